Source: an optimization exercise on an open RTL-to-GDS flow (aim: small area, a short achievable clock period and few clock cycles). Production flows keep margins and buffers that such runs may drop. RTL that was checked went through simulation tests only; none was proved equivalent to the original. Runs are listed by start time; runs that overlapped did not see each other's results, and the first one shown may already differ from the original design. Not every run is shown, and edits may drop behaviour that the tests do not exercise. For runs 3, 5 and 14, only the layout was checked, not whether the RTL still works.

--- design.v ---
module m10_numeng #(
    parameter [31:0] REF_CLK   = 32'd50000000,
    parameter [31:0] K_MS      = 32'd1000,
    parameter [31:0] K_US      = 32'd1,
    parameter [7:0]  FINE_WRAP = 8'd127
) (
    input  wire        clk,
    input  wire        rst,
    input  wire        tick,
    input  wire        cmd_valid,
    output wire        cmd_ready,
    input  wire [7:0]  cmd_op,
    input  wire [7:0]  cmd_imm,
    input  wire [31:0] cmd_arg,
    output reg         rsp_valid,
    output reg  [2:0]  rsp_err,
    output reg  [31:0] rsp_data,
    output wire        tx_valid,
    input  wire        tx_ready,
    output reg  [7:0]  tx_data
);
    localparam [7:0] OP_SNAP_COARSE    = 8'h01;
    localparam [7:0] OP_ELAPSED_MILLIS = 8'h02;
    localparam [7:0] OP_ELAPSED_MICROS = 8'h03;
    localparam [7:0] OP_OPEN           = 8'h20;
    localparam [7:0] OP_CLOSE          = 8'h21;
    localparam [7:0] OP_PRINT_INT      = 8'h2C;
    localparam [7:0] OP_PRINTLN        = 8'h2D;
    localparam [7:0] OP_PRINT_U8       = 8'h2E;
    localparam [2:0] ERR_NONE            = 3'd0;
    localparam [2:0] ERR_ILLEGAL_COMMAND = 3'd1;
    localparam [2:0] ERR_CHANNEL_CLOSED  = 3'd2;
    localparam [2:0] ERR_BAD_RATE        = 3'd3;
    localparam [3:0] S_IDLE   = 4'd0;
    localparam [3:0] S_DECODE = 4'd1;
    localparam [3:0] S_MUL    = 4'd2;
    localparam [3:0] S_DIV    = 4'd3;
    localparam [3:0] S_DIGIT  = 4'd4;
    localparam [3:0] S_TXSIGN = 4'd5;
    localparam [3:0] S_TXDIG  = 4'd6;
    localparam [3:0] S_TXNL   = 4'd7;
    localparam [3:0] S_RESP   = 4'd8;
    localparam [1:0] DIV_FOR_OPEN    = 2'd0;
    localparam [1:0] DIV_FOR_ELAPSED = 2'd1;
    localparam [1:0] DIV_FOR_DIGIT   = 2'd2;
    reg [7:0]  fine;
    reg [31:0] coarse;
    always @(posedge clk) begin
        if (rst) begin
            fine   <= 8'd0;
            coarse <= 32'd0;
        end else if (tick) begin
            if (fine + 8'd1 == FINE_WRAP) begin
                fine   <= 8'd0;
                coarse <= coarse + 32'd1;
            end else begin
                fine <= fine + 8'd1;
            end
        end
    end
    reg [3:0]  state;
    reg [7:0]  op;
    reg [7:0]  imm;
    reg [31:0] arg;
    reg [31:0] snap;        
    reg        chan_open;
    reg [31:0] crf;         
    reg [31:0] mul_a;
    reg [31:0] mul_b;
    reg [31:0] mul_acc;
    reg [5:0]  mul_cnt;
    reg [31:0] div_n;       
    reg [31:0] div_d;
    reg [31:0] div_r;
    reg [5:0]  div_cnt;
    reg [1:0]  div_for;
    reg [31:0] mag;         
    reg [4:0]  base;
    reg        neg;
    reg        newline;
    reg [3:0]  digits [0:31];
    reg [5:0]  ndig;        
    reg [5:0]  tx_idx;      
    assign cmd_ready = (state == S_IDLE);
    assign tx_valid  = (state == S_TXSIGN) || (state == S_TXDIG) || (state == S_TXNL);
    wire [3:0] cur_digit = digits[tx_idx[4:0]];
    always @(*) begin
        case (state)
            S_TXSIGN: tx_data = 8'h2D;
            S_TXNL:   tx_data = 8'h0A;
            S_TXDIG:  tx_data = (cur_digit < 4'd10) ? (8'h30 + {4'd0, cur_digit})
                                                    : (8'h37 + {4'd0, cur_digit});
            default:  tx_data = 8'h00;
        endcase
    end
    reg        op_known;
    reg        form_z;
    reg        form_f;
    reg        needs_open;
    reg [2:0]  check_err;
    always @(*) begin
        op_known   = 1'b0;
        form_z     = 1'b0;
        form_f     = 1'b0;
        needs_open = 1'b0;
        case (op)
            OP_SNAP_COARSE, OP_ELAPSED_MILLIS, OP_ELAPSED_MICROS, OP_OPEN: begin
                op_known = 1'b1; form_z = 1'b1;
            end
            OP_CLOSE: begin
                op_known = 1'b1; form_z = 1'b1; needs_open = 1'b1;
            end
            OP_PRINT_INT, OP_PRINTLN: begin
                op_known = 1'b1; form_f = 1'b1; needs_open = 1'b1;
            end
            OP_PRINT_U8: begin
                op_known = 1'b1; needs_open = 1'b1;
            end
            default: ;
        endcase
        if (!op_known)
            check_err = ERR_ILLEGAL_COMMAND;
        else if (form_z && imm != 8'h00)
            check_err = ERR_ILLEGAL_COMMAND;
        else if (form_f && imm != 8'h02 && imm != 8'h08 && imm != 8'h0A && imm != 8'h10)
            check_err = ERR_ILLEGAL_COMMAND;
        else if (needs_open && !chan_open)
            check_err = ERR_CHANNEL_CLOSED;
        else if (op == OP_OPEN && (arg == 32'd0 || arg > REF_CLK))
            check_err = ERR_BAD_RATE;
        else
            check_err = ERR_NONE;
    end
    wire [32:0] div_shift = {div_r, div_n[31]};
    wire [32:0] div_diff  = div_shift - {1'b0, div_d};
    wire        div_ge    = !div_diff[32];
    wire [3:0] pow2_digit = (base == 5'd2) ? {3'd0, mag[0]} :
                            (base == 5'd8) ? {1'b0, mag[2:0]} : mag[3:0];
    wire [31:0] pow2_rest = (base == 5'd2) ? {1'b0, mag[31:1]} :
                            (base == 5'd8) ? {3'd0, mag[31:3]} : {4'd0, mag[31:4]};
    integer i;
    always @(posedge clk) begin
        if (rst) begin
            state     <= S_IDLE;
            op        <= 8'd0;
            imm       <= 8'd0;
            arg       <= 32'd0;
            snap      <= 32'd0;
            chan_open <= 1'b0;
            crf       <= 32'd0;
            mul_a     <= 32'd0;
            mul_b     <= 32'd0;
            mul_acc   <= 32'd0;
            mul_cnt   <= 6'd0;
            div_n     <= 32'd0;
            div_d     <= 32'd0;
            div_r     <= 32'd0;
            div_cnt   <= 6'd0;
            div_for   <= DIV_FOR_OPEN;
            mag       <= 32'd0;
            base      <= 5'd0;
            neg       <= 1'b0;
            newline   <= 1'b0;
            ndig      <= 6'd0;
            tx_idx    <= 6'd0;
            rsp_valid <= 1'b0;
            rsp_err   <= ERR_NONE;
            rsp_data  <= 32'd0;
            for (i = 0; i < 32; i = i + 1)
                digits[i] <= 4'd0;
        end else begin
            rsp_valid <= 1'b0;
            case (state)
                S_IDLE: begin
                    if (cmd_valid) begin
                        op    <= cmd_op;
                        imm   <= cmd_imm;
                        arg   <= cmd_arg;
                        snap  <= coarse;
                        state <= S_DECODE;
                    end
                end
                S_DECODE: begin
                    rsp_err  <= check_err;
                    rsp_data <= 32'd0;
                    if (check_err != ERR_NONE) begin
                        state <= S_RESP;
                    end else begin
                        case (op)
                            OP_SNAP_COARSE: begin
                                rsp_data <= snap;
                                state    <= S_RESP;
                            end
                            OP_ELAPSED_MILLIS, OP_ELAPSED_MICROS: begin
                                mul_a   <= snap;
                                mul_b   <= crf;
                                mul_acc <= 32'd0;
                                mul_cnt <= 6'd32;
                                state   <= S_MUL;
                            end
                            OP_OPEN: begin
                                div_n   <= REF_CLK;
                                div_d   <= arg;
                                div_r   <= 32'd0;
                                div_cnt <= 6'd32;
                                div_for <= DIV_FOR_OPEN;
                                state   <= S_DIV;
                            end
                            OP_CLOSE: begin
                                chan_open <= 1'b0;
                                state     <= S_RESP;
                            end
                            default: begin  
                                newline <= (op == OP_PRINTLN);
                                ndig    <= 6'd0;
                                if (op == OP_PRINT_U8) begin
                                    base <= 5'd10;
                                    neg  <= 1'b0;
                                    mag  <= {24'd0, imm};
                                end else if (imm == 8'h0A && arg[31]) begin
                                    base <= 5'd10;
                                    neg  <= 1'b1;
                                    mag  <= ~arg + 32'd1;
                                end else begin
                                    base <= imm[4:0];
                                    neg  <= 1'b0;
                                    mag  <= arg;
                                end
                                state <= S_DIGIT;
                            end
                        endcase
                    end
                end
                S_MUL: begin
                    if (mul_cnt == 6'd0) begin
                        div_n   <= mul_acc;
                        div_d   <= (op == OP_ELAPSED_MILLIS) ? K_MS : K_US;
                        div_r   <= 32'd0;
                        div_cnt <= 6'd32;
                        div_for <= DIV_FOR_ELAPSED;
                        state   <= S_DIV;
                    end else begin
                        if (mul_b[0])
                            mul_acc <= mul_acc + mul_a;
                        mul_a   <= {mul_a[30:0], 1'b0};
                        mul_b   <= {1'b0, mul_b[31:1]};
                        mul_cnt <= mul_cnt - 6'd1;
                    end
                end
                S_DIV: begin
                    if (div_cnt == 6'd0) begin
                        case (div_for)
                            DIV_FOR_OPEN: begin
                                crf       <= div_n;
                                chan_open <= 1'b1;
                                state     <= S_RESP;
                            end
                            DIV_FOR_ELAPSED: begin
                                rsp_data <= div_n;
                                state    <= S_RESP;
                            end
                            default: begin  
                                digits[ndig[4:0]] <= div_r[3:0];
                                ndig <= ndig + 6'd1;
                                mag  <= div_n;
                                if (div_n == 32'd0) begin
                                    tx_idx <= ndig;
                                    state  <= neg ? S_TXSIGN : S_TXDIG;
                                end else begin
                                    state <= S_DIGIT;
                                end
                            end
                        endcase
                    end else begin
                        div_r   <= div_ge ? div_diff[31:0] : div_shift[31:0];
                        div_n   <= {div_n[30:0], div_ge};
                        div_cnt <= div_cnt - 6'd1;
                    end
                end
                S_DIGIT: begin
                    if (base == 5'd10) begin
                        div_n   <= mag;
                        div_d   <= 32'd10;
                        div_r   <= 32'd0;
                        div_cnt <= 6'd32;
                        div_for <= DIV_FOR_DIGIT;
                        state   <= S_DIV;
                    end else begin
                        digits[ndig[4:0]] <= pow2_digit;
                        ndig <= ndig + 6'd1;
                        mag  <= pow2_rest;
                        if (pow2_rest == 32'd0) begin
                            tx_idx <= ndig;
                            state  <= S_TXDIG;
                        end
                    end
                end
                S_TXSIGN: begin
                    if (tx_ready)
                        state <= S_TXDIG;
                end
                S_TXDIG: begin
                    if (tx_ready) begin
                        if (tx_idx == 6'd0)
                            state <= newline ? S_TXNL : S_RESP;
                        else
                            tx_idx <= tx_idx - 6'd1;
                    end
                end
                S_TXNL: begin
                    if (tx_ready)
                        state <= S_RESP;
                end
                S_RESP: begin
                    rsp_valid <= 1'b1;
                    state     <= S_IDLE;
                end
                default: state <= S_IDLE;
            endcase
        end
    end
endmodule
--- run.sh ---
#!/bin/bash
# synth_recipe.tcl (not shown) runs the flow's synth.tcl, then flattens the netlist and writes it again
# the make line also repeats each setting of config.mk as NAME=value (left out here)
make -C /OpenROAD-flow-scripts/flow DESIGN_CONFIG=/design/flow/config.mk WORK_HOME=/design/flow/orfs CLKGATE_MAP_FILE= SYNTH_SCRIPT=/design/flow/synth_recipe.tcl finish
--- config.mk ---
export PLATFORM = sky130hd
export DESIGN_NAME = m10_numeng
export DESIGN_NICKNAME = m10_numeng
export VERILOG_FILES = /design/flow/design.v
export SDC_FILE = /design/flow/constraint.sdc
export NUM_CORES = 4
export LEC_CHECK = 0
export CAP_MARGIN = 20
export CORE_MARGIN = 2
export CORE_UTILIZATION = 40
export PLACE_DENSITY = 0.6
export SLEW_MARGIN = 20
--- constraint.sdc ---
create_clock -name core_clock -period 6.0 [get_ports {clk}]
set_input_delay 1.2000 -clock core_clock [delete_from_list [all_inputs] [get_ports {clk}]]
set_output_delay 1.2000 -clock core_clock [all_outputs]
set_load 0.01 [all_outputs]
==> summary.md, run 1 <==
| Metric | Value |
|---|---|
| Run status | finished clean |
| Core area | 72960 um2 |
| EDFF count, synth | 128 |
| Ports | 99 |
| Mapped Cells | 3482 |
| Clock Path Buffers | 3 |
| Fill cell count | 7170 |
| Routed vias/inst | 5.704 |
| Most frequent cells in the layout | nand2_1 (619), dfxtp_1 (453), nor2_1 (445) |
| Via Count | 25380 |
| DRC Markers | 0 |
| Post-DR wirelength/cell | 19.60 um |
| Skew final | 36.04 ps |
| Post-CTS setup buffer count | 0 |
| Final Wtd Congestion | 0.9366 |
| Root Driver | clkbuf_16 |
| Largest net degree at the start of global routing | 204 |
| Clk sinks | 582 |
| Rel. slew slack | 22.70% |
| Synth Area per Inst | 8.469 um2 |
| CTS hold repair buffers | 0 |
| Worst path required time | 4800 ps |
| Worst-path clk slew | 60 ps |
| Async S/R FF share, synth | 0% |
| Overflow after GRT | 0 |
| Resize count post-CTS | 0 |
| Synth-to-Final Area Change | 13.51% |
| Htree depth | 3 |
| Total negative slack | 0 ps |
| CTS tree | done |
| Vias in the first global route | 23670 |
| Post-Synthesis Cell Area | 29490 um2 |
| Hold Crit Class | flop to flop |
| Sequential area share after synthesis | 43.85% |
| Pins Over Slew Limit | 0 |
| Endpoints failing hold | 0 |
| Flops & latches, synth | 582 |
| Die Height | 275.5 um |
| Final Routed Wirelength | 87230 um |
| Final critical-path required period | 5290 ps |
| Setup crit end kind | output pin |
| Worst-Margin Slew | 1159 ps |
| Yosys Warn Count | 1 |
| Post-route clock period utilization | 88.16% |
| Gr usage total | 22.74% |
| CP Class | flop to output pin |
| Max cap viols | 0 |
| DR iter-0 viols | 2200 |
| Input/output buffers | 96 |
| Main synth FF type | dfxtp_1 |
| Fmax | 189.0 MHz |
| Main area contributors after synthesis | dfxtp_1 (31%), edfxtp_1 (13%), nand2_1 (7.9%) |
| Worst Path Max Fanout | 19 |
| TritonCTS Buffers | 66 |
| Initial Util | 40.42% |
| Antenna cell count | 0 |
| Setup violations, final | 0 |
| Nets | 3574 |
| DRT Pass-1 Iters | 6 |
| Share of post-route cells with drive strength above 1 | 7.104% |
| Setup crit start kind | flop |
| Post-route ant nets | 0 |
| Synth unique cells | 85 |
| CP arrival | 4090 ps |
| Largest area contributor in the netlist | dfxtp_1 |
| Initial antenna violation count | 1 |
| Leading cell type in the layout, fill and taps excluded | nand2_1 |
| Row cnt | 99 |
| Area fraction of the dominant cell type after synthesis | 30.82% |
| RSZ-0062 raised after global routing | no |
| Die width | 275.5 um |
| Die area | 75910 um2 |
| Clock latency (worst-skew pair) | 620 ps |
| First-pass GRT wire length | 137000 um |
| HPWL Detailed | 60380 um |
==> worst max-delay path, stage by stage (launching register included) <==
cell             delay [ps]
dfxtp_1                 870
buf_4                   310
mux4_2                  330
mux4_2                  480
mux2i_1                 350
nand2_1                  90
nand2_1                 150
xor2_1                  160
a21oi_1                  80
nor2_1                  110
clkdlybuf4s50_1         540
==> cell families after synthesis <==
family / synth area share, %
mux: 5.295
simple gates: 21.29
buf+inv: 4.302
other cells: 0.01272
flops: 43.85
xor+xnor: 3.356
fa+ha+maj: 3.403
compound gates: 18.49
==> stage by stage <==
| step | hold slack [ps] | setup slack, ps | cell area (um2) | std cells | util, % |
|---|---|---|---|---|---|
| finish | 444.8 | 710.4 | 33470 | 4450 | 45.88 |
| global route | 465.9 | 437.1 | 33470 | 4450 | 45.88 |
| CTS | 439.9 | 667.1 | 33420 | 4448 | 45.80 |
| detailed placement | 430.4 | 1338 | 31130 | 4331 | 42.66 |
| global placement | 431.2 | 1420 | 31100 | 4330 | 42.62 |
| floorplan | 416.7 | 1865 | 29490 | 3483 | - |
==> layer usage <==
| metal | part of all wire, % | vias to the layer above | track usage (%) | wire [um] |
|---|---|---|---|---|
| li1 | - | 12390 | - | - |
| met1 | 45 | 12000 | 31.39 | 39330 |
| met2 | 46 | 850 | 36.50 | 39690 |
| met3 | 6.6 | 140 | 3.419 | 5733 |
| met4 | 2.8 | 0 | 7.340 | 2463 |
| met5 | 0 | - | 0 | 0 |
==> path summary, 6_finish.rpt <==
| check | from | to | slack (ps) | depth (start not counted) |
|---|---|---|---|---|
| min reg2reg | base[0] | base[0] | 440 | 2 |
| min | base[0] | base[0] | 440 | 2 |
| max reg2reg | base[4] | flop | 1520 | 11 |
| max | flop | tx_data[0] | 710 | 10 |
==> registers in the layout, summed over array words and instances (netlist names), 2 cells and up, named ones only <==
| register | count |
|---|---|
| mul_cnt | 6 |
| ndig | 6 |
| rsp_data | 32 |
| mul_a | 32 |
| coarse | 32 |
| div_n | 32 |
| div_d | 32 |
| mul_b | 32 |
| base | 5 |
| crf | 32 |
| div_for | 2 |
| state | 4 |
| op | 8 |
| digits | 128 |
| tx_idx | 6 |
| snap | 32 |
| mag | 32 |
| fine | 8 |
| div_cnt | 6 |
| rsp_err | 2 |
| div_r | 32 |
| imm | 8 |
| arg | 32 |
| mul_acc | 32 |
==> layout make-up <==
| class | count | area [um2] | share of cell area (%) |
|---|---|---|---|
| clock buffer | 97 | 2024 | 6.048 |
| clock inverter | 20 | 265.3 | 0.7924 |
| inverter | 72 | 270.3 | 0.8074 |
| multi-input combinational | 2584 | 15430 | 46.09 |
| sequential | 582 | 12930 | 38.64 |
| tap | 959 | 1200 | 3.585 |
| timing repair buffer | 136 | 1351 | 4.037 |
==> synth_stat cells, drive strengths merged (11+ instances only) <==
library cell / count
mux4: 40
inv: 72
a221oi: 50
a22oi: 28
and2: 13
a311oi: 70
mux2i: 57
xor2: 58
nor2: 450
clkbuf: 202
nand4: 30
or2: 11
a222oi: 18
edfxtp: 128
or4: 11
nor3: 77
or3: 28
xnor2: 55
a21o: 30
nor3b: 11
ha: 77
o21ai: 160
dfxtp: 454
nand2b: 18
o31ai: 13
a31oi: 31
nand2: 621
a21oi: 287
nor4: 18
o21a: 12
nor2b: 24
buf: 43
and3: 16
nand3: 83
a211oi: 58
Testbench counts, summed over its fixed seeds: cycles 339,493.
Power of run 1 is not shown: the default activity estimate is doubtful for this run.
==> run 2: changes to the inputs <==
==> design.v (replaced) <==
module m10_numeng #(
    parameter [31:0] REF_CLK   = 32'd50000000,
    parameter [31:0] K_MS      = 32'd1000,
    parameter [31:0] K_US      = 32'd1,
    parameter [7:0]  FINE_WRAP = 8'd127
) (
    input  wire        clk,
    input  wire        rst,
    input  wire        tick,
    input  wire        cmd_valid,
    output wire        cmd_ready,
    input  wire [7:0]  cmd_op,
    input  wire [7:0]  cmd_imm,
    input  wire [31:0] cmd_arg,
    output wire        rsp_valid,
    output wire [2:0]  rsp_err,
    output wire [31:0] rsp_data,
    output wire        tx_valid,
    input  wire        tx_ready,
    output wire [7:0]  tx_data
);
    localparam integer MD_K = 4;                
    localparam [2:0]  MD_LAST = 24 / MD_K - 1;
    localparam [6:0]  FINE_LAST = FINE_WRAP[6:0] - 7'd1;
    localparam [25:0] NREF = REF_CLK[25:0];
    localparam [1:0] F_DEC = 2'd0;
    localparam [1:0] F_HEX = 2'd1;
    localparam [1:0] F_OCT = 2'd2;
    localparam [1:0] F_BIN = 2'd3;
    reg [6:0]  fine;
    reg [31:0] coarse;
    wire       cinc = tick && (fine == FINE_LAST);
    always @(posedge clk) begin
        if (rst) begin
            fine   <= 7'd0;
            coarse <= 32'd0;
        end else if (tick) begin
            if (fine == FINE_LAST) begin
                fine   <= 7'd0;
                coarse <= coarse + 32'd1;
            end else begin
                fine <= fine + 7'd1;
            end
        end
    end
    reg chan_open;
    wire i_snap  = (cmd_op == 8'h01);
    wire i_ms    = (cmd_op == 8'h02);
    wire i_us    = (cmd_op == 8'h03);
    wire i_open  = (cmd_op == 8'h20);
    wire i_close = (cmd_op == 8'h21);
    wire i_pi    = (cmd_op == 8'h2C);
    wire i_pl    = (cmd_op == 8'h2D);
    wire i_u8    = (cmd_op == 8'h2E);
    wire i_z     = i_snap | i_ms | i_us | i_open | i_close;
    wire i_f     = i_pi | i_pl;
    wire i_print = i_f | i_u8;
    wire imm_bin = (cmd_imm == 8'h02);
    wire imm_oct = (cmd_imm == 8'h08);
    wire imm_dec = (cmd_imm == 8'h0A);
    wire imm_hex = (cmd_imm == 8'h10);
    wire imm_fmt = imm_bin | imm_oct | imm_dec | imm_hex;
    wire rate_bad = (cmd_arg == 32'd0) || (cmd_arg > REF_CLK);
    reg [2:0] i_err;
    always @(*) begin
        if (!(i_z | i_print))
            i_err = 3'd1;
        else if (i_z && cmd_imm != 8'h00)
            i_err = 3'd1;
        else if (i_f && !imm_fmt)
            i_err = 3'd1;
        else if ((i_close | i_print) && !chan_open)
            i_err = 3'd2;
        else if (i_open && rate_bad)
            i_err = 3'd3;
        else
            i_err = 3'd0;
    end
    wire i_ok = (i_err == 3'd0);
    reg        rsp_q;       
    reg [2:0]  err_q;
    reg        res_q;       
    reg        ms_q;        
    reg        pr_act;      
    reg        md_act;      
    reg [2:0]  md_cnt;
    reg [9:0]  md_r;
    reg [1:0]  bg_st;       
    localparam [1:0] BG_IDLE = 2'd0;
    localparam [1:0] BG_DIV  = 2'd1;
    localparam [1:0] BG_MINI = 2'd2;
    localparam [1:0] BG_MUL  = 2'd3;
    wire bg_busy = (bg_st != BG_IDLE);
    reg        snd_act;
    reg [39:0] sd;
    reg [4:0]  sp;
    reg [1:0]  sfmt;
    reg        snl;
    reg [1:0]  sph;
    localparam [1:0] PH_SIGN = 2'd0;
    localparam [1:0] PH_DIG  = 2'd1;
    localparam [1:0] PH_NL   = 2'd2;
    reg [7:0]  txd;
    wire snd_last = (sph == PH_NL) || (sph == PH_DIG && sp == 5'd0 && !snl);
    wire snd_adv  = snd_act && tx_ready;
    wire snd_done = snd_adv && snd_last;
    wire cur_busy = rsp_q | md_act | pr_act;
    wire complete = rsp_q | snd_done;
    assign cmd_ready = (!cur_busy || complete) && !(bg_busy && cmd_op[7:2] == 6'd0);
    wire take = cmd_valid && cmd_ready;
    assign rsp_valid = rsp_q | snd_done;
    assign rsp_err   = err_q;
    reg [31:0] A;
    reg [31:0] T;
    reg [25:0] crf;
    reg [4:0]  bg_cnt;
    assign rsp_data = {T[31:24] & {8{res_q & !ms_q}}, T[23:0] & {24{res_q}}};
    wire        b_div = (bg_st == BG_DIV);
    wire        b_mul = (bg_st == BG_MUL);
    wire        nbit  = NREF[bg_cnt];
    wire [31:0] opa = b_div ? {5'd0, A[25:0], nbit} :
                      b_mul ? {A[30:0], 1'b0} : A;
    wire [31:0] opb = b_div ? ~{6'd0, T[25:0]} :
                      (b_mul && !T[bg_cnt]) ? 32'd0 : {6'd0, crf};
    wire [32:0] sum = {1'b0, opa} + {1'b0, opb} + {32'd0, b_div};
    wire        ge  = sum[32];
    reg [4:0] c_top;
    integer k;
    always @(*) begin
        c_top = 5'd0;
        for (k = 0; k < 32; k = k + 1)
            if (coarse[k]) c_top = k[4:0];
    end
    reg [9:0]  mdr_n;
    reg [31:0] mdt_n;
    reg [10:0] mdx;
    integer m;
    always @(*) begin
        mdr_n = md_r;
        mdt_n = T;
        for (m = 0; m < MD_K; m = m + 1) begin
            mdx = {mdr_n, mdt_n[23]};
            if (mdx >= K_MS[10:0]) begin
                mdr_n = mdx[9:0] - K_MS[9:0];
                mdt_n = {mdt_n[30:0], 1'b1};
            end else begin
                mdr_n = mdx[9:0];
                mdt_n = {mdt_n[30:0], 1'b0};
            end
        end
    end
    always @(posedge clk) begin
        if (rst) begin
            chan_open <= 1'b0;
            rsp_q     <= 1'b0;
            err_q     <= 3'd0;
            res_q     <= 1'b0;
            ms_q      <= 1'b0;
            pr_act    <= 1'b0;
            md_act    <= 1'b0;
            md_cnt    <= 3'd0;
            md_r      <= 10'd0;
            bg_st     <= BG_IDLE;
            bg_cnt    <= 5'd0;
            A         <= 32'd0;
            T         <= 32'd0;
            crf       <= 26'd0;
        end else begin
            rsp_q <= 1'b0;
            if (snd_done)
                pr_act <= 1'b0;
            if (md_act) begin
                md_r   <= mdr_n;
                T      <= mdt_n;
                md_cnt <= md_cnt - 3'd1;
                if (md_cnt == 3'd0) begin
                    md_act <= 1'b0;
                    rsp_q  <= 1'b1;
                end
            end
            case (bg_st)
                BG_IDLE: if (cinc) A <= sum[31:0];
                BG_DIV: begin
                    A      <= ge ? {6'd0, sum[25:0]} : {6'd0, opa[25:0]};
                    crf    <= {crf[24:0], ge};
                    bg_cnt <= bg_cnt - 5'd1;
                    if (bg_cnt == 5'd0) bg_st <= BG_MINI;
                end
                BG_MINI: begin
                    T      <= coarse;
                    A      <= 32'd0;
                    bg_cnt <= c_top;
                    if (!cinc) bg_st <= BG_MUL;
                end
                default: begin  
                    A      <= sum[31:0];
                    bg_cnt <= bg_cnt - 5'd1;
                    if (cinc)
                        bg_st <= BG_MINI;
                    else if (bg_cnt == 5'd0)
                        bg_st <= BG_IDLE;
                end
            endcase
            if (take) begin
                err_q <= i_err;
                res_q <= 1'b0;
                ms_q  <= 1'b0;
                if (!i_ok) begin
                    rsp_q <= 1'b1;
                end else if (i_snap) begin
                    T     <= coarse;
                    res_q <= 1'b1;
                    rsp_q <= 1'b1;
                end else if (i_us) begin
                    T     <= A;
                    res_q <= 1'b1;
                    rsp_q <= 1'b1;
                end else if (i_ms) begin
                    T      <= A;
                    md_r   <= {2'd0, A[31:24]};
                    md_cnt <= MD_LAST;
                    md_act <= 1'b1;
                    res_q  <= 1'b1;
                    ms_q   <= 1'b1;
                end else if (i_open) begin
                    chan_open <= 1'b1;
                    rsp_q     <= 1'b1;
                    bg_st     <= BG_DIV;
                    bg_cnt    <= 5'd25;
                    A         <= 32'd0;
                    T         <= {6'd0, cmd_arg[25:0]};
                end else if (i_close) begin
                    chan_open <= 1'b0;
                    rsp_q     <= 1'b1;
                end else begin
                    pr_act <= 1'b1;
                end
            end
        end
    end
    reg        eg_act;      
    reg        eg_com;      
    reg [1:0]  eg_st;
    localparam [1:0] EG_STEP = 2'd0;
    localparam [1:0] EG_FIN  = 2'd1;
    localparam [1:0] EG_DONE = 2'd2;
    reg [31:0] E;
    reg [39:0] C;
    reg [2:0]  eq;
    reg [1:0]  eg_fmt;
    reg        eg_neg;
    reg        eg_nl;
    reg [4:0]  eg_p0;
    wire        in_neg = i_f && imm_dec && cmd_arg[31];
    wire [1:0]  in_fmt = i_u8 ? F_DEC : imm_hex ? F_HEX : imm_oct ? F_OCT :
                         imm_bin ? F_BIN : F_DEC;
    wire [31:0] in_val = i_u8 ? {24'd0, cmd_imm} : in_neg ? (~cmd_arg + 32'd1) : cmd_arg;
    wire [31:0] nib_src = in_neg ? ~cmd_arg : cmd_arg;
    reg [2:0] in_tnib;      
    reg [3:0] in_toct;      
    reg [4:0] in_tbit;      
    integer j;
    always @(*) begin
        in_tnib = 3'd0;
        for (j = 0; j < 8; j = j + 1)
            if (nib_src[4*j +: 4] != 4'd0) in_tnib = j[2:0];
        in_toct = 4'd0;
        for (j = 0; j < 10; j = j + 1)
            if (cmd_arg[3*j +: 3] != 3'd0) in_toct = j[3:0];
        if (cmd_arg[31:30] != 2'd0) in_toct = 4'd10;
        in_tbit = 5'd0;
        for (j = 0; j < 32; j = j + 1)
            if (cmd_arg[j]) in_tbit = j[4:0];
    end
    wire [2:0] in_start = i_u8 ? {2'd0, cmd_imm[7:4] != 4'd0} :
                         (in_neg && in_tnib != 3'd7) ? in_tnib + 3'd1 : in_tnib;
    wire [4:0] in_p0 = (in_fmt == F_HEX) ? {2'd0, in_tnib} :
                       (in_fmt == F_OCT) ? {1'b0, in_toct} : in_tbit;
    reg [3:0] c_tdig;
    always @(*) begin
        c_tdig = 4'd0;
        for (j = 0; j < 10; j = j + 1)
            if (C[4*j +: 4] != 4'd0) c_tdig = j[3:0];
    end
    function [39:0] bcd_dbl;
        input [39:0] c;
        input        b;
        integer i;
        reg [3:0] d;
        reg       ci;
        begin
            ci = b;
            for (i = 0; i < 10; i = i + 1) begin
                d = c[4*i +: 4];
                bcd_dbl[4*i +: 4] = (d >= 4'd5) ? ({d[2:0], ci} + 4'd6) : {d[2:0], ci};
                ci = (d >= 4'd5);
            end
        end
    endfunction
    wire [3:0]  e_nib = E[4*eq +: 4];
    wire [39:0] c_n1 = bcd_dbl(C,    e_nib[3]);
    wire [39:0] c_n2 = bcd_dbl(c_n1, e_nib[2]);
    wire [39:0] c_n3 = bcd_dbl(c_n2, e_nib[1]);
    wire [39:0] c_n4 = bcd_dbl(c_n3, e_nib[0]);
    wire take_print = take && i_print && i_ok;
    wire take_other = take && !(i_print && i_ok);
    wire eg_ready   = eg_act && (eg_st == EG_DONE);
    wire snd_free   = !snd_act || snd_done;
    wire xfer       = eg_ready && (eg_com || take_print) && snd_free;
    wire eg_load = !take_other && cmd_valid && i_print &&
                   (take_print ? !eg_act : (!eg_act || (xfer && eg_com)));
    always @(posedge clk) begin
        if (rst) begin
            eg_act <= 1'b0;
            eg_com <= 1'b0;
            eg_st  <= EG_DONE;
            E      <= 32'd0;
            C      <= 40'd0;
            eq     <= 3'd0;
            eg_fmt <= F_DEC;
            eg_neg <= 1'b0;
            eg_nl  <= 1'b0;
            eg_p0  <= 5'd0;
        end else if (eg_load) begin
            eg_act <= 1'b1;
            eg_com <= take_print;
            eg_fmt <= in_fmt;
            eg_neg <= in_neg;
            eg_nl  <= i_pl;
            E      <= in_val;
            eq     <= in_start;
            eg_p0  <= in_p0;
            if (in_fmt == F_DEC) begin
                C     <= 40'd0;
                eg_st <= EG_STEP;
            end else begin
                C     <= {8'd0, cmd_arg};
                eg_st <= EG_DONE;
            end
        end else if (take_other || (eg_act && !eg_com && !take_print && !cmd_valid) || xfer) begin
            eg_act <= 1'b0;
        end else begin
            if (take_print)
                eg_com <= 1'b1;
            case (eg_st)
                EG_STEP: begin
                    C  <= c_n4;
                    eq <= eq - 3'd1;
                    if (eq == 3'd0) eg_st <= EG_FIN;
                end
                EG_FIN: begin
                    eg_p0 <= {1'b0, c_tdig};
                    eg_st <= EG_DONE;
                end
                default: ;
            endcase
        end
    end
    function [3:0] dsel;
        input [39:0] x;
        input [4:0]  idx;
        input [1:0]  fmt;
        begin
            case (fmt)
                F_OCT:   dsel = {1'b0, x[3*idx +: 3]};
                F_BIN:   dsel = {3'd0, x[idx]};
                default: dsel = x[4*idx +: 4];
            endcase
        end
    endfunction
    wire [39:0] dx  = xfer ? C : sd;
    wire [4:0]  dn  = xfer ? eg_p0 : (sph == PH_SIGN) ? sp : sp - 5'd1;
    wire [1:0]  df  = xfer ? eg_fmt : sfmt;
    wire [3:0]  dv  = dsel(dx, dn, df);
    wire [7:0]  dch = (dv < 4'd10) ? {4'h3, dv} : (8'h37 + {4'd0, dv});
    always @(posedge clk) begin
        if (rst) begin
            snd_act <= 1'b0;
            sd      <= 40'd0;
            sp      <= 5'd0;
            sfmt    <= F_DEC;
            snl     <= 1'b0;
            sph     <= PH_DIG;
            txd     <= 8'd0;
        end else if (xfer) begin
            snd_act <= 1'b1;
            sd      <= C;
            sp      <= eg_p0;
            sfmt    <= eg_fmt;
            snl     <= eg_nl;
            sph     <= eg_neg ? PH_SIGN : PH_DIG;
            txd     <= eg_neg ? 8'h2D : dch;
        end else if (snd_adv) begin
            if (snd_last) begin
                snd_act <= 1'b0;
            end else if (sph == PH_SIGN) begin
                sph <= PH_DIG;
                txd <= dch;
            end else if (sp != 5'd0) begin
                sp  <= sp - 5'd1;
                txd <= dch;
            end else begin
                sph <= PH_NL;
                txd <= 8'h0A;
            end
        end
    end
    assign tx_valid = snd_act;
    assign tx_data  = txd;
endmodule
==> run 2 against run 1 <==
Against the previous run:
- clock skew down 14 ps
- worst setup slack got worse by 330 ps
- first-iteration DRC count rose by 1.9%
- critical path type is now flop to flop
- critical endpoint is now T[0]
- worst hold slack hardly changed
- die area fell by 14%
- global-route usage rose by 4.2 points
- largest cell class unchanged
==> summary.md, run 2 <==
| Metric | Value |
|---|---|
| Synth top cells by count | nand2_1 (426), nor2_1 (377), dfxtp_1 (303) |
| Area fraction of the dominant cell type after synthesis | 23.97% |
| Routed vias/inst | 5.903 |
| Sequential area share after synthesis | 23.97% |
| Leading cell type in the layout, fill and taps excluded | nand2_1 |
| Largest area contributor in the netlist | dfxtp_1 |
| Placed standard-cell area | 27670 um2 |
| Flops & latches, synth | 303 |
| Initial antenna violation count | 2 |
| Post-route design area | 29030 um2 |
| Fmax | 178.0 MHz |
| Async S/R FF share, synth | 0% |
| Final worst setup slack | 382.4 ps |
| Resize count post-CTS | 0 |
| XOR/XNOR Fraction of Synth Area | 5.573% |
| Worst-path clk slew | 60 ps |
| Root Driver | clkbuf_16 |
| DR iter-0 viols | 2241 |
| Rel. slew slack | 34.79% |
| CP arrival | 6120 ps |
| EDFF count, synth | 0 |
| Die width | 255.5 um |
| Max cap viols | 0 |
| Via Count | 25740 |
| Post-DR wirelength/cell | 20.70 um |
| FF-to-FF setup slack | 380 ps |
| Row cnt | 92 |
| Htree depth | 2 |
| Clock latency (worst-skew pair) | 580 ps |
| Main synth FF type | dfxtp_1 |
| Skew final | 21.87 ps |
| Final Wtd Congestion | 0.9619 |
| Core area | 62850 um2 |
| Largest family of logic cells by synthesized area | compound AO/OA/AOI/OAI gates |
| Post-route clock period utilization | 93.63% |
| Mux cell area share after synthesis | 7.873% |
| Top flop regs | C (40), sd (40) |
| Post-CTS setup buffer count | 0 |
| Final critical-path required period | 5618 ps |
| Compound-Gate Fraction of Synth Area | 26.21% |
| CTS tree | done |
| Post-route ant nets | 0 |
| Post-Synthesis Cell Area | 25300 um2 |
| Most frequent cells in the layout | nand2_1 (424), nor2_1 (375), dfxtp_1 (300) |
| Synth unique cells | 113 |
| Hold Crit Class | flop to flop |
| Adder-cell share of the synthesized area | 6.330% |
| Synth Area per Inst | 7.342 um2 |
| Gr usage total | 26.90% |
| Final Routed Wirelength | 90290 um |
| Yosys Warn Count | 1 |
| Area share of and/or/nand/nor cells after synthesis | 23.87% |
| Worst-Margin Slew | 976.9 ps |
| Die Height | 255.5 um |
| Initial Util | 40.26% |
| Final Util | 46.18% |
| Total negative slack | 0 ps |
| Setup crit start kind | flop |
| First-pass GRT wire length | 141500 um |
| Most frequent cell after synthesis | nand2_1 |
| TritonCTS Buffers | 39 |
| Fill cell count | 6490 |
| Input/output buffers | 96 |
| HPWL Detailed | 67200 um |
| Largest net degree at the start of global routing | 169 |
| Mapped Cells | 3446 |
| Setup violations, final | 0 |
| DRC Markers | 0 |
| Clock Path Buffers | 3 |
| Endpoints failing hold | 0 |
| CTS hold repair buffers | 0 |
| Clk sinks | 303 |
| Post-place setup slack | 320.6 ps |
| Vias in the first global route | 23980 |
| Main area contributors after synthesis | dfxtp_1 (24%), nand2_1 (6.3%), ha_1 (6.1%) |
| Run status | finished clean |
| CP Class | flop to flop |
| Synth-to-Final Area Change | 14.72% |
| Nets | 3666 |
| Pins Over Slew Limit | 0 |
| DRT Pass-1 Iters | 5 |
| Share of post-route cells with drive strength above 1 | 11.07% |
| RSZ-0062 raised after global routing | no |
| Worst Path Max Fanout | 10 |
| Die area | 65280 um2 |
| Overflow after GRT | 0 |
| Ports | 99 |
| Worst path required time | 6510 ps |
| Setup crit end kind | flop |
-- run 2: final timing paths --
check          start      end  depth (start not counted)
min reg2reg  crf[14]  crf[15]                          2
min          crf[14]  crf[15]                          2
max          md_r[2]     T[0]                         24
max reg2reg  md_r[2]     T[0]                         24
-- run 2: final cells by class --
class | instances | area (um2) | area share (%)
timing repair buffer | 265 | 2308 | 7.953
multi-input combinational | 2750 | 17780 | 61.24
clock buffer | 53 | 1089 | 3.750
antenna | 1 | 2.502 | 0.008621
clock inverter | 15 | 242.7 | 0.8362
inverter | 128 | 480.5 | 1.655
sequential | 303 | 6070 | 20.91
tap | 846 | 1059 | 3.647
-- run 2: routing by layer --
layer	vias up	GRT usage, %	wire, um
li1	12450	-	-
met1	12120	36.88	39650
met2	981	42.81	40770
met3	188	3.575	6109
met4	0	10.54	3754
met5	-	0	0
-- run 2: critical path: stages, from the launching register on --
cell	delay, ps
dfxtp_1	490
or4b_4	550
o21ai_4	220
nand2_4	120
xnor2_1	230
ha_1	230
buf_4	160
nor3_2	310
nor3_1	120
a2111oi_4	440
inv_1	90
ha_1	250
o21ai_1	260
a21oi_4	110
xnor2_2	240
inv_1	70
ha_1	220
inv_1	140
a21oi_1	60
o21ai_0	130
o32ai_2	120
or4_1	490
nand3_1	120
o21ai_1	160
a31oi_1	230
-- run 2: metrics by stage --
stage / std cells / hold WS [ps]
2_1_floorplan: 3447 / 428.8
3_3_place_gp: 4292 / 440.4
3_5_place_dp: 4292 / 447.7
4_1_cts: 4360 / 451.0
5_1_grt: 4361 / 472.7
6_report: 4361 / 444.9
-- run 2: kinds of logic (layout without fill, tap and decap cells) --
family / Yosys count / count (layout)
XOR/XNOR: 161 / 161
buffers and inverters: 394 / 461
AO/OA/AOI/OAI: 1008 / 1008
other: 1 / 3
adder cells (fa/ha/maj): 127 / 127
flip-flops: 303 / 303
AND/OR/NAND/NOR: 1296 / 1296
multiplexers: 156 / 156
Testbench counts for the RTL of run 2, summed over its fixed seeds: cycles 26,314.
Power of run 2 is not shown: the default activity estimate is doubtful for this run.
==> run 3: changes to the inputs <==
==> design.v (replaced) <==
module m10_numeng #(
    parameter [31:0] REF_CLK   = 32'd50000000,
    parameter [31:0] K_MS      = 32'd1000,
    parameter [31:0] K_US      = 32'd1,
    parameter [7:0]  FINE_WRAP = 8'd127
) (
    input  wire        clk,
    input  wire        rst,
    input  wire        tick,
    input  wire        cmd_valid,
    output wire        cmd_ready,
    input  wire [7:0]  cmd_op,
    input  wire [7:0]  cmd_imm,
    input  wire [31:0] cmd_arg,
    output wire        rsp_valid,
    output wire [2:0]  rsp_err,
    output wire [31:0] rsp_data,
    output wire        tx_valid,
    input  wire        tx_ready,
    output wire [7:0]  tx_data
);
    localparam integer MD_K    = 2;             
    localparam [4:0]   MD_LAST = 24 / MD_K - 1;
    localparam [6:0]   FINE_LAST = FINE_WRAP[6:0] - 7'd1;
    localparam [25:0]  NREF = REF_CLK[25:0];
    localparam [1:0] F_DEC = 2'd0;
    localparam [1:0] F_HEX = 2'd1;
    localparam [1:0] F_OCT = 2'd2;
    localparam [1:0] F_BIN = 2'd3;
    function [2:0] top8;
        input [7:0] x;
        begin
            top8[2] = |x[7:4];
            top8[1] = top8[2] ? |x[7:6] : |x[3:2];
            top8[0] = top8[2] ? (top8[1] ? x[7] : x[5]) : (top8[1] ? x[3] : x[1]);
        end
    endfunction
    function [4:0] top32;
        input [31:0] x;
        reg   [3:0]  g;
        reg   [2:0]  gi;
        reg   [7:0]  b;
        integer i;
        begin
            for (i = 0; i < 4; i = i + 1)
                g[i] = |x[8*i +: 8];
            gi = top8({4'd0, g});
            case (gi[1:0])
                2'd0: b = x[7:0];
                2'd1: b = x[15:8];
                2'd2: b = x[23:16];
                default: b = x[31:24];
            endcase
            top32 = {gi[1:0], top8(b)};
        end
    endfunction
    function [3:0] dbl_dig;
        input [3:0] d;
        input       ci;
        begin
            dbl_dig[0] = ci;
            dbl_dig[1] = (!d[3] && !d[2] && d[0]) || (d[2] && d[1] && !d[0]) || (d[3] && !d[0]);
            dbl_dig[2] = (!d[2] && d[1]) || (d[2] && d[1] && d[0]) || (d[3] && !d[0]);
            dbl_dig[3] = (d[2] && !d[1] && !d[0]) || (d[3] && d[0]);
        end
    endfunction
    function [39:0] bcd_dbl;
        input [39:0] c;
        input        b;
        integer i;
        reg [3:0] d;
        reg       ci;
        begin
            ci = b;
            for (i = 0; i < 10; i = i + 1) begin
                d = c[4*i +: 4];
                bcd_dbl[4*i +: 4] = dbl_dig(d, ci);
                ci = d[3] || (d[2] && (d[1] || d[0]));
            end
        end
    endfunction
    reg [6:0]  fine;
    reg [31:0] coarse;
    wire       cinc = tick && (fine == FINE_LAST);
    always @(posedge clk) begin
        if (rst) begin
            fine   <= 7'd0;
            coarse <= 32'd0;
        end else if (tick) begin
            if (fine == FINE_LAST) begin
                fine   <= 7'd0;
                coarse <= coarse + 32'd1;
            end else begin
                fine <= fine + 7'd1;
            end
        end
    end
    reg chan_open;
    wire i_snap  = (cmd_op == 8'h01);
    wire i_ms    = (cmd_op == 8'h02);
    wire i_us    = (cmd_op == 8'h03);
    wire i_open  = (cmd_op == 8'h20);
    wire i_close = (cmd_op == 8'h21);
    wire i_pi    = (cmd_op == 8'h2C);
    wire i_pl    = (cmd_op == 8'h2D);
    wire i_u8    = (cmd_op == 8'h2E);
    wire i_z     = i_snap | i_ms | i_us | i_open | i_close;
    wire i_f     = i_pi | i_pl;
    wire i_print = i_f | i_u8;
    wire imm_bin = (cmd_imm == 8'h02);
    wire imm_oct = (cmd_imm == 8'h08);
    wire imm_dec = (cmd_imm == 8'h0A);
    wire imm_hex = (cmd_imm == 8'h10);
    wire imm_fmt = imm_bin | imm_oct | imm_dec | imm_hex;
    wire rate_bad = (cmd_arg == 32'd0) || (cmd_arg > REF_CLK);
    reg [2:0] i_err;
    always @(*) begin
        if (!(i_z | i_print))
            i_err = 3'd1;
        else if (i_z && cmd_imm != 8'h00)
            i_err = 3'd1;
        else if (i_f && !imm_fmt)
            i_err = 3'd1;
        else if ((i_close | i_print) && !chan_open)
            i_err = 3'd2;
        else if (i_open && rate_bad)
            i_err = 3'd3;
        else
            i_err = 3'd0;
    end
    wire i_ok = (i_err == 3'd0);
    wire        in_neg = i_f && imm_dec && cmd_arg[31];
    wire [1:0]  in_fmt = i_u8 ? F_DEC : imm_hex ? F_HEX : imm_oct ? F_OCT :
                         imm_bin ? F_BIN : F_DEC;
    wire [31:0] in_val = i_u8 ? {24'd0, cmd_imm} : in_neg ? (~cmd_arg + 32'd1) : cmd_arg;
    reg  [7:0]  nz_a, nz_n;
    reg  [10:0] nz_o;
    integer j;
    always @(*) begin
        for (j = 0; j < 8; j = j + 1) begin
            nz_a[j] = |cmd_arg[4*j +: 4];
            nz_n[j] = ~&cmd_arg[4*j +: 4];
        end
        for (j = 0; j < 10; j = j + 1)
            nz_o[j] = |cmd_arg[3*j +: 3];
        nz_o[10] = |cmd_arg[31:30];
    end
    wire [2:0] tn_a = top8(nz_a);             
    wire [2:0] tn_n = top8(nz_n);             
    wire [3:0] to_a = nz_o[10] ? 4'd10 : nz_o[9] ? 4'd9 : nz_o[8] ? 4'd8 :
                      {1'b0, top8(nz_o[7:0])};
    wire [4:0] tb_a = top32(cmd_arg);
    reg  [3:0] in_anib;
    always @(*) begin
        case (tn_a)
            3'd0: in_anib = cmd_arg[3:0];    3'd1: in_anib = cmd_arg[7:4];
            3'd2: in_anib = cmd_arg[11:8];   3'd3: in_anib = cmd_arg[15:12];
            3'd4: in_anib = cmd_arg[19:16];  3'd5: in_anib = cmd_arg[23:20];
            3'd6: in_anib = cmd_arg[27:24];  default: in_anib = cmd_arg[31:28];
        endcase
    end
    wire       u8_hi    = (cmd_imm[7:4] != 4'd0);
    wire [3:0] in_first = i_u8 ? (u8_hi ? cmd_imm[7:4] : cmd_imm[3:0]) : in_anib;
    wire [7:0] in_fbcd  = (in_first >= 4'd10) ? {4'd1, in_first - 4'd10} : {4'd0, in_first};
    wire [2:0] in_tnib  = i_u8 ? {2'd0, u8_hi} : tn_a;
    wire [2:0] in_nstart = (tn_n == 3'd7) ? 3'd7 : tn_n + 3'd1;
    wire [4:0] in_p0    = (in_fmt == F_OCT) ? {1'b0, to_a} : tb_a;
    reg [25:0] div_r0;
    always @(*) begin
        case (tn_a)
            3'd0: div_r0 = 26'd0;
            3'd1: div_r0 = NREF >> 22;
            3'd2: div_r0 = NREF >> 18;
            3'd3: div_r0 = NREF >> 14;
            3'd4: div_r0 = NREF >> 10;
            3'd5: div_r0 = NREF >> 6;
            default: div_r0 = NREF >> 2;
        endcase
    end
    wire [4:0] div_c0 = 5'd25 - {tn_a, 2'd0};
    reg        rsp_q;       
    reg [2:0]  err_q;
    reg        res_q;       
    reg        ms_q;        
    reg        pr_act;      
    reg        md_act;      
    reg        md_stale;    
    reg        qv;          
    reg        ms_wait;     
    reg [4:0]  md_cnt;
    reg [9:0]  md_r;
    reg [1:0]  bg_st;       
    localparam [1:0] BG_IDLE = 2'd0;
    localparam [1:0] BG_DIV  = 2'd1;
    localparam [1:0] BG_MINI = 2'd2;
    localparam [1:0] BG_MUL  = 2'd3;
    wire bg_busy = (bg_st != BG_IDLE);
    reg        snd_act;
    reg [39:0] sd;
    reg [4:0]  sp;
    reg [1:0]  sfmt;
    reg        snl;
    reg [1:0]  sph;
    localparam [1:0] PH_SIGN = 2'd0;
    localparam [1:0] PH_DIG  = 2'd1;
    localparam [1:0] PH_NL   = 2'd2;
    reg [7:0]  txd;
    wire snd_last = (sph == PH_NL) || (sph == PH_DIG && sp == 5'd0 && !snl);
    wire snd_adv  = snd_act && tx_ready;
    wire snd_done = snd_adv && snd_last;
    wire cur_busy = rsp_q | ms_wait | pr_act;
    wire complete = rsp_q | snd_done;
    assign cmd_ready = (!cur_busy || complete) && !(bg_busy && cmd_op[7:2] == 6'd0);
    wire take = cmd_valid && cmd_ready;
    assign rsp_valid = rsp_q | snd_done;
    assign rsp_err   = err_q;
    reg [31:0] A;
    reg [31:0] T;
    reg [25:0] crf;
    reg [4:0]  bg_cnt;
    reg        mb;          
    assign rsp_data = {T[31:24] & {8{res_q & !ms_q}}, T[23:0] & {24{res_q}}};
    wire        b_div = (bg_st == BG_DIV);
    wire        b_mul = (bg_st == BG_MUL);
    wire        nbit  = NREF[bg_cnt];
    wire [31:0] opa = b_div ? {5'd0, A[25:0], nbit} :
                      b_mul ? {A[30:0], 1'b0} : A;
    wire [31:0] opb = b_div ? ~{6'd0, T[25:0]} :
                      (b_mul && !mb) ? 32'd0 : {6'd0, crf};
    wire [32:0] sum = {1'b0, opa} + {1'b0, opb} + {32'd0, b_div};
    wire        ge  = sum[32];
    wire [4:0]  bg_cm1 = bg_cnt - 5'd1;
    reg [9:0]  mdr_n;
    reg [31:0] mdt_n;
    reg [10:0] mdx;
    integer m;
    always @(*) begin
        mdr_n = md_r;
        mdt_n = T;
        for (m = 0; m < MD_K; m = m + 1) begin
            mdx = {mdr_n, mdt_n[23]};
            if (mdx >= K_MS[10:0]) begin
                mdr_n = mdx[9:0] - K_MS[9:0];
                mdt_n = {mdt_n[30:0], 1'b1};
            end else begin
                mdr_n = mdx[9:0];
                mdt_n = {mdt_n[30:0], 1'b0};
            end
        end
    end
    wire md_start = !qv && !md_act && !bg_busy && !take && !cinc;
    always @(posedge clk) begin
        if (rst) begin
            chan_open <= 1'b0;
            rsp_q     <= 1'b0;
            err_q     <= 3'd0;
            res_q     <= 1'b0;
            ms_q      <= 1'b0;
            pr_act    <= 1'b0;
            md_act    <= 1'b0;
            qv        <= 1'b0;
            ms_wait   <= 1'b0;
            bg_st     <= BG_IDLE;
            A         <= 32'd0;
            crf       <= 26'd0;
        end else begin
            rsp_q <= 1'b0;
            if (snd_done)
                pr_act <= 1'b0;
            if (cinc)
                qv <= 1'b0;
            if (md_act) begin
                md_r   <= mdr_n;
                T      <= mdt_n;
                md_cnt <= md_cnt - 5'd1;
                if (cinc)
                    md_stale <= 1'b1;
                if (md_cnt == 5'd0) begin
                    md_act  <= 1'b0;
                    qv      <= !(md_stale || cinc);
                    ms_wait <= 1'b0;
                    if (ms_wait)
                        rsp_q <= 1'b1;
                end
            end else if (md_start) begin
                T        <= A;
                md_r     <= {2'd0, A[31:24]};
                md_cnt   <= MD_LAST;
                md_act   <= 1'b1;
                md_stale <= 1'b0;
            end
            case (bg_st)
                BG_IDLE: if (cinc) A <= sum[31:0];
                BG_DIV: begin
                    A      <= ge ? {6'd0, sum[25:0]} : {6'd0, opa[25:0]};
                    crf    <= {crf[24:0], ge};
                    bg_cnt <= bg_cm1;
                    if (bg_cnt == 5'd0) bg_st <= BG_MINI;
                end
                BG_MINI: begin
                    T      <= coarse;
                    A      <= 32'd0;
                    bg_cnt <= top32(coarse);
                    mb     <= (coarse != 32'd0);
                    if (!cinc) bg_st <= BG_MUL;
                end
                default: begin  
                    A      <= sum[31:0];
                    bg_cnt <= bg_cm1;
                    mb     <= T[bg_cm1];
                    if (cinc)
                        bg_st <= BG_MINI;
                    else if (bg_cnt == 5'd0)
                        bg_st <= BG_IDLE;
                end
            endcase
            if (take) begin
                err_q <= i_err;
                res_q <= 1'b0;
                ms_q  <= 1'b0;
                if (!i_ok) begin
                    rsp_q <= 1'b1;
                end else if (i_snap || i_us) begin
                    T      <= i_snap ? coarse : A;
                    qv     <= 1'b0;
                    md_act <= 1'b0;
                    res_q  <= 1'b1;
                    rsp_q  <= 1'b1;
                end else if (i_ms) begin
                    res_q <= 1'b1;
                    ms_q  <= 1'b1;
                    if (qv || (md_act && md_cnt == 5'd0 && !md_stale)) begin
                        rsp_q <= 1'b1;
                    end else begin
                        ms_wait <= 1'b1;
                        if (!md_act || md_stale) begin
                            T        <= A;
                            md_r     <= {2'd0, A[31:24]};
                            md_cnt   <= MD_LAST;
                            md_act   <= 1'b1;
                            md_stale <= cinc;
                        end
                    end
                end else if (i_open) begin
                    chan_open <= 1'b1;
                    rsp_q     <= 1'b1;
                    qv        <= 1'b0;
                    md_act    <= 1'b0;
                    bg_st     <= BG_DIV;
                    bg_cnt    <= div_c0;
                    A         <= {6'd0, div_r0};
                    crf       <= 26'd0;
                    T         <= {6'd0, cmd_arg[25:0]};
                end else if (i_close) begin
                    chan_open <= 1'b0;
                    rsp_q     <= 1'b1;
                end else begin
                    pr_act <= 1'b1;
                end
            end
        end
    end
    reg        eg_act;      
    reg        eg_com;      
    reg        eg_done;     
    reg [31:0] E;
    reg [39:0] C;
    reg [2:0]  eq;
    reg [1:0]  eg_fmt;
    reg        eg_neg;
    reg        eg_nl;
    reg [4:0]  eg_p0;
    reg [9:0] c_nz;
    always @(*)
        for (j = 0; j < 10; j = j + 1)
            c_nz[j] = |C[4*j +: 4];
    wire [3:0] c_tdig = c_nz[9] ? 4'd9 : c_nz[8] ? 4'd8 : {1'b0, top8(c_nz[7:0])};
    reg  [3:0]  e_nib;
    always @(*) begin
        case (eq)
            3'd0: e_nib = E[3:0];    3'd1: e_nib = E[7:4];
            3'd2: e_nib = E[11:8];   3'd3: e_nib = E[15:12];
            3'd4: e_nib = E[19:16];  3'd5: e_nib = E[23:20];
            3'd6: e_nib = E[27:24];  default: e_nib = E[31:28];
        endcase
    end
    wire [39:0] c_n1 = bcd_dbl(C,    e_nib[3]);
    wire [39:0] c_n2 = bcd_dbl(c_n1, e_nib[2]);
    wire [39:0] c_n3 = bcd_dbl(c_n2, e_nib[1]);
    wire [39:0] c_n4 = bcd_dbl(c_n3, e_nib[0]);
    wire take_print = take && i_print && i_ok;
    wire take_other = take && !(i_print && i_ok);
    wire eg_ready   = eg_act && eg_done;
    wire snd_free   = !snd_act || snd_done;
    wire xfer       = eg_ready && (eg_com || take_print) && snd_free;
    wire [4:0] x_p0 = (eg_fmt == F_DEC || eg_fmt == F_HEX) ? {1'b0, c_tdig} : eg_p0;
    wire eg_load = !take_other && cmd_valid && i_print &&
                   (take_print ? !eg_act : (!eg_act || (xfer && eg_com)));
    always @(posedge clk) begin
        if (rst) begin
            eg_act <= 1'b0;
        end else if (eg_load) begin
            eg_act <= 1'b1;
            eg_com <= take_print;
            eg_fmt <= in_fmt;
            eg_neg <= in_neg;
            eg_nl  <= i_pl;
            E      <= in_val;
            eg_p0  <= in_p0;
            if (in_fmt == F_DEC && in_neg) begin
                C       <= 40'd0;
                eq      <= in_nstart;
                eg_done <= 1'b0;
            end else if (in_fmt == F_DEC) begin
                C       <= {32'd0, in_fbcd};
                eq      <= in_tnib - 3'd1;
                eg_done <= (in_tnib == 3'd0);
            end else begin
                C       <= {8'd0, cmd_arg};
                eg_done <= 1'b1;
            end
        end else if (take_other || (eg_act && !eg_com && !take_print && !cmd_valid) || xfer) begin
            eg_act <= 1'b0;
        end else begin
            if (take_print)
                eg_com <= 1'b1;
            if (!eg_done) begin
                C  <= c_n4;
                eq <= eq - 3'd1;
                if (eq == 3'd0) eg_done <= 1'b1;
            end
        end
    end
    function [3:0] dsel;
        input [39:0] x;
        input [4:0]  idx;
        input [1:0]  fmt;
        reg   [3:0]  n;
        reg   [2:0]  o;
        begin
            case (idx[3:0])
                4'd0: n = x[3:0];    4'd1: n = x[7:4];
                4'd2: n = x[11:8];   4'd3: n = x[15:12];
                4'd4: n = x[19:16];  4'd5: n = x[23:20];
                4'd6: n = x[27:24];  4'd7: n = x[31:28];
                4'd8: n = x[35:32];  default: n = x[39:36];
            endcase
            case (idx[3:0])
                4'd0: o = x[2:0];    4'd1: o = x[5:3];
                4'd2: o = x[8:6];    4'd3: o = x[11:9];
                4'd4: o = x[14:12];  4'd5: o = x[17:15];
                4'd6: o = x[20:18];  4'd7: o = x[23:21];
                4'd8: o = x[26:24];  4'd9: o = x[29:27];
                default: o = x[32:30];
            endcase
            case (fmt)
                F_OCT:   dsel = {1'b0, o};
                F_BIN:   dsel = {3'd0, x[idx]};
                default: dsel = n;
            endcase
        end
    endfunction
    wire        nsel = !snd_act || snd_last;
    wire [39:0] dx   = nsel ? C : sd;
    wire [4:0]  dn   = nsel ? x_p0 : (sph == PH_SIGN) ? sp : sp - 5'd1;
    wire [1:0]  df   = nsel ? eg_fmt : sfmt;
    wire [3:0]  dv   = dsel(dx, dn, df);
    wire [7:0]  dch  = (dv < 4'd10) ? {4'h3, dv} : (8'h37 + {4'd0, dv});
    always @(posedge clk) begin
        if (rst) begin
            snd_act <= 1'b0;
        end else if (xfer) begin
            snd_act <= 1'b1;
            sd      <= C;
            sp      <= x_p0;
            sfmt    <= eg_fmt;
            snl     <= eg_nl;
            sph     <= eg_neg ? PH_SIGN : PH_DIG;
            txd     <= eg_neg ? 8'h2D : dch;
        end else if (snd_adv) begin
            if (snd_last) begin
                snd_act <= 1'b0;
            end else if (sph == PH_SIGN) begin
                sph <= PH_DIG;
                txd <= dch;
            end else if (sp != 5'd0) begin
                sp  <= sp - 5'd1;
                txd <= dch;
            end else begin
                sph <= PH_NL;
                txd <= 8'h0A;
            end
        end
    end
    assign tx_valid = snd_act;
    assign tx_data  = txd;
endmodule
--- a/config.mk
+++ b/config.mk
@@ -5,6 +5,7 @@
 export SDC_FILE = /design/flow/constraint.sdc
 export NUM_CORES = 4
 export LEC_CHECK = 0
+export ABC_AREA = 1
 export CAP_MARGIN = 20
 export CORE_MARGIN = 2
 export CORE_UTILIZATION = 40
==> run 3 against run 2 <==
Against the previous run:
- critical path depth down 3
- clock skew down 0.98 ps
- count of clock-buffer cells in the layout down 2
- register-to-register slack better by 650 ps
- maximum frequency up 13%
==> summary.md, run 3 <==
| Metric | Value |
|---|---|
| CP arrival | 5450 ps |
| Worst Path Max Fanout | 26 |
| Root Driver | clkbuf_16 |
| Worst-Margin Slew | 961.4 ps |
| Vias in the first global route | 23580 |
| Post-route design area | 27650 um2 |
| Clk sinks | 308 |
| DRT Pass-1 Iters | 6 |
| Hold Crit Class | flop to flop |
| Smallest hold slack | 467.7 ps |
| Resize count post-CTS | 0 |
| Post-DR wirelength/cell | 20.80 um |
| DR iter-0 viols | 3077 |
| Core area | 60580 um2 |
| Pins Over Slew Limit | 0 |
| RSZ-0062 raised after global routing | no |
| Routed vias/inst | 5.757 |
| Async S/R FF share, synth | 0% |
| Overflow after GRT | 0 |
| Top layer reached by signal wires | met4 |
| Setup violations, final | 0 |
| Worst-path clk slew | 60 ps |
| Die width | 251.8 um |
| Run status | finished clean |
| Area of the multi-input gates | 13690 um2 |
| Synth top cells by count | nand2_1 (755), inv_1 (555), nor2_1 (412) |
| Ports | 99 |
| Met2 WL | 38960 um |
| Finished Layout Cells | 4550 |
| CP Capture Point | A[0] |
| Htree depth | 2 |
| Clock Path Buffers | 3 |
| CTS hold repair buffers | 0 |
| EDFF count, synth | 197 |
| Register area | 8139 um2 |
| Clock latency (worst-skew pair) | 580 ps |
| Share of post-route cells with drive strength above 1 | 6.051% |
| First-pass GRT wire length | 143300 um |
| Endpoints failing hold | 0 |
| Met1 wire length | 42760 um |
| Area fraction of the dominant cell type after synthesis | 24.08% |
| Antenna cell count | 0 |
| Via Count | 26200 |
| Initial antenna violation count | 4 |
| Placed standard-cell area | 26400 um2 |
| Yosys Warn Count | 1 |
| Reg2reg end | A[0] |
| Mapped Cells | 3669 |
| Fmax | 201.2 MHz |
| Setup crit start kind | flop |
| Worst path required time | 6480 ps |
| DR WL met3 | 8865 um |
| Skew final | 20.89 ps |
| Leading cell type in the layout, fill and taps excluded | nand2_1 |
| Initial Util | 40.55% |
| R2R Path Start | bg_cnt[0] |
| Synth-to-Final Area Change | 12.54% |
| FF-to-FF setup slack | 1030 ps |
| Input/output buffers | 96 |
| Post-Synthesis Cell Area | 24570 um2 |
| Fill cell count | 6281 |
| Synth Area per Inst | 6.696 um2 |
| Top flop regs | C (40), sd (40) |
| Die area | 63410 um2 |
| Post-route ant nets | 0 |
| Final Wtd Congestion | 1.008 |
| Number of cells on the worst reg-to-reg path | 21 |
| Setup crit end kind | flop |
| Dpl cells | 4479 |
| CP Class | flop to flop |
| Final critical-path required period | 4971 ps |
| Post-CTS setup buffer count | 0 |
| Total negative slack | 0 ps |
| TritonCTS Buffers | 39 |
| Post-route clock period utilization | 82.85% |
| Final Routed Wirelength | 94640 um |
| Largest area contributor in the netlist | edfxtp_1 |
| HPWL Detailed | 72130 um |
| Largest net degree at the start of global routing | 68 |
| Sequential area share after synthesis | 33.13% |
| DRC Markers | 0 |
| Main synth FF type | edfxtp_1 |
| Rel. slew slack | 35.23% |
| Synth unique cells | 72 |
| CTS tree | done |
| Nets | 3852 |
| Max cap viols | 0 |
| Most frequent cell after synthesis | nand2_1 |
| Gr usage total | 29.29% |
| Flops & latches, synth | 308 |
| Most frequent cells in the layout | nand2_1 (754), inv_1 (554), nor2_1 (411) |
| Main area contributors after synthesis | edfxtp_1 (24%), nand2_1 (12%), dfxtp_1 (9.0%) |
| Die Height | 251.8 um |
| Row cnt | 90 |
| CP startpoint | bg_cnt[0] |
-- run 3: layout make-up --
cell class | instances | area share, %
Sequential cell | 308 | 29.44
Multi-Input combinational cell | 2651 | 49.51
Timing Repair Buffer | 147 | 4.933
Inverter | 591 | 8.074
Tap cell | 782 | 3.539
Clock inverter | 20 | 0.5476
Clock buffer | 51 | 3.955
-- run 3: kinds of logic (layout without fill, tap and decap cells) --
logic type | count (synthesis) | in the layout | share of synthesized area, %
buffers and inverters | 711 | 809 | 11.25
DFF | 308 | 308 | 33.13
other | 1 | 2 | 0.01526
muxes | 1 | 1 | 0.04075
adders and majority gates | 61 | 61 | 3.168
and+or+nand+nor | 1561 | 1561 | 27.07
AOI/OAI and AO/OA | 981 | 981 | 23.72
xor gates and xnor gates | 45 | 45 | 1.604
-- run 3: how the worst min path moves through the flow --
stage | depth (start not counted) | slack (ps) | end | from
after floorplan | 0 | 400 | snl | eg_nl
after global placement | 0 | 430 | sd[14] | C[14]
after detailed placement | 0 | 460 | sd[14] | C[14]
after CTS | 2 | 470 | chan_open | chan_open
after global routing | 0 | 470 | sd[14] | C[14]
final | 0 | 470 | sd[14] | C[14]
-- run 3: stage by stage --
step	worst slack, ps	util, %
2_1_floorplan	784.3	-
3_3_place_gp	700.0	43.58
3_5_place_dp	622.1	43.58
4_1_cts	1079	45.63
5_1_grt	626.9	45.63
6_report	1029	45.63
-- run 3: layer usage --
layer / GRT usage (%) / up-vias
met2: 42.70 / 1245
met3: 4.488 / 213
met4: 11.56 / 0
li1: - / 12640
met5: 0 / -
met1: 43.14 / 12100
-- run 3: worst max-delay path, cell delays in order, from the launching register on --
cell      delay (ps)
edfxtp_1         870
ha_1             250
o21ai_0           70
a21oi_1          150
a22oi_1          190
fa_1             480
fa_1             410
nand3b_1         190
nand2_1           90
nand2_1           50
nand2_1          120
a21boi_0         180
o21ai_0          310
a21o_1           190
inv_1             70
o21bai_2         350
nand2_2          220
nand2_1          220
nand2_1           70
nand2_1           60
nor3_1           110
a211oi_1         210
Power of run 3 is not shown: the default activity estimate is doubtful for this run.
==> run 4: changes to the inputs <==
--- a/design.v
+++ b/design.v
@@ -54,6 +54,43 @@
             top32 = {gi[1:0], top8(b)};
         end
     endfunction
+    function [32:0] padd;
+        input [31:0] a;
+        input [31:0] b;
+        input        ci;
+        reg   [31:0] g, p, hp;
+        integer l, i, q;
+        begin
+            hp = a ^ b;
+            g  = a & b;
+            p  = hp;
+            g[0] = g[0] | (p[0] & ci);
+            for (l = 0; l < 5; l = l + 1)
+                for (i = 0; i < 32; i = i + 1)
+                    if (((i >> l) & 1) == 1) begin
+                        q = ((i >> l) << l) - 1;
+                        g[i] = g[i] | (p[i] & g[q]);
+                        p[i] = p[i] & p[q];
+                    end
+            padd = {g[31], hp ^ {g[30:0], ci}};
+        end
+    endfunction
+    function [31:0] pinc;
+        input [31:0] x;
+        input        ci;
+        reg   [31:0] p;
+        integer l, i, q;
+        begin
+            p = x;
+            for (l = 0; l < 5; l = l + 1)
+                for (i = 0; i < 32; i = i + 1)
+                    if (((i >> l) & 1) == 1) begin
+                        q = ((i >> l) << l) - 1;
+                        p[i] = p[i] & p[q];
+                    end
+            pinc = x ^ ({p[30:0], 1'b1} & {32{ci}});
+        end
+    endfunction
     function [3:0] dbl_dig;
         input [3:0] d;
         input       ci;
@@ -82,6 +119,7 @@
     reg [6:0]  fine;
     reg [31:0] coarse;
     wire       cinc = tick && (fine == FINE_LAST);
+    wire [31:0] coarse_p1 = pinc(coarse, 1'b1);
     always @(posedge clk) begin
         if (rst) begin
             fine   <= 7'd0;
@@ -89,7 +127,7 @@
         end else if (tick) begin
             if (fine == FINE_LAST) begin
                 fine   <= 7'd0;
-                coarse <= coarse + 32'd1;
+                coarse <= coarse_p1;
             end else begin
                 fine <= fine + 7'd1;
             end
@@ -132,7 +170,7 @@
     wire        in_neg = i_f && imm_dec && cmd_arg[31];
     wire [1:0]  in_fmt = i_u8 ? F_DEC : imm_hex ? F_HEX : imm_oct ? F_OCT :
                          imm_bin ? F_BIN : F_DEC;
-    wire [31:0] in_val = i_u8 ? {24'd0, cmd_imm} : in_neg ? (~cmd_arg + 32'd1) : cmd_arg;
+    wire [31:0] in_val = i_u8 ? {24'd0, cmd_imm} : in_neg ? pinc(~cmd_arg, 1'b1) : cmd_arg;
     reg  [7:0]  nz_a, nz_n;
     reg  [10:0] nz_o;
     integer j;
@@ -189,12 +227,10 @@
     reg        ms_wait;     
     reg [4:0]  md_cnt;
     reg [9:0]  md_r;
-    reg [1:0]  bg_st;       
-    localparam [1:0] BG_IDLE = 2'd0;
-    localparam [1:0] BG_DIV  = 2'd1;
-    localparam [1:0] BG_MINI = 2'd2;
-    localparam [1:0] BG_MUL  = 2'd3;
-    wire bg_busy = (bg_st != BG_IDLE);
+    reg        b_div;
+    reg        b_mini;
+    reg        b_mul;
+    wire bg_busy = b_div | b_mini | b_mul;
     reg        snd_act;
     reg [39:0] sd;
     reg [4:0]  sp;
@@ -220,14 +256,12 @@
     reg [4:0]  bg_cnt;
     reg        mb;          
     assign rsp_data = {T[31:24] & {8{res_q & !ms_q}}, T[23:0] & {24{res_q}}};
-    wire        b_div = (bg_st == BG_DIV);
-    wire        b_mul = (bg_st == BG_MUL);
     wire        nbit  = NREF[bg_cnt];
     wire [31:0] opa = b_div ? {5'd0, A[25:0], nbit} :
                       b_mul ? {A[30:0], 1'b0} : A;
     wire [31:0] opb = b_div ? ~{6'd0, T[25:0]} :
                       (b_mul && !mb) ? 32'd0 : {6'd0, crf};
-    wire [32:0] sum = {1'b0, opa} + {1'b0, opb} + {32'd0, b_div};
+    wire [32:0] sum = padd(opa, opb, b_div);
     wire        ge  = sum[32];
     wire [4:0]  bg_cm1 = bg_cnt - 5'd1;
     reg [9:0]  mdr_n;
@@ -239,7 +273,7 @@
         mdt_n = T;
         for (m = 0; m < MD_K; m = m + 1) begin
             mdx = {mdr_n, mdt_n[23]};
-            if (mdx >= K_MS[10:0]) begin
+            if (mdx[10] || (&mdx[9:5] && (mdx[4] || mdx[3]))) begin   
                 mdr_n = mdx[9:0] - K_MS[9:0];
                 mdt_n = {mdt_n[30:0], 1'b1};
             end else begin
@@ -260,7 +294,9 @@
             md_act    <= 1'b0;
             qv        <= 1'b0;
             ms_wait   <= 1'b0;
-            bg_st     <= BG_IDLE;
+            b_div     <= 1'b0;
+            b_mini    <= 1'b0;
+            b_mul     <= 1'b0;
             A         <= 32'd0;
             crf       <= 26'd0;
         end else begin
@@ -289,31 +325,36 @@
                 md_act   <= 1'b1;
                 md_stale <= 1'b0;
             end
-            case (bg_st)
-                BG_IDLE: if (cinc) A <= sum[31:0];
-                BG_DIV: begin
-                    A      <= ge ? {6'd0, sum[25:0]} : {6'd0, opa[25:0]};
-                    crf    <= {crf[24:0], ge};
-                    bg_cnt <= bg_cm1;
-                    if (bg_cnt == 5'd0) bg_st <= BG_MINI;
+            if (b_div) begin
+                A      <= ge ? {6'd0, sum[25:0]} : {6'd0, opa[25:0]};
+                crf    <= {crf[24:0], ge};
+                bg_cnt <= bg_cm1;
+                if (bg_cnt == 5'd0) begin
+                    b_div  <= 1'b0;
+                    b_mini <= 1'b1;
                 end
-                BG_MINI: begin
-                    T      <= coarse;
-                    A      <= 32'd0;
-                    bg_cnt <= top32(coarse);
-                    mb     <= (coarse != 32'd0);
-                    if (!cinc) bg_st <= BG_MUL;
+            end else if (b_mini) begin
+                T      <= coarse;
+                A      <= 32'd0;
+                bg_cnt <= top32(coarse);
+                mb     <= (coarse != 32'd0);
+                if (!cinc) begin
+                    b_mini <= 1'b0;
+                    b_mul  <= 1'b1;
                 end
-                default: begin  
-                    A      <= sum[31:0];
-                    bg_cnt <= bg_cm1;
-                    mb     <= T[bg_cm1];
-                    if (cinc)
-                        bg_st <= BG_MINI;
-                    else if (bg_cnt == 5'd0)
-                        bg_st <= BG_IDLE;
+            end else if (b_mul) begin
+                A      <= sum[31:0];
+                bg_cnt <= bg_cm1;
+                mb     <= T[bg_cm1];
+                if (cinc) begin
+                    b_mul  <= 1'b0;
+                    b_mini <= 1'b1;
+                end else if (bg_cnt == 5'd0) begin
+                    b_mul  <= 1'b0;
                 end
-            endcase
+            end else if (cinc) begin
+                A <= sum[31:0];
+            end
             if (take) begin
                 err_q <= i_err;
                 res_q <= 1'b0;
@@ -346,7 +387,9 @@
                     rsp_q     <= 1'b1;
                     qv        <= 1'b0;
                     md_act    <= 1'b0;
-                    bg_st     <= BG_DIV;
+                    b_div     <= 1'b1;
+                    b_mini    <= 1'b0;
+                    b_mul     <= 1'b0;
                     bg_cnt    <= div_c0;
                     A         <= {6'd0, div_r0};
                     crf       <= 26'd0;
--- a/config.mk
+++ b/config.mk
@@ -10,4 +10,5 @@
 export CORE_MARGIN = 2
 export CORE_UTILIZATION = 40
 export PLACE_DENSITY = 0.6
+export SETUP_SLACK_MARGIN = 1.5
 export SLEW_MARGIN = 20
==> run 4 against run 3 <==
Against the previous run:
- still clean on timing, DRC and antenna
- sequential cell count is 1 higher
- design area is 1.2% higher
- area after synthesis is 0.53% lower
- count of clock-buffer cells in the layout is 1 lower
- register-to-register slack better by 600 ps
- via count is 1.5% lower
- die area is 0.53% lower
- final cell count is 1.1% lower
- routed wire length is 2.6% higher
- maximum frequency is 12% higher
- clock skew is 1.2 ps lower
- synthesized cell count is 1.9% lower
- critical path type is now input pin to flop
==> summary.md, run 4 <==
| Metric | Value |
|---|---|
| Run status | finished clean |
| Root Driver | clkbuf_16 |
| Initial antenna violation count | 2 |
| Worst-Margin Slew | 910.5 ps |
| CP Class | input pin to flop |
| RSZ-0062 raised after global routing | no |
| Flops & latches, synth | 309 |
| Skew final | 19.69 ps |
| Max cap viols | 0 |
| Main area contributors after synthesis | edfxtp_1 (24%), nand2_1 (11%), dfxtp_1 (9.2%) |
| Gr usage total | 29.99% |
| Top flop regs | C (40), sd (40) |
| Clk sinks | 309 |
| Final Wtd Congestion | 1.004 |
| Fill cell count | 6226 |
| Fmax | 226.2 MHz |
| Reg2reg end | A[1] |
| Share of post-route cells with drive strength above 1 | 8.392% |
| Rel. slew slack | 38.78% |
| Post-Synthesis Cell Area | 24430 um2 |
| DRT Pass-1 Iters | 6 |
| CTS tree | done |
| Number of cells on the worst reg-to-reg path | 27 |
| Setup crit start kind | input pin |
| Post-route ant nets | 0 |
| Most frequent cells in the layout | nand2_1 (697), inv_1 (572), nor2_1 (398) |
| Die area | 63080 um2 |
| Nets | 3814 |
| TritonCTS Buffers | 39 |
| Final Routed Wirelength | 97060 um |
| Area fraction of the dominant cell type after synthesis | 24.21% |
| Largest area contributor in the netlist | edfxtp_1 |
| Synth-to-Final Area Change | 14.53% |
| Synth unique cells | 76 |
| FF-to-FF setup slack | 1630 ps |
| R2R Path Start | bg_cnt[1] |
| CTS hold repair buffers | 0 |
| Clock latency (worst-skew pair) | 580 ps |
| Post-route clock period utilization | 73.67% |
| Leading cell type in the layout, fill and taps excluded | nand2_1 |
| Yosys Warn Count | 1 |
| Die width | 251.2 um |
| Largest net degree at the start of global routing | 53 |
| HPWL Detailed | 72960 um |
| Clock Path Buffers | 3 |
| Initial Util | 40.48% |
| Worst-path clk slew | 60 ps |
| Worst Path Max Fanout | 36 |
| First-pass GRT wire length | 144800 um |
| Post-DR wirelength/cell | 21.56 um |
| Row cnt | 90 |
| DR iter-0 viols | 2880 |
| Routed vias/inst | 5.731 |
| Most frequent cell after synthesis | nand2_1 |
| Pins Over Slew Limit | 0 |
| Hold Path End | sfmt[0] |
| Endpoints failing hold | 0 |
| Hold Path Stages | 0 |
| Hold Crit Class | flop to flop |
| Synth Area per Inst | 6.787 um2 |
| Die Height | 251.2 um |
| Main synth FF type | edfxtp_1 |
| Final critical-path required period | 4420 ps |
| CP arrival | 4670 ps |
| Worst path required time | 6250 ps |
| Ports | 99 |
| Input/output buffers | 96 |
| Synth top cells by count | nand2_1 (707), inv_1 (582), nor2_1 (410) |
| Sequential area share after synthesis | 33.39% |
| Total negative slack | 0 ps |
| Mapped Cells | 3600 |
| Setup violations, final | 0 |
| Vias in the first global route | 23570 |
| Overflow after GRT | 0 |
| DRC Markers | 0 |
| Final Util | 46.37% |
| EDFF count, synth | 197 |
| Async S/R FF share, synth | 0% |
| Core area | 60360 um2 |
| Htree depth | 2 |
| Hold Startpoint | eg_fmt[0] |
| Via Count | 25800 |
| Setup crit end kind | flop |
| Post-route design area | 27990 um2 |
| Placed standard-cell area | 26260 um2 |
-- run 4: cell type report --
type / instances / area [um2] / area share [%]
multi-input cells: 2550 / 13550 / 48.43
flip-flops and latches: 309 / 8160 / 29.16
inverters: 616 / 2340 / 8.361
repair buffers: 172 / 1609 / 5.750
clock buffers: 50 / 1100 / 3.930
well taps: 782 / 978.4 / 3.496
clock inverters: 21 / 240.2 / 0.8584
diodes: 2 / 5.005 / 0.01788
-- run 4: layer usage --
layer  share of wire (%)  track usage (%)
met1                  41            39.18
met2                  45            48.19
met3                 8.3            4.369
met4                 5.9            15.63
met5                   0                0
-- run 4: cells by family (layout without fill, tap and decap cells) --
logic type	after synthesis	after routing	synth area share, %
AO/OA/AOI/OAI	944	944	22.90
XOR/XNOR	40	40	1.434
adder cells (fa/ha/maj)	73	73	3.922
buffers and inverters	742	859	11.87
flip-flops	309	309	33.39
multiplexers	3	3	0.1229
other	1	4	0.01535
AND/OR/NAND/NOR	1488	1488	26.35
-- run 4: how the worst max path moves through the flow --
stage | start | cells past startpoint | end | slack, ps
floorplan | cmd_arg[26] | 15 | C[0] | 1640
global placement | cmd_arg[12] | 21 | eg_p0[0] | 570
detailed placement | cmd_arg[25] | 21 | C[2] | 570
CTS | bg_cnt[1] | 26 | A[0] | 1490
global route | bg_cnt[1] | 27 | A[1] | 1460
finish | cmd_arg[5] | 18 | E[19] | 1580
-- run 4: worst max-delay path: stages --
cell             delay [ps]
clkdlybuf4s50_1         600
nor2_1                  320
inv_1                   100
nor2_1                  150
inv_1                    60
nor2_1                  300
nand2_1                 150
o21ai_2                 280
nand2_1                 110
and3_1                  180
nand2_2                  80
nor2_1                   60
o31ai_2                 180
nand2_1                 110
inv_2                    60
nand2_1                 210
clkinvlp_4              230
buf_12                  220
-- run 4: through the flow --
step                      setup WS, ps  hold WS (ps)  instances
after floorplan                   1644         400.3       3601
final                             1580         481.7       4502
after CTS                         1490         484.9       4488
after global routing              1458         498.8       4500
after detailed placement         569.0         475.4       4412
after global placement           570.6         468.4       4411
-- run 4: timing repair --
action	CTS	global route
endpoints found under the setup margin	52	133
gates resized for setup	23	65
setup buffers	5	11
pin swaps	2	12
gates cloned	0	1
hold endpoints to repair	0	0
Testbench counts for the RTL of run 4, summed over its fixed seeds: cycles 24,282.
Power of run 4 is not shown: the default activity estimate is doubtful for this run.
==> run 5: changes to the inputs <==
--- a/design.v
+++ b/design.v
@@ -170,24 +170,16 @@
     wire        in_neg = i_f && imm_dec && cmd_arg[31];
     wire [1:0]  in_fmt = i_u8 ? F_DEC : imm_hex ? F_HEX : imm_oct ? F_OCT :
                          imm_bin ? F_BIN : F_DEC;
-    wire [31:0] in_val = i_u8 ? {24'd0, cmd_imm} : in_neg ? pinc(~cmd_arg, 1'b1) : cmd_arg;
     reg  [7:0]  nz_a, nz_n;
-    reg  [10:0] nz_o;
     integer j;
     always @(*) begin
         for (j = 0; j < 8; j = j + 1) begin
             nz_a[j] = |cmd_arg[4*j +: 4];
             nz_n[j] = ~&cmd_arg[4*j +: 4];
         end
-        for (j = 0; j < 10; j = j + 1)
-            nz_o[j] = |cmd_arg[3*j +: 3];
-        nz_o[10] = |cmd_arg[31:30];
     end
     wire [2:0] tn_a = top8(nz_a);             
     wire [2:0] tn_n = top8(nz_n);             
-    wire [3:0] to_a = nz_o[10] ? 4'd10 : nz_o[9] ? 4'd9 : nz_o[8] ? 4'd8 :
-                      {1'b0, top8(nz_o[7:0])};
-    wire [4:0] tb_a = top32(cmd_arg);
     reg  [3:0] in_anib;
     always @(*) begin
         case (tn_a)
@@ -197,12 +189,40 @@
             3'd6: in_anib = cmd_arg[27:24];  default: in_anib = cmd_arg[31:28];
         endcase
     end
+    wire [2:0] tb_lo = top8({4'd0, in_anib});
+    wire [4:0] tb_a = {tn_a, tb_lo[1:0]};
+    reg  [3:0] to_a;
+    always @(*) begin
+        case (tb_a)
+            5'd0, 5'd1, 5'd2:    to_a = 4'd0;
+            5'd3, 5'd4, 5'd5:    to_a = 4'd1;
+            5'd6, 5'd7, 5'd8:    to_a = 4'd2;
+            5'd9, 5'd10, 5'd11:  to_a = 4'd3;
+            5'd12, 5'd13, 5'd14: to_a = 4'd4;
+            5'd15, 5'd16, 5'd17: to_a = 4'd5;
+            5'd18, 5'd19, 5'd20: to_a = 4'd6;
+            5'd21, 5'd22, 5'd23: to_a = 4'd7;
+            5'd24, 5'd25, 5'd26: to_a = 4'd8;
+            5'd27, 5'd28, 5'd29: to_a = 4'd9;
+            default:             to_a = 4'd10;
+        endcase
+    end
     wire       u8_hi    = (cmd_imm[7:4] != 4'd0);
     wire [3:0] in_first = i_u8 ? (u8_hi ? cmd_imm[7:4] : cmd_imm[3:0]) : in_anib;
     wire [7:0] in_fbcd  = (in_first >= 4'd10) ? {4'd1, in_first - 4'd10} : {4'd0, in_first};
     wire [2:0] in_tnib  = i_u8 ? {2'd0, u8_hi} : tn_a;
+    reg  [31:0] in_low;
+    always @(*)
+        for (j = 0; j < 8; j = j + 1)
+            in_low[4*j +: 4] = (j < in_tnib) ? (i_u8 ? cmd_imm[4*j +: 4] : cmd_arg[4*j +: 4]) : 4'd0;
     wire [2:0] in_nstart = (tn_n == 3'd7) ? 3'd7 : tn_n + 3'd1;
-    wire [4:0] in_p0    = (in_fmt == F_OCT) ? {1'b0, to_a} : tb_a;
+    reg  [39:0] in_rev;
+    always @(*) begin
+        in_rev[7:0] = 8'd0;
+        for (j = 0; j < 8; j = j + 1)
+            in_rev[4*(9-j) +: 4] = cmd_arg[4*j +: 4];
+    end
+    wire [4:0] in_p0 = (in_fmt == F_OCT) ? 5'd10 - {1'b0, to_a} : 5'd31 - tb_a;
     reg [25:0] div_r0;
     always @(*) begin
         case (tn_a)
@@ -241,7 +261,9 @@
     localparam [1:0] PH_DIG  = 2'd1;
     localparam [1:0] PH_NL   = 2'd2;
     reg [7:0]  txd;
-    wire snd_last = (sph == PH_NL) || (sph == PH_DIG && sp == 5'd0 && !snl);
+    wire snd_end  = (sfmt == F_BIN) ? (sp == 5'd31) :
+                    (sfmt == F_OCT) ? (sp == 5'd10) : (sp == 5'd9);
+    wire snd_last = (sph == PH_NL) || (sph == PH_DIG && snd_end && !snl);
     wire snd_adv  = snd_act && tx_ready;
     wire snd_done = snd_adv && snd_last;
     wire cur_busy = rsp_q | ms_wait | pr_act;
@@ -255,15 +277,29 @@
     reg [25:0] crf;
     reg [4:0]  bg_cnt;
     reg        mb;          
+    reg        nb;          
     assign rsp_data = {T[31:24] & {8{res_q & !ms_q}}, T[23:0] & {24{res_q}}};
-    wire        nbit  = NREF[bg_cnt];
-    wire [31:0] opa = b_div ? {5'd0, A[25:0], nbit} :
-                      b_mul ? {A[30:0], 1'b0} : A;
-    wire [31:0] opb = b_div ? ~{6'd0, T[25:0]} :
+    wire        rneg = A[31];
+    wire [31:0] opa = (b_div || b_mul) ? {A[30:0], b_div && nb} : A;
+    wire [31:0] opb = b_div ? ({6'd0, T[25:0]} ^ {32{!rneg}}) :
                       (b_mul && !mb) ? 32'd0 : {6'd0, crf};
-    wire [32:0] sum = padd(opa, opb, b_div);
-    wire        ge  = sum[32];
+    wire [32:0] sum = padd(opa, opb, b_div && !rneg);
+    wire        ge  = !sum[31];
     wire [4:0]  bg_cm1 = bg_cnt - 5'd1;
+    reg  [7:0] nz_c;
+    reg        c_tb;
+    always @(*)
+        for (j = 0; j < 8; j = j + 1)
+            nz_c[j] = |coarse[4*j +: 4];
+    wire [2:0] c_tn = top8(nz_c);
+    always @(*) begin
+        case (c_tn)
+            3'd0: c_tb = coarse[3];   3'd1: c_tb = coarse[7];
+            3'd2: c_tb = coarse[11];  3'd3: c_tb = coarse[15];
+            3'd4: c_tb = coarse[19];  3'd5: c_tb = coarse[23];
+            3'd6: c_tb = coarse[27];  default: c_tb = coarse[31];
+        endcase
+    end
     reg [9:0]  mdr_n;
     reg [31:0] mdt_n;
     reg [10:0] mdx;
@@ -326,9 +362,10 @@
                 md_stale <= 1'b0;
             end
             if (b_div) begin
-                A      <= ge ? {6'd0, sum[25:0]} : {6'd0, opa[25:0]};
+                A      <= sum[31:0];
                 crf    <= {crf[24:0], ge};
                 bg_cnt <= bg_cm1;
+                nb     <= NREF[bg_cm1];
                 if (bg_cnt == 5'd0) begin
                     b_div  <= 1'b0;
                     b_mini <= 1'b1;
@@ -336,8 +373,8 @@
             end else if (b_mini) begin
                 T      <= coarse;
                 A      <= 32'd0;
-                bg_cnt <= top32(coarse);
-                mb     <= (coarse != 32'd0);
+                bg_cnt <= {c_tn, 2'b11};
+                mb     <= c_tb;
                 if (!cinc) begin
                     b_mini <= 1'b0;
                     b_mul  <= 1'b1;
@@ -391,6 +428,7 @@
                     b_mini    <= 1'b0;
                     b_mul     <= 1'b0;
                     bg_cnt    <= div_c0;
+                    nb        <= NREF[div_c0];
                     A         <= {6'd0, div_r0};
                     crf       <= 26'd0;
                     T         <= {6'd0, cmd_arg[25:0]};
@@ -406,7 +444,6 @@
     reg        eg_act;      
     reg        eg_com;      
     reg        eg_done;     
-    reg [31:0] E;
     reg [39:0] C;
     reg [2:0]  eq;
     reg [1:0]  eg_fmt;
@@ -417,26 +454,39 @@
     always @(*)
         for (j = 0; j < 10; j = j + 1)
             c_nz[j] = |C[4*j +: 4];
-    wire [3:0] c_tdig = c_nz[9] ? 4'd9 : c_nz[8] ? 4'd8 : {1'b0, top8(c_nz[7:0])};
+    reg [3:0] c_low;
+    always @(*) begin
+        c_low = 4'd9;
+        for (j = 8; j >= 0; j = j - 1)
+            if (c_nz[j]) c_low = j[3:0];
+    end
     reg  [3:0]  e_nib;
     always @(*) begin
         case (eq)
-            3'd0: e_nib = E[3:0];    3'd1: e_nib = E[7:4];
-            3'd2: e_nib = E[11:8];   3'd3: e_nib = E[15:12];
-            3'd4: e_nib = E[19:16];  3'd5: e_nib = E[23:20];
-            3'd6: e_nib = E[27:24];  default: e_nib = E[31:28];
+            3'd0: e_nib = C[3:0];    3'd1: e_nib = C[7:4];
+            3'd2: e_nib = C[11:8];   3'd3: e_nib = C[15:12];
+            3'd4: e_nib = C[19:16];  3'd5: e_nib = C[23:20];
+            3'd6: e_nib = C[27:24];  default: e_nib = C[31:28];
         endcase
     end
-    wire [39:0] c_n1 = bcd_dbl(C,    e_nib[3]);
-    wire [39:0] c_n2 = bcd_dbl(c_n1, e_nib[2]);
-    wire [39:0] c_n3 = bcd_dbl(c_n2, e_nib[1]);
-    wire [39:0] c_n4 = bcd_dbl(c_n3, e_nib[0]);
+    reg [39:0] bcd_in;
+    always @(*)
+        for (j = 0; j < 10; j = j + 1)
+            bcd_in[4*j +: 4] = (9 - j > 7 || 9 - j > eq) ? C[4*(9-j) +: 4] : 4'd0;
+    wire [39:0] c_n1 = bcd_dbl(bcd_in, e_nib[3]);
+    wire [39:0] c_n2 = bcd_dbl(c_n1,   e_nib[2]);
+    wire [39:0] c_n3 = bcd_dbl(c_n2,   e_nib[1]);
+    wire [39:0] c_n4 = bcd_dbl(c_n3,   e_nib[0]);
+    reg [39:0] c_step;
+    always @(*)
+        for (j = 0; j < 10; j = j + 1)
+            c_step[4*j +: 4] = (j > 7 || j >= eq) ? c_n4[4*(9-j) +: 4] : C[4*j +: 4];
     wire take_print = take && i_print && i_ok;
     wire take_other = take && !(i_print && i_ok);
     wire eg_ready   = eg_act && eg_done;
     wire snd_free   = !snd_act || snd_done;
     wire xfer       = eg_ready && (eg_com || take_print) && snd_free;
-    wire [4:0] x_p0 = (eg_fmt == F_DEC || eg_fmt == F_HEX) ? {1'b0, c_tdig} : eg_p0;
+    wire [4:0] x_p0 = (eg_fmt == F_DEC || eg_fmt == F_HEX) ? {1'b0, c_low} : eg_p0;
     wire eg_load = !take_other && cmd_valid && i_print &&
                    (take_print ? !eg_act : (!eg_act || (xfer && eg_com)));
     always @(posedge clk) begin
@@ -448,18 +498,17 @@
             eg_fmt <= in_fmt;
             eg_neg <= in_neg;
             eg_nl  <= i_pl;
-            E      <= in_val;
             eg_p0  <= in_p0;
             if (in_fmt == F_DEC && in_neg) begin
-                C       <= 40'd0;
+                C       <= {8'd0, pinc(~cmd_arg, 1'b1)};
                 eq      <= in_nstart;
                 eg_done <= 1'b0;
             end else if (in_fmt == F_DEC) begin
-                C       <= {32'd0, in_fbcd};
+                C       <= {in_fbcd[3:0], in_fbcd[7:4], in_low};
                 eq      <= in_tnib - 3'd1;
                 eg_done <= (in_tnib == 3'd0);
             end else begin
-                C       <= {8'd0, cmd_arg};
+                C       <= in_rev;
                 eg_done <= 1'b1;
             end
         end else if (take_other || (eg_act && !eg_com && !take_print && !cmd_valid) || xfer) begin
@@ -468,7 +517,7 @@
             if (take_print)
                 eg_com <= 1'b1;
             if (!eg_done) begin
-                C  <= c_n4;
+                C  <= c_step;
                 eq <= eq - 3'd1;
                 if (eq == 3'd0) eg_done <= 1'b1;
             end
@@ -480,7 +529,18 @@
         input [1:0]  fmt;
         reg   [3:0]  n;
         reg   [2:0]  o;
+        reg   [32:0] a;      
+        reg   [31:0] v;      
+        reg   [32:0] ov;     
+        integer i;
         begin
+            a[32] = 1'b0;
+            for (i = 0; i < 32; i = i + 1)
+                a[i] = x[4*(9 - i/4) + i%4];
+            for (i = 0; i < 32; i = i + 1)
+                v[i] = a[31 - i];
+            for (i = 0; i < 11; i = i + 1)
+                ov[3*i +: 3] = a[3*(10 - i) +: 3];
             case (idx[3:0])
                 4'd0: n = x[3:0];    4'd1: n = x[7:4];
                 4'd2: n = x[11:8];   4'd3: n = x[15:12];
@@ -489,23 +549,23 @@
                 4'd8: n = x[35:32];  default: n = x[39:36];
             endcase
             case (idx[3:0])
-                4'd0: o = x[2:0];    4'd1: o = x[5:3];
-                4'd2: o = x[8:6];    4'd3: o = x[11:9];
-                4'd4: o = x[14:12];  4'd5: o = x[17:15];
-                4'd6: o = x[20:18];  4'd7: o = x[23:21];
-                4'd8: o = x[26:24];  4'd9: o = x[29:27];
-                default: o = x[32:30];
+                4'd0: o = ov[2:0];    4'd1: o = ov[5:3];
+                4'd2: o = ov[8:6];    4'd3: o = ov[11:9];
+                4'd4: o = ov[14:12];  4'd5: o = ov[17:15];
+                4'd6: o = ov[20:18];  4'd7: o = ov[23:21];
+                4'd8: o = ov[26:24];  4'd9: o = ov[29:27];
+                default: o = ov[32:30];
             endcase
             case (fmt)
                 F_OCT:   dsel = {1'b0, o};
-                F_BIN:   dsel = {3'd0, x[idx]};
+                F_BIN:   dsel = {3'd0, v[idx]};
                 default: dsel = n;
             endcase
         end
     endfunction
     wire        nsel = !snd_act || snd_last;
     wire [39:0] dx   = nsel ? C : sd;
-    wire [4:0]  dn   = nsel ? x_p0 : (sph == PH_SIGN) ? sp : sp - 5'd1;
+    wire [4:0]  dn   = nsel ? x_p0 : (sph == PH_SIGN) ? sp : sp + 5'd1;
     wire [1:0]  df   = nsel ? eg_fmt : sfmt;
     wire [3:0]  dv   = dsel(dx, dn, df);
     wire [7:0]  dch  = (dv < 4'd10) ? {4'h3, dv} : (8'h37 + {4'd0, dv});
@@ -526,8 +586,8 @@
             end else if (sph == PH_SIGN) begin
                 sph <= PH_DIG;
                 txd <= dch;
-            end else if (sp != 5'd0) begin
-                sp  <= sp - 5'd1;
+            end else if (!snd_end) begin
+                sp  <= sp + 5'd1;
                 txd <= dch;
             end else begin
                 sph <= PH_NL;
--- a/config.mk
+++ b/config.mk
@@ -10,5 +10,5 @@
 export CORE_MARGIN = 2
 export CORE_UTILIZATION = 40
 export PLACE_DENSITY = 0.6
-export SETUP_SLACK_MARGIN = 1.5
+export SETUP_SLACK_MARGIN = 2.2
 export SLEW_MARGIN = 20
==> run 5 against run 4 <==
Against the previous run:
- maximum frequency grew 3.2%
- sequential cell count shrank 31
- count of clock-buffer cells in the layout shrank 4
- worst hold slack lost 41 ps
- worst setup slack gained 140 ps
- routed wire length shrank 1.1%
- clock skew grew 7.4 ps
- area after synthesis shrank 3.4%
- design area grew 2.9%
- die area shrank 3.3%
- largest cell class unchanged
==> summary.md, run 5 <==
| Metric | Value |
|---|---|
| Routed vias/inst | 5.681 |
| Endpoints failing hold | 0 |
| Clock latency (worst-skew pair) | 570 ps |
| Post-route ant nets | 0 |
| Die width | 247.0 um |
| Hold Path Stages | 0 |
| CP dominant cell by count | nand2_1 |
| Total negative slack | 0 ps |
| Clock Path Buffers | 3 |
| Skew final | 27.11 ps |
| Nets | 3935 |
| Pins Over Slew Limit | 0 |
| Yosys Warn Count | 7 |
| TritonCTS Buffers | 36 |
| Die area | 60990 um2 |
| CTS tree | done |
| Initial Util | 40.24% |
| Number of cells on the worst reg-to-reg path | 15 |
| Worst-path clk slew | 60 ps |
| Synth top cells by count | nand2_1 (722), inv_1 (566), nor2_1 (417) |
| Share of post-route cells with drive strength above 1 | 14.44% |
| Reg2reg end | C[37] |
| Final Routed Wirelength | 95980 um |
| Main area contributors after synthesis | edfxtp_1 (21%), nand2_1 (11%), dfxtp_1 (9.5%) |
| Hold Startpoint | eg_nl |
| Row cnt | 89 |
| CP max stage delay | 640 ps |
| Smallest hold slack | 440.2 ps |
| Post-route clock period utilization | 71.41% |
| DRC Markers | 0 |
| Worst-Margin Slew | 1035 ps |
| Post-Synthesis Cell Area | 23610 um2 |
| Area fraction of the dominant cell type after synthesis | 21.11% |
| Met2 Use GR | 50.35% |
| Setup crit start kind | input pin |
| HPWL Detailed | 71780 um |
| Htree depth | 2 |
| FF-to-FF setup slack | 2370 ps |
| Largest area contributor in the netlist | edfxtp_1 |
| Initial antenna violation count | 6 |
| CP Cell Sequence | buf_8 -> nor4_4 -> nand2_2 -> a21oi_4 -> inv_4 -> o21ai_2 -> inv_2 -> nor2_4 -> inv_4 -> ha_4 -> or4_4 -> o21ai_4 -> nand2_2 -> inv_2 -> nand2_2 -> nand2_1 -> nand2_1 -> nand2_1 -> o211ai_1 -> and2_4 -> ha_4 -> xnor2_2 -> nand2_1 -> o21ai_1 |
| Async S/R FF share, synth | 0% |
| Main synth FF type | edfxtp_1 |
| Hold Crit Class | flop to flop |
| Largest net degree at the start of global routing | 56 |
| Synth Area per Inst | 6.528 um2 |
| Via Count | 26160 |
| CP Class | input pin to flop |
| Final Wtd Congestion | 0.9885 |
| Ports | 99 |
| Setup violations, final | 0 |
| First-pass GRT wire length | 143400 um |
| Post-DR wirelength/cell | 20.85 um |
| Setup crit end kind | flop |
| DR iter-0 viols | 2541 |
| Vias in the first global route | 24210 |
| CP arrival | 4570 ps |
| Mapped Cells | 3617 |
| Leading cell type in the layout, fill and taps excluded | nand2_1 |
| Routing usage on met1 | 37.08% |
| DRT Pass-1 Iters | 6 |
| Final critical-path required period | 4285 ps |
| Dpl cells | 4407 |
| Max cap viols | 0 |
| R2R Path Start | eq[0] |
| Flops & latches, synth | 278 |
| Core area | 58690 um2 |
| RSZ-0062 raised after global routing | yes |
| Most frequent cells in the layout | nand2_1 (691), inv_1 (536), nor2_1 (370) |
| Top flop regs | C (40), sd (40) |
| Synth-to-Final Area Change | 21.91% |
| Clk sinks | 278 |
| Worst path required time | 6290 ps |
| Synth unique cells | 71 |
| Overflow after GRT | 0 |
| Finished Layout Cells | 4604 |
| Fill cell count | 5928 |
| Rel. slew slack | 30.93% |
| Most frequent cell after synthesis | nand2_1 |
| Root Driver | clkbuf_16 |
| Worst Path Max Fanout | 7 |
| Die Height | 247.0 um |
| Hold Path End | snl |
| Input/output buffers | 96 |
| EDFF count, synth | 166 |
| M3 GR Usage | 4.862% |
| Sequential area share after synthesis | 30.61% |
| Fmax | 233.4 MHz |
| Critical path's slowest cell | or4_4 |
| Run status | finished clean |
| GRT Max-Usage Layer | met2 |
| Gr usage total | 30.76% |
| Final Util | 49.05% |
run 5: metrics by stage:
| step | setup slack [ps] | instance area (um2) |
|---|---|---|
| floorplan | 1239 | 23780 |
| global placement | 410.7 | 25530 |
| detailed placement | 390.2 | 25530 |
| CTS | 1825 | 27830 |
| global route | 1531 | 28780 |
| finish | 1715 | 28790 |
run 5: layout make-up:
cell class	instances	area [um2]	share of cell area [%]
clock inverters	13	148.9	0.5172
repair inverters	3	32.53	0.1130
clock buffers	46	999.7	3.473
multi-input cells	2597	14510	50.40
diodes	2	5.005	0.01739
flip-flops and latches	278	7241	25.15
inverters	609	2387	8.293
repair buffers	283	2497	8.676
well taps	773	967.2	3.360
run 5: critical path: cells and delay by family:
kind / cells / cell delay (ps)
buf+inv: 5 / 360
fa+ha+maj: 2 / 320
xor+xnor: 1 / 120
simple gates: 11 / 1890
compound gates: 5 / 670
run 5: layer usage:
layer / vias up / share of wire (%)
met5: - / 0.040
met4: 6 / 7.9
met3: 345 / 8.0
met2: 1206 / 46
met1: 12050 / 39
li1: 12550 / -
run 5: repair_timing:
item                       4_1_cts  5_1_grt
pin swaps                       56       50
setup endpoints to repair      300      262
setup buffers                   65       60
hold buffers                     0        0
resized for setup              279      152
cloned                           6        5
run 5: logic make-up after synthesis:
group | Yosys count | synth area share, %
simple gates | 1522 | 27.65
flops | 278 | 30.61
buf+inv | 747 | 12.25
fa+ha+maj | 74 | 4.112
compound gates | 929 | 22.91
other cells | 1 | 0.01588
xor+xnor | 66 | 2.448
run 5: worst max path at each step:
| stage | from | end | slack [ps] | depth (start not counted) |
|---|---|---|---|---|
| 6_report | cmd_arg[15] | eg_p0[2] | 1720 | 24 |
| 5_1_grt | cmd_arg[15] | eg_p0[2] | 1530 | 24 |
| 4_1_cts | cmd_arg[12] | eg_p0[2] | 1820 | 24 |
| 3_5_place_dp | cmd_arg[20] | eg_p0[2] | 390 | 25 |
| 3_3_place_gp | cmd_arg[30] | eg_p0[2] | 410 | 26 |
| 2_1_floorplan | cmd_arg[12] | eg_p0[2] | 1240 | 24 |
Power of run 5 is not shown: the default activity estimate is doubtful for this run.
==> run 6: changes to the inputs <==
==> design.v: back to that of run 4 <==
==> run 6 against run 5 <==
Against the previous run:
- count of clock-buffer cells in the layout increased by 12
- worst hold slack improved by 44 ps
- design area increased by 4.5%
- maximum frequency increased by 8.6%
==> summary.md, run 6 <==
| Metric | Value |
|---|---|
| Run status | finished clean |
| Post-route ant nets | 0 |
| Final Wtd Congestion | 0.9981 |
| Fmax | 253.6 MHz |
| Post-route clock period utilization | 65.73% |
| Leading cell type in the layout, fill and taps excluded | nand2_1 |
| Htree depth | 2 |
| Endpoints failing hold | 0 |
| Yosys Warn Count | 1 |
| Main area contributors after synthesis | edfxtp_1 (24%), nand2_1 (11%), dfxtp_1 (9.2%) |
| Dpl cells | 4406 |
| CP Class | flop to flop |
| Clk sinks | 309 |
| Gr usage total | 30.60% |
| Row cnt | 90 |
| Setup crit end kind | flop |
| Critical path's slowest cell | fa_2 |
| Sequential area share after synthesis | 33.39% |
| Async S/R FF share, synth | 0% |
| Core area | 60360 um2 |
| Total negative slack | 0 ps |
| Largest area contributor in the netlist | edfxtp_1 |
| CP Cell Sequence | ha_2 -> o21ai_2 -> a21oi_2 -> a22oi_2 -> fa_2 -> fa_2 -> nor2_4 -> a211oi_4 -> o21ai_2 -> nand2_1 -> nand2_2 -> nand2_2 -> nand2_2 -> nand2_2 -> nand2_2 -> nand2_2 -> nand2_4 -> inv_4 -> fa_2 -> nor2_1 -> a21oi_1 -> o21ai_1 -> o21ai_1 -> o21ai_1 |
| Worst Path Max Fanout | 5 |
| Post-Synthesis Cell Area | 24430 um2 |
| Overflow after GRT | 0 |
| Nets | 3920 |
| Die width | 251.2 um |
| Final critical-path required period | 3944 ps |
| DRT Pass-1 Iters | 8 |
| Input/output buffers | 96 |
| Finished Layout Cells | 4606 |
| Worst-Margin Slew | 843.6 ps |
| Main synth FF type | edfxtp_1 |
| Share of post-route cells with drive strength above 1 | 15.90% |
| Top flop regs | C (40), sd (40) |
| HPWL Detailed | 72030 um |
| Area fraction of the dominant cell type after synthesis | 24.21% |
| Ports | 99 |
| Synth-to-Final Area Change | 23.16% |
| Synth top cells by count | nand2_1 (707), inv_1 (582), nor2_1 (410) |
| DRC Markers | 0 |
| Most frequent cells in the layout | nand2_1 (666), inv_1 (543), nor2_1 (357) |
| Skew final | 31.16 ps |
| Vias in the first global route | 24370 |
| Final Routed Wirelength | 100200 um |
| Post-DR wirelength/cell | 21.75 um |
| Rel. slew slack | 43.70% |
| Setup crit start kind | flop |
| CP dominant cell by count | nand2_2 |
| TritonCTS Buffers | 39 |
| Via Count | 26490 |
| Root Driver | clkbuf_16 |
| CP max stage delay | 540 ps |
| Max cap viols | 0 |
| Die area | 63080 um2 |
| DR iter-0 viols | 2928 |
| Pins Over Slew Limit | 0 |
| Clock Path Buffers | 3 |
| CP arrival | 4420 ps |
| Initial antenna violation count | 4 |
| EDFF count, synth | 197 |
| Setup violations, final | 0 |
| CTS tree | done |
| Hold Crit Class | flop to flop |
| Largest net degree at the start of global routing | 61 |
| Worst-path clk slew | 60 ps |
| RSZ-0062 raised after global routing | yes |
| Mapped Cells | 3600 |
| Synth Area per Inst | 6.787 um2 |
| Die Height | 251.2 um |
| Fill cell count | 6083 |
| Routed vias/inst | 5.752 |
| Synth unique cells | 76 |
| Most frequent cell after synthesis | nand2_1 |
| Worst path required time | 6470 ps |
| Flops & latches, synth | 309 |
| Clock latency (worst-skew pair) | 590 ps |
| Initial Util | 40.48% |
| First-pass GRT wire length | 148200 um |
## run 6: cell types whose count changed after synthesis, moves of 21 or more
| cell | delta |
|---|---|
| a31oi_1 | -21 |
| a21oi_1 | -24 |
| o21ai_0 | +71 |
| o21ai_1 | -42 |
| o211ai_1 | -24 |
| nand3_1 | -35 |
| edfxtp_1 | +31 |
## run 6: cell families after synthesis
| kind of cell | count (synthesis) | synth area share (%) |
|---|---|---|
| buffers and inverters | 742 | 11.87 |
| other | 1 | 0.01535 |
| muxes | 3 | 0.1229 |
| xor gates and xnor gates | 40 | 1.434 |
| DFF | 309 | 33.39 |
| AOI/OAI and AO/OA | 944 | 22.90 |
| and+or+nand+nor | 1488 | 26.35 |
| adders and majority gates | 73 | 3.922 |
## run 6: path summary, 6_finish.rpt
kind | start | endpoint | slack, ps | cells after the start
worst min register to register | ms_wait | ms_wait | 480 | 2
worst min-delay path | ms_wait | ms_wait | 480 | 2
worst max-delay path | bg_cnt[0] | A[16] | 2060 | 24
worst max register to register | bg_cnt[0] | A[16] | 2060 | 24
## run 6: critical path, delay by kind of cell (launching register included)
kind / cells / cell delay, ps
buf+inv: 1 / 70
compound gates: 9 / 1010
flops: 1 / 480
simple gates: 10 / 770
fa+ha+maj: 4 / 1500
## run 6: layout make-up
class / instances / area, um2 / area share [%]
flip-flops and latches: 309 / 8164 / 27.13
clock buffers: 58 / 1225 / 4.070
diodes: 1 / 2.502 / 0.008315
multi-input cells: 2555 / 14570 / 48.42
well taps: 782 / 978.4 / 3.251
inverters: 616 / 2412 / 8.016
clock inverters: 12 / 110.1 / 0.3659
repair inverters: 3 / 27.53 / 0.09147
repair buffers: 270 / 2601 / 8.644
## run 6: what timing repair did
action | 4_1_cts | 5_1_grt
hold buffers | 0 | 0
pin swaps | 61 | 85
cloned | 8 | 6
setup endpoints to repair | 307 | 292
setup buffers | 63 | 52
gates resized for setup | 254 | 232
## run 6: routing by layer
| metal | vias up | GRT usage (%) | routed length, um |
|---|---|---|---|
| met5 | - | 0 | 40 |
| met4 | 6 | 15.39 | 5635 |
| met3 | 322 | 5.156 | 8282 |
| met2 | 1259 | 49.68 | 45260 |
| met1 | 12350 | 39.32 | 40960 |
| li1 | 12560 | - | - |
## run 6: through the flow
stage / setup slack, ps / util, % / instance area, um2 / hold slack, ps
2_1_floorplan: 1890 / - / 24540 / 400.3
3_3_place_gp: 686.3 / 43.57 / 26300 / 472.9
3_5_place_dp: 686.3 / 43.57 / 26300 / 476.2
4_1_cts: 2081 / 48.03 / 28990 / 485.0
5_1_grt: 1878 / 49.85 / 30090 / 498.9
6_report: 2056 / 49.86 / 30090 / 484.6
Testbench counts for the RTL of run 6, summed over its fixed seeds: cycles 24,282.
Power of run 6 is not shown: the default activity estimate is doubtful for this run.
==> run 7: changes to the inputs <==
--- a/design.v
+++ b/design.v
@@ -170,24 +170,16 @@
     wire        in_neg = i_f && imm_dec && cmd_arg[31];
     wire [1:0]  in_fmt = i_u8 ? F_DEC : imm_hex ? F_HEX : imm_oct ? F_OCT :
                          imm_bin ? F_BIN : F_DEC;
-    wire [31:0] in_val = i_u8 ? {24'd0, cmd_imm} : in_neg ? pinc(~cmd_arg, 1'b1) : cmd_arg;
     reg  [7:0]  nz_a, nz_n;
-    reg  [10:0] nz_o;
     integer j;
     always @(*) begin
         for (j = 0; j < 8; j = j + 1) begin
             nz_a[j] = |cmd_arg[4*j +: 4];
             nz_n[j] = ~&cmd_arg[4*j +: 4];
         end
-        for (j = 0; j < 10; j = j + 1)
-            nz_o[j] = |cmd_arg[3*j +: 3];
-        nz_o[10] = |cmd_arg[31:30];
     end
     wire [2:0] tn_a = top8(nz_a);             
     wire [2:0] tn_n = top8(nz_n);             
-    wire [3:0] to_a = nz_o[10] ? 4'd10 : nz_o[9] ? 4'd9 : nz_o[8] ? 4'd8 :
-                      {1'b0, top8(nz_o[7:0])};
-    wire [4:0] tb_a = top32(cmd_arg);
     reg  [3:0] in_anib;
     always @(*) begin
         case (tn_a)
@@ -197,15 +189,43 @@
             3'd6: in_anib = cmd_arg[27:24];  default: in_anib = cmd_arg[31:28];
         endcase
     end
+    wire [2:0] tb_lo = top8({4'd0, in_anib});
+    wire [4:0] tb_a = {tn_a, tb_lo[1:0]};
     wire       u8_hi    = (cmd_imm[7:4] != 4'd0);
-    wire [3:0] in_first = i_u8 ? (u8_hi ? cmd_imm[7:4] : cmd_imm[3:0]) : in_anib;
-    wire [7:0] in_fbcd  = (in_first >= 4'd10) ? {4'd1, in_first - 4'd10} : {4'd0, in_first};
+    function [7:0] nib_bcd;
+        input [3:0] n;
+        nib_bcd = (n >= 4'd10) ? {4'd1, n - 4'd10} : {4'd0, n};
+    endfunction
+    reg  [7:0] in_abcd;
+    always @(*) begin
+        case (tn_a)
+            3'd0: in_abcd = nib_bcd(cmd_arg[3:0]);    3'd1: in_abcd = nib_bcd(cmd_arg[7:4]);
+            3'd2: in_abcd = nib_bcd(cmd_arg[11:8]);   3'd3: in_abcd = nib_bcd(cmd_arg[15:12]);
+            3'd4: in_abcd = nib_bcd(cmd_arg[19:16]);  3'd5: in_abcd = nib_bcd(cmd_arg[23:20]);
+            3'd6: in_abcd = nib_bcd(cmd_arg[27:24]);  default: in_abcd = nib_bcd(cmd_arg[31:28]);
+        endcase
+    end
+    wire [7:0] in_fbcd  = nib_bcd(i_u8 ? (u8_hi ? cmd_imm[7:4] : cmd_imm[3:0]) : in_anib);
     wire [2:0] in_tnib  = i_u8 ? {2'd0, u8_hi} : tn_a;
+    reg  [31:0] in_low;
+    always @(*)
+        for (j = 0; j < 8; j = j + 1)
+            in_low[4*j +: 4] = (j < in_tnib) ? (i_u8 ? cmd_imm[4*j +: 4] : cmd_arg[4*j +: 4]) : 4'd0;
     wire [2:0] in_nstart = (tn_n == 3'd7) ? 3'd7 : tn_n + 3'd1;
-    wire [4:0] in_p0    = (in_fmt == F_OCT) ? {1'b0, to_a} : tb_a;
+    reg  [39:0] in_rev;
+    always @(*) begin
+        in_rev[7:0] = 8'd0;
+        for (j = 0; j < 8; j = j + 1)
+            in_rev[4*(9-j) +: 4] = cmd_arg[4*j +: 4];
+    end
+    reg  [7:0] nz_t;
+    always @(*)
+        for (j = 0; j < 8; j = j + 1)
+            nz_t[j] = |T[4*j +: 4];
+    wire [2:0] tn_t = top8(nz_t);
     reg [25:0] div_r0;
     always @(*) begin
-        case (tn_a)
+        case (tn_t)
             3'd0: div_r0 = 26'd0;
             3'd1: div_r0 = NREF >> 22;
             3'd2: div_r0 = NREF >> 18;
@@ -215,7 +235,7 @@
             default: div_r0 = NREF >> 2;
         endcase
     end
-    wire [4:0] div_c0 = 5'd25 - {tn_a, 2'd0};
+    wire [4:0] div_c0 = 5'd25 - {tn_t, 2'd0};
     reg        rsp_q;       
     reg [2:0]  err_q;
     reg        res_q;       
@@ -227,10 +247,11 @@
     reg        ms_wait;     
     reg [4:0]  md_cnt;
     reg [9:0]  md_r;
+    reg        b_go;        
     reg        b_div;
     reg        b_mini;
     reg        b_mul;
-    wire bg_busy = b_div | b_mini | b_mul;
+    wire bg_busy = b_go | b_div | b_mini | b_mul;
     reg        snd_act;
     reg [39:0] sd;
     reg [4:0]  sp;
@@ -241,12 +262,15 @@
     localparam [1:0] PH_DIG  = 2'd1;
     localparam [1:0] PH_NL   = 2'd2;
     reg [7:0]  txd;
-    wire snd_last = (sph == PH_NL) || (sph == PH_DIG && sp == 5'd0 && !snl);
+    wire snd_end  = (sfmt == F_BIN) ? (sp == 5'd31) :
+                    (sfmt == F_OCT) ? (sp == 5'd10) : (sp == 5'd9);
+    wire snd_last = (sph == PH_NL) || (sph == PH_DIG && snd_end && !snl);
     wire snd_adv  = snd_act && tx_ready;
     wire snd_done = snd_adv && snd_last;
     wire cur_busy = rsp_q | ms_wait | pr_act;
     wire complete = rsp_q | snd_done;
-    assign cmd_ready = (!cur_busy || complete) && !(bg_busy && cmd_op[7:2] == 6'd0);
+    wire base_ready = !cur_busy || complete;
+    assign cmd_ready = base_ready && !(bg_busy && {cmd_op[7:6], cmd_op[4:2]} == 5'd0);
     wire take = cmd_valid && cmd_ready;
     assign rsp_valid = rsp_q | snd_done;
     assign rsp_err   = err_q;
@@ -255,15 +279,29 @@
     reg [25:0] crf;
     reg [4:0]  bg_cnt;
     reg        mb;          
+    reg        nb;          
     assign rsp_data = {T[31:24] & {8{res_q & !ms_q}}, T[23:0] & {24{res_q}}};
-    wire        nbit  = NREF[bg_cnt];
-    wire [31:0] opa = b_div ? {5'd0, A[25:0], nbit} :
-                      b_mul ? {A[30:0], 1'b0} : A;
-    wire [31:0] opb = b_div ? ~{6'd0, T[25:0]} :
+    wire        rneg = A[31];
+    wire [31:0] opa = (b_div || b_mul) ? {A[30:0], b_div && nb} : A;
+    wire [31:0] opb = b_div ? ({6'd0, T[25:0]} ^ {32{!rneg}}) :
                       (b_mul && !mb) ? 32'd0 : {6'd0, crf};
-    wire [32:0] sum = padd(opa, opb, b_div);
-    wire        ge  = sum[32];
+    wire [32:0] sum = padd(opa, opb, b_div && !rneg);
+    wire        ge  = !sum[31];
     wire [4:0]  bg_cm1 = bg_cnt - 5'd1;
+    reg  [7:0] nz_c;
+    reg        c_tb;
+    always @(*)
+        for (j = 0; j < 8; j = j + 1)
+            nz_c[j] = |coarse[4*j +: 4];
+    wire [2:0] c_tn = top8(nz_c);
+    always @(*) begin
+        case (c_tn)
+            3'd0: c_tb = coarse[3];   3'd1: c_tb = coarse[7];
+            3'd2: c_tb = coarse[11];  3'd3: c_tb = coarse[15];
+            3'd4: c_tb = coarse[19];  3'd5: c_tb = coarse[23];
+            3'd6: c_tb = coarse[27];  default: c_tb = coarse[31];
+        endcase
+    end
     reg [9:0]  mdr_n;
     reg [31:0] mdt_n;
     reg [10:0] mdx;
@@ -294,6 +332,7 @@
             md_act    <= 1'b0;
             qv        <= 1'b0;
             ms_wait   <= 1'b0;
+            b_go      <= 1'b0;
             b_div     <= 1'b0;
             b_mini    <= 1'b0;
             b_mul     <= 1'b0;
@@ -326,9 +365,10 @@
                 md_stale <= 1'b0;
             end
             if (b_div) begin
-                A      <= ge ? {6'd0, sum[25:0]} : {6'd0, opa[25:0]};
+                A      <= sum[31:0];
                 crf    <= {crf[24:0], ge};
                 bg_cnt <= bg_cm1;
+                nb     <= NREF[bg_cm1];
                 if (bg_cnt == 5'd0) begin
                     b_div  <= 1'b0;
                     b_mini <= 1'b1;
@@ -336,8 +376,8 @@
             end else if (b_mini) begin
                 T      <= coarse;
                 A      <= 32'd0;
-                bg_cnt <= top32(coarse);
-                mb     <= (coarse != 32'd0);
+                bg_cnt <= {c_tn, 2'b11};
+                mb     <= c_tb;
                 if (!cinc) begin
                     b_mini <= 1'b0;
                     b_mul  <= 1'b1;
@@ -352,6 +392,13 @@
                 end else if (bg_cnt == 5'd0) begin
                     b_mul  <= 1'b0;
                 end
+            end else if (b_go) begin
+                b_go   <= 1'b0;
+                b_div  <= 1'b1;
+                bg_cnt <= div_c0;
+                nb     <= NREF[div_c0];
+                A      <= {6'd0, div_r0};
+                crf    <= 26'd0;
             end else if (cinc) begin
                 A <= sum[31:0];
             end
@@ -359,46 +406,38 @@
                 err_q <= i_err;
                 res_q <= 1'b0;
                 ms_q  <= 1'b0;
-                if (!i_ok) begin
-                    rsp_q <= 1'b1;
-                end else if (i_snap || i_us) begin
-                    T      <= i_snap ? coarse : A;
+                rsp_q <= !i_ok || !(i_ms || i_print);
+                if (i_snap || i_us || i_open) begin
+                    T      <= i_snap ? coarse : i_us ? A : {6'd0, cmd_arg[25:0]};
                     qv     <= 1'b0;
                     md_act <= 1'b0;
-                    res_q  <= 1'b1;
-                    rsp_q  <= 1'b1;
-                end else if (i_ms) begin
-                    res_q <= 1'b1;
-                    ms_q  <= 1'b1;
-                    if (qv || (md_act && md_cnt == 5'd0 && !md_stale)) begin
-                        rsp_q <= 1'b1;
+                end
+                if (i_ms && !(qv || (md_act && md_cnt == 5'd0 && !md_stale)) &&
+                    (!md_act || md_stale)) begin
+                    T        <= A;
+                    md_r     <= {2'd0, A[31:24]};
+                    md_cnt   <= MD_LAST;
+                    md_act   <= 1'b1;
+                    md_stale <= cinc;
+                end
+                if (i_ok) begin
+                    if (i_snap || i_us) begin
+                        res_q <= 1'b1;
+                    end else if (i_ms) begin
+                        res_q <= 1'b1;
+                        ms_q  <= 1'b1;
+                        if (qv || (md_act && md_cnt == 5'd0 && !md_stale))
+                            rsp_q <= 1'b1;
+                        else
+                            ms_wait <= 1'b1;
+                    end else if (i_open) begin
+                        chan_open <= 1'b1;
+                        b_go      <= 1'b1;
+                    end else if (i_close) begin
+                        chan_open <= 1'b0;
                     end else begin
-                        ms_wait <= 1'b1;
-                        if (!md_act || md_stale) begin
-                            T        <= A;
-                            md_r     <= {2'd0, A[31:24]};
-                            md_cnt   <= MD_LAST;
-                            md_act   <= 1'b1;
-                            md_stale <= cinc;
-                        end
+                        pr_act <= 1'b1;
                     end
-                end else if (i_open) begin
-                    chan_open <= 1'b1;
-                    rsp_q     <= 1'b1;
-                    qv        <= 1'b0;
-                    md_act    <= 1'b0;
-                    b_div     <= 1'b1;
-                    b_mini    <= 1'b0;
-                    b_mul     <= 1'b0;
-                    bg_cnt    <= div_c0;
-                    A         <= {6'd0, div_r0};
-                    crf       <= 26'd0;
-                    T         <= {6'd0, cmd_arg[25:0]};
-                end else if (i_close) begin
-                    chan_open <= 1'b0;
-                    rsp_q     <= 1'b1;
-                end else begin
-                    pr_act <= 1'b1;
                 end
             end
         end
@@ -406,69 +445,102 @@
     reg        eg_act;      
     reg        eg_com;      
     reg        eg_done;     
-    reg [31:0] E;
+    reg        eg_ok;
+    reg        eg_dead;
     reg [39:0] C;
     reg [2:0]  eq;
     reg [1:0]  eg_fmt;
     reg        eg_neg;
     reg        eg_nl;
-    reg [4:0]  eg_p0;
+    reg [4:0]  eg_tb;       
     reg [9:0] c_nz;
     always @(*)
         for (j = 0; j < 10; j = j + 1)
             c_nz[j] = |C[4*j +: 4];
-    wire [3:0] c_tdig = c_nz[9] ? 4'd9 : c_nz[8] ? 4'd8 : {1'b0, top8(c_nz[7:0])};
+    reg [3:0] c_low;
+    always @(*) begin
+        c_low = 4'd9;
+        for (j = 8; j >= 0; j = j - 1)
+            if (c_nz[j]) c_low = j[3:0];
+    end
     reg  [3:0]  e_nib;
     always @(*) begin
         case (eq)
-            3'd0: e_nib = E[3:0];    3'd1: e_nib = E[7:4];
-            3'd2: e_nib = E[11:8];   3'd3: e_nib = E[15:12];
-            3'd4: e_nib = E[19:16];  3'd5: e_nib = E[23:20];
-            3'd6: e_nib = E[27:24];  default: e_nib = E[31:28];
+            3'd0: e_nib = C[3:0];    3'd1: e_nib = C[7:4];
+            3'd2: e_nib = C[11:8];   3'd3: e_nib = C[15:12];
+            3'd4: e_nib = C[19:16];  3'd5: e_nib = C[23:20];
+            3'd6: e_nib = C[27:24];  default: e_nib = C[31:28];
         endcase
     end
-    wire [39:0] c_n1 = bcd_dbl(C,    e_nib[3]);
-    wire [39:0] c_n2 = bcd_dbl(c_n1, e_nib[2]);
-    wire [39:0] c_n3 = bcd_dbl(c_n2, e_nib[1]);
-    wire [39:0] c_n4 = bcd_dbl(c_n3, e_nib[0]);
-    wire take_print = take && i_print && i_ok;
-    wire take_other = take && !(i_print && i_ok);
-    wire eg_ready   = eg_act && eg_done;
+    reg [39:0] bcd_in;
+    always @(*)
+        for (j = 0; j < 10; j = j + 1)
+            bcd_in[4*j +: 4] = (9 - j > 7 || 9 - j > eq) ? C[4*(9-j) +: 4] : 4'd0;
+    wire [39:0] c_n1 = bcd_dbl(bcd_in, e_nib[3]);
+    wire [39:0] c_n2 = bcd_dbl(c_n1,   e_nib[2]);
+    wire [39:0] c_n3 = bcd_dbl(c_n2,   e_nib[1]);
+    wire [39:0] c_n4 = bcd_dbl(c_n3,   e_nib[0]);
+    reg [39:0] c_step;
+    always @(*)
+        for (j = 0; j < 10; j = j + 1)
+            c_step[4*j +: 4] = (j > 7 || j >= eq) ? c_n4[4*(9-j) +: 4] : C[4*j +: 4];
+    wire i_pok      = chan_open && (i_u8 || (i_f && imm_fmt));
+    wire p_take     = cmd_valid && base_ready;
+    wire eg_spec    = eg_act && !eg_com && !eg_dead;
     wire snd_free   = !snd_act || snd_done;
-    wire xfer       = eg_ready && (eg_com || take_print) && snd_free;
-    wire [4:0] x_p0 = (eg_fmt == F_DEC || eg_fmt == F_HEX) ? {1'b0, c_tdig} : eg_p0;
-    wire eg_load = !take_other && cmd_valid && i_print &&
-                   (take_print ? !eg_act : (!eg_act || (xfer && eg_com)));
+    wire xfer       = eg_act && eg_done && !eg_dead &&
+                      (eg_com || (p_take && eg_ok)) && snd_free;
+    wire eg_free    = !eg_act || eg_dead || (xfer && eg_com);
+    reg  [3:0] eg_to;       
+    always @(*) begin
+        case (eg_tb)
+            5'd0, 5'd1, 5'd2:    eg_to = 4'd0;
+            5'd3, 5'd4, 5'd5:    eg_to = 4'd1;
+            5'd6, 5'd7, 5'd8:    eg_to = 4'd2;
+            5'd9, 5'd10, 5'd11:  eg_to = 4'd3;
+            5'd12, 5'd13, 5'd14: eg_to = 4'd4;
+            5'd15, 5'd16, 5'd17: eg_to = 4'd5;
+            5'd18, 5'd19, 5'd20: eg_to = 4'd6;
+            5'd21, 5'd22, 5'd23: eg_to = 4'd7;
+            5'd24, 5'd25, 5'd26: eg_to = 4'd8;
+            5'd27, 5'd28, 5'd29: eg_to = 4'd9;
+            default:             eg_to = 4'd10;
+        endcase
+    end
+    wire [4:0] x_p0 = (eg_fmt == F_BIN) ? ~eg_tb :
+                      (eg_fmt == F_OCT) ? 5'd10 - {1'b0, eg_to} : {1'b0, c_low};
+    wire eg_load = cmd_valid && i_print && eg_free;
     always @(posedge clk) begin
         if (rst) begin
             eg_act <= 1'b0;
         end else if (eg_load) begin
-            eg_act <= 1'b1;
-            eg_com <= take_print;
+            eg_act  <= 1'b1;
+            eg_com  <= p_take && i_pok;
+            eg_dead <= p_take && !i_pok;
+            eg_ok   <= i_pok;
             eg_fmt <= in_fmt;
             eg_neg <= in_neg;
             eg_nl  <= i_pl;
-            E      <= in_val;
-            eg_p0  <= in_p0;
+            eg_tb  <= tb_a;
             if (in_fmt == F_DEC && in_neg) begin
-                C       <= 40'd0;
+                C       <= {8'd0, pinc(~cmd_arg, 1'b1)};
                 eq      <= in_nstart;
                 eg_done <= 1'b0;
             end else if (in_fmt == F_DEC) begin
-                C       <= {32'd0, in_fbcd};
+                C       <= {in_fbcd[3:0], in_fbcd[7:4], in_low};
                 eq      <= in_tnib - 3'd1;
                 eg_done <= (in_tnib == 3'd0);
             end else begin
-                C       <= {8'd0, cmd_arg};
+                C       <= in_rev;
                 eg_done <= 1'b1;
             end
-        end else if (take_other || (eg_act && !eg_com && !take_print && !cmd_valid) || xfer) begin
+        end else if (eg_dead || (eg_spec && (!cmd_valid || (p_take && !eg_ok))) || xfer) begin
             eg_act <= 1'b0;
         end else begin
-            if (take_print)
+            if (eg_spec && p_take)
                 eg_com <= 1'b1;
             if (!eg_done) begin
-                C  <= c_n4;
+                C  <= c_step;
                 eq <= eq - 3'd1;
                 if (eq == 3'd0) eg_done <= 1'b1;
             end
@@ -480,7 +552,18 @@
         input [1:0]  fmt;
         reg   [3:0]  n;
         reg   [2:0]  o;
+        reg   [32:0] a;      
+        reg   [31:0] v;      
+        reg   [32:0] ov;     
+        integer i;
         begin
+            a[32] = 1'b0;
+            for (i = 0; i < 32; i = i + 1)
+                a[i] = x[4*(9 - i/4) + i%4];
+            for (i = 0; i < 32; i = i + 1)
+                v[i] = a[31 - i];
+            for (i = 0; i < 11; i = i + 1)
+                ov[3*i +: 3] = a[3*(10 - i) +: 3];
             case (idx[3:0])
                 4'd0: n = x[3:0];    4'd1: n = x[7:4];
                 4'd2: n = x[11:8];   4'd3: n = x[15:12];
@@ -489,23 +572,23 @@
                 4'd8: n = x[35:32];  default: n = x[39:36];
             endcase
             case (idx[3:0])
-                4'd0: o = x[2:0];    4'd1: o = x[5:3];
-                4'd2: o = x[8:6];    4'd3: o = x[11:9];
-                4'd4: o = x[14:12];  4'd5: o = x[17:15];
-                4'd6: o = x[20:18];  4'd7: o = x[23:21];
-                4'd8: o = x[26:24];  4'd9: o = x[29:27];
-                default: o = x[32:30];
+                4'd0: o = ov[2:0];    4'd1: o = ov[5:3];
+                4'd2: o = ov[8:6];    4'd3: o = ov[11:9];
+                4'd4: o = ov[14:12];  4'd5: o = ov[17:15];
+                4'd6: o = ov[20:18];  4'd7: o = ov[23:21];
+                4'd8: o = ov[26:24];  4'd9: o = ov[29:27];
+                default: o = ov[32:30];
             endcase
             case (fmt)
                 F_OCT:   dsel = {1'b0, o};
-                F_BIN:   dsel = {3'd0, x[idx]};
+                F_BIN:   dsel = {3'd0, v[idx]};
                 default: dsel = n;
             endcase
         end
     endfunction
     wire        nsel = !snd_act || snd_last;
     wire [39:0] dx   = nsel ? C : sd;
-    wire [4:0]  dn   = nsel ? x_p0 : (sph == PH_SIGN) ? sp : sp - 5'd1;
+    wire [4:0]  dn   = nsel ? x_p0 : (sph == PH_SIGN) ? sp : sp + 5'd1;
     wire [1:0]  df   = nsel ? eg_fmt : sfmt;
     wire [3:0]  dv   = dsel(dx, dn, df);
     wire [7:0]  dch  = (dv < 4'd10) ? {4'h3, dv} : (8'h37 + {4'd0, dv});
@@ -526,8 +609,8 @@
             end else if (sph == PH_SIGN) begin
                 sph <= PH_DIG;
                 txd <= dch;
-            end else if (sp != 5'd0) begin
-                sp  <= sp - 5'd1;
+            end else if (!snd_end) begin
+                sp  <= sp + 5'd1;
                 txd <= dch;
             end else begin
                 sph <= PH_NL;
==> run 7 against run 6 <==
Against the previous run:
- still clean
- register-to-register slack improved by 310 ps
- die area increased by 0.80%
- worst hold slack got worse by 54 ps
- design area decreased by 2.5%
- routed wire length decreased by 4.3%
- core utilization decreased by 1.4 points
==> summary.md, run 7 <==
| Metric | Value |
|---|---|
| Run status | finished clean |
| Die width | 252.2 um |
| Die area | 63580 um2 |
| CTS tree | done |
| CP arrival | 2620 ps |
| Endpoints failing hold | 0 |
| Leading cell type in the layout, fill and taps excluded | nand2_1 |
| Nets | 4103 |
| Sequential area share after synthesis | 29.99% |
| FF-to-FF setup slack | 2370 ps |
| Die Height | 252.2 um |
| Htree depth | 2 |
| Clock latency (worst-skew pair) | 570 ps |
| Post-route clock period utilization | 63.62% |
| Final Routed Wirelength | 95820 um |
| Via Count | 27120 |
| Hold Crit Class | flop to flop |
| EDFF count, synth | 168 |
| Rel. slew slack | 36.97% |
| Input/output buffers | 96 |
| Antenna cell count | 0 |
| CTS hold repair buffers | 0 |
| Synth top cells by count | nand2_1 (856), inv_1 (575), nor2_1 (415) |
| Final Wtd Congestion | 1.014 |
| Largest area contributor in the netlist | edfxtp_1 |
| HPWL Detailed | 71310 um |
| Worst-Margin Slew | 945.5 ps |
| First-pass GRT wire length | 143100 um |
| Synth-to-Final Area Change | 19.16% |
| Hold Path Stages | 0 |
| Clk sinks | 285 |
| Yosys Warn Count | 7 |
| R2R Path Start | b_div |
| Overflow after GRT | 0 |
| Hold Startpoint | eg_nl |
| Number of cells on the worst reg-to-reg path | 16 |
| Setup crit start kind | input pin |
| Initial Util | 40.66% |
| Setup violations, final | 0 |
| Worst-path clk slew | 60 ps |
| Synth unique cells | 74 |
| Vias in the first global route | 24430 |
| Top flop regs | C (40), sd (40) |
| CP Class | input pin to output pin |
| Post-route ant nets | 0 |
| Root Driver | clkbuf_16 |
| Skew final | 26.49 ps |
| Async S/R FF share, synth | 0% |
| Hold Path End | snl |
| Fmax | 262.0 MHz |
| Post-route design area | 29350 um2 |
| Row cnt | 90 |
| Worst Path Max Fanout | 2 |
| Setup crit end kind | output pin |
| Synth Area per Inst | 6.455 um2 |
| Core area | 60580 um2 |
| DRT Pass-1 Iters | 7 |
| Mapped Cells | 3816 |
| Routed vias/inst | 5.659 |
| Post-DR wirelength/cell | 20.00 um |
| Flops & latches, synth | 285 |
| Largest net degree at the start of global routing | 74 |
| Area fraction of the dominant cell type after synthesis | 20.48% |
| Max cap viols | 0 |
| Main area contributors after synthesis | edfxtp_1 (20%), nand2_1 (13%), dfxtp_1 (9.5%) |
| Most frequent cells in the layout | nand2_1 (840), inv_1 (549), nor2_1 (392) |
| Placed standard-cell area | 26270 um2 |
| DR iter-0 viols | 2667 |
| Initial antenna violation count | 0 |
| Total negative slack | 0 ps |
| Main synth FF type | edfxtp_1 |
| Worst path required time | 4800 ps |
| Pins Over Slew Limit | 0 |
| Clock Path Buffers | 3 |
| TritonCTS Buffers | 38 |
| Final critical-path required period | 3817 ps |
| Reg2reg end | T[27] |
| DRC Markers | 0 |
| Ports | 99 |
| RSZ-0062 raised after global routing | yes |
| Share of post-route cells with drive strength above 1 | 11.80% |
| Gr usage total | 28.88% |
| Most frequent cell after synthesis | nand2_1 |
| Post-Synthesis Cell Area | 24630 um2 |
-- run 7: changes by cell type after synthesis, moves of 19 or more --
cell      change
o22ai_1      -28
o211ai_1     +35
nand2_1     +149
a22oi_1      -19
clkbuf_1     +29
a21oi_1      +32
edfxtp_1     -29
nand3_1      +76
a31oi_1      +24
nor3_1       -24
o21ai_0      -20
-- run 7: routing by layer --
metal	part of all wire (%)	global-route usage, %	vias up
li1	-	-	13140
met1	40	36.48	12480
met2	47	48.58	1222
met3	7.2	3.347	281
met4	5.8	14.93	0
met5	0	0	-
-- run 7: worst max path at each step --
stage | cells past startpoint | startpoint | slack (ps) | to
floorplan | 25 | b_div | 2220 | crf[0]
global placement | 15 | cmd_op[4] | 1030 | C[21]
detailed placement | 17 | cmd_op[4] | 1020 | C[18]
CTS | 18 | cmd_op[4] | 2160 | C[16]
global route | 10 | cmd_op[4] | 2070 | cmd_ready
finish | 10 | cmd_op[4] | 2180 | cmd_ready
-- run 7: metrics by stage --
step / util [%] / setup WS, ps / instances / hold slack, ps
finish: 48.45 / 2183 / 4792 / 430.5
global route: 48.45 / 2074 / 4792 / 431.4
CTS: 46.21 / 2160 / 4678 / 425.1
detailed placement: 43.36 / 1023 / 4589 / 421.0
global placement: 43.36 / 1033 / 4589 / 419.1
floorplan: - / 2221 / 3817 / 400.3
-- run 7: area by class of cell --
cell class                 instances  area (um2)
timing repair buffer             258        2282
sequential                       285        7398
inverter                         604        2330
multi-input combinational       2792       15010
timing repair inverter             1       7.507
clock buffer                      51        1137
clock inverter                    19       211.5
tap                              782       978.4
fill                            6286       31230
-- run 7: what timing repair did --
action / 4_1_cts / 5_1_grt
gates resized for setup: 81 / 156
endpoints found under the setup margin: 152 / 151
setup buffers: 16 / 110
cloned: 3 / 4
pin swaps: 7 / 39
-- run 7: critical path, stage by stage --
cell	delay, ps
clkdlybuf4s50_1	440
nor3_4	220
inv_1	90
nor2_1	120
inv_2	70
nor2_2	90
inv_2	60
nand2_2	70
inv_1	40
clkdlybuf4s15_2	220
-- run 7: cells by family after synthesis --
group	synth area share, %
compound gates	22.22
xor+xnor	2.098
fa+ha+maj	3.738
flops	29.99
simple gates	30.25
buf+inv	11.70
other cells	0.01522
Testbench counts for the RTL of run 7, summed over its fixed seeds: cycles 24,638.
Power of run 7 is not shown: the default activity estimate is doubtful for this run.
==> run 8: changes to the inputs <==
--- a/config.mk
+++ b/config.mk
@@ -10,5 +10,5 @@
 export CORE_MARGIN = 2
 export CORE_UTILIZATION = 40
 export PLACE_DENSITY = 0.6
-export SETUP_SLACK_MARGIN = 2.2
+export SETUP_SLACK_MARGIN = 2.5
 export SLEW_MARGIN = 20
==> run 8 against run 7 <==
Against the previous run:
- routed wire length is 3.8% higher
- design area is 5.7% higher
- synthesized cell count stayed put
- area after synthesis stayed put
- core utilization is 2.8 points higher
- sequential share of layout area is 1.4 points lower
- critical path depth is 7 higher
==> summary.md, run 8 <==
| Metric | Value |
|---|---|
| Largest area contributor in the netlist | edfxtp_1 |
| Setup crit start kind | flop |
| Main area contributors after synthesis | edfxtp_1 (20%), nand2_1 (13%), dfxtp_1 (9.5%) |
| Max cap viols | 0 |
| Die Height | 252.2 um |
| Fmax | 282.3 MHz |
| Synth-to-Final Area Change | 26.01% |
| Nets | 4196 |
| Top flop regs | C (40), sd (40) |
| Die area | 63580 um2 |
| Area fraction of the dominant cell type after synthesis | 20.48% |
| Worst-path clk slew | 60 ps |
| Clock Path Buffers | 3 |
| DRC Markers | 0 |
| Largest net degree at the start of global routing | 73 |
| Flops & latches, synth | 285 |
| Crit path buf inv count | 3 |
| DR iter-0 viols | 2542 |
| Rel. slew slack | 34.56% |
| Vias in the first global route | 25060 |
| Gr usage total | 29.55% |
| Final critical-path required period | 3543 ps |
| Sequential area share after synthesis | 29.99% |
| Yosys Warn Count | 7 |
| Htree depth | 2 |
| Smallest hold slack | 416.2 ps |
| Dpl cells | 4581 |
| Endpoints failing hold | 0 |
| Synth Area per Inst | 6.455 um2 |
| Overflow after GRT | 0 |
| HPWL Detailed | 70760 um |
| CTS tree | done |
| Post-DR wirelength/cell | 20.37 um |
| First-pass GRT wire length | 146200 um |
| Total negative slack | 0 ps |
| Synth unique cells | 74 |
| Input/output buffers | 96 |
| Hold Crit Class | flop to flop |
| Async S/R FF share, synth | 0% |
| Most frequent cell after synthesis | nand2_1 |
| Leading cell type in the layout, fill and taps excluded | nand2_1 |
| Setup crit end kind | flop |
| Post-route design area | 31040 um2 |
| CP delay by family, top | adder cells |
| Post-route ant nets | 0 |
| Pins Over Slew Limit | 0 |
| CP Class | flop to flop |
| CP Cell Sequence | buf_6 -> nor2_4 -> a22oi_2 -> fa_2 -> fa_2 -> nor2_4 -> a211oi_4 -> o21ai_2 -> nand2_2 -> a21oi_2 -> buf_4 -> buf_6 -> nor2_4 -> fa_2 -> nand2_1 -> a21oi_2 -> a211oi_2 |
| CTS hold repair buffers | 0 |
| CP arrival | 3950 ps |
| Worst-Margin Slew | 980.3 ps |
| Clk sinks | 285 |
| Post-route clock period utilization | 59.04% |
| Root Driver | clkbuf_16 |
| DRT Pass-1 Iters | 8 |
| Core area | 60580 um2 |
| EDFF count, synth | 168 |
| Post-Synthesis Cell Area | 24630 um2 |
| Clock latency (worst-skew pair) | 580 ps |
| Main synth FF type | edfxtp_1 |
| Ports | 99 |
| Routed vias/inst | 5.685 |
| Run status | finished clean |
| RSZ-0062 raised after global routing | yes |
| Critical path's slowest cell | fa_2 |
| Antenna cell count | 0 |
| Row cnt | 90 |
| Mapped Cells | 3816 |
| TritonCTS Buffers | 38 |
| Share of post-route cells with drive strength above 1 | 17.96% |
| Worst Path Max Fanout | 5 |
| Finished Layout Cells | 4885 |
| Final Wtd Congestion | 0.9692 |
| Final Routed Wirelength | 99490 um |
| Placed standard-cell area | 26250 um2 |
| Most frequent cells in the layout | nand2_1 (808), inv_1 (519), nor2_1 (363) |
| Setup violations, final | 0 |
| Die width | 252.2 um |
| Via Count | 27770 |
| Worst path required time | 6410 ps |
| Synth top cells by count | nand2_1 (856), inv_1 (575), nor2_1 (415) |
| CP max stage delay | 560 ps |
| Initial Util | 40.66% |
| Skew final | 38.01 ps |
| Initial antenna violation count | 0 |
-- run 8: kinds of logic (layout without fill, tap and decap cells) --
family | after synthesis | in the layout | synth area share (%)
other cells | 1 | 2 | 0.01522
simple gates | 1717 | 1723 | 30.25
xor+xnor | 59 | 59 | 2.098
fa+ha+maj | 70 | 70 | 3.738
compound gates | 939 | 939 | 22.22
flops | 285 | 285 | 29.99
buf+inv | 745 | 1025 | 11.70
-- run 8: final cells by class --
type | count | area (um2)
Timing Repair inverter | 4 | 42.54
Inverter | 604 | 2385
Clock buffer | 57 | 1094
Multi-Input combinational cell | 2793 | 15830
Timing Repair Buffer | 347 | 3177
Sequential cell | 285 | 7398
Clock inverter | 13 | 141.4
Tap cell | 782 | 978.4
Fill cell | 6116 | 29540
-- run 8: worst paths after layout --
kind,slack (ps),cells past startpoint,end,from
worst max-delay path,2460,17,A[8],b_div
worst min-delay path,420,0,snl,eg_nl
worst min register to register,420,0,snl,eg_nl
worst max register to register,2460,17,A[8],b_div
-- run 8: what timing repair did --
action	in CTS	in global routing
endpoints found under the setup margin	184	161
setup buffers	102	118
pin swaps	46	116
gates resized for setup	245	296
hold endpoints to repair	0	0
gates cloned	7	7
-- run 8: per-stage QoR --
| stage | setup WS (ps) | utilization, % |
|---|---|---|
| 3_3_place_gp | 1064 | 43.33 |
| 6_report | 2457 | 51.24 |
| 5_1_grt | 2336 | 51.24 |
| 2_1_floorplan | 2304 | - |
| 4_1_cts | 2248 | 48.00 |
| 3_5_place_dp | 1106 | 43.33 |
-- run 8: layer usage --
metal  vias to the layer above  wire (um)  track usage (%)
li1                      13350          -                -
met1                     12830      39060            36.66
met2                      1294      47030            50.21
met3                       305       7719            3.965
met4                         0       5676            15.05
met5                         -          0                0
Power of run 8 is not shown: the default activity estimate is doubtful for this run.
==> run 9: changes to the inputs <==
--- a/design.v
+++ b/design.v
@@ -19,7 +19,7 @@
     input  wire        tx_ready,
     output wire [7:0]  tx_data
 );
-    localparam integer MD_K    = 2;             
+    localparam integer MD_K    = 3;             
     localparam [4:0]   MD_LAST = 24 / MD_K - 1;
     localparam [6:0]   FINE_LAST = FINE_WRAP[6:0] - 7'd1;
     localparam [25:0]  NREF = REF_CLK[25:0];
--- a/config.mk
+++ b/config.mk
@@ -9,6 +9,8 @@
 export CAP_MARGIN = 20
 export CORE_MARGIN = 2
 export CORE_UTILIZATION = 40
+export CTS_BUF_LIST = sky130_fd_sc_hd__clkbuf_8
+export CTS_CLUSTER_SIZE = 30
 export PLACE_DENSITY = 0.6
 export SETUP_SLACK_MARGIN = 2.5
 export SLEW_MARGIN = 20
==> run 9 against run 8 <==
Against the previous run:
- non-clock buffer count fell by 20
- die area rose by 0.34%
- design area fell by 1.6%
- via count rose by 0.44%
- worst hold slack improved by 38 ps
- count of clock-buffer cells in the layout rose by 8
- register-to-register slack got worse by 60 ps
- global-route usage rose by 0.49 points
- area after synthesis rose by 0.34%
- first-iteration DRC count rose by 12%
- core utilization fell by 1.4 points
- critical path depth rose by 4
==> summary.md, run 9 <==
| Metric | Value |
|---|---|
| Mapped Cells | 3815 |
| Placed standard-cell area | 26520 um2 |
| CTS hold repair buffers | 0 |
| Fmax | 277.4 MHz |
| Core area | 61370 um2 |
| Yosys Warn Count | 7 |
| Synth top cells by count | nand2_1 (876), inv_1 (519), nor2_1 (446) |
| CTS tree | done |
| Clock latency (worst-skew pair) | 700 ps |
| Flops & latches, synth | 285 |
| Die Height | 252.6 um |
| Post-route design area | 30560 um2 |
| CP Class | flop to flop |
| Synth-to-Final Area Change | 23.62% |
| Via Count | 27890 |
| Hold Crit Class | flop to flop |
| Main synth FF type | edfxtp_1 |
| M3 GR Usage | 4.047% |
| Largest net degree at the start of global routing | 80 |
| HPWL Detailed | 71210 um |
| Max cap viols | 0 |
| Most frequent cell after synthesis | nand2_1 |
| Setup violations, final | 0 |
| Smallest hold slack | 453.9 ps |
| DRC Markers | 0 |
| Clock Path Buffers | 3 |
| Worst-path clk slew | 60 ps |
| EDFF count, synth | 168 |
| Ports | 99 |
| TritonCTS Buffers | 55 |
| Root Driver | clkbuf_8 |
| Setup crit end kind | flop |
| Worst Path Max Fanout | 3 |
| First-pass GRT wire length | 148400 um |
| Vias in the first global route | 25360 |
| Synth unique cells | 78 |
| Share of post-route cells with drive strength above 1 | 17.25% |
| DR iter-0 viols | 2858 |
| Row cnt | 91 |
| Async S/R FF share, synth | 0% |
| Synth Area per Inst | 6.479 um2 |
| Input/output buffers | 96 |
| Gr usage total | 30.04% |
| Setup crit start kind | flop |
| Final Wtd Congestion | 0.9891 |
| Pins Over Slew Limit | 0 |
| Leading cell type in the layout, fill and taps excluded | nand2_1 |
| Worst-Margin Slew | 1033 ps |
| Clk sinks | 285 |
| Skew final | 54.83 ps |
| Worst path required time | 6630 ps |
| Post-route ant nets | 0 |
| Largest area contributor in the netlist | edfxtp_1 |
| Final critical-path required period | 3605 ps |
| Area fraction of the dominant cell type after synthesis | 20.41% |
| Post-DR wirelength/cell | 20.53 um |
| Initial antenna violation count | 4 |
| Run status | finished clean |
| Nets | 4192 |
| Overflow after GRT | 0 |
| RSZ-0062 raised after global routing | yes |
| Routed vias/inst | 5.695 |
| Routing usage on met1 | 36.98% |
| Top flop regs | C (40), sd (40) |
| Die width | 252.6 um |
| Fill cell count | 6277 |
| Met2 Use GR | 50.33% |
| CP arrival | 4230 ps |
| DRT Pass-1 Iters | 10 |
| GRT Max-Usage Layer | met2 |
| Htree depth | 2 |
| Die area | 63800 um2 |
| Post-route clock period utilization | 60.08% |
| Rel. slew slack | 31.13% |
| Main area contributors after synthesis | edfxtp_1 (20%), nand2_1 (13%), dfxtp_1 (9.5%) |
| Endpoints failing hold | 0 |
| Sequential area share after synthesis | 29.89% |
| Most frequent cells in the layout | nand2_1 (830), inv_1 (491), nor2_1 (403) |
| Initial Util | 40.28% |
| Final Routed Wirelength | 100600 um |
| Post-Synthesis Cell Area | 24720 um2 |
| Total negative slack | 0 ps |
run 9: cell count changes after synthesis, moves of 8 or more:
| cell | previous run | this run |
|---|---|---|
| nand2_1 | 856 | 876 |
| nand3_1 | 206 | 198 |
| nand3b_1 | 4 | 15 |
| inv_1 | 575 | 519 |
| o21ai_0 | 357 | 346 |
| o22ai_1 | 48 | 34 |
| nor2_1 | 415 | 446 |
| o21ai_1 | 27 | 42 |
| a21oi_1 | 255 | 243 |
run 9: cell families after synthesis:
kind of cell / after synthesis / synth area share (%)
AND/OR/NAND/NOR: 1774 / 31.28
AO/OA/AOI/OAI: 924 / 21.87
buffers and inverters: 695 / 10.81
flip-flops: 285 / 29.89
adder cells (fa/ha/maj): 71 / 3.776
XOR/XNOR: 65 / 2.364
other: 1 / 0.01517
run 9: final timing paths:
| path | from | end | slack [ps] | cells past startpoint |
|---|---|---|---|---|
| max reg2reg | T[0] | A[19] | 2400 | 21 |
| max | T[0] | A[19] | 2400 | 21 |
| min reg2reg | eg_nl | snl | 450 | 0 |
| min | eg_nl | snl | 450 | 0 |
run 9: timing repair:
| action | 4_1_cts | 5_1_grt |
|---|---|---|
| resized for setup | 221 | 254 |
| setup endpoints to repair | 198 | 160 |
| setup buffers | 77 | 111 |
| gates cloned | 10 | 6 |
| pin swaps | 39 | 69 |
run 9: layout make-up:
class	instances	area [um2]	share of cell area (%)
antenna	4	10.01	0.03276
sequential	285	7400	24.22
inverter	553	2147	7.027
clock buffer	65	894.6	2.928
tap	790	988.4	3.235
multi-input combinational	2844	15950	52.21
clock inverter	28	182.7	0.5978
timing repair buffer	327	2962	9.692
timing repair inverter	2	18.77	0.06142
run 9: per-stage QoR:
stage | setup slack (ps) | util (%) | std cells
after global placement | 1059 | 43.21 | 4597
after global routing | 2241 | 49.78 | 4895
final | 2395 | 49.79 | 4898
after detailed placement | 1026 | 43.21 | 4597
after floorplan | 2292 | - | 3816
after CTS | 2450 | 47.11 | 4777
run 9: critical path, stage by stage (launching register included):
cell and delay (ps):
edfxtp_1 510, xnor2_2 220, o21ai_4 80, fa_2 430, fa_2 420, nor2_2 140
a211oi_2 60, o21ai_2 150, nand2_1 80, nand2_2 80, nand2_2 50, nand2_2 90
a21boi_4 80, o21ai_4 250, buf_6 140, a21boi_2 50, nor2_1 140, nor2_1 70
or2_1 220, nand3b_1 80, nand2_1 60, a21oi_2 140
run 9: routing by layer:
metal	wire (um)	part of all wire, %	up-vias
met5	0	0	-
met4	6742	6.7	0
met3	7605	7.6	360
met2	46960	47	1325
met1	39270	39	12840
li1	-	-	13370
Testbench counts for the RTL of run 9, summed over its fixed seeds: cycles 24,389.
Power of run 9 is not shown: the default activity estimate is doubtful for this run.
==> run 10: changes to the inputs <==
--- a/config.mk
+++ b/config.mk
@@ -9,8 +9,7 @@
 export CAP_MARGIN = 20
 export CORE_MARGIN = 2
 export CORE_UTILIZATION = 40
-export CTS_BUF_LIST = sky130_fd_sc_hd__clkbuf_8
-export CTS_CLUSTER_SIZE = 30
 export PLACE_DENSITY = 0.6
 export SETUP_SLACK_MARGIN = 2.5
 export SLEW_MARGIN = 20
+export TNS_END_PERCENT = 20
==> run 10 against run 9 <==
Against the previous run:
- worst setup slack improved by 96 ps
- count of clock-buffer cells in the layout fell by 10
- core utilization rose by 0.19 points
- non-clock buffer count fell by 18
- critical path depth fell by 7
- sequential share of layout area fell by 0.12 points
- maximum frequency rose by 2.7%
- sequential cell count did not move
==> summary.md, run 10 <==
| Metric | Value |
|---|---|
| Run status | finished clean |
| Initial antenna violation count | 0 |
| Post-Synthesis Cell Area | 24720 um2 |
| Leading cell type in the layout, fill and taps excluded | nand2_1 |
| Hold Startpoint | eg_nl |
| Final critical-path required period | 3509 ps |
| CP dominant cell by count | inv_1 |
| Overflow after GRT | 0 |
| Mapped Cells | 3815 |
| R2R Path Start | T[24] |
| Hold Path Stages | 0 |
| Crit path buf inv count | 3 |
| Post-route ant nets | 0 |
| Synth-to-Final Area Change | 24.10% |
| Hold Path End | snl |
| Worst-Margin Slew | 889.0 ps |
| Nets | 4159 |
| HPWL Detailed | 74170 um |
| Row cnt | 91 |
| Reg2reg end | A[17] |
| Die area | 63800 um2 |
| Flops & latches, synth | 285 |
| Final Routed Wirelength | 102800 um |
| Yosys Warn Count | 7 |
| Post-route clock period utilization | 58.48% |
| Final Util | 49.98% |
| Core area | 61370 um2 |
| Input/output buffers | 96 |
| EDFF count, synth | 168 |
| Die Height | 252.6 um |
| Most frequent cells in the layout | nand2_1 (840), inv_1 (468), nor2_1 (397) |
| Clock Path Buffers | 3 |
| Die width | 252.6 um |
| Rel. slew slack | 40.65% |
| CP Cell Sequence | nor4_2 -> nand2_1 -> nor2_2 -> inv_1 -> o211ai_1 -> nand2_1 -> inv_1 -> ha_1 -> inv_1 -> nor2_1 -> nor2_1 -> o21ai_1 -> o21ai_0 -> a21oi_1 |
| Fill cell count | 6195 |
| Setup crit start kind | flop |
| Main synth FF type | edfxtp_1 |
| Routed vias/inst | 5.736 |
| Total negative slack | 0 ps |
| TritonCTS Buffers | 38 |
| Clk sinks | 285 |
| Async S/R FF share, synth | 0% |
| Root Driver | clkbuf_16 |
| Final Wtd Congestion | 0.9900 |
| Worst Path Max Fanout | 7 |
| Number of cells on the worst reg-to-reg path | 14 |
| DRT Pass-1 Iters | 8 |
| DRC Markers | 0 |
| Dpl cells | 4602 |
| Vias in the first global route | 25580 |
| Post-DR wirelength/cell | 21.18 um |
| CP arrival | 4010 ps |
| Via Count | 27850 |
| Main area contributors after synthesis | edfxtp_1 (20%), nand2_1 (13%), dfxtp_1 (9.5%) |
| Synth Area per Inst | 6.479 um2 |
| Setup crit end kind | flop |
| RSZ-0062 raised after global routing | yes |
| Skew final | 26.72 ps |
| FF-to-FF setup slack | 2490 ps |
| Synth unique cells | 78 |
| Top flop regs | C (40), sd (40) |
| Setup violations, final | 0 |
| CTS tree | done |
| Pins Over Slew Limit | 0 |
| Worst path required time | 6500 ps |
| Placed standard-cell area | 26430 um2 |
| Initial Util | 40.28% |
| First-pass GRT wire length | 151000 um |
| DR iter-0 viols | 2915 |
| Largest area contributor in the netlist | edfxtp_1 |
| Clock latency (worst-skew pair) | 580 ps |
| Endpoints failing hold | 0 |
| Area fraction of the dominant cell type after synthesis | 20.41% |
| Most frequent cell after synthesis | nand2_1 |
| Max cap viols | 0 |
| Gr usage total | 30.80% |
| Largest net degree at the start of global routing | 59 |
| Synth top cells by count | nand2_1 (876), inv_1 (519), nor2_1 (446) |
| CP max stage delay | 490 ps |
| CP delay by family, top | simple AND/OR/NAND/NOR gates |
| Worst-path clk slew | 60 ps |
| Htree depth | 2 |
| Hold Crit Class | flop to flop |
| Finished Layout Cells | 4855 |
| Critical path's slowest cell | edfxtp_1 |
| Share of post-route cells with drive strength above 1 | 17.05% |
| Post-route design area | 30670 um2 |
| Ports | 99 |
| CP Class | flop to flop |
| Fmax | 285.0 MHz |
| Sequential area share after synthesis | 29.89% |
[run 10: area by class of cell]
class | count | area [um2] | area share, %
Multi-Input combinational cell | 2844 | 16000 | 52.15
Sequential cell | 285 | 7391 | 24.10
Timing Repair Buffer | 309 | 2783 | 9.072
Inverter | 553 | 2191 | 7.143
Clock buffer | 55 | 1151 | 3.753
Tap cell | 790 | 988.4 | 3.223
Clock inverter | 14 | 121.4 | 0.3957
Timing Repair inverter | 4 | 50.05 | 0.1632
Antenna cell | 1 | 2.502 | 0.008158
[run 10: kinds of logic after synthesis]
logic type / synth area share (%)
AO/OA/AOI/OAI: 21.87
AND/OR/NAND/NOR: 31.28
other: 0.01517
buffers and inverters: 10.81
adder cells (fa/ha/maj): 3.776
XOR/XNOR: 2.364
flip-flops: 29.89
[run 10: through the flow]
step                hold slack (ps)  setup slack (ps)
finish                        450.0              2491
floorplan                     400.3              2121
global placement              432.8              1060
global route                  464.4              2310
detailed placement            436.0             976.8
CTS                           460.9              2412
[run 10: timing repair]
item / 4_1_cts / 5_1_grt
setup buffers: 76 / 92
gates resized for setup: 269 / 282
pin swaps: 43 / 89
endpoints found under the setup margin: 199 / 162
cloned: 6 / 9
hold buffers: 0 / 0
[run 10: worst max-delay path by stage]
| stage | startpoint | end | slack (ps) | cells past startpoint |
|---|---|---|---|---|
| global route | T[24] | A[8] | 2310 | 14 |
| global placement | cmd_op[6] | C[26] | 1060 | 21 |
| detailed placement | cmd_op[6] | C[26] | 980 | 21 |
| finish | T[24] | A[17] | 2490 | 14 |
| CTS | cmd_arg[7] | C[30] | 2410 | 18 |
| floorplan | b_div | A[31] | 2120 | 24 |
[run 10: routing by layer]
| layer | vias up | global-route usage (%) | share of wire [%] |
|---|---|---|---|
| met4 | 0 | 20.68 | 7.6 |
| met3 | 352 | 4.119 | 7.4 |
| met2 | 1361 | 52.03 | 47 |
| li1 | 13290 | - | - |
| met5 | - | 0 | 0 |
| met1 | 12850 | 36.47 | 38 |
Power of run 10 is not shown: the default activity estimate is doubtful for this run.
==> run 11: changes to the inputs <==
--- a/design.v
+++ b/design.v
@@ -211,7 +211,13 @@
     always @(*)
         for (j = 0; j < 8; j = j + 1)
             in_low[4*j +: 4] = (j < in_tnib) ? (i_u8 ? cmd_imm[4*j +: 4] : cmd_arg[4*j +: 4]) : 4'd0;
-    wire [2:0] in_nstart = (tn_n == 3'd7) ? 3'd7 : tn_n + 3'd1;
+    reg  [7:0] az;          
+    always @(*) begin
+        az[0] = ~|cmd_arg[3:0];
+        for (j = 1; j < 8; j = j + 1)
+            az[j] = az[j-1] && ~|cmd_arg[4*j +: 4];
+    end
+    wire [2:0] in_nstart = (tn_n != 3'd7 && az[tn_n]) ? tn_n + 3'd1 : tn_n;
     reg  [39:0] in_rev;
     always @(*) begin
         in_rev[7:0] = 8'd0;
--- a/config.mk
+++ b/config.mk
@@ -12,4 +12,3 @@
 export PLACE_DENSITY = 0.6
 export SETUP_SLACK_MARGIN = 2.5
 export SLEW_MARGIN = 20
-export TNS_END_PERCENT = 20
==> run 11 against run 10 <==
Against the previous run:
- non-clock buffer count is 40 higher
- die area grew 0.86%
- routed wire length fell by 0.25%
- first-iteration DRC count increased by 7.1%
- via count rose by 2.8%
- final cell count up 3.6%
- sequential share of layout area is 0.36 points lower
- largest cell class unchanged
==> summary.md, run 11 <==
| Metric | Value |
|---|---|
| Clock latency (worst-skew pair) | 590 ps |
| Worst path required time | 6430 ps |
| Synth top cells by count | nand2_1 (894), inv_1 (554), nor2_1 (493) |
| Vias in the first global route | 25590 |
| Worst Path Max Fanout | 3 |
| Number of cells on the worst reg-to-reg path | 17 |
| Synth-to-Final Area Change | 25.08% |
| RSZ-0062 raised after global routing | yes |
| Root Driver | clkbuf_16 |
| Via Count | 28630 |
| Core area | 61710 um2 |
| HPWL Detailed | 73070 um |
| Htree depth | 2 |
| Fmax | 280.2 MHz |
| Setup crit end kind | flop |
| Routed vias/inst | 5.690 |
| EDFF count, synth | 168 |
| Worst-path clk slew | 60 ps |
| Gr usage total | 30.40% |
| Setup violations, final | 0 |
| Flops & latches, synth | 285 |
| Final Routed Wirelength | 102600 um |
| Hold Path Stages | 0 |
| Run status | finished clean |
| Input/output buffers | 96 |
| Final critical-path required period | 3569 ps |
| Async S/R FF share, synth | 0% |
| Post-route ant nets | 0 |
| Row cnt | 91 |
| Area fraction of the dominant cell type after synthesis | 20.23% |
| Die area | 64350 um2 |
| TritonCTS Buffers | 39 |
| Pins Over Slew Limit | 0 |
| Yosys Warn Count | 7 |
| Endpoints failing hold | 0 |
| DRT Pass-1 Iters | 6 |
| CP Class | flop to flop |
| Rel. slew slack | 42.34% |
| Post-Synthesis Cell Area | 24930 um2 |
| CTS hold repair buffers | 0 |
| Die Height | 253.7 um |
| CP arrival | 4000 ps |
| Synth Area per Inst | 6.380 um2 |
| Synth unique cells | 75 |
| Area of the multi-input gates | 16090 um2 |
| Most frequent cell after synthesis | nand2_1 |
| First-pass GRT wire length | 150600 um |
| DR iter-0 viols | 3121 |
| Post-DR wirelength/cell | 20.39 um |
| Max cap viols | 0 |
| Share of post-route cells with drive strength above 1 | 17.91% |
| Worst-Margin Slew | 859.6 ps |
| Total negative slack | 0 ps |
| Skew final | 43.15 ps |
| Initial Util | 40.40% |
| Register area | 7402 um2 |
| Main area contributors after synthesis | edfxtp_1 (20%), nand2_1 (13%), dfxtp_1 (9.4%) |
| CTS tree | done |
| Ports | 99 |
| Leading cell type in the layout, fill and taps excluded | nand2_1 |
| Clk sinks | 285 |
| Hold Crit Class | flop to flop |
| Most frequent cells in the layout | nand2_1 (847), inv_1 (502), nor2_1 (431) |
| Die width | 253.7 um |
| Initial antenna violation count | 3 |
| Sequential area share after synthesis | 29.63% |
| DRC Markers | 0 |
| Top flop regs | C (40), sd (40) |
| Largest net degree at the start of global routing | 58 |
| Main synth FF type | edfxtp_1 |
| Nets | 4289 |
| Post-route clock period utilization | 59.48% |
| Largest area contributor in the netlist | edfxtp_1 |
| Setup crit start kind | flop |
| Fill cell count | 6274 |
| Overflow after GRT | 0 |
| Final Wtd Congestion | 0.9837 |
| Mapped Cells | 3908 |
| Clock Path Buffers | 3 |
-- run 11: cell count changes after synthesis, moves of 18 or more --
cell | before | now
nand2_1 | 876 | 894
o22ai_1 | 34 | 53
inv_1 | 519 | 554
nor2_1 | 446 | 493
nand3_1 | 198 | 228
-- run 11: critical path: stages (launching register included) --
cell	delay, ps
edfxtp_1	520
xnor2_2	190
o21ai_2	80
fa_2	360
fa_2	360
inv_1	60
nand2_1	40
nand2_1	70
a21oi_2	70
o21ai_2	200
nand2_2	110
a21oi_4	190
nor2_4	60
buf_4	130
fa_1	370
xnor2_1	180
a32oi_1	320
a21oi_1	100
-- run 11: logic make-up (layout without fill, tap and decap cells) --
| family | Yosys count | in the layout | share of synthesized area (%) |
|---|---|---|---|
| adder cells (fa/ha/maj) | 72 | 72 | 3.794 |
| XOR/XNOR | 65 | 65 | 2.313 |
| flip-flops | 285 | 285 | 29.63 |
| buffers and inverters | 732 | 1012 | 11.39 |
| AND/OR/NAND/NOR | 1836 | 1841 | 31.38 |
| AO/OA/AOI/OAI | 917 | 917 | 21.49 |
| other | 1 | 3 | 0.01504 |
-- run 11: cell type report --
class                      count  share of cell area, %
timing repair inverter         3                0.07623
tap                          837                  3.358
antenna                        1               0.008024
multi-input combinational   2897                  51.59
timing repair buffer         349                  9.661
clock buffer                  55                  3.751
sequential                   285                  23.73
inverter                     589                  7.298
clock inverter                16                 0.5256
-- run 11: per-layer routing --
metal	up-vias	share of wire (%)	wire, um	GRT usage (%)
met5	-	0.026	27	0
met2	1452	46	47310	50.34
li1	13580	-	-	-
met4	4	6.6	6737	17.13
met1	13220	39	40260	38.10
met3	373	8.0	8246	4.138
-- run 11: metrics by stage --
stage,hold slack [ps],util [%],cell area [um2],instances,setup WS (ps)
finish,462.7,50.54,31190,5032,2431
global route,484.1,50.53,31180,5031,2245
CTS,460.4,48.06,29660,4929,2381
detailed placement,446.7,43.31,26720,4736,1152
global placement,442.8,43.31,26720,4736,1146
floorplan,400.3,-,25090,3909,2353
-- run 11: final timing paths --
check                           startpoint  slack [ps]   end
worst min register to register       eg_nl         460   snl
worst max register to register        T[0]        2430  A[9]
worst max-delay path                  T[0]        2430  A[9]
worst min-delay path                 eg_nl         460   snl
-- run 11: repair_timing --
item,4_1_cts,5_1_grt
endpoints found under the setup margin,184,163
pin swaps,48,96
setup buffers,112,99
gates resized for setup,265,269
gates cloned,10,3
Testbench counts for the RTL of run 11, summed over its fixed seeds: cycles 24,253.
Power of run 11 is not shown: the default activity estimate is doubtful for this run.
==> run 12: changes to the inputs <==
--- a/design.v
+++ b/design.v
@@ -211,13 +211,7 @@
     always @(*)
         for (j = 0; j < 8; j = j + 1)
             in_low[4*j +: 4] = (j < in_tnib) ? (i_u8 ? cmd_imm[4*j +: 4] : cmd_arg[4*j +: 4]) : 4'd0;
-    reg  [7:0] az;          
-    always @(*) begin
-        az[0] = ~|cmd_arg[3:0];
-        for (j = 1; j < 8; j = j + 1)
-            az[j] = az[j-1] && ~|cmd_arg[4*j +: 4];
-    end
-    wire [2:0] in_nstart = (tn_n != 3'd7 && az[tn_n]) ? tn_n + 3'd1 : tn_n;
+    wire [2:0] in_nstart = (tn_n == 3'd7) ? 3'd7 : tn_n + 3'd1;
     reg  [39:0] in_rev;
     always @(*) begin
         in_rev[7:0] = 8'd0;
==> run 12 against run 11 <==
Against the previous run:
- core utilization about the same
- count of clock-buffer cells in the layout down 7
- critical path depth up 5
- critical path type unchanged
- non-clock buffer count up 11
- routed wire length down 0.70%
- register-to-register slack better by 50 ps
- still clean
- first-iteration DRC count down 6.2%
- worst setup slack better by 48 ps
==> summary.md, run 12 <==
| Metric | Value |
|---|---|
| Run status | finished clean |
| Crit path buf inv count | 4 |
| Clock latency (worst-skew pair) | 590 ps |
| Setup violations, final | 0 |
| CP startpoint | b_mul |
| Root Driver | clkbuf_16 |
| Worst path required time | 6420 ps |
| Largest net degree at the start of global routing | 80 |
| Largest area contributor in the netlist | edfxtp_1 |
| Hold Crit Class | flop to flop |
| Worst-path clk slew | 60 ps |
| Final critical-path required period | 3521 ps |
| Leading cell type in the layout, fill and taps excluded | nand2_1 |
| Skew final | 31.04 ps |
| Clock Path Buffers | 3 |
| DRC Markers | 0 |
| Area of the multi-input gates | 15960 um2 |
| Input/output buffers | 96 |
| TritonCTS Buffers | 37 |
| Most frequent cells in the layout | nand2_1 (821), inv_1 (470), nor2_1 (397) |
| Routed vias/inst | 5.721 |
| Die Height | 252.6 um |
| CP arrival | 3940 ps |
| Async S/R FF share, synth | 0% |
| Synth top cells by count | nand2_1 (876), inv_1 (519), nor2_1 (446) |
| Core area | 61370 um2 |
| Pins Over Slew Limit | 0 |
| Yosys Warn Count | 7 |
| HPWL Detailed | 71210 um |
| Post-route ant nets | 0 |
| Via Count | 28060 |
| CP Class | flop to flop |
| Register area | 7400 um2 |
| Setup crit end kind | flop |
| Share of post-route cells with drive strength above 1 | 18.38% |
| CP max stage delay | 430 ps |
| Gr usage total | 29.90% |
| CP dominant cell by count | nand2_2 |
| Final Routed Wirelength | 101900 um |
| Initial Util | 40.28% |
| Rel. slew slack | 29.77% |
| CP Cell Sequence | inv_4 -> nor2_4 -> inv_4 -> buf_12 -> nand2_2 -> nand2_2 -> o21ai_2 -> fa_2 -> fa_2 -> nor2_2 -> a211oi_2 -> o21ai_2 -> nand2_1 -> nand2_2 -> nand2_2 -> nand2_2 -> a21boi_4 -> o21ai_4 -> buf_6 -> fa_2 -> a211oi_2 -> a211oi_1 |
| DRT Pass-1 Iters | 6 |
| Nets | 4206 |
| Final Wtd Congestion | 0.9891 |
| Die area | 63800 um2 |
| CTS hold repair buffers | 0 |
| Worst-Margin Slew | 1053 ps |
| Post-route clock period utilization | 58.68% |
| CP delay by family, top | adder cells |
| Critical path's slowest cell | fa_2 |
| Synth-to-Final Area Change | 25.54% |
| Main area contributors after synthesis | edfxtp_1 (20%), nand2_1 (13%), dfxtp_1 (9.5%) |
| Synth Area per Inst | 6.479 um2 |
| RSZ-0062 raised after global routing | yes |
| Htree depth | 2 |
| Post-Synthesis Cell Area | 24720 um2 |
| EDFF count, synth | 168 |
| First-pass GRT wire length | 147700 um |
| Row cnt | 91 |
| Sequential area share after synthesis | 29.89% |
| Worst Path Max Fanout | 4 |
| Most frequent cell after synthesis | nand2_1 |
| CTS tree | done |
| Setup crit start kind | flop |
| Vias in the first global route | 25210 |
| Die width | 252.6 um |
| DR iter-0 viols | 2926 |
| Endpoints failing hold | 0 |
| Top flop regs | C (40), sd (40) |
| Mapped Cells | 3815 |
| Area fraction of the dominant cell type after synthesis | 20.41% |
| Clk sinks | 285 |
| Post-DR wirelength/cell | 20.77 um |
| Flops & latches, synth | 285 |
| Main synth FF type | edfxtp_1 |
| Ports | 99 |
| Initial antenna violation count | 5 |
| R2R Path Start | b_mul |
| Total negative slack | 0 ps |
| Fill cell count | 6175 |
| Fmax | 284.0 MHz |
| Hold Startpoint | crf[25] |
| Overflow after GRT | 0 |
| Synth unique cells | 78 |
| Max cap viols | 0 |
## run 12: layout make-up
cell class,instances,share of cell area (%)
Clock inverter,17,0.7056
Tap cell,790,3.185
Inverter,553,6.972
Timing Repair Buffer,360,10.35
Timing Repair inverter,2,0.05242
Sequential cell,285,23.85
Antenna cell,7,0.05645
Clock buffer,48,3.391
Multi-Input combinational cell,2843,51.44
## run 12: kinds of logic after synthesis
group | synth area share [%]
AO/OA/AOI/OAI | 21.87
AND/OR/NAND/NOR | 31.28
buffers and inverters | 10.81
adder cells (fa/ha/maj) | 3.776
XOR/XNOR | 2.364
flip-flops | 29.89
other | 0.01517
## run 12: path summary, 6_finish.rpt
check | endpoint | slack (ps) | cells after the start
max | A[16] | 2480 | 22
min | crf[25] | 460 | 2
max reg2reg | A[16] | 2480 | 22
min reg2reg | crf[25] | 460 | 2
## run 12: tightest hold or removal path: cells and delay by family, from the launching register on
kind | cells | cell delay, ps
AND/OR/NAND/NOR | 1 | 60
flip-flops | 1 | 310
AO/OA/AOI/OAI | 1 | 50
## run 12: repair_timing
| action | CTS | global route |
|---|---|---|
| gates cloned | 8 | 9 |
| pin swaps | 40 | 91 |
| endpoints found under the setup margin | 202 | 161 |
| hold endpoints to repair | 0 | 0 |
| gates resized for setup | 252 | 263 |
| setup buffers | 86 | 133 |
## run 12: metrics by stage
step	worst slack (ps)	hold WS (ps)	std cells	area, um2	utilization (%)
finish	2479	460.9	4905	31030	50.56
floorplan	2292	400.3	3816	24930	-
global placement	1059	452.3	4597	26520	43.21
CTS	2445	464.4	4756	29180	47.55
global route	2349	467.9	4899	31010	50.54
detailed placement	1026	452.5	4597	26520	43.21
## run 12: routing by layer
layer,wire length (um),GRT usage [%]
met5,13,0
met4,6744,16.65
met1,39500,36.99
met2,47640,50.41
met3,7971,3.718
Testbench counts for the RTL of run 12, summed over its fixed seeds: cycles 24,389.
Power of run 12 is not shown: the default activity estimate is doubtful for this run.
==> run 13: changes to the inputs <==
--- a/design.v
+++ b/design.v
@@ -211,7 +211,13 @@
     always @(*)
         for (j = 0; j < 8; j = j + 1)
             in_low[4*j +: 4] = (j < in_tnib) ? (i_u8 ? cmd_imm[4*j +: 4] : cmd_arg[4*j +: 4]) : 4'd0;
-    wire [2:0] in_nstart = (tn_n == 3'd7) ? 3'd7 : tn_n + 3'd1;
+    reg  [7:0] az;          
+    always @(*) begin
+        az[0] = ~|cmd_arg[3:0];
+        for (j = 1; j < 8; j = j + 1)
+            az[j] = az[j-1] && ~|cmd_arg[4*j +: 4];
+    end
+    wire [2:0] in_nstart = (tn_n != 3'd7 && az[tn_n]) ? tn_n + 3'd1 : tn_n;
     reg  [39:0] in_rev;
     always @(*) begin
         in_rev[7:0] = 8'd0;
--- a/config.mk
+++ b/config.mk
@@ -12,3 +12,4 @@
 export PLACE_DENSITY = 0.6
 export SETUP_SLACK_MARGIN = 2.5
 export SLEW_MARGIN = 20
+export TNS_END_PERCENT = 20
==> run 13 against run 12 <==
Against the previous run:
- via count increased by 0.73%
- critical path depth increased by 7
- area after synthesis increased by 0.88%
- worst hold slack got worse by 34 ps
- critical path type unchanged
- worst setup slack got worse by 31 ps
- first-iteration DRC count decreased by 2.3%
- clock skew increased by 0.63 ps
- global-route usage decreased by 0.95 points
- register-to-register slack got worse by 30 ps
==> summary.md, run 13 <==
| Metric | Value |
|---|---|
| Setup crit end kind | flop |
| Routed vias/inst | 5.613 |
| Area share of and/or/nand/nor cells after synthesis | 31.38% |
| Vias in the first global route | 24910 |
| Final worst setup slack | 2448 ps |
| Fmax | 281.5 MHz |
| Async S/R FF share, synth | 0% |
| Endpoints failing hold | 0 |
| Mapped Cells | 3908 |
| CP arrival | 3870 ps |
| Reg2reg end | txd[2] |
| Leading cell type in the layout, fill and taps excluded | nand2_1 |
| Largest net degree at the start of global routing | 70 |
| Pins Over Slew Limit | 0 |
| Main synth FF type | edfxtp_1 |
| Synth Area per Inst | 6.380 um2 |
| Largest family of logic cells by synthesized area | simple AND/OR/NAND/NOR gates |
| Worst path required time | 6310 ps |
| Most frequent cell after synthesis | nand2_1 |
| Largest area contributor in the netlist | edfxtp_1 |
| Die Height | 253.7 um |
| R2R Path Start | C[20] |
| Via Count | 28270 |
| Post-DR wirelength/cell | 19.63 um |
| Flops & latches, synth | 285 |
| CP max stage delay | 520 ps |
| Final critical-path required period | 3552 ps |
| Row cnt | 91 |
| Most frequent cells in the layout | nand2_1 (856), inv_1 (501), nor2_1 (439) |
| Setup crit start kind | flop |
| Share of post-route cells with drive strength above 1 | 17.19% |
| TritonCTS Buffers | 38 |
| Synth-to-Final Area Change | 24.64% |
| Overflow after GRT | 0 |
| Input/output buffers | 96 |
| Yosys Warn Count | 7 |
| Clock latency (worst-skew pair) | 590 ps |
| Post-place setup slack | 1216 ps |
| Gr usage total | 28.96% |
| Core area | 61710 um2 |
| Root Driver | clkbuf_16 |
| Mux cell area share after synthesis | 0% |
| Worst-Margin Slew | 936.2 ps |
| Clock Path Buffers | 3 |
| Die width | 253.7 um |
| CP delay by family, top | simple AND/OR/NAND/NOR gates |
| Final Util | 50.36% |
| DRC Markers | 0 |
| Setup violations, final | 0 |
| Htree depth | 2 |
| Post-route ant nets | 0 |
| Skew final | 31.67 ps |
| Synth top cells by count | nand2_1 (894), inv_1 (554), nor2_1 (493) |
| Antenna cell count | 0 |
| Worst Path Max Fanout | 10 |
| Final Wtd Congestion | 0.9770 |
| Initial antenna violation count | 1 |
| EDFF count, synth | 168 |
| Area fraction of the dominant cell type after synthesis | 20.23% |
| CP Class | flop to flop |
| Post-Synthesis Cell Area | 24930 um2 |
| DR iter-0 viols | 2860 |
| Final Routed Wirelength | 98860 um |
| Clk sinks | 285 |
| HPWL Detailed | 70990 um |
| XOR/XNOR Fraction of Synth Area | 2.313% |
| Crit path buf inv count | 4 |
| Post-route clock period utilization | 59.20% |
| Ports | 99 |
| DRT Pass-1 Iters | 9 |
| Smallest hold slack | 427.2 ps |
| Main area contributors after synthesis | edfxtp_1 (20%), nand2_1 (13%), dfxtp_1 (9.4%) |
| Number of cells on the worst reg-to-reg path | 29 |
| Synth unique cells | 75 |
| Sequential area share after synthesis | 29.63% |
| RSZ-0062 raised after global routing | yes |
| Top flop regs | C (40), sd (40) |
| Max cap viols | 0 |
| Hold Crit Class | flop to flop |
| Initial Util | 40.40% |
| Die area | 64350 um2 |
| Critical path's slowest cell | edfxtp_1 |
| Stages on the worst setup path | 29 |
| First-pass GRT wire length | 144400 um |
| CP Capture Point | txd[2] |
| CTS hold repair buffers | 0 |
| Total negative slack | 0 ps |
| Compound-Gate Fraction of Synth Area | 21.49% |
| Nets | 4294 |
| CTS tree | done |
| Worst-path clk slew | 60 ps |
| FF-to-FF setup slack | 2450 ps |
| CP startpoint | C[20] |
| Rel. slew slack | 37.59% |
| Adder-cell share of the synthesized area | 3.794% |
| Run status | finished clean |
| CP dominant cell by count | nand2_1 |
[run 13: final cells by class]
class	instances	area [um2]
timing repair inverter	1	7.507
clock inverter	13	161.4
sequential	285	7402
fill	6257	30630
inverter	589	2278
multi-input combinational	2900	16010
tap	837	1047
timing repair buffer	354	3073
clock buffer	57	1094
[run 13: cell families (layout without fill, tap and decap cells)]
group / count (synthesis) / count (layout)
AND/OR/NAND/NOR: 1836 / 1844
AO/OA/AOI/OAI: 917 / 917
buffers and inverters: 732 / 1014
flip-flops: 285 / 285
adder cells (fa/ha/maj): 72 / 72
XOR/XNOR: 65 / 65
other: 1 / 2
[run 13: timing repair]
item / 4_1_cts / 5_1_grt
gates cloned: 8 / 5
setup buffers: 75 / 140
setup endpoints to repair: 208 / 177
resized for setup: 252 / 257
pin swaps: 34 / 100
[run 13: metal layers]
| layer | global-route usage [%] | wire length, um | vias to the layer above |
|---|---|---|---|
| met2 | 49.61 | 46840 | 1280 |
| met4 | 13.01 | 5329 | 2 |
| met3 | 3.554 | 7230 | 314 |
| li1 | - | - | 13610 |
| met5 | 0 | 12 | - |
| met1 | 36.44 | 39450 | 13060 |
[run 13: through the flow]
step | instance area (um2) | cells
floorplan | 24950 | 3909
global placement | 26640 | 4738
detailed placement | 26640 | 4738
CTS | 29210 | 4891
global route | 31080 | 5036
finish | 31080 | 5036
[run 13: how the worst min path moves through the flow]
stage | from | end | slack (ps) | depth (start not counted)
2_1_floorplan | eg_nl | snl | 400 | 0
3_3_place_gp | eg_nl | snl | 400 | 0
3_5_place_dp | eg_nl | snl | 420 | 0
4_1_cts | eg_nl | snl | 430 | 0
5_1_grt | eg_nl | snl | 450 | 0
6_report | eg_nl | snl | 430 | 0
[run 13: worst reg2reg max path: cells and delay by family (launching register included)]
kind	cells	cell delay, ps
compound gates	3	490
flops	1	520
fa+ha+maj	1	150
simple gates	21	1700
buf+inv	4	460
Testbench counts for the RTL of run 13, summed over its fixed seeds: cycles 24,253.
Power of run 13 is not shown: the default activity estimate is doubtful for this run.
==> run 14: changes to the inputs <==
--- a/design.v
+++ b/design.v
@@ -196,21 +196,36 @@
         input [3:0] n;
         nib_bcd = (n >= 4'd10) ? {4'd1, n - 4'd10} : {4'd0, n};
     endfunction
-    reg  [7:0] in_abcd;
+    function [11:0] byte_bcd;
+        input [7:0] v;
+        reg   [19:0] r;
+        integer i;
+        begin
+            r = {12'd0, v};
+            for (i = 0; i < 8; i = i + 1) begin
+                if (r[11:8] >= 4'd5)  r[11:8]  = r[11:8] + 4'd3;
+                if (r[15:12] >= 4'd5) r[15:12] = r[15:12] + 4'd3;
+                r = r << 1;
+            end
+            byte_bcd = r[19:8];
+        end
+    endfunction
+    reg  [7:0] in_abyte;    
     always @(*) begin
         case (tn_a)
-            3'd0: in_abcd = nib_bcd(cmd_arg[3:0]);    3'd1: in_abcd = nib_bcd(cmd_arg[7:4]);
-            3'd2: in_abcd = nib_bcd(cmd_arg[11:8]);   3'd3: in_abcd = nib_bcd(cmd_arg[15:12]);
-            3'd4: in_abcd = nib_bcd(cmd_arg[19:16]);  3'd5: in_abcd = nib_bcd(cmd_arg[23:20]);
-            3'd6: in_abcd = nib_bcd(cmd_arg[27:24]);  default: in_abcd = nib_bcd(cmd_arg[31:28]);
+            3'd1: in_abyte = cmd_arg[7:0];    3'd2: in_abyte = cmd_arg[11:4];
+            3'd3: in_abyte = cmd_arg[15:8];   3'd4: in_abyte = cmd_arg[19:12];
+            3'd5: in_abyte = cmd_arg[23:16];  3'd6: in_abyte = cmd_arg[27:20];
+            default: in_abyte = cmd_arg[31:24];
         endcase
     end
+    wire [11:0] in_bbcd = byte_bcd(i_u8 ? cmd_imm : in_abyte);
     wire [7:0] in_fbcd  = nib_bcd(i_u8 ? (u8_hi ? cmd_imm[7:4] : cmd_imm[3:0]) : in_anib);
     wire [2:0] in_tnib  = i_u8 ? {2'd0, u8_hi} : tn_a;
     reg  [31:0] in_low;
     always @(*)
         for (j = 0; j < 8; j = j + 1)
-            in_low[4*j +: 4] = (j < in_tnib) ? (i_u8 ? cmd_imm[4*j +: 4] : cmd_arg[4*j +: 4]) : 4'd0;
+            in_low[4*j +: 4] = (j + 1 < in_tnib) ? cmd_arg[4*j +: 4] : 4'd0;
     reg  [7:0] az;          
     always @(*) begin
         az[0] = ~|cmd_arg[3:0];
@@ -533,9 +548,14 @@
                 eq      <= in_nstart;
                 eg_done <= 1'b0;
             end else if (in_fmt == F_DEC) begin
-                C       <= {in_fbcd[3:0], in_fbcd[7:4], in_low};
-                eq      <= in_tnib - 3'd1;
-                eg_done <= (in_tnib == 3'd0);
+                if (in_tnib == 3'd0) begin
+                    C       <= {in_fbcd[3:0], in_fbcd[7:4], 32'd0};
+                    eg_done <= 1'b1;
+                end else begin
+                    C       <= {in_bbcd[3:0], in_bbcd[7:4], in_bbcd[11:8], in_low[27:0]};
+                    eq      <= in_tnib - 3'd2;
+                    eg_done <= (in_tnib == 3'd1);
+                end
             end else begin
                 C       <= in_rev;
                 eg_done <= 1'b1;
--- a/config.mk
+++ b/config.mk
@@ -12,4 +12,3 @@
 export PLACE_DENSITY = 0.6
 export SETUP_SLACK_MARGIN = 2.5
 export SLEW_MARGIN = 20
-export TNS_END_PERCENT = 20
==> run 14 against run 13 <==
Against the previous run:
- sequential share of layout area is 4.4 points lower
- routed wire length is 17% higher
- global-route usage is 3.8 points higher
- critical path type is now input pin to flop
- maximum frequency is 32% lower
- still clean
==> summary.md, run 14 <==
| Metric | Value |
|---|---|
| Main synth FF type | edfxtp_1 |
| Synth unique cells | 77 |
| Final Wtd Congestion | 0.9901 |
| Placed standard-cell area | 28560 um2 |
| Nets | 4710 |
| Die Height | 255.1 um |
| DRT Pass-1 Iters | 6 |
| Synth top cells by count | nand2_1 (716), inv_1 (600), nor2_1 (439) |
| Input/output buffers | 96 |
| Final critical-path required period | 5242 ps |
| Sequential area share after synthesis | 29.28% |
| DR iter-0 viols | 3889 |
| Post-Synthesis Cell Area | 25230 um2 |
| Reg2reg end | txd[2] |
| Endpoints failing hold | 0 |
| Largest net degree at the start of global routing | 63 |
| HPWL Detailed | 77010 um |
| Post-route design area | 38110 um2 |
| Hold Crit Class | flop to flop |
| Met1 wire length | 47420 um |
| Clock Path Buffers | 3 |
| Post-route clock period utilization | 87.37% |
| DRC Markers | 0 |
| DR WL met3 | 12400 um |
| Total negative slack | 0 ps |
| CP dominant cell by count | buf_4 |
| Max cap viols | 0 |
| CP max stage delay | 310 ps |
| Final Routed Wirelength | 116100 um |
| Flops & latches, synth | 285 |
| Worst Path Max Fanout | 4 |
| EDFF count, synth | 168 |
| Area fraction of the dominant cell type after synthesis | 20.00% |
| Post-DR wirelength/cell | 21.31 um |
| Rel. slew slack | 22.87% |
| Hold Path End | snl |
| Clock latency (worst-skew pair) | 570 ps |
| Most frequent cells in the layout | nand2_1 (590), buf_4 (553), inv_1 (497) |
| Largest area contributor in the netlist | edfxtp_1 |
| Top flop regs | C (40), sd (40) |
| Worst-Margin Slew | 1156 ps |
| FF-to-FF setup slack | 1730 ps |
| Fmax | 190.8 MHz |
| Setup violations, final | 0 |
| Post-route ant nets | 0 |
| Met2 WL | 50440 um |
| Mapped Cells | 3844 |
| Share of post-route cells with drive strength above 1 | 35.17% |
| Routed vias/inst | 5.797 |
| Skew final | 20.27 ps |
| Initial antenna violation count | 1 |
| CP arrival | 5560 ps |
| Worst-path clk slew | 60 ps |
| CTS tree | done |
| Top layer reached by signal wires | met4 |
| Hold Path Stages | 0 |
| R2R Path Start | C[23] |
| Most frequent cell after synthesis | nand2_1 |
| Number of cells on the worst reg-to-reg path | 25 |
| Vias in the first global route | 28300 |
| Synth Area per Inst | 6.562 um2 |
| Setup crit start kind | input pin |
| Initial Util | 40.21% |
| Synth-to-Final Area Change | 51.07% |
| Overflow after GRT | 0 |
| TritonCTS Buffers | 38 |
| Yosys Warn Count | 1 |
| Root Driver | clkbuf_16 |
| CP Class | input pin to flop |
| Run status | finished clean |
| Ports | 99 |
| Setup crit end kind | flop |
| Critical path's slowest cell | ha_1 |
| Die area | 65090 um2 |
| Hold Startpoint | eg_nl |
| Die width | 255.1 um |
| Final Util | 60.75% |
| Core area | 62740 um2 |
| Pins Over Slew Limit | 0 |
| Gr usage total | 32.75% |
| Leading cell type in the layout, fill and taps excluded | nand2_1 |
| Row cnt | 92 |
| First-pass GRT wire length | 164900 um |
| Htree depth | 2 |
| Worst path required time | 6320 ps |
| Clk sinks | 285 |
| RSZ-0062 raised after global routing | yes |
| Via Count | 31600 |
| Async S/R FF share, synth | 0% |
| Main area contributors after synthesis | edfxtp_1 (20%), nand2_1 (11%), dfxtp_1 (9.3%) |
[run 14: critical path: cells and delay by family]
kind / cells / cell delay (ps)
buf+inv: 23 / 2740
simple gates: 10 / 780
compound gates: 3 / 530
fa+ha+maj: 1 / 310
[run 14: cells by family after synthesis]
kind of cell | after synthesis | synth area share, %
xor gates and xnor gates | 61 | 2.118
adders and majority gates | 84 | 4.345
AOI/OAI and AO/OA | 1066 | 25.14
and+or+nand+nor | 1572 | 27.40
DFF | 285 | 29.28
other | 1 | 0.01487
muxes | 3 | 0.1190
buffers and inverters | 772 | 11.58
[run 14: how the worst max path moves through the flow]
stage                      from    end  slack [ps]  cells after the start
finish              cmd_arg[15]  C[38]         760                     37
global route        cmd_arg[15]  C[38]         560                     42
CTS                 cmd_arg[12]  C[37]         940                     42
detailed placement  cmd_arg[30]  C[37]        -300                     42
global placement      cmd_op[6]  C[37]        -240                     41
floorplan           cmd_arg[18]  C[34]         510                     41
[run 14: final cells by class]
class                           count  area, um2
Sequential cell                   285       7398
Fill cell                        5531      24630
Clock buffer                       55       1129
Antenna cell                        2      5.005
Clock inverter                     15      116.4
Timing Repair inverter              5      42.54
Multi-Input combinational cell   2791      18570
Inverter                          644       2567
Tap cell                          846       1059
Timing Repair Buffer              808       7219
[run 14: what timing repair did]
| action | CTS | global route |
|---|---|---|
| hold buffers | 0 | 0 |
| pin swaps | 206 | 289 |
| hold endpoints to repair | 0 | 0 |
| setup buffers | 324 | 191 |
| cloned | 9 | 8 |
| gates resized for setup | 663 | 655 |
| endpoints found under the setup margin | 224 | 237 |
[run 14: stage by stage]
| step | hold WS [ps] | instances | setup WS [ps] |
|---|---|---|---|
| detailed placement | 416.3 | 4847 | -300.8 |
| global route | 436.7 | 5449 | 564.1 |
| global placement | 408.2 | 4847 | -235.2 |
| finish | 428.7 | 5451 | 758.0 |
| CTS | 427.0 | 5250 | 940.3 |
| floorplan | 400.3 | 3845 | 510.9 |
[run 14: routing by layer]
metal	vias up	global-route usage (%)
met4	0	13.63
met3	421	5.421
li1	14580	-
met5	-	0
met1	14740	45.79
met2	1865	49.95
Power of run 14 is not shown: the default activity estimate is doubtful for this run.
==> run 15: changes to the inputs <==
==> design.v: back to that of run 9 <==
==> flow/run.sh (new file) <==
#!/bin/bash
# The standard layout (standard.sh: ORFS synthesis to finish, unchanged),
# except that the ports are buffered with sky130_fd_sc_hd__buf_4 instead of the
# cell buffer_ports picks by default (a slow delay buffer, clkdlybuf4s50_1,
# which the platform's footprint-matched sizing can only swap for other delay
# cells). Every input and output port still gets its own buffer.
set -euo pipefail
export BUFFER_PORTS_ARGS="-buffer_cell sky130_fd_sc_hd__buf_4"
bash standard.sh finish > standard.log 2>&1
==> standard.sh (new file) <==
#!/bin/bash
# synth_recipe.tcl (not shown) runs the flow's synth.tcl, then flattens the netlist and writes it again
# the make line also repeats each setting of config.mk as NAME=value (left out here)
make -C /OpenROAD-flow-scripts/flow DESIGN_CONFIG=/design/flow/config.mk WORK_HOME=/design/flow/orfs CLKGATE_MAP_FILE= SYNTH_SCRIPT=/design/flow/synth_recipe.tcl "${@:-finish}"
removed: run.sh
==> run 15 against run 14 <==
Against the previous run:
- still clean
- worst hold slack improved by 37 ps
- highest routed layer is now met5
- first-iteration DRC count decreased by 28%
- synthesized cell count is 0.75% lower
- sequential share of layout area up 4.9 points
- clock skew grew 6.0 ps
- non-clock buffer count decreased by 489
- area after synthesis fell by 2.0%
- via count fell by 12%
==> summary.md, run 15 <==
| Metric | Value |
|---|---|
| Final critical-path required period | 3501 ps |
| Root Driver | clkbuf_16 |
| Skew final | 26.30 ps |
| Gr usage total | 29.77% |
| Ports | 99 |
| Main synth FF type | edfxtp_1 |
| Row cnt | 91 |
| Mapped Cells | 3815 |
| Most frequent cells in the layout | nand2_1 (832), inv_1 (475), nor2_1 (399) |
| EDFF count, synth | 168 |
| First-pass GRT wire length | 147100 um |
| CP dominant cell by count | nand2_2 |
| Die width | 252.6 um |
| Die Height | 252.6 um |
| Total negative slack | 0 ps |
| Fmax | 285.7 MHz |
| Synth-to-Final Area Change | 23.35% |
| Setup violations, final | 0 |
| CP Class | flop to flop |
| Critical path's slowest cell | edfxtp_1 |
| Leading cell type in the layout, fill and taps excluded | nand2_1 |
| Endpoints failing hold | 0 |
| Setup crit start kind | flop |
| Synth top cells by count | nand2_1 (876), inv_1 (519), nor2_1 (446) |
| Share of post-route cells with drive strength above 1 | 18.93% |
| Rel. slew slack | 41.30% |
| Vias in the first global route | 24670 |
| Most frequent cell after synthesis | nand2_1 |
| Nets | 4163 |
| Flops & latches, synth | 285 |
| HPWL Detailed | 72980 um |
| Crit path buf inv count | 0 |
| Sequential area share after synthesis | 29.89% |
| Htree depth | 2 |
| Core area | 61370 um2 |
| Synth unique cells | 78 |
| Initial antenna violation count | 3 |
| Pins Over Slew Limit | 0 |
| Largest area contributor in the netlist | edfxtp_1 |
| CP max stage delay | 540 ps |
| Setup crit end kind | flop |
| Hold Crit Class | flop to flop |
| Initial Util | 40.28% |
| CP delay by family, top | compound AO/OA/AOI/OAI gates |
| Clock Path Buffers | 3 |
| Die area | 63800 um2 |
| RSZ-0062 raised after global routing | yes |
| Area fraction of the dominant cell type after synthesis | 20.41% |
| Post-route clock period utilization | 58.34% |
| Post-route ant nets | 0 |
| Worst-Margin Slew | 871.3 ps |
| Worst-path clk slew | 60 ps |
| Largest net degree at the start of global routing | 68 |
| Run status | finished clean |
| Main area contributors after synthesis | edfxtp_1 (20%), nand2_1 (13%), dfxtp_1 (9.5%) |
| Input/output buffers | 96 |
| Clk sinks | 285 |
| Max cap viols | 0 |
| DR iter-0 viols | 2811 |
| Worst Path Max Fanout | 5 |
| TritonCTS Buffers | 37 |
| CTS tree | done |
| CP arrival | 3990 ps |
| Post-DR wirelength/cell | 20.68 um |
| Post-Synthesis Cell Area | 24720 um2 |
| CP Cell Sequence | xnor2_2 -> o21ai_2 -> fa_2 -> fa_2 -> nor2_2 -> a211oi_2 -> o21ai_2 -> nand2_1 -> nand2_2 -> nand2_2 -> nand2_4 -> a21boi_4 -> o21ai_4 -> nand2_2 -> o211ai_4 -> nand3_2 -> nand2_2 -> xor2_1 -> nand2_1 -> a21oi_1 |
| Async S/R FF share, synth | 0% |
| Yosys Warn Count | 7 |
| Final Routed Wirelength | 100500 um |
| Worst path required time | 6490 ps |
| Routed vias/inst | 5.695 |
| Overflow after GRT | 0 |
| Final Wtd Congestion | 1.027 |
| Top flop regs | C (40), sd (40) |
| DRC Markers | 0 |
| Clock latency (worst-skew pair) | 590 ps |
| Via Count | 27680 |
| Synth Area per Inst | 6.479 um2 |
| DRT Pass-1 Iters | 7 |
==> run 15: layer usage <==
metal / track usage (%) / up-vias / part of all wire [%]
li1: - / 13310 / -
met1: 37.37 / 12790 / 40
met2: 49.33 / 1265 / 46
met3: 4.428 / 320 / 8.0
met4: 15.74 / 2 / 6.0
met5: 0 / - / 0.014
==> run 15: per-stage QoR <==
step	util (%)	hold WS, ps	cells	area [um2]	setup slack, ps
2_1_floorplan	-	400.3	3816	24930	2292
3_3_place_gp	42.83	449.9	4596	26290	1211
3_5_place_dp	42.83	460.2	4596	26290	1266
4_1_cts	46.49	468.3	4733	28530	2438
5_1_grt	49.66	498.8	4857	30480	2323
6_report	49.68	465.3	4861	30490	2499
==> run 15: kinds of logic after synthesis <==
logic type               count (synthesis)  synth area share [%]
flip-flops                             285                 29.89
buffers and inverters                  695                 10.81
AND/OR/NAND/NOR                       1774                 31.28
AO/OA/AOI/OAI                          924                 21.87
other                                    1               0.01517
adder cells (fa/ha/maj)                 71                 3.776
XOR/XNOR                                65                 2.364
==> run 15: layout make-up <==
| class | count | area [um2] |
|---|---|---|
| Antenna cell | 4 | 10.01 |
| Tap cell | 790 | 988.4 |
| Clock inverter | 18 | 229.0 |
| Inverter | 553 | 2178 |
| Multi-Input combinational cell | 2839 | 15900 |
| Clock buffer | 49 | 1021 |
| Timing Repair inverter | 4 | 36.28 |
| Sequential cell | 285 | 7400 |
| Fill cell | 6207 | 30880 |
| Timing Repair Buffer | 319 | 2728 |
==> run 15: worst paths after layout <==
| path | cells after the start | to | startpoint | slack, ps |
|---|---|---|---|---|
| max reg2reg | 20 | A[31] | T[0] | 2500 |
| min reg2reg | 2 | ms_q | ms_q | 470 |
| min | 2 | ms_q | ms_q | 470 |
| max | 20 | A[31] | T[0] | 2500 |
==> run 15: what timing repair did <==
item / in CTS / in global routing
setup endpoints to repair: 184 / 166
gates resized for setup: 131 / 254
gates cloned: 5 / 6
setup buffers: 65 / 118
pin swaps: 27 / 83
hold buffers: 0 / 0
==> run 15: tightest hold or removal path, cell delays in order (launching register included) <==
cell     delay [ps]
dfxtp_1         310
nand2_1          60
a21oi_1          60
Testbench counts for the RTL of run 15, summed over its fixed seeds: cycles 24,389.
Power of run 15 is not shown: the default activity estimate is doubtful for this run.
==> run 16: changes to the inputs <==
--- a/design.v
+++ b/design.v
@@ -211,7 +211,13 @@
     always @(*)
         for (j = 0; j < 8; j = j + 1)
             in_low[4*j +: 4] = (j < in_tnib) ? (i_u8 ? cmd_imm[4*j +: 4] : cmd_arg[4*j +: 4]) : 4'd0;
-    wire [2:0] in_nstart = (tn_n == 3'd7) ? 3'd7 : tn_n + 3'd1;
+    reg  [7:0] az;          
+    always @(*) begin
+        az[0] = ~|cmd_arg[3:0];
+        for (j = 1; j < 8; j = j + 1)
+            az[j] = az[j-1] && ~|cmd_arg[4*j +: 4];
+    end
+    wire [2:0] in_nstart = (tn_n != 3'd7 && az[tn_n]) ? tn_n + 3'd1 : tn_n;
     reg  [39:0] in_rev;
     always @(*) begin
         in_rev[7:0] = 8'd0;
==> run 16 against run 15 <==
Against the previous run:
- design area increased by 1.1%
- still clean on timing, DRC and antenna
- via count is 2.0% higher
- critical endpoint is now txd[2]
- maximum frequency decreased by 2.0%
- global-route usage rose by 0.68 points
- sequential share of layout area decreased by 0.25 points
- highest routed layer unchanged
==> summary.md, run 16 <==
| Metric | Value |
|---|---|
| DR WL met3 | 8596 um |
| Area fraction of the dominant cell type after synthesis | 20.23% |
| Most frequent cell after synthesis | nand2_1 |
| Endpoints failing hold | 0 |
| Post-route design area | 30810 um2 |
| RSZ-0062 raised after global routing | yes |
| Setup violations, final | 0 |
| Adder-cell share of the synthesized area | 3.794% |
| Met1 wire length | 39730 um |
| Clock Path Buffers | 3 |
| Async S/R FF share, synth | 0% |
| Top layer reached by signal wires | met5 |
| Vias in the first global route | 25460 |
| Fill cell count | 6265 |
| Core area | 61710 um2 |
| DRC Markers | 0 |
| Number of cells on the worst reg-to-reg path | 26 |
| Yosys Warn Count | 7 |
| Die width | 253.7 um |
| Max cap viols | 0 |
| Largest area contributor in the netlist | edfxtp_1 |
| Ports | 99 |
| Post-place setup slack | 1046 ps |
| Skew final | 20.73 ps |
| EDFF count, synth | 168 |
| Worst-Margin Slew | 1012 ps |
| CP Class | flop to flop |
| Placed standard-cell area | 26430 um2 |
| Die Height | 253.7 um |
| Post-route ant nets | 0 |
| Run status | finished clean |
| Compound-Gate Fraction of Synth Area | 21.49% |
| Dpl cells | 4727 |
| Main synth FF type | edfxtp_1 |
| Nets | 4249 |
| Synth top cells by count | nand2_1 (894), inv_1 (554), nor2_1 (493) |
| Via Count | 28230 |
| Worst Path Max Fanout | 6 |
| Row cnt | 91 |
| Largest net degree at the start of global routing | 68 |
| Top flop regs | C (40), sd (40) |
| Rel. slew slack | 31.94% |
| Die area | 64350 um2 |
| Final critical-path required period | 3574 ps |
| Most frequent cells in the layout | nand2_1 (855), inv_1 (507), nor2_1 (441) |
| Root Driver | clkbuf_16 |
| Mux cell area share after synthesis | 0% |
| Final Wtd Congestion | 0.9819 |
| Synth Area per Inst | 6.380 um2 |
| Final Routed Wirelength | 102500 um |
| Post-route clock period utilization | 59.56% |
| Post-Synthesis Cell Area | 24930 um2 |
| Routed vias/inst | 5.657 |
| Worst-path clk slew | 60 ps |
| DR iter-0 viols | 2818 |
| Initial Util | 40.40% |
| Clk sinks | 285 |
| Post-DR wirelength/cell | 20.54 um |
| CTS tree | done |
| CP arrival | 3890 ps |
| Antenna cell count | 0 |
| CP startpoint | C[21] |
| Gr usage total | 30.44% |
| Total negative slack | 0 ps |
| XOR/XNOR Fraction of Synth Area | 2.313% |
| Fmax | 279.8 MHz |
| Area share of and/or/nand/nor cells after synthesis | 31.38% |
| Finished Layout Cells | 4991 |
| First-pass GRT wire length | 150600 um |
| Pins Over Slew Limit | 0 |
| Sequential area share after synthesis | 29.63% |
| Hold Crit Class | flop to flop |
| Mapped Cells | 3908 |
| Htree depth | 2 |
| FF-to-FF setup slack | 2430 ps |
| Clock latency (worst-skew pair) | 580 ps |
| Synth-to-Final Area Change | 23.57% |
| Input/output buffers | 96 |
| Final worst setup slack | 2426 ps |
| Met2 WL | 47450 um |
| Setup crit start kind | flop |
| Main area contributors after synthesis | edfxtp_1 (20%), nand2_1 (13%), dfxtp_1 (9.4%) |
| Flops & latches, synth | 285 |
| CP Capture Point | txd[2] |
| HPWL Detailed | 73220 um |
| Leading cell type in the layout, fill and taps excluded | nand2_1 |
| CTS hold repair buffers | 0 |
| Synth unique cells | 75 |
| Initial antenna violation count | 2 |
| R2R Path Start | C[21] |
| TritonCTS Buffers | 38 |
| Share of post-route cells with drive strength above 1 | 18.68% |
| Reg2reg end | txd[2] |
| Setup crit end kind | flop |
| Overflow after GRT | 0 |
| Largest family of logic cells by synthesized area | simple AND/OR/NAND/NOR gates |
| DRT Pass-1 Iters | 6 |
| Worst path required time | 6320 ps |
-- run 16: cell count changes after synthesis, sizes merged, moves of 5 or more --
cell    delta
nor3       -6
nor4       -5
buf        +9
a22oi      -8
nand3b     -6
nand2     +16
inv       +32
o221ai     -8
o22ai     +20
nor2      +41
nand3     +24
clkbuf     -8
-- run 16: cells by family (layout without fill, tap and decap cells) --
family	after synthesis	count (layout)
and+or+nand+nor	1836	1839
AOI/OAI and AO/OA	917	917
buffers and inverters	732	974
DFF	285	285
adders and majority gates	72	72
other	1	2
xor gates and xnor gates	65	65
-- run 16: critical path: stages (launching register included) --
cell and delay [ps]:
edfxtp_1 540, inv_2 140, nand2_1 90, nor2_2 140
nand2_1 120, o21ai_4 220, nand2_1 80, nand2_1 80
nand2_1 70, nand2_1 110, o21ai_4 120, buf_4 170
nand2_2 140, nor2_4 60, nand2_1 60, nand2_1 50
nor2_1 160, nand3_1 190, a21oi_1 170, nand2_1 70
nand2_1 80, ha_1 160, inv_2 50, o21ai_1 120
nand2_1 60, nand2_1 50, nand2_1 40
-- run 16: what timing repair did --
action | in CTS | in global routing
endpoints found under the setup margin | 178 | 160
gates resized for setup | 165 | 254
cloned | 9 | 5
setup buffers | 81 | 99
pin swaps | 34 | 88
-- run 16: layout make-up --
class	count	area, um2	area share, %
Tap cell	837	1047	3.399
Clock inverter	19	229.0	0.7431
Inverter	589	2320	7.529
Timing Repair Buffer	309	2564	8.321
Multi-Input combinational cell	2895	16110	52.28
Clock buffer	51	1082	3.513
Sequential cell	285	7400	24.02
Timing Repair inverter	6	60.06	0.1949
-- run 16: worst min path at each step --
| stage | startpoint | end | slack (ps) | depth (start not counted) |
|---|---|---|---|---|
| after global placement | eg_nl | snl | 420 | 0 |
| after global routing | eg_nl | snl | 450 | 0 |
| after floorplan | eg_nl | snl | 400 | 0 |
| after detailed placement | eg_nl | snl | 420 | 0 |
| final | eg_nl | snl | 430 | 0 |
| after CTS | eg_nl | snl | 430 | 0 |
-- run 16: per-layer routing --
layer / vias to the layer above / track usage [%]
met5: - / 0
met4: 4 / 17.24
met3: 368 / 4.876
met2: 1423 / 50.44
met1: 12940 / 37.63
li1: 13500 / -
-- run 16: metrics by stage --
step | util [%] | hold slack (ps)
finish | 49.93 | 433.2
CTS | 47.07 | 430.2
global route | 49.93 | 454.0
global placement | 42.82 | 419.1
detailed placement | 42.82 | 417.5
floorplan | - | 400.3
Testbench counts for the RTL of run 16, summed over its fixed seeds: cycles 24,253.
Power of run 16 is not shown: the default activity estimate is doubtful for this run.
==> run 17: changes to the inputs <==
--- a/design.v
+++ b/design.v
@@ -211,13 +211,7 @@
     always @(*)
         for (j = 0; j < 8; j = j + 1)
             in_low[4*j +: 4] = (j < in_tnib) ? (i_u8 ? cmd_imm[4*j +: 4] : cmd_arg[4*j +: 4]) : 4'd0;
-    reg  [7:0] az;          
-    always @(*) begin
-        az[0] = ~|cmd_arg[3:0];
-        for (j = 1; j < 8; j = j + 1)
-            az[j] = az[j-1] && ~|cmd_arg[4*j +: 4];
-    end
-    wire [2:0] in_nstart = (tn_n != 3'd7 && az[tn_n]) ? tn_n + 3'd1 : tn_n;
+    wire [2:0] in_nstart = (tn_n == 3'd7) ? 3'd7 : tn_n + 3'd1;
     reg  [39:0] in_rev;
     always @(*) begin
         in_rev[7:0] = 8'd0;
--- a/config.mk
+++ b/config.mk
@@ -9,6 +9,8 @@
 export CAP_MARGIN = 20
 export CORE_MARGIN = 2
 export CORE_UTILIZATION = 40
+export CTS_BUF_LIST = sky130_fd_sc_hd__clkbuf_8
+export CTS_CLUSTER_SIZE = 30
 export PLACE_DENSITY = 0.6
 export SETUP_SLACK_MARGIN = 2.5
 export SLEW_MARGIN = 20
==> run 17 against run 16 <==
Against the previous run:
- still clean
- critical path depth is 10 lower
- global-route usage is 0.64 points lower
- core utilization fell by 1.0 points
- clock skew rose by 29 ps
- worst hold slack improved by 35 ps
- non-clock buffer count is 7 lower
- die area is 0.85% lower
- worst setup slack better by 48 ps
==> summary.md, run 17 <==
| Metric | Value |
|---|---|
| Input/output buffers | 96 |
| CP Cell Sequence | xnor2_2 -> o21ai_2 -> fa_2 -> fa_2 -> nor2_2 -> a211oi_2 -> o21ai_2 -> nand2_1 -> nand2_2 -> nand2_2 -> nand2_4 -> a21boi_4 -> o21ai_4 -> fa_2 -> a211oi_2 -> a211oi_1 |
| Max cap viols | 0 |
| Post-DR wirelength/cell | 20.47 um |
| Main area contributors after synthesis | edfxtp_1 (20%), nand2_1 (13%), dfxtp_1 (9.5%) |
| TritonCTS Buffers | 55 |
| Htree depth | 2 |
| Sequential area share after synthesis | 29.89% |
| Hold Startpoint | ms_q |
| RSZ-0062 raised after global routing | yes |
| Setup violations, final | 0 |
| CP dominant cell by count | fa_2 |
| Endpoints failing hold | 0 |
| Fmax | 283.6 MHz |
| Compound-Gate Fraction of Synth Area | 21.87% |
| Mux cell area share after synthesis | 0% |
| Rel. slew slack | 34.49% |
| CP Class | flop to flop |
| Post-Synthesis Cell Area | 24720 um2 |
| Die Height | 252.6 um |
| CTS hold repair buffers | 0 |
| Most frequent cell after synthesis | nand2_1 |
| Synth-to-Final Area Change | 21.39% |
| Async S/R FF share, synth | 0% |
| Largest net degree at the start of global routing | 68 |
| Leading cell type in the layout, fill and taps excluded | nand2_1 |
| DRC Markers | 0 |
| Worst Path Max Fanout | 4 |
| Final worst setup slack | 2474 ps |
| Main synth FF type | edfxtp_1 |
| Synth unique cells | 78 |
| Setup crit end kind | flop |
| Number of cells on the worst reg-to-reg path | 16 |
| Overflow after GRT | 0 |
| Mapped Cells | 3815 |
| Fill cell count | 6287 |
| First-pass GRT wire length | 147500 um |
| Core area | 61370 um2 |
| Top flop regs | C (40), sd (40) |
| Nets | 4162 |
| Ports | 99 |
| Root Driver | clkbuf_8 |
| Hold Path End | ms_q |
| Yosys Warn Count | 7 |
| Adder-cell share of the synthesized area | 3.776% |
| Flops & latches, synth | 285 |
| Register area | 7400 um2 |
| Vias in the first global route | 24860 |
| CP max stage delay | 540 ps |
| Pins Over Slew Limit | 0 |
| Synth Area per Inst | 6.479 um2 |
| Final Routed Wirelength | 99890 um |
| Initial Util | 40.28% |
| Post-route clock period utilization | 58.76% |
| Largest area contributor in the netlist | edfxtp_1 |
| Hold Path Stages | 2 |
| Die width | 252.6 um |
| CTS tree | done |
| Largest family of logic cells by synthesized area | simple AND/OR/NAND/NOR gates |
| XOR/XNOR Fraction of Synth Area | 2.364% |
| Run status | finished clean |
| R2R Path Start | T[0] |
| Critical path's slowest cell | edfxtp_1 |
| Row cnt | 91 |
| Smallest hold slack | 468.2 ps |
| DR iter-0 viols | 3116 |
| Gr usage total | 29.81% |
| Area of the multi-input gates | 15820 um2 |
| Share of post-route cells with drive strength above 1 | 18.73% |
| Total negative slack | 0 ps |
| Die area | 63800 um2 |
| Worst-Margin Slew | 979.3 ps |
| FF-to-FF setup slack | 2470 ps |
| Skew final | 49.78 ps |
| Routed vias/inst | 5.694 |
| Worst path required time | 6520 ps |
| Clock Path Buffers | 3 |
| Worst-path clk slew | 60 ps |
| Synth top cells by count | nand2_1 (876), inv_1 (519), nor2_1 (446) |
| Post-route ant nets | 0 |
| Post-place setup slack | 1266 ps |
| Final Wtd Congestion | 1.027 |
| Clock latency (worst-skew pair) | 700 ps |
| EDFF count, synth | 168 |
| Via Count | 27780 |
| DRT Pass-1 Iters | 6 |
| Final critical-path required period | 3526 ps |
| Most frequent cells in the layout | nand2_1 (827), inv_1 (501), nor2_1 (403) |
| Setup crit start kind | flop |
| Reg2reg end | A[16] |
| CP arrival | 4050 ps |
| Hold Crit Class | flop to flop |
| Initial antenna violation count | 3 |
| Clk sinks | 285 |
| HPWL Detailed | 72980 um |
| Area share of and/or/nand/nor cells after synthesis | 31.28% |
| Area fraction of the dominant cell type after synthesis | 20.41% |
==> run 17: final cells by class <==
cell class / count / share of cell area [%]
clock buffer: 68 / 3.119
antenna: 4 / 0.03336
timing repair inverter: 1 / 0.01668
inverter: 553 / 7.143
multi-input combinational: 2840 / 52.74
timing repair buffer: 302 / 8.415
sequential: 285 / 24.66
tap: 790 / 3.294
clock inverter: 36 / 0.5755
==> run 17: critical path, delay by kind of cell, from the launching register on <==
| family | cells | cell delay, ps |
|---|---|---|
| simple gates | 5 | 390 |
| xor+xnor | 1 | 230 |
| fa+ha+maj | 3 | 1270 |
| compound gates | 7 | 930 |
| flops | 1 | 540 |
==> run 17: logic make-up (layout without fill, tap and decap cells) <==
group,Yosys count,in the layout
AND/OR/NAND/NOR,1774,1778
AO/OA/AOI/OAI,924,924
buffers and inverters,695,960
flip-flops,285,285
adder cells (fa/ha/maj),71,71
XOR/XNOR,65,65
other,1,6
==> run 17: worst max path at each step <==
stage / from / endpoint / cells after the start
floorplan: cmd_op[6] / C[4] / 17
global placement: cmd_op[6] / C[21] / 19
detailed placement: cmd_op[6] / C[21] / 19
CTS: b_div / crf[0] / 23
global route: T[0] / A[16] / 16
finish: T[0] / A[16] / 16
==> run 17: timing repair <==
item                       in CTS  in global routing
resized for setup             121                238
cloned                          4                  3
setup buffers                  63                105
pin swaps                      28                 94
setup endpoints to repair     173                163
==> run 17: metrics by stage <==
stage	utilization (%)	cells	instance area [um2]
6_report	48.89	4879	30000
5_1_grt	48.87	4875	29990
3_3_place_gp	42.83	4596	26290
4_1_cts	46.15	4767	28320
2_1_floorplan	-	3816	24930
3_5_place_dp	42.83	4596	26290
==> run 17: layer usage <==
metal | GRT usage (%) | up-vias | share of wire, %
met5 | 0 | - | 0.030
met4 | 15.74 | 2 | 6.2
met3 | 4.264 | 334 | 8.2
met2 | 49.61 | 1371 | 46
met1 | 37.37 | 12790 | 39
li1 | - | 13290 | -
Testbench counts for the RTL of run 17, summed over its fixed seeds: cycles 24,389.
Power of run 17 is not shown: the default activity estimate is doubtful for this run.
==> run 18: changes to the inputs <==
--- a/config.mk
+++ b/config.mk
@@ -14,3 +14,4 @@
 export PLACE_DENSITY = 0.6
 export SETUP_SLACK_MARGIN = 2.5
 export SLEW_MARGIN = 20
+export TNS_END_PERCENT = 20
==> run 18 against run 17 <==
Against the previous run:
- still clean on timing, DRC and antenna
- final cell count fell by 0.10%
- via count rose by 0.35%
- design area rose by 0.19%
- register-to-register slack barely moved
- sequential share of layout area barely moved
- critical path depth rose by 7
- synthesized cell count did not move
- global-route usage rose by 0.50 points
- non-clock buffer count fell by 1
- clock skew fell by 22 ps
- core utilization rose by 0.094 points
- count of clock-buffer cells in the layout fell by 1
- largest cell class unchanged
- highest routed layer is now met4
==> summary.md, run 18 <==
| Metric | Value |
|---|---|
| Run status | finished clean |
| Area of the multi-input gates | 15760 um2 |
| Fill cell count | 6316 |
| Mapped Cells | 3815 |
| Skew final | 28.28 ps |
| Largest area contributor in the netlist | edfxtp_1 |
| Async S/R FF share, synth | 0% |
| R2R Path Start | sp[1] |
| Most frequent cells in the layout | nand2_1 (834), inv_1 (498), nor2_1 (406) |
| Synth-to-Final Area Change | 21.62% |
| Largest family of logic cells by synthesized area | simple AND/OR/NAND/NOR gates |
| Sequential area share after synthesis | 29.89% |
| Input/output buffers | 96 |
| Post-route clock period utilization | 58.70% |
| Endpoints failing hold | 0 |
| DR WL met3 | 7972 um |
| Die width | 252.6 um |
| RSZ-0062 raised after global routing | yes |
| Hold Crit Class | flop to flop |
| Mux cell area share after synthesis | 0% |
| Most frequent cell after synthesis | nand2_1 |
| Met1 wire length | 39010 um |
| Gr usage total | 30.31% |
| Met2 WL | 46790 um |
| Worst path required time | 6400 ps |
| Total negative slack | 0 ps |
| XOR/XNOR Fraction of Synth Area | 2.364% |
| Initial Util | 40.28% |
| Worst-path clk slew | 70 ps |
| Initial antenna violation count | 1 |
| Post-DR wirelength/cell | 20.83 um |
| Number of cells on the worst reg-to-reg path | 23 |
| Adder-cell share of the synthesized area | 3.776% |
| Worst Path Max Fanout | 6 |
| Via Count | 27880 |
| TritonCTS Buffers | 55 |
| Setup violations, final | 0 |
| Core area | 61370 um2 |
| Post-Synthesis Cell Area | 24720 um2 |
| HPWL Detailed | 72760 um |
| Flops & latches, synth | 285 |
| Setup crit end kind | flop |
| Final critical-path required period | 3522 ps |
| EDFF count, synth | 168 |
| FF-to-FF setup slack | 2480 ps |
| Reg2reg end | txd[0] |
| Hold Path Stages | 0 |
| Clk sinks | 285 |
| Max cap viols | 0 |
| Yosys Warn Count | 7 |
| Die area | 63800 um2 |
| CP Capture Point | txd[0] |
| CP Class | flop to flop |
| DRT Pass-1 Iters | 8 |
| Die Height | 252.6 um |
| Main synth FF type | edfxtp_1 |
| Row cnt | 91 |
| Overflow after GRT | 0 |
| Post-route ant nets | 0 |
| Htree depth | 2 |
| Final Util | 48.98% |
| First-pass GRT wire length | 149400 um |
| CTS hold repair buffers | 0 |
| Synth top cells by count | nand2_1 (876), inv_1 (519), nor2_1 (446) |
| Leading cell type in the layout, fill and taps excluded | nand2_1 |
| Final Routed Wirelength | 101500 um |
| Vias in the first global route | 25690 |
| Area fraction of the dominant cell type after synthesis | 20.41% |
| Fmax | 283.9 MHz |
| Rel. slew slack | 39.29% |
| Worst-Margin Slew | 901.1 ps |
| Ports | 99 |
| Routed vias/inst | 5.720 |
| Synth Area per Inst | 6.479 um2 |
| Final Wtd Congestion | 1.004 |
| Root Driver | clkbuf_8 |
| Share of post-route cells with drive strength above 1 | 18.45% |
| DRC Markers | 0 |
| Clock Path Buffers | 3 |
| Top layer reached by signal wires | met4 |
| Setup crit start kind | flop |
| DR iter-0 viols | 2925 |
| Top flop regs | C (40), sd (40) |
| Register area | 7400 um2 |
| Main area contributors after synthesis | edfxtp_1 (20%), nand2_1 (13%), dfxtp_1 (9.5%) |
| Pins Over Slew Limit | 0 |
| CP arrival | 3920 ps |
| Synth unique cells | 78 |
| Nets | 4164 |
| CTS tree | done |
| Area share of and/or/nand/nor cells after synthesis | 31.28% |
| Compound-Gate Fraction of Synth Area | 21.87% |
| CP startpoint | sp[1] |
| Largest net degree at the start of global routing | 59 |
| Clock latency (worst-skew pair) | 670 ps |
run 18: cell counts after synthesis:
No cell type changed its count.
run 18: worst min-delay path by stage:
stage | end | startpoint | slack (ps)
5_1_grt | snl | eg_nl | 460
2_1_floorplan | snl | eg_nl | 400
3_3_place_gp | snl | eg_nl | 450
4_1_cts | snl | eg_nl | 450
3_5_place_dp | snl | eg_nl | 440
6_report | snl | eg_nl | 450
run 18: area by class of cell:
type,instances,share of cell area (%)
inverter,553,7.226
antenna,2,0.01665
timing repair inverter,2,0.08324
timing repair buffer,301,8.466
tap,790,3.288
clock buffer,67,3.068
sequential,285,24.62
multi-input combinational,2842,52.42
clock inverter,32,0.8158
run 18: metrics by stage:
step / std cells / area (um2) / setup slack (ps) / hold WS, ps
floorplan: 3816 / 24730 / 2121 / 400.3
global placement: 4591 / 26110 / 1069 / 446.5
detailed placement: 4592 / 26140 / 1072 / 440.1
CTS: 4751 / 28200 / 2385 / 450.1
global route: 4872 / 30060 / 2342 / 458.8
finish: 4874 / 30060 / 2478 / 448.2
run 18: cells by family (layout without fill, tap and decap cells):
| logic type | count (synthesis) | after routing |
|---|---|---|
| AO/OA/AOI/OAI | 924 | 924 |
| XOR/XNOR | 65 | 65 |
| adder cells (fa/ha/maj) | 71 | 71 |
| buffers and inverters | 695 | 955 |
| flip-flops | 285 | 285 |
| other | 1 | 4 |
| AND/OR/NAND/NOR | 1774 | 1780 |
run 18: metal layers:
layer / GRT usage [%] / vias up
met1: 36.56 / 12820
li1: - / 13300
met5: 0 / -
met4: 20.10 / 0
met2: 50.53 / 1389
met3: 4.047 / 370
run 18: worst max-delay path, cell delays in order (launching register included):
cell      delay (ps)
edfxtp_1         450
buf_4            160
buf_4            120
ha_2             190
xnor2_2          180
nand2_1           70
o21ai_1          150
inv_1             80
nand4_1          130
nand2_4          110
nor2_4           260
inv_4             90
nor2_4           170
buf_4            150
buf_4             90
o211ai_1          80
nand2_1           70
nor2_1            70
nand4_1           90
nand2_1          160
nor2_4           190
nand3_1           80
nand3_1           80
nand2_1           50
run 18: repair_timing:
action,CTS,global route
gates cloned,4,8
setup endpoints to repair,185,168
resized for setup,132,238
setup buffers,56,113
pin swaps,18,77
Power of run 18 is not shown: the default activity estimate is doubtful for this run.

-- what the ideal ports hide --
How much do the figures lean on ideal ports? The routed layouts below were timed once more, with nothing changed but the port constraints.
Step 1 (the two cells are an assumption about what drives the block):
set clk [get_ports {clk}]
set_driving_cell -lib_cell sky130_fd_sc_hd__clkbuf_16 $clk
set_driving_cell -lib_cell sky130_fd_sc_hd__buf_2 [delete_from_list [all_inputs] $clk]
Step 2 moves the port delays by t, midway between the first and last clock arrival at a register: inputs arrive t later, outputs are due t later. That takes back most of the time a late clock gives input paths.
a / b / c = no drivers / after step 1 / after step 2; a / b = the first two.
run | shift t [ns] | setup WS [ns] | hold WS [ns] | latest minus earliest clock arrival (ns) | worst register clock-pin slew, ns
run 1 | 0.663 | 0.710 / 0.650 / 1.313 | 0.445 / 0.445 / 0.445 | 0.037 / 0.036 | 0.06 / 0.06
run 2 | 0.630 | 0.382 / 0.382 / 0.122 | 0.445 / 0.445 / 0.445 | 0.023 / 0.022 | 0.07 / 0.07
run 3 | 0.632 | 1.029 / 1.029 / 0.483 | 0.468 / 0.468 / 0.468 | 0.021 / 0.022 | 0.07 / 0.07
run 4 | 0.627 | 1.580 / 1.617 / 0.990 | 0.482 / 0.482 / 0.482 | 0.022 / 0.023 | 0.07 / 0.07
run 5 | 0.617 | 1.715 / 1.737 / 1.120 | 0.440 / 0.440 / 0.440 | 0.028 / 0.028 | 0.07 / 0.07
run 6 | 0.629 | 2.056 / 2.056 / 1.724 | 0.485 / 0.485 / 0.485 | 0.031 / 0.031 | 0.07 / 0.07
run 7 | 0.622 | 2.183 / 2.161 / 1.618 | 0.431 / 0.431 / 0.431 | 0.027 / 0.026 | 0.07 / 0.07
run 8 | 0.623 | 2.457 / 2.457 / 1.890 | 0.416 / 0.416 / 0.416 | 0.038 / 0.038 | 0.06 / 0.06
run 9 | 0.726 | 2.395 / 2.395 / 1.813 | 0.454 / 0.454 / 0.454 | 0.071 / 0.072 | 0.07 / 0.07
run 10 | 0.631 | 2.491 / 2.453 / 1.947 | 0.450 / 0.450 / 0.450 | 0.027 / 0.027 | 0.07 / 0.07
run 11 | 0.624 | 2.431 / 2.431 / 1.942 | 0.463 / 0.463 / 0.463 | 0.045 / 0.044 | 0.07 / 0.07
run 12 | 0.631 | 2.479 / 2.453 / 1.970 | 0.461 / 0.461 / 0.461 | 0.047 / 0.047 | 0.06 / 0.06
run 13 | 0.633 | 2.448 / 2.433 / 1.897 | 0.427 / 0.427 / 0.427 | 0.033 / 0.033 | 0.06 / 0.06
run 14 | 0.619 | 0.758 / 0.781 / 0.162 | 0.429 / 0.429 / 0.429 | 0.020 / 0.021 | 0.07 / 0.07
run 15 | 0.637 | 2.499 / 2.499 / 1.958 | 0.465 / 0.465 / 0.465 | 0.031 / 0.031 | 0.07 / 0.07
run 16 | 0.632 | 2.426 / 2.426 / 1.913 | 0.433 / 0.433 / 0.433 | 0.030 / 0.030 | 0.07 / 0.07
run 17 | 0.730 | 2.474 / 2.474 / 1.885 | 0.468 / 0.468 / 0.468 | 0.053 / 0.053 | 0.07 / 0.07
run 18 | 0.709 | 2.478 / 2.449 / 1.860 | 0.448 / 0.448 / 0.448 | 0.035 / 0.034 | 0.07 / 0.07
After both steps setup and hold are still met in every run listed. The setup slack of run 18, which loses most, moves by -0.029 ns with the drivers and by -0.618 ns with both steps.
